Context: an optimization exercise on an open-source flow, tuned for small area, a short achievable clock period and few clock cycles. The choices shown serve that exercise and are no tape-out recipe. Where RTL was checked, it was by simulation tests only, not by an equivalence proof against the original. Runs are listed by start time; runs that overlapped did not see each other's results, and the first one shown may already differ from the original design. Not every run is shown, and edits may drop behaviour that the tests do not exercise. Function not checked in runs 2 and 3: the RTL went through the layout flow alone. Power and IR drop assume default switching activity.

**config.mk**
```make
export PLATFORM = sky130hd
export DESIGN_NAME = raster_block
export DESIGN_NICKNAME = raster_block
export VERILOG_FILES = /design/flow/design.v
export SDC_FILE = /design/flow/constraint.sdc
export NUM_CORES = 4
export LEC_CHECK = 0
export CAP_MARGIN = 20
export CORE_MARGIN = 2
export CORE_UTILIZATION = 40
export PLACE_DENSITY = 0.6
export SLEW_MARGIN = 20
```
**constraint.sdc**
```tcl
create_clock -name core_clock -period 11.0 [get_ports {clk}]
set_input_delay 2.2000 -clock core_clock [delete_from_list [all_inputs] [get_ports {clk}]]
set_output_delay 2.2000 -clock core_clock [all_outputs]
set_load 0.01 [all_outputs]
```
**design.v**
```verilog
module raster_block (
    input  wire        clk,
    input  wire        rst,           
    input  wire        reg_valid,
    input  wire        reg_write,
    input  wire [5:0]  reg_addr,
    input  wire [31:0] reg_wdata,
    output reg  [31:0] reg_rdata,
    output wire        reg_berr,
    output wire        pix_re,
    output wire [15:0] pix_addr,
    input  wire [7:0]  pix_rdata,
    output wire        bmp_re,
    output wire        bmp_we,
    output wire [12:0] bmp_addr,
    output wire [7:0]  bmp_wdata,
    input  wire [7:0]  bmp_rdata,
    output wire        out_we,
    output wire [14:0] out_addr,
    output wire [7:0]  out_wdata,
    output wire        busy_o
);
    localparam [2:0] S_IDLE = 3'd0,
                     S_ILL  = 3'd1,    
                     S_MUL  = 3'd2,    
                     S_CHK  = 3'd3,    
                     S_RAST = 3'd4,    
                     S_ENC  = 3'd5;    
    localparam [3:0] E_NONE = 4'd0,  E_RSVD = 4'd1,  E_BADOP = 4'd2,
                     E_THRESH = 4'd3, E_WZERO = 4'd4, E_WALIGN = 4'd5,
                     E_HZERO = 4'd6, E_PIXCAP = 4'd7, E_BWZERO = 4'd8,
                     E_BWALIGN = 4'd9, E_BHZERO = 4'd10, E_BMPLEN = 4'd11,
                     E_OUTCAP = 4'd12;
    localparam [2:0] P_LIT = 3'd0, P_NUM = 3'd1, P_REG = 3'd2, P_LOOP = 3'd3,
                     P_END = 3'd4;
    reg [2:0]  st;
    reg        done, errf, ovr;
    reg [3:0]  ecode;
    reg [31:0] width, height, thresh, bmp_w, bmp_h;
    reg [14:0] out_len;
    reg [1:0]  op;         
    reg        ovf;        
    reg [13:0] t_len;      
    reg [15:0] p;          
    reg [15:0] ba;         
    reg [7:0]  acc;        
    reg        wv;         
    reg        rv;         
    reg        sub;        
    reg        ph;         
    reg [3:0]  dg;         
    reg [2:0]  k;          
    reg [5:0]  pc;         
    wire busy = (st != S_IDLE);
    assign busy_o = busy;
    wire rast = (op == 2'd1);
    wire zpl  = (op == 2'd3);
    wire addr_ok = (reg_addr[1:0] == 2'b00) && (reg_addr <= 6'h30);
    assign reg_berr = reg_valid && !addr_ok;
    wire wr = reg_valid && reg_write && addr_ok;
    reg [15:0] err16;
    always @(*) begin
        case (ecode)
            E_RSVD:    err16 = 16'hF105;
            E_BADOP:   err16 = 16'hF005;
            E_THRESH:  err16 = 16'h0101;
            E_WZERO:   err16 = 16'h0201;
            E_WALIGN:  err16 = 16'h0301;
            E_HZERO:   err16 = 16'h0401;
            E_PIXCAP:  err16 = 16'h0504;
            E_BWZERO:  err16 = 16'h1101;
            E_BWALIGN: err16 = 16'h1203;
            E_BHZERO:  err16 = 16'h1301;
            E_BMPLEN:  err16 = 16'h1403;
            E_OUTCAP:  err16 = 16'h3104;
            default:   err16 = 16'h0000;
        endcase
    end
    always @(*) begin
        case (reg_addr[5:2])
            4'd1:    reg_rdata = {28'd0, ovr, errf, done, busy};
            4'd2:    reg_rdata = {16'd0, err16};
            4'd3:    reg_rdata = width;
            4'd4:    reg_rdata = height;
            4'd5:    reg_rdata = thresh;
            4'd6:    reg_rdata = bmp_w;
            4'd7:    reg_rdata = bmp_h;
            4'd8:    reg_rdata = {3'd0, bmp_w[31:3]};
            4'd9:    reg_rdata = {17'd0, out_len};
            4'd10:   reg_rdata = 32'd65536;
            4'd11:   reg_rdata = 32'd8192;
            4'd12:   reg_rdata = 32'd16400;
            default: reg_rdata = 32'd0;
        endcase
    end
    wire [13:0] m_b = rast ? width[16:3]  : bmp_w[16:3];
    wire [13:0] m_h = rast ? height[13:0] : bmp_h[13:0];
    wire        m_big = rast ? ((|width[31:17]) || (|height[31:14]))
                             : ((|bmp_w[31:17]) || (|bmp_h[31:14]));
    wire [15:0] m_sum = {1'b0, t_len, 1'b0} + (m_h[dg] ? {2'b0, m_b} : 16'd0);
    wire [13:0] e_b = bmp_w[16:3];
    wire [2:0]  nd_w = 3'd1 + (e_b >= 14'd2) + (e_b >= 14'd13) + (e_b >= 14'd125) +
                       (e_b >= 14'd1250);
    wire [2:0]  nd_t = 3'd1 + (t_len >= 14'd10) + (t_len >= 14'd100) + (t_len >= 14'd1000);
    wire [2:0]  nd_b = 3'd1 + (e_b >= 14'd10) + (e_b >= 14'd100) + (e_b >= 14'd1000);
    wire [15:0] zpl_len = 16'd34 + {13'd0, nd_w} + {12'd0, nd_t, 1'b0} + {13'd0, nd_b} +
                          {1'b0, t_len, 1'b0};
    function [10:0] prog(input z, input [5:0] i);
        if (!z) begin
            case (i)
                6'd0:  prog = {P_LIT, 8'h1B};
                6'd1:  prog = {P_LIT, 8'h40};
                6'd2:  prog = {P_LIT, 8'h1B};
                6'd3:  prog = {P_LIT, 8'h61};
                6'd4:  prog = {P_LIT, 8'h01};
                6'd5:  prog = {P_LIT, 8'h1D};
                6'd6:  prog = {P_LIT, 8'h76};
                6'd7:  prog = {P_LIT, 8'h30};
                6'd8:  prog = {P_LIT, 8'h00};
                6'd9:  prog = {P_REG, 8'd0};
                6'd10: prog = {P_REG, 8'd1};
                6'd11: prog = {P_REG, 8'd2};
                6'd12: prog = {P_REG, 8'd3};
                6'd13: prog = {P_LOOP, 8'd0};
                6'd14: prog = {P_LIT, 8'h0A};
                6'd15: prog = {P_LIT, 8'h0A};
                6'd16: prog = {P_LIT, 8'h0A};
                6'd17: prog = {P_LIT, 8'h1D};
                6'd18: prog = {P_LIT, 8'h56};
                6'd19: prog = {P_LIT, 8'h00};
                default: prog = {P_END, 8'd0};
            endcase
        end else begin
            case (i)
                6'd0:  prog = {P_LIT, 8'h5E};    
                6'd1:  prog = {P_LIT, 8'h58};
                6'd2:  prog = {P_LIT, 8'h41};
                6'd3:  prog = {P_LIT, 8'h0A};
                6'd4:  prog = {P_LIT, 8'h5E};
                6'd5:  prog = {P_LIT, 8'h50};
                6'd6:  prog = {P_LIT, 8'h57};
                6'd7:  prog = {P_NUM, 8'd0};     
                6'd8:  prog = {P_LIT, 8'h0A};    
                6'd9:  prog = {P_LIT, 8'h5E};
                6'd10: prog = {P_LIT, 8'h4C};
                6'd11: prog = {P_LIT, 8'h48};
                6'd12: prog = {P_LIT, 8'h30};
                6'd13: prog = {P_LIT, 8'h2C};
                6'd14: prog = {P_LIT, 8'h30};
                6'd15: prog = {P_LIT, 8'h0A};
                6'd16: prog = {P_LIT, 8'h5E};
                6'd17: prog = {P_LIT, 8'h46};
                6'd18: prog = {P_LIT, 8'h4F};
                6'd19: prog = {P_LIT, 8'h30};
                6'd20: prog = {P_LIT, 8'h2C};
                6'd21: prog = {P_LIT, 8'h30};
                6'd22: prog = {P_LIT, 8'h0A};
                6'd23: prog = {P_LIT, 8'h5E};
                6'd24: prog = {P_LIT, 8'h47};
                6'd25: prog = {P_LIT, 8'h46};
                6'd26: prog = {P_LIT, 8'h41};
                6'd27: prog = {P_LIT, 8'h2C};
                6'd28: prog = {P_NUM, 8'd1};     
                6'd29: prog = {P_LIT, 8'h2C};
                6'd30: prog = {P_NUM, 8'd1};     
                6'd31: prog = {P_LIT, 8'h2C};
                6'd32: prog = {P_NUM, 8'd2};     
                6'd33: prog = {P_LIT, 8'h2C};
                6'd34: prog = {P_LOOP, 8'd0};    
                6'd35: prog = {P_LIT, 8'h0A};    
                6'd36: prog = {P_LIT, 8'h5E};
                6'd37: prog = {P_LIT, 8'h58};
                6'd38: prog = {P_LIT, 8'h5A};
                default: prog = {P_END, 8'd0};
            endcase
        end
    endfunction
    wire [10:0] pe = prog(zpl, pc);
    wire [2:0]  p_type = pe[10:8];
    wire [7:0]  p_byte = pe[7:0];
    reg [7:0] reg_byte;
    always @(*) begin
        case (p_byte[1:0])
            2'd0:    reg_byte = bmp_w[10:3];
            2'd1:    reg_byte = bmp_w[18:11];
            2'd2:    reg_byte = bmp_h[7:0];
            default: reg_byte = bmp_h[15:8];
        endcase
    end
    wire [15:0] num_val = (p_byte[1:0] == 2'd0) ? bmp_w[15:0] :
                          (p_byte[1:0] == 2'd1) ? {2'd0, t_len} : {3'd0, bmp_w[15:3]};
    wire [2:0]  num_nd  = (p_byte[1:0] == 2'd0) ? nd_w :
                          (p_byte[1:0] == 2'd1) ? nd_t : nd_b;
    reg [15:0] pow10;
    always @(*) begin
        case (k)
            3'd0:    pow10 = 16'd1;
            3'd1:    pow10 = 16'd10;
            3'd2:    pow10 = 16'd100;
            3'd3:    pow10 = 16'd1000;
            default: pow10 = 16'd10000;
        endcase
    end
    wire [16:0] ba_sub = {1'b0, ba} - {1'b0, pow10};
    wire        ba_ge  = !ba_sub[16];
    wire [15:0] ba_inc = ba + 16'd1;
    wire [16:0] p_inc  = {1'b0, p} + 17'd1;
    function [7:0] hex_char(input [3:0] n);
        hex_char = (n < 4'd10) ? {4'h3, n} : (8'h37 + {4'd0, n});
    endfunction
    wire r_read = (st == S_RAST) && !sub;
    wire e_read = (st == S_ENC) && (p_type == P_LOOP) && !sub;
    assign pix_re    = r_read;
    assign pix_addr  = p;
    assign bmp_re    = e_read;
    assign bmp_we    = wv && rast;
    assign bmp_addr  = ba[12:0];
    assign bmp_wdata = acc;
    assign out_we    = wv && !rast;
    assign out_addr  = p[14:0];
    assign out_wdata = acc;
    always @(posedge clk) begin
        if (rst) begin
            st      <= S_IDLE;
            done    <= 1'b0;
            errf    <= 1'b0;
            ovr     <= 1'b0;
            ecode   <= E_NONE;
            width   <= 32'd0;
            height  <= 32'd0;
            thresh  <= 32'd0;
            bmp_w   <= 32'd0;
            bmp_h   <= 32'd0;
            out_len <= 15'd0;
            wv      <= 1'b0;
            rv      <= 1'b0;
        end else begin
            wv <= 1'b0;
            rv <= r_read || e_read;
            if (wr) begin
                case (reg_addr[5:2])
                    4'd0:
                        if (busy) begin
                            ovr <= 1'b1;
                        end else begin
                            done  <= 1'b0;
                            errf  <= 1'b0;
                            ecode <= E_NONE;
                            t_len <= 14'd0;
                            ovf   <= 1'b0;
                            dg    <= 4'd13;
                            if (reg_wdata[31:2] == 30'd0 && reg_wdata[1:0] != 2'd0) begin
                                op <= reg_wdata[1:0];
                                st <= S_MUL;
                            end else begin
                                op <= {1'b0, reg_wdata[31:8] != 24'd0};
                                st <= S_ILL;
                            end
                        end
                    4'd1: begin
                        if (reg_wdata[1]) done <= 1'b0;
                        if (reg_wdata[2]) errf <= 1'b0;
                        if (reg_wdata[3]) ovr  <= 1'b0;
                    end
                    4'd3: if (!busy) width  <= reg_wdata;
                    4'd4: if (!busy) height <= reg_wdata;
                    4'd5: if (!busy) thresh <= reg_wdata;
                    4'd6: if (!busy) bmp_w  <= reg_wdata;
                    4'd7: if (!busy) bmp_h  <= reg_wdata;
                    default: ;
                endcase
            end
            case (st)
                S_ILL: begin
                    st    <= S_IDLE;
                    errf  <= 1'b1;
                    ecode <= op[0] ? E_RSVD : E_BADOP;
                end
                S_MUL: begin
                    t_len <= m_sum[13:0];
                    if (m_sum > 16'd8192) ovf <= 1'b1;
                    dg <= dg - 4'd1;
                    if (dg == 4'd0) st <= S_CHK;
                end
                S_CHK: begin
                    p   <= 16'd0;
                    ba  <= 16'd0;
                    pc  <= 6'd0;
                    sub <= 1'b0;
                    ph  <= 1'b0;
                    if (rast) begin
                        st   <= S_IDLE;
                        errf <= 1'b1;
                        if (|thresh[31:8])          ecode <= E_THRESH;
                        else if (width == 32'd0)    ecode <= E_WZERO;
                        else if (|width[2:0])       ecode <= E_WALIGN;
                        else if (height == 32'd0)   ecode <= E_HZERO;
                        else if (ovf || m_big)      ecode <= E_PIXCAP;
                        else begin
                            errf <= 1'b0;
                            st   <= S_RAST;
                        end
                    end else begin
                        st      <= S_IDLE;
                        errf    <= 1'b1;
                        out_len <= 15'd0;
                        if (bmp_w == 32'd0)         ecode <= E_BWZERO;
                        else if (|bmp_w[2:0])       ecode <= E_BWALIGN;
                        else if (bmp_h == 32'd0)    ecode <= E_BHZERO;
                        else if (ovf || m_big)      ecode <= E_BMPLEN;
                        else if (zpl && zpl_len > 16'd16400) ecode <= E_OUTCAP;
                        else begin
                            errf    <= 1'b0;
                            out_len <= out_len;
                            st      <= S_ENC;
                        end
                    end
                end
                S_RAST: begin
                    if (!sub) begin
                        p <= p_inc[15:0];
                        if (p_inc == {t_len, 3'b000}) sub <= 1'b1;
                    end
                    if (rv) begin
                        acc <= {acc[6:0], pix_rdata < thresh[7:0]};
                        wv  <= (p[2:0] == 3'd0);
                    end
                    if (wv) begin
                        ba <= ba_inc;
                        if (ba_inc == {2'd0, t_len}) begin
                            bmp_w <= width;
                            bmp_h <= height;
                            done  <= 1'b1;
                            st    <= S_IDLE;
                        end
                    end
                end
                S_ENC: begin
                    if (wv) p <= p_inc[15:0];
                    case (p_type)
                        P_LIT: begin
                            acc <= p_byte;
                            wv  <= 1'b1;
                            pc  <= pc + 6'd1;
                        end
                        P_REG: begin
                            acc <= reg_byte;
                            wv  <= 1'b1;
                            pc  <= pc + 6'd1;
                        end
                        P_NUM: begin
                            if (!sub) begin
                                ba  <= num_val;
                                k   <= num_nd - 3'd1;
                                dg  <= 4'd0;
                                sub <= 1'b1;
                            end else if (ba_ge) begin
                                ba <= ba_sub[15:0];
                                dg <= dg + 4'd1;
                            end else begin
                                acc <= {4'h3, dg};
                                wv  <= 1'b1;
                                dg  <= 4'd0;
                                k   <= k - 3'd1;
                                if (k == 3'd0) begin
                                    sub <= 1'b0;
                                    pc  <= pc + 6'd1;
                                end
                            end
                        end
                        P_LOOP: begin
                            if (!sub) begin
                                if (zpl) begin
                                    ph <= !ph;
                                    if (ph) begin
                                        ba <= ba_inc;
                                        if (ba_inc == {2'd0, t_len}) sub <= 1'b1;
                                    end
                                end else begin
                                    ba <= ba_inc;
                                    if (ba_inc == {2'd0, t_len}) sub <= 1'b1;
                                end
                            end else begin
                                sub <= 1'b0;
                                pc  <= pc + 6'd1;
                            end
                            if (rv) begin
                                acc <= zpl ? hex_char(ph ? bmp_rdata[7:4] : bmp_rdata[3:0])
                                           : bmp_rdata;
                                wv  <= 1'b1;
                            end
                        end
                        default: begin
                            out_len <= p_inc[14:0];
                            done    <= 1'b1;
                            st      <= S_IDLE;
                        end
                    endcase
                end
                default: ;
            endcase
        end
    end
endmodule
```
**run.sh**
```bash
#!/bin/bash
# synth_recipe.tcl (not shown) runs the flow's synth.tcl, then flattens the netlist and writes it again
# the make line also repeats each setting of config.mk as NAME=value (left out here)
make -C /OpenROAD-flow-scripts/flow DESIGN_CONFIG=/design/flow/config.mk WORK_HOME=/design/flow/orfs CLKGATE_MAP_FILE= SYNTH_SCRIPT=/design/flow/synth_recipe.tcl finish
```
==> results of run 1 <==
==> per-stage QoR <==
step	cells	power, mW	setup WS (ps)	instance area, um2
6_report	3168	2.562	3618	22660
5_1_grt	3168	2.618	3459	22660
4_1_cts	3168	2.567	3711	22640
3_5_place_dp	3102	1.323	3713	21420
3_3_place_gp	3102	1.320	3770	21420
2_1_floorplan	2448	1.231	4840	19640
==> how the worst max path moves through the flow <==
stage	slack, ps	end	start	cells past startpoint
floorplan	4840	err16[9]	t_len[12]	27
global placement	3770	reg_rdata[6]	reg_addr[2]	7
detailed placement	3710	reg_rdata[5]	reg_addr[2]	7
CTS	3710	reg_rdata[27]	reg_addr[4]	7
global route	3460	err16[9]	bmp_w[5]	25
finish	3620	reg_rdata[6]	reg_addr[2]	7
==> where the power goes <==
part / internal [mW] / switching, mW / total, mW / leakage (nW)
sequential: 1.09 / 0.0148 / 1.11 / 2.44
combinational: 0.0741 / 0.124 / 0.198 / 4.99
clock: 0.744 / 0.513 / 1.26 / 0.600
total: 1.91 / 0.652 / 2.56 / 8.04
==> metal layers <==
layer / GRT usage (%) / wire, um / share of wire, %
met3: 5.139 / 7183 / 9.5
met4: 12.43 / 3283 / 4.3
met1: 39.42 / 31080 / 41
met5: 1.369 / 92 / 0.12
met2: 46.10 / 34040 / 45
==> sequential cells by signal, indices dropped and copies added, names as in the netlist, 2 cells and up, named ones only <==
register,flops
acc,8
ba,16
bmp_h,32
bmp_w,32
dg,4
ecode,4
err16,9
height,32
k,3
op,2
out_len,15
p,16
pc,6
st,3
t_len,14
thresh,32
width,32
==> Yosys cell counts (17+ instances only) <==
cell type | number | area (um2)
nand3_1 | 72 | 360.4
nor3_1 | 63 | 315.3
buf_4 | 37 | 277.8
mux2i_1 | 76 | 760.7
inv_1 | 73 | 274.0
a222oi_1 | 46 | 460.4
nand2b_1 | 20 | 125.1
a211oi_1 | 91 | 683.2
nor2_1 | 251 | 942.2
nand2_1 | 396 | 1486
a21oi_1 | 194 | 970.9
and2_1 | 21 | 131.4
ha_1 | 82 | 1026
and3_1 | 21 | 131.4
nand4_1 | 20 | 125.1
buf_2 | 17 | 85.08
o21ai_0 | 69 | 345.3
edfxtp_1 | 72 | 2162
xnor2_1 | 49 | 429.2
xor2_1 | 38 | 332.8
dfxtp_1 | 216 | 4324
nor4_1 | 54 | 337.8
a22oi_1 | 29 | 217.7
clkbuf_1 | 137 | 514.2
a31oi_1 | 18 | 112.6
==> worst max-delay path: cells and delay by family <==
family,cells,cell delay (ps)
compound gates,1,150
simple gates,3,1160
buf+inv,3,1660
==> kinds of logic (layout without fill, tap and decap cells) <==
| group | Yosys count | in the layout | synth area share (%) |
|---|---|---|---|
| flops | 288 | 288 | 33.02 |
| mux | 94 | 94 | 5.478 |
| compound gates | 631 | 631 | 22.79 |
| buf+inv | 280 | 336 | 6.319 |
| xor+xnor | 87 | 87 | 3.879 |
| simple gates | 979 | 979 | 22.57 |
| fa+ha+maj | 89 | 89 | 5.937 |
==> cell type report <==
| cell class | instances | area (um2) | share of cell area (%) |
|---|---|---|---|
| Inverter | 77 | 289.0 | 1.276 |
| Sequential cell | 288 | 6486 | 28.63 |
| Clock buffer | 47 | 962.2 | 4.246 |
| Timing Repair Buffer | 193 | 1838 | 8.112 |
| Multi-Input combinational cell | 1880 | 12000 | 52.95 |
| Tap cell | 664 | 830.8 | 3.666 |
| Clock inverter | 19 | 255.2 | 1.126 |
==> cell usage in the layout (no fill, tap or decap), types with 9 or more instances in the layout <==
cell,n
nand2_1,396
nor2_1,246
dfxtp_1,216
a21oi_1,194
clkdlybuf4s50_1,154
a211oi_1,91
ha_1,82
mux2i_1,76
inv_1,73
edfxtp_1,72
nand3_1,71
o21ai_0,69
nor3_1,58
nor4_1,54
xnor2_1,49
a222oi_1,46
xor2_1,38
buf_4,38
clkbuf_16,36
a22oi_1,29
and3_1,21
nand2b_1,20
nand4_1,20
and2_1,19
a31oi_1,18
o211ai_1,16
o21a_1,15
o22ai_1,14
nor2b_1,11
a221oi_1,11
a22o_1,11
o2bb2ai_2,10
nand3b_1,9
a21o_1,9
a311oi_1,9
clkbuf_1,9
==> impl_metrics.toml, run 1 <==
[status]
status = "complete, no violations"

[sta]
hold_viol = 0
fin_worst_skew_ps = 30.98
timing.final.max_slew_violations = 0
finalSetupTns_ps = 0
timing.hold.ws_ps = 454.6
rsz0062_at_grt = "false"
min_period_ps = 7382
final.period_utilization_pct = 67.11
timing.fmax_mhz = 135.5
final-setup-viol-count = 0
tightest_slew_ps = 1154
slew_headroom_pct = 22.79

[grt]
overflow = 0
grt_first_pass_wirelength_mm = 114.6
groute.usage.overall_pct = 29.29
grt_max_degree = 101
first_global_vias = 18350
antenna_found_initial = 0

[worst_setup_path]
slowest_delay_ps = 630
r2r_slack_ps = 3870
worstSetupPathType = "in -> out"
slowest_stage = "clkdlybuf4s50_1"
crit_required_ps = 8800
cp_cell_sequence = "clkdlybuf4s50_1, or2_2, nor2_2, buf_4, a22oi_1, nand3_1, clkdlybuf4s50_1"
cp_max_fo = 25
end_kind = "output port"
worstPathArrival_ps = 5180
r2r_end = "err16[10]"
r2r_start = "bmp_w[4]"
cp_common_cell = "clkdlybuf4s50_1"
critical_path.startpoint_type = "primary input"
reg2reg_depth = 24

[detailed_routing]
wirelength_mm = 75.68
drt-wirelength-per-cell_um = 23.89
vias = 19750
drtPass1Iterations = 8
post-route-drc-count = 0
ant_nets = 0
vias_per_cell = 6.235
drt-initial-drc-count = 2885

[place]
gp_congestion = 0.9463
io_buffers = 155
dp_hpwl_mm = 55.61

[yosys]
async_flop_share_pct = 0
yosysSeqAreaShare_pct = 33.02
netlist_area_um2 = 19640
synth_cells = 2448
yosysWarnings = 1
syn_avg_cell_area_um2 = 8.024
synthFlopType = "dfxtp_1"
synth_edf_count = 72
ys_seq_elements = 288
syn-num-nets = 2595
ys_types = 97

[layout]
area_delta_synth_final_pct = 15.36
antenna_cells = 0
finish.utilization_pct = 46.48
fill_cells = 4741
finish.net_count = 2623
drive_gt1_share_pct = 6.550

[flow_run]
drv_cap = 0

[clock_tree]
root_buffer = "clkbuf_16"
cts.sinks = 288
hold_buffers = 0
clockBufferDepth = 3
clock_latency_ps = 580
post-cts-setup-buffers = 0
clkSlewWorstSetupHoldPaths_ps = 50
cts_resized = 0
cts_tree = "built"
numCtsBuffers = 36
htreeDepth = 2

[pwr]
peakVddDrop_mv = 0.1078
p_leak_nw = 8.036
p_per_area_nw_per_um2 = 113.0

[floorplan]
initial_core_util_pct = 40.29
num_rows = 81
dieArea_um2 = 50900
fp.dieW_um = 225.6
core_um2 = 48750
die_h_um = 225.6
io_pins = 156

[hold_path]
min_delay_worst_endpoint = "thresh[3]"
worstHoldStart = "thresh[3]"
hp-class = "reg -> reg"
hold_depth = 2
Testbench counts, summed over its fixed seeds: cycles 1,107,080.
==> inputs of run 2 (changes only) <==
--- a/design.v
+++ b/design.v
@@ -50,2 +50,3 @@
     reg        ph;         
+    reg        nz;         
     reg [3:0]  dg;         
@@ -60,20 +61,14 @@
     wire wr = reg_valid && reg_write && addr_ok;
-    reg [15:0] err16;
-    always @(*) begin
-        case (ecode)
-            E_RSVD:    err16 = 16'hF105;
-            E_BADOP:   err16 = 16'hF005;
-            E_THRESH:  err16 = 16'h0101;
-            E_WZERO:   err16 = 16'h0201;
-            E_WALIGN:  err16 = 16'h0301;
-            E_HZERO:   err16 = 16'h0401;
-            E_PIXCAP:  err16 = 16'h0504;
-            E_BWZERO:  err16 = 16'h1101;
-            E_BWALIGN: err16 = 16'h1203;
-            E_BHZERO:  err16 = 16'h1301;
-            E_BMPLEN:  err16 = 16'h1403;
-            E_OUTCAP:  err16 = 16'h3104;
-            default:   err16 = 16'h0000;
-        endcase
-    end
+    wire [15:0] err16 = (ecode == E_RSVD)    ? 16'hF105 :
+                        (ecode == E_BADOP)   ? 16'hF005 :
+                        (ecode == E_THRESH)  ? 16'h0101 :
+                        (ecode == E_WZERO)   ? 16'h0201 :
+                        (ecode == E_WALIGN)  ? 16'h0301 :
+                        (ecode == E_HZERO)   ? 16'h0401 :
+                        (ecode == E_PIXCAP)  ? 16'h0504 :
+                        (ecode == E_BWZERO)  ? 16'h1101 :
+                        (ecode == E_BWALIGN) ? 16'h1203 :
+                        (ecode == E_BHZERO)  ? 16'h1301 :
+                        (ecode == E_BMPLEN)  ? 16'h1403 :
+                        (ecode == E_OUTCAP)  ? 16'h3104 : 16'h0000;
     always @(*) begin
@@ -101,8 +96,7 @@
     wire [13:0] e_b = bmp_w[16:3];
-    wire [2:0]  nd_w = 3'd1 + (e_b >= 14'd2) + (e_b >= 14'd13) + (e_b >= 14'd125) +
-                       (e_b >= 14'd1250);
-    wire [2:0]  nd_t = 3'd1 + (t_len >= 14'd10) + (t_len >= 14'd100) + (t_len >= 14'd1000);
-    wire [2:0]  nd_b = 3'd1 + (e_b >= 14'd10) + (e_b >= 14'd100) + (e_b >= 14'd1000);
-    wire [15:0] zpl_len = 16'd34 + {13'd0, nd_w} + {12'd0, nd_t, 1'b0} + {13'd0, nd_b} +
-                          {1'b0, t_len, 1'b0};
+    wire zpl_long = (t_len >= 14'd8179) ||
+                    (t_len == 14'd8178 && e_b >= 14'd2) ||
+                    (t_len == 14'd8177 && e_b >= 14'd13) ||
+                    (t_len == 14'd8176 && e_b >= 14'd125) ||
+                    (t_len == 14'd8175 && e_b >= 14'd1250);
     function [10:0] prog(input z, input [5:0] i);
@@ -191,4 +185,2 @@
                           (p_byte[1:0] == 2'd1) ? {2'd0, t_len} : {3'd0, bmp_w[15:3]};
-    wire [2:0]  num_nd  = (p_byte[1:0] == 2'd0) ? nd_w :
-                          (p_byte[1:0] == 2'd1) ? nd_t : nd_b;
     reg [15:0] pow10;
@@ -203,5 +195,6 @@
     end
-    wire [16:0] ba_sub = {1'b0, ba} - {1'b0, pow10};
-    wire        ba_ge  = !ba_sub[16];
-    wire [15:0] ba_inc = ba + 16'd1;
+    wire        numst  = (p_type == P_NUM);
+    wire [16:0] ba_add = {1'b0, ba} + {1'b0, numst ? ~pow10 : 16'd0} + 17'd1;
+    wire [15:0] ba_inc = ba_add[15:0];
+    wire        ba_ge  = ba_add[16];
     wire [16:0] p_inc  = {1'b0, p} + 17'd1;
@@ -310,3 +303,3 @@
                         else if (ovf || m_big)      ecode <= E_BMPLEN;
-                        else if (zpl && zpl_len > 16'd16400) ecode <= E_OUTCAP;
+                        else if (zpl && zpl_long)   ecode <= E_OUTCAP;
                         else begin
@@ -353,7 +346,8 @@
                                 ba  <= num_val;
-                                k   <= num_nd - 3'd1;
+                                k   <= (p_byte[1:0] == 2'd0) ? 3'd4 : 3'd3;
                                 dg  <= 4'd0;
+                                nz  <= 1'b0;
                                 sub <= 1'b1;
                             end else if (ba_ge) begin
-                                ba <= ba_sub[15:0];
+                                ba <= ba_add[15:0];
                                 dg <= dg + 4'd1;
@@ -361,3 +355,6 @@
                                 acc <= {4'h3, dg};
-                                wv  <= 1'b1;
+                                if (dg != 4'd0 || nz || k == 3'd0) begin
+                                    wv <= 1'b1;
+                                    nz <= 1'b1;
+                                end
                                 dg  <= 4'd0;
--- a/config.mk
+++ b/config.mk
@@ -11,2 +11,3 @@
 export PLACE_DENSITY = 0.6
+export SETUP_SLACK_MARGIN = 5
 export SLEW_MARGIN = 20
==> run 2 against run 1 <==
  * Still clean
  * Combinational power rose by about 10%
  * Clock skew fell by 15 ps
  * Clock-buffer cell count rose by 7
  * Die area fell by 3.3%
  * Sequential cell count fell by 8
  * Critical path depth rose by 1
  * First-iteration DRC count fell by 16%
  * Sequential power barely moved
  * Power fell by 1.3%
  * Synthesized area fell by 3.4%
  * Critical path type unchanged
  * Highest routed layer is now met4
==> impl_metrics.toml, run 2 <==
[grt]
antenna_found_initial = 0
groute.usage.overall_pct = 29.86
first_global_vias = 17830
grt_first_pass_wirelength_mm = 113.5
grt_max_degree = 114
overflow = 0

[floorplan]
die_h_um = 221.8
num_rows = 79
dieArea_um2 = 49200
fp.dieW_um = 221.8
io_pins = 156
initial_core_util_pct = 40.68
core_um2 = 46650

[detailed_routing]
drt-initial-drc-count = 2435
vias_per_cell = 6.328
ant_nets = 0
drtPass1Iterations = 19
post-route-drc-count = 0
wirelength_mm = 76.41
drt-wirelength-per-cell_um = 25.19
vias = 19190

[yosys]
yosys.area.top_type = "dfxtp_1"
synth-xor-area-share_pct = 4.035
syn_avg_cell_area_um2 = 8.117
synth.area.mux_share_pct = 7.483
synth_cells = 2338
synthTopCellsByArea = "dfxtp_1 22%, edfxtp_1 12%, nand2_1 6.8%"
syn-num-nets = 2443
netlist_area_um2 = 18980
synth_fa_ha_area_share_pct = 3.231
synth_compound_area_share_pct = 23.82
synth_edf_count = 73
yosys.area_share.simple_pct = 21.94
ys_seq_elements = 280
synthFlopType = "dfxtp_1"
yosysWarnings = 1
yosysMostFrequentCell = "nand2_1"
synth_comb_area_leader = "compound AO/OA/AOI/OAI gates"
synth_common_cells = "343 x nand2_1, 251 x nor2_1, 207 x a21oi_1, 207 x dfxtp_1, 139 x clkbuf_1"
yosysSeqAreaShare_pct = 33.39
synth_top_area_share_pct = 21.84
async_flop_share_pct = 0
ys_types = 97

[layout]
fin_cells = 3033
fill_cells = 4477
antenna_cells = 0
drive_gt1_share_pct = 11.54
mostFrequentLayoutCells = "339 x nand2_1, 247 x nor2_1, 207 x dfxtp_1"
area_delta_synth_final_pct = 18.71
seq_area_um2 = 6336
layout_commonest_cell = "nand2_1"
finish.net_count = 2505
multi_input_area_um2 = 11760

[worst_setup_path]
cp_common_cell = "buf_12"
cp_cell_sequence = "buf_12, nand2b_4, buf_4, nor2_4, buf_12, a22oi_1, nand3_1, clkdlybuf4s50_1"
crit_buf_inv = 4
slowest_stage = "clkdlybuf4s50_1"
r2r_start = "pc[5]"
cp_num_cells = 8
worstSetupPathType = "in -> out"
crit_required_ps = 8800
worstPathArrival_ps = 3770
reg2reg_depth = 24
r2r_slack_ps = 5200
critical_path.startpoint_type = "primary input"
critical-path-top-delay-family = "buffers and inverters"
cp-startpoint = "reg_addr[5]"
end_kind = "output port"
worstSetupEndpoint = "reg_rdata[27]"
cp_max_fo = 16
slowest_delay_ps = 550

[sta]
tightest_slew_ps = 1146
timing.fmax_mhz = 167.4
slew_headroom_pct = 22.88
finalSetupTns_ps = 0
min_period_ps = 5973
timing.final.max_slew_violations = 0
fin_worst_skew_ps = 15.53
final.period_utilization_pct = 54.30
final-setup-viol-count = 0
rsz0062_at_grt = "true"
hold_viol = 0

[clock_tree]
clkSlewWorstSetupHoldPaths_ps = 60
clock_latency_ps = 560
root_buffer = "clkbuf_16"
htreeDepth = 2
cts_tree = "built"
numCtsBuffers = 35
cts.sinks = 280
clockBufferDepth = 3

[place]
dp_hpwl_mm = 54.09
gp_congestion = 0.9702
dp.cells = 2925
io_buffers = 155

[pwr]
p_leak_nw = 8.162
p_per_area_nw_per_um2 = 112.3
design_power_total_mw = 2.529
peakVddDrop_mv = 0.08169

[hold_path]
hp-class = "reg -> reg"

[status]
status = "complete, no violations"

[flow_run]
drv_cap = 0
==> run 2: cell types whose count changed after synthesis, sizes merged, moves of 9 or more <==
cell     previous run  this run
nor3               64        52
a22oi              30        77
dfxtp             216       207
a21oi             195       208
ha                 82        45
nand2             398       343
a222oi             46        10
nor4               56        47
inv                74        40
mux2i              78       108
nand3              72        61
nor2b              11        28
nand4              20        30
o2bb2ai            12         3
==> run 2: metrics by stage <==
step | area (um2) | setup slack, ps | utilization (%) | hold slack (ps)
final | 22530 | 5027 | 48.28 | 474.9
after global routing | 22530 | 4924 | 48.28 | 500.3
after CTS | 22230 | 4979 | 47.65 | 475.1
after detailed placement | 20620 | 3053 | 44.19 | 467.5
after global placement | 20620 | 3088 | 44.19 | 461.2
after floorplan | 18980 | 5055 | - | 448.6
==> run 2: tightest hold or removal path: cells and delay by family, from the launching register on <==
family,cells,cell delay [ps]
and+or+nand+nor,1,60
DFF,1,320
AOI/OAI and AO/OA,1,50
==> run 2: layout make-up <==
class                      instances  share of cell area (%)
multi-input combinational       1808                   52.20
timing repair buffer             234                   10.16
inverter                          41                  0.7332
clock buffer                      54                   4.888
clock inverter                     9                  0.5110
sequential                       280                   28.13
tap                              607                   3.371
==> run 2: cells by family after synthesis <==
kind of cell             Yosys count
AND/OR/NAND/NOR                  914
AO/OA/AOI/OAI                    637
flip-flops                       280
buffers and inverters            251
multiplexers                     128
XOR/XNOR                          80
adder cells (fa/ha/maj)           48
==> run 2: worst min path at each step <==
stage / slack (ps) / start / cells after the start / endpoint
floorplan: 450 / thresh[31] / 2 / thresh[31]
global placement: 460 / thresh[30] / 2 / thresh[30]
detailed placement: 470 / thresh[30] / 2 / thresh[30]
CTS: 480 / thresh[30] / 2 / thresh[30]
global route: 500 / thresh[28] / 2 / thresh[28]
finish: 470 / thresh[30] / 2 / thresh[30]
==> run 2: power by group <==
part | switching, mW | internal [mW] | leakage [nW]
clock | 0.484 | 0.739 | 0.593
sequential | 0.0198 | 1.07 | 2.38
combinational | 0.131 | 0.0872 | 5.19
total | 0.635 | 1.89 | 8.16
==> run 2: repair_timing <==
action / 4_1_cts / 5_1_grt
endpoints found under the setup margin: 120 / 95
pin swaps: 11 / 16
gates cloned: 2 / 1
resized for setup: 95 / 38
setup buffers: 24 / 18
hold buffers: 0 / 0
==> run 2: per-layer routing <==
| layer | global-route usage (%) | vias up | share of wire (%) |
|---|---|---|---|
| li1 | - | 8650 | - |
| met1 | 41.72 | 9345 | 43 |
| met2 | 45.99 | 1012 | 44 |
| met3 | 3.989 | 187 | 8.4 |
| met4 | 13.25 | 0 | 4.5 |
| met5 | 0 | - | 0 |
==> inputs of run 3 (changes only) <==
--- a/config.mk
+++ b/config.mk
@@ -11,3 +11,3 @@
 export PLACE_DENSITY = 0.6
-export SETUP_SLACK_MARGIN = 5
+export SETUP_SLACK_MARGIN = 4
 export SLEW_MARGIN = 20
==> run 3 against run 2 <==
  * Still clean
  * Routed wire length is 1.7% lower
  * Sequential share of layout area up 0.67 points
  * Worst setup slack worse by 910 ps
  * Power is 0.47% lower
  * Via count is 1.3% lower
  * First-iteration DRC count grew 0.78%
  * Sequential cell count did not move
  * Synthesized area unchanged
  * Critical path type unchanged
  * Critical endpoint is now reg_rdata[16]
==> impl_metrics.toml, run 3 <==
[status]
status = "complete, no violations"

[sta]
finalSetupTns_ps = 0
hold_viol = 0
final-setup-viol-count = 0
fin_worst_skew_ps = 16.47
slew_headroom_pct = 26.87
min_period_ps = 6886
timing.fmax_mhz = 145.2
timing.final.max_slew_violations = 0
tightest_slew_ps = 1097
rsz0062_at_grt = "true"
final.period_utilization_pct = 62.60
timing.hold.ws_ps = 472.6

[grt]
antenna_found_initial = 0
overflow = 0
grt_first_pass_wirelength_mm = 112.4
groute.usage.overall_pct = 29.51
grt_max_degree = 114
first_global_vias = 17620

[worst_setup_path]
cp_cell_sequence = "clkdlybuf4s15_2, nand2b_1, nor2_4, buf_4, a22o_1, nor2_1, o21ai_0, clkdlybuf4s50_1"
worstPathArrival_ps = 4690
reg2reg_depth = 24
r2r_slack_ps = 4390
r2r_start = "op[0]"
crit_required_ps = 8800
end_kind = "output port"
critical_path.startpoint_type = "primary input"
slowest_stage = "clkdlybuf4s50_1"
cp_max_fo = 19
worstSetupPathType = "in -> out"
slowest_delay_ps = 620
critical-path-top-delay-family = "buffers and inverters"
crit_buf_inv = 3

[pwr]
peakVddDrop_mv = 0.08185
p_per_area_nw_per_um2 = 114.4
p_leak_nw = 7.733
design_power_total_mw = 2.517

[clock_tree]
clkSlewWorstSetupHoldPaths_ps = 60
hold_buffers = 0
cts.sinks = 280
root_buffer = "clkbuf_16"
clockBufferDepth = 3
numCtsBuffers = 35
cts_tree = "built"
htreeDepth = 2
clock_latency_ps = 560

[layout]
mostFrequentLayoutCells = "341 x nand2_1, 247 x nor2_1, 207 x dfxtp_1"
finalInstanceArea_um2 = 22000
finish.utilization_pct = 47.15
finish.net_count = 2474
antenna_cells = 0
drive_gt1_share_pct = 9.562
layout_commonest_cell = "nand2_1"
area_delta_synth_final_pct = 15.93

[yosys]
ys_types = 97
syn_avg_cell_area_um2 = 8.117
yosysMostFrequentCell = "nand2_1"
synthFlopType = "dfxtp_1"
synthTopCellsByArea = "dfxtp_1 22%, edfxtp_1 12%, nand2_1 6.8%"
netlist_area_um2 = 18980
yosys.area.top_type = "dfxtp_1"
yosysSeqAreaShare_pct = 33.39
yosysWarnings = 1
ys_seq_elements = 280
syn-num-nets = 2443
synth_cells = 2338
async_flop_share_pct = 0
synth_top_area_share_pct = 21.84
synth_common_cells = "343 x nand2_1, 251 x nor2_1, 207 x a21oi_1, 207 x dfxtp_1, 139 x clkbuf_1"
synth_edf_count = 73

[floorplan]
dieArea_um2 = 49200
initial_core_util_pct = 40.68
num_rows = 79
core_um2 = 46650
die_h_um = 221.8
io_pins = 156
fp.dieW_um = 221.8

[hold_path]
hold_depth = 2
min_delay_worst_endpoint = "thresh[30]"
hp-class = "reg -> reg"
worstHoldStart = "thresh[30]"

[place]
gp_congestion = 0.9702
dp_hpwl_mm = 54.09
post_dp_cell_area_um2 = 20620
io_buffers = 155

[detailed_routing]
post-route-drc-count = 0
ant_nets = 0
wirelength_mm = 75.12
vias = 18950
drtPass1Iterations = 17
drt-initial-drc-count = 2454
drt-wirelength-per-cell_um = 25.02
vias_per_cell = 6.311

[flow_run]
drv_cap = 0
## run 3: cell counts after synthesis
Identical to the previous run, type by type.
## run 3: through the flow
stage               instances  setup slack (ps)
floorplan                2338              5055
global placement         2925              3088
detailed placement       2925              3053
CTS                      2991              4031
global route             3002              3988
finish                   3002              4114
## run 3: worst min-delay path, delay by kind of cell (launching register included)
family / cells / cell delay, ps
simple gates: 1 / 50
compound gates: 1 / 50
flops: 1 / 320
## run 3: kinds of logic (layout without fill, tap and decap cells)
logic type               after synthesis  in the layout  share of synthesized area [%]
buffers and inverters                251            307                          6.105
AO/OA/AOI/OAI                        637            637                          23.82
multiplexers                         128            128                          7.483
flip-flops                           280            280                          33.39
adder cells (fa/ha/maj)               48             48                          3.231
AND/OR/NAND/NOR                      914            915                          21.94
XOR/XNOR                              80             80                          4.035
## run 3: cell type report
| class | instances | area, um2 |
|---|---|---|
| Sequential cell | 280 | 6336 |
| Clock inverter | 9 | 115.1 |
| Clock buffer | 54 | 1101 |
| Timing Repair Buffer | 203 | 1908 |
| Tap cell | 607 | 759.5 |
| Inverter | 41 | 158.9 |
| Fill cell | 4502 | 24650 |
| Multi-Input combinational cell | 1808 | 11620 |
## run 3: worst max path at each step
stage / start / to / slack [ps] / depth (start not counted)
5_1_grt: op[0] / flop / 3990 / 24
2_1_floorplan: reg_addr[4] / reg_rdata[30] / 5050 / 8
3_5_place_dp: reg_addr[2] / reg_rdata[1] / 3050 / 9
6_report: reg_addr[3] / reg_rdata[16] / 4110 / 8
3_3_place_gp: reg_addr[2] / reg_rdata[1] / 3090 / 9
4_1_cts: pc[5] / flop / 4030 / 23
## run 3: power breakdown
group / switching [mW] / leakage (nW) / total (mW) / internal [mW]
sequential: 0.0198 / 2.38 / 1.09 / 1.07
clock: 0.485 / 0.593 / 1.22 / 0.739
combinational: 0.127 / 4.76 / 0.205 / 0.0782
## run 3: metal layers
layer  vias up  wire, um  track usage [%]  part of all wire [%]
li1       8586         -                -                     -
met1      9227     32400            41.43                    43
met2       959     33180            45.33                    44
met3       174      6256            4.108                   8.3
met4         0      3287            12.55                   4.4
met5         -         0                0                     0
## run 3: what timing repair did
item	4_1_cts	5_1_grt
pin swaps	3	1
gates resized for setup	19	9
setup endpoints to repair	33	64
setup buffers	3	10
cloned	0	1
==> inputs of run 4 (changes only) <==
==> design.v (replaced) <==
module raster_block (
    input  wire        clk,
    input  wire        rst,           
    input  wire        reg_valid,
    input  wire        reg_write,
    input  wire [5:0]  reg_addr,
    input  wire [31:0] reg_wdata,
    output reg  [31:0] reg_rdata,
    output wire        reg_berr,
    output wire        pix_re,
    output wire [15:0] pix_addr,
    input  wire [7:0]  pix_rdata,
    output wire        bmp_re,
    output wire        bmp_we,
    output wire [12:0] bmp_addr,
    output wire [7:0]  bmp_wdata,
    input  wire [7:0]  bmp_rdata,
    output wire        out_we,
    output wire [14:0] out_addr,
    output wire [7:0]  out_wdata,
    output wire        busy_o
);
    localparam [2:0] S_IDLE = 3'd0,
                     S_ILL  = 3'd1,    
                     S_MUL  = 3'd2,    
                     S_CHK  = 3'd3,    
                     S_RAST = 3'd4,    
                     S_ENC  = 3'd5;    
    localparam [3:0] E_NONE = 4'd0,  E_RSVD = 4'd1,  E_BADOP = 4'd2,
                     E_THRESH = 4'd3, E_WZERO = 4'd4, E_WALIGN = 4'd5,
                     E_HZERO = 4'd6, E_PIXCAP = 4'd7, E_BWZERO = 4'd8,
                     E_BWALIGN = 4'd9, E_BHZERO = 4'd10, E_BMPLEN = 4'd11,
                     E_OUTCAP = 4'd12;
    localparam [2:0] P_LIT = 3'd0, P_NUM = 3'd1, P_REG = 3'd2, P_LOOP = 3'd3,
                     P_END = 3'd4;
    reg [2:0]  st;
    reg        done, errf, ovr;
    reg [3:0]  ecode;
    reg [31:0] thresh;
    reg [31:0] wa, wb, ha, hb;
    reg        ws, wal, hs, hal;
    reg [14:0] out_len;
    reg [1:0]  op;         
    reg        ovf;        
    reg [13:0] t_len;      
    reg [15:0] p;          
    reg [15:0] ba;         
    reg [7:0]  acc;        
    reg        wv;         
    reg        rv;         
    reg        sub;        
    reg        ph;         
    reg        nz;         
    reg [3:0]  dg;         
    reg [2:0]  k;          
    reg [5:0]  pc;         
    wire busy = (st != S_IDLE);
    wire wbw = wal ? ws : !ws;             
    wire hbh = hal ? hs : !hs;             
    wire [31:0] width  = ws  ? wb : wa;
    wire [31:0] bmp_w  = wbw ? wb : wa;
    wire [31:0] height = hs  ? hb : ha;
    wire [31:0] bmp_h  = hbh ? hb : ha;
    assign busy_o = busy;
    wire rast = (op == 2'd1);
    wire zpl  = (op == 2'd3);
    wire in_ill  = (st == S_ILL);
    wire in_mul  = (st == S_MUL);
    wire in_chk  = (st == S_CHK);
    wire in_rast = (st == S_RAST);
    wire in_enc  = (st == S_ENC);
    wire addr_ok = (reg_addr[1:0] == 2'b00) && (reg_addr <= 6'h30);
    assign reg_berr = reg_valid && !addr_ok;
    wire wr = reg_valid && reg_write && addr_ok;
    wire wr_cmd    = wr && (reg_addr[5:2] == 4'd0);
    wire wr_status = wr && (reg_addr[5:2] == 4'd1);
    wire wr_cfg    = wr && !busy;
    wire issue     = wr_cmd && !busy;
    wire [15:0] err16 = (ecode == E_RSVD)    ? 16'hF105 :
                        (ecode == E_BADOP)   ? 16'hF005 :
                        (ecode == E_THRESH)  ? 16'h0101 :
                        (ecode == E_WZERO)   ? 16'h0201 :
                        (ecode == E_WALIGN)  ? 16'h0301 :
                        (ecode == E_HZERO)   ? 16'h0401 :
                        (ecode == E_PIXCAP)  ? 16'h0504 :
                        (ecode == E_BWZERO)  ? 16'h1101 :
                        (ecode == E_BWALIGN) ? 16'h1203 :
                        (ecode == E_BHZERO)  ? 16'h1301 :
                        (ecode == E_BMPLEN)  ? 16'h1403 :
                        (ecode == E_OUTCAP)  ? 16'h3104 : 16'h0000;
    wire [3:0] ra = reg_addr[5:2];
    wire r_wa  = (ra == 4'd3 && !ws) || (ra == 4'd6 && !wbw);
    wire r_wb  = (ra == 4'd3 &&  ws) || (ra == 4'd6 &&  wbw);
    wire r_ha  = (ra == 4'd4 && !hs) || (ra == 4'd7 && !hbh);
    wire r_hb  = (ra == 4'd4 &&  hs) || (ra == 4'd7 &&  hbh);
    wire r_wa3 = (ra == 4'd8 && !wbw);
    wire r_wb3 = (ra == 4'd8 &&  wbw);
    always @(*) begin
        reg_rdata = ({32{r_wa}}  & wa) |
                    ({32{r_wb}}  & wb) |
                    ({32{r_ha}}  & ha) |
                    ({32{r_hb}}  & hb) |
                    ({32{r_wa3}} & {3'd0, wa[31:3]}) |
                    ({32{r_wb3}} & {3'd0, wb[31:3]}) |
                    ({32{ra == 4'd5}}  & thresh) |
                    ({32{ra == 4'd1}}  & {28'd0, ovr, errf, done, busy}) |
                    ({32{ra == 4'd2}}  & {16'd0, err16}) |
                    ({32{ra == 4'd9}}  & {17'd0, out_len}) |
                    ({32{ra == 4'd10}} & 32'd65536) |
                    ({32{ra == 4'd11}} & 32'd8192) |
                    ({32{ra == 4'd12}} & 32'd16400);
    end
    wire        xs = rast ? ws : wbw;
    wire        ys = rast ? hs : hbh;
    wire [18:0] x  = xs ? wb[18:0] : wa[18:0];
    wire [15:0] y  = ys ? hb[15:0] : ha[15:0];
    wire x_zero = xs ? (wb == 32'd0) : (wa == 32'd0);
    wire y_zero = ys ? (hb == 32'd0) : (ha == 32'd0);
    wire x_big  = xs ? (|wb[31:17]) : (|wa[31:17]);
    wire y_big  = ys ? (|hb[31:14]) : (|ha[31:14]);
    wire [13:0] m_b = x[16:3];
    wire [13:0] m_h = y[13:0];
    wire        m_big = x_big || y_big;
    wire [15:0] m_sum = {1'b0, t_len, 1'b0} + (m_h[~dg] ? {2'b0, m_b} : 16'd0);
    wire [13:0] e_b = x[16:3];
    wire zpl_long = (t_len >= 14'd8179) ||
                    (t_len == 14'd8178 && e_b >= 14'd2) ||
                    (t_len == 14'd8177 && e_b >= 14'd13) ||
                    (t_len == 14'd8176 && e_b >= 14'd125) ||
                    (t_len == 14'd8175 && e_b >= 14'd1250);
    wire [3:0] chk_code =
        rast ? ((|thresh[31:8])      ? E_THRESH  :
                x_zero               ? E_WZERO   :
                (|x[2:0])            ? E_WALIGN  :
                y_zero               ? E_HZERO   :
                (ovf || m_big)       ? E_PIXCAP  : E_NONE)
             : (x_zero               ? E_BWZERO  :
                (|x[2:0])            ? E_BWALIGN :
                y_zero               ? E_BHZERO  :
                (ovf || m_big)       ? E_BMPLEN  :
                (zpl && zpl_long)    ? E_OUTCAP  : E_NONE);
    wire chk_fail = in_chk && (chk_code != E_NONE);
    wire chk_ok   = in_chk && (chk_code == E_NONE);
    localparam [21*11-1:0] PROG_ESC = {
        11'h400, 11'h000, 11'h056, 11'h01d, 11'h00a, 11'h00a, 11'h00a, 11'h300,
        11'h203, 11'h202, 11'h201, 11'h200, 11'h000, 11'h030, 11'h076, 11'h01d,
        11'h001, 11'h061, 11'h01b, 11'h040, 11'h01b};
    localparam [40*11-1:0] PROG_ZPL = {
        11'h400, 11'h05a, 11'h058, 11'h05e, 11'h00a, 11'h300, 11'h02c, 11'h102,
        11'h02c, 11'h101, 11'h02c, 11'h101, 11'h02c, 11'h041, 11'h046, 11'h047,
        11'h05e, 11'h00a, 11'h030, 11'h02c, 11'h030, 11'h04f, 11'h046, 11'h05e,
        11'h00a, 11'h030, 11'h02c, 11'h030, 11'h048, 11'h04c, 11'h05e, 11'h00a,
        11'h100, 11'h057, 11'h050, 11'h05e, 11'h00a, 11'h041, 11'h058, 11'h05e};
    wire [10:0] pe_esc = (pc < 6'd21) ? PROG_ESC[pc * 11 +: 11] : {P_END, 8'd0};
    wire [10:0] pe_zpl = (pc < 6'd40) ? PROG_ZPL[pc * 11 +: 11] : {P_END, 8'd0};
    wire [10:0] pe = zpl ? pe_zpl : pe_esc;
    wire [7:0]  p_byte = pe[7:0];
    wire t_lit  = in_enc && (pe[10:8] == P_LIT);
    wire t_num  = in_enc && (pe[10:8] == P_NUM);
    wire t_reg  = in_enc && (pe[10:8] == P_REG);
    wire t_loop = in_enc && (pe[10:8] == P_LOOP);
    wire t_end  = in_enc && (pe[10:8] == P_END);
    wire [7:0] reg_byte = (p_byte[1:0] == 2'd0) ? x[10:3]  :
                          (p_byte[1:0] == 2'd1) ? x[18:11] :
                          (p_byte[1:0] == 2'd2) ? y[7:0]   : y[15:8];
    wire [15:0] num_val = (p_byte[1:0] == 2'd0) ? x[15:0] :
                          (p_byte[1:0] == 2'd1) ? {2'd0, t_len} : {3'd0, x[15:3]};
    wire [15:0] pow10 = (k == 3'd0) ? 16'd1 :
                        (k == 3'd1) ? 16'd10 :
                        (k == 3'd2) ? 16'd100 :
                        (k == 3'd3) ? 16'd1000 : 16'd10000;
    wire [16:0] ba_add = {1'b0, ba} + {1'b0, t_num ? ~pow10 : 16'd0} + 17'd1;
    wire        ba_ge  = ba_add[16];
    wire        ba_last = (ba_add[15:0] == {2'd0, t_len});
    wire [16:0] p_inc  = {1'b0, p} + 17'd1;
    wire num_load = t_num && !sub;
    wire num_sub  = t_num && sub && ba_ge;
    wire num_emit = t_num && sub && !ba_ge;
    wire num_put  = num_emit && (dg != 4'd0 || nz || k == 3'd0);   
    wire num_end  = num_emit && (k == 3'd0);
    wire r_read    = in_rast;
    wire l_read    = t_loop && !sub;
    wire l_adv     = l_read && (!zpl || ph);
    wire l_last    = l_adv && ba_last;
    wire l_drain   = t_loop && sub;
    wire r_byte    = in_rast && rv && (p[2:0] == 3'd0);
    wire r_done    = in_rast && wv && ba_last;
    function [7:0] hex_char(input [3:0] n);
        hex_char = (n < 4'd10) ? {4'h3, n} : (8'h37 + {4'd0, n});
    endfunction
    assign pix_re    = r_read;
    assign pix_addr  = p;
    assign bmp_re    = l_read;
    assign bmp_we    = wv && rast;
    assign bmp_addr  = ba[12:0];
    assign bmp_wdata = acc;
    assign out_we    = wv && !rast;
    assign out_addr  = p[14:0];
    assign out_wdata = acc;
    wire [31:0] wd_r = reg_wdata & {32{!rst}};
    wire we_w  = wr_cfg && (reg_addr[5:2] == 4'd3);
    wire we_h  = wr_cfg && (reg_addr[5:2] == 4'd4);
    wire we_t  = wr_cfg && (reg_addr[5:2] == 4'd5);
    wire we_bw = wr_cfg && (reg_addr[5:2] == 4'd6);
    wire we_bh = wr_cfg && (reg_addr[5:2] == 4'd7);
    wire w_to_b = we_w ? (ws ^ wal) : !ws;
    wire h_to_b = we_h ? (hs ^ hal) : !hs;
    always @(posedge clk) begin
        if (rst || we_t)                             thresh <= wd_r;
        if (rst || ((we_w || we_bw) && !w_to_b))     wa <= wd_r;
        if ((we_w || we_bw) && w_to_b)               wb <= reg_wdata;
        if (rst || ((we_h || we_bh) && !h_to_b))     ha <= wd_r;
        if ((we_h || we_bh) && h_to_b)               hb <= reg_wdata;
    end
    always @(posedge clk) begin
        if (rst) begin
            ws  <= 1'b0;
            wal <= 1'b1;
            hs  <= 1'b0;
            hal <= 1'b1;
        end else begin
            if (we_w)              ws  <= ws ^ wal;
            if (we_w || we_bw)     wal <= 1'b0;
            else if (r_done)       wal <= 1'b1;
            if (we_h)              hs  <= hs ^ hal;
            if (we_h || we_bh)     hal <= 1'b0;
            else if (r_done)       hal <= 1'b1;
        end
    end
    wire fin_ok   = r_done || t_end;
    always @(posedge clk)
        if (rst || t_end || (chk_fail && !rast))
            out_len <= p_inc[14:0] & {15{t_end && !rst}};
    wire fin_fail = in_ill || chk_fail;
    always @(posedge clk) begin
        if (rst) begin
            st      <= S_IDLE;
            done    <= 1'b0;
            errf    <= 1'b0;
            ovr     <= 1'b0;
            ecode   <= E_NONE;
        end else begin
            if (wr_status) begin
                if (reg_wdata[1]) done <= 1'b0;
                if (reg_wdata[2]) errf <= 1'b0;
                if (reg_wdata[3]) ovr  <= 1'b0;
            end
            if (wr_cmd && busy) ovr <= 1'b1;
            if (issue) begin
                done  <= 1'b0;
                errf  <= 1'b0;
                ecode <= E_NONE;
            end
            if (fin_ok)   done <= 1'b1;
            if (fin_fail) errf <= 1'b1;
            if (in_ill)   ecode <= op[0] ? E_RSVD : E_BADOP;
            if (chk_fail) ecode <= chk_code;
            if (issue)
                st <= (reg_wdata[31:2] == 30'd0 && reg_wdata[1:0] != 2'd0) ? S_MUL : S_ILL;
            else if (fin_ok || fin_fail)
                st <= S_IDLE;
            else if (in_mul && dg == 4'd15)
                st <= S_CHK;
            else if (chk_ok)
                st <= rast ? S_RAST : S_ENC;
        end
    end
    always @(posedge clk) begin
        if (rst) begin
            wv <= 1'b0;
            rv <= 1'b0;
        end else begin
            rv <= r_read || l_read;
            wv <= r_byte || (in_enc && rv) || t_lit || t_reg || num_put;
        end
    end
    always @(posedge clk) begin
        if (issue)
            op <= (reg_wdata[31:2] == 30'd0 && reg_wdata[1:0] != 2'd0) ?
                  reg_wdata[1:0] : {1'b0, reg_wdata[31:8] != 24'd0};
        if (issue)       t_len <= 14'd0;
        else if (in_mul) t_len <= m_sum[13:0];
        if (issue)                             ovf <= 1'b0;
        else if (in_mul && m_sum > 16'd8192)   ovf <= 1'b1;
        if (issue)                         dg <= 4'd2;
        else if (num_load || num_emit)     dg <= 4'd0;
        else if (in_mul || num_sub)        dg <= dg + 4'd1;
        if (num_load)      k <= (p_byte[1:0] == 2'd0) ? 3'd4 : 3'd3;
        else if (num_emit) k <= k - 3'd1;
        if (num_load)     nz <= 1'b0;
        else if (num_put) nz <= 1'b1;
        if (in_chk)                     p <= 16'd0;
        else if (r_read || (in_enc && wv)) p <= p_inc[15:0];
        if (in_chk)                     ba <= 16'd0;
        else if (num_load)              ba <= num_val;
        else if (num_sub || l_adv || (in_rast && wv)) ba <= ba_add[15:0];
        if (in_chk) pc <= 6'd0;
        else if (t_lit || t_reg || num_end || l_drain) pc <= pc + 6'd1;
        if (in_chk)                         sub <= 1'b0;
        else if (num_load || l_last)        sub <= 1'b1;
        else if (num_end || l_drain)        sub <= 1'b0;
        if (in_chk)                 ph <= 1'b0;
        else if (l_read && zpl)     ph <= !ph;
        if (in_rast && rv)
            acc <= {acc[6:0], pix_rdata < thresh[7:0]};
        else if (in_enc && rv)
            acc <= zpl ? hex_char(ph ? bmp_rdata[7:4] : bmp_rdata[3:0]) : bmp_rdata;
        else if (t_lit)
            acc <= p_byte;
        else if (t_reg)
            acc <= reg_byte;
        else if (num_emit)
            acc <= {4'h3, dg};
    end
endmodule
--- a/config.mk
+++ b/config.mk
@@ -11,3 +11,3 @@
 export PLACE_DENSITY = 0.6
-export SETUP_SLACK_MARGIN = 4
+export SETUP_SLACK_MARGIN = 5
 export SLEW_MARGIN = 20
==> run 4 against run 3 <==
  * Final area decreased by 3.0%
  * Sequential share of layout area grew 4.8 points
  * Largest power group is now sequential cells
  * Clock power down 16%
  * Still clean
  * Combinational power grew to 3.0 times the previous value
  * Sequential power is 15% higher
==> impl_metrics.toml, run 4 <==
[sta]
final-setup-viol-count = 0
timing.fmax_mhz = 160.7
hold_viol = 0
min_period_ps = 6222
rsz0062_at_grt = "true"
tightest_slew_ps = 1034
final.setup.worst_slack_ps = 4778
slew_headroom_pct = 30.54
timing.final.max_slew_violations = 0
final.period_utilization_pct = 56.57
finalSetupTns_ps = 0
fin_worst_skew_ps = 25.73

[worst_setup_path]
slowest_delay_ps = 300
crit_buf_inv = 4
slowest_stage = "a221oi_2"
end_kind = "output port"
critical_path.startpoint_type = "primary input"
cp_max_fo = 29
worstSetupPathType = "in -> out"
critical-path-top-delay-family = "compound AO/OA/AOI/OAI gates"
crit_required_ps = 8800
worstPathArrival_ps = 4020
cp_cell_sequence = "buf_12, buf_4, nand2b_4, nor4_2, buf_6, a22oi_2, o211ai_1, a221oi_2, nand2_1, dlygate4sd2_1"

[yosys]
yosys.area.top_type = "edfxtp_1"
synth_cells = 1829
ys_types = 86
netlist_area_um2 = 17050
synth_edf_count = 188
syn_avg_cell_area_um2 = 9.322
yosysSeqAreaShare_pct = 42.03
async_flop_share_pct = 0
synthFlopType = "edfxtp_1"
synth_common_cells = "189 x nor2_1, 188 x edfxtp_1, 164 x nand2_1"
yosysWarnings = 1
syn-num-nets = 1937
yosysMostFrequentCell = "nor2_1"
synth_top_area_share_pct = 33.11
synthTopCellsByArea = "edfxtp_1 33%, dfxtp_1 8.9%, nor2_1 4.2%"
ys_seq_elements = 264

[detailed_routing]
drt-initial-drc-count = 2142
drt-wirelength-per-cell_um = 25.49
vias = 16150
post-route-drc-count = 0
vias_per_cell = 6.327
ant_nets = 0
drtPass1Iterations = 9
wirelength_mm = 65.07

[grt]
grt_first_pass_wirelength_mm = 95.92
overflow = 0
groute.usage.overall_pct = 28.30
antenna_found_initial = 1
first_global_vias = 15360
grt_max_degree = 42

[hold_path]
hp-class = "reg -> reg"

[layout]
multi_input_area_um2 = 9600
finish.net_count = 2098
fill_cells = 3874
fin_cells = 2553
layout_commonest_cell = "edfxtp_1"
area_delta_synth_final_pct = 25.14
antenna_cells = 0
mostFrequentLayoutCells = "188 x edfxtp_1, 180 x nor2_1, 157 x nand2_1"
drive_gt1_share_pct = 17.13
seq_area_um2 = 7174

[pwr]
p_clk_share_pct = 35.7
p_per_area_nw_per_um2 = 135.6
peakVddDrop_mv = 0.1295
intPower_mw = 2.002
p_leak_nw = 7.856
power_switching_uw = 891.2
sequentialPowerShare_pct = 43.3
swShare_pct = 30.80
power_frac_comb_pct = 20.9

[clock_tree]
root_buffer = "clkbuf_16"
cts_tree = "built"
cts.sinks = 264
clock_latency_ps = 580
clkSlewWorstSetupHoldPaths_ps = 60
clockBufferDepth = 3
htreeDepth = 1
numCtsBuffers = 31
hold_buffers = 0

[place]
dp.cells = 2403
gp_congestion = 0.9792
dp_hpwl_mm = 44.48
io_buffers = 155
pre_cts_ws_ps = 3035

[floorplan]
io_pins = 156
core_um2 = 42040
dieArea_um2 = 44290
num_rows = 75
fp.dieW_um = 210.5
die_h_um = 210.5
initial_core_util_pct = 40.56

[status]
status = "complete, no violations"

[flow_run]
drv_cap = 0
-- run 4: changes by cell type after synthesis, moves of 24 or more --
cell,change
a211oi_2,-49
a21oi_1,-97
clkbuf_1,-44
dfxtp_1,-131
edfxtp_1,+115
mux2i_1,-63
nand2_1,-179
nor2_1,-62
nor2b_1,+24
-- run 4: cells by family (layout without fill, tap and decap cells) --
logic type | Yosys count | in the layout | share of synthesized area [%]
buffers and inverters | 202 | 384 | 5.364
AO/OA/AOI/OAI | 487 | 489 | 19.70
multiplexers | 67 | 67 | 5.225
adder cells (fa/ha/maj) | 53 | 53 | 3.933
XOR/XNOR | 79 | 79 | 4.308
AND/OR/NAND/NOR | 677 | 678 | 19.44
flip-flops | 264 | 264 | 42.03
-- run 4: layout make-up --
class,count,share of cell area (%)
inverters,52,0.9676
repair buffers,275,12.51
clock inverters,23,1.009
clock buffers,34,3.735
multi-input cells,1366,45.00
well taps,539,3.161
flip-flops and latches,264,33.62
-- run 4: path summary, 6_finish.rpt --
path               startpoint            end  slack, ps  depth (start not counted)
hold reg to reg            nz             nz        480                          2
hold / removal             nz             nz        480                          2
setup reg to reg        op[1]            ovf       5220                         26
setup / recovery  reg_addr[4]  reg_rdata[14]       4780                         10
-- run 4: routing by layer --
layer  track usage [%]  vias up  routed length [um]
met5                 0        -                   0
met4             13.31        0                3594
met3             4.514      192                6057
met2             44.34      945               29080
met1             38.47     7803               26340
li1                  -     7214                   -
-- run 4: what timing repair did --
item,CTS,global route
pin swaps,39,32
endpoints found under the setup margin,81,80
setup buffers,49,34
gates resized for setup,216,68
gates cloned,7,3
-- run 4: power groups by stage --
stage	logic (mW)	clock network [mW]	registers, mW
5_1_grt	0.667	1.09	1.26
3_5_place_dp	0.564	0	1.27
3_3_place_gp	0.554	0	1.27
4_1_cts	0.592	1.05	1.25
6_report	0.606	1.03	1.25
2_1_floorplan	0.418	0	1.20
-- run 4: through the flow --
stage / utilization [%] / power [mW] / hold WS, ps / area, um2
6_report: 50.75 / 2.894 / 479.0 / 21340
5_1_grt: 50.75 / 3.010 / 510.0 / 21340
4_1_cts: 49.83 / 2.886 / 485.6 / 20950
3_5_place_dp: 44.89 / 1.832 / 469.5 / 18870
3_3_place_gp: 44.89 / 1.823 / 455.6 / 18870
2_1_floorplan: - / 1.619 / 431.3 / 17060
-- run 4: tightest hold or removal path: stages (launching register included) --
cell	delay, ps
dfxtp_1	330
a21oi_1	50
nor2_1	70
Testbench counts for the RTL of run 4, summed over its fixed seeds: cycles 1,107,324.
==> inputs of run 5 (changes only) <==
--- a/config.mk
+++ b/config.mk
@@ -7,2 +7,3 @@
 export LEC_CHECK = 0
+export ABC_AREA = 1
 export CAP_MARGIN = 20
==> run 5 against run 4 <==
  * Synthesized area decreased by 1.8%
  * Die area decreased by 1.8%
  * Sequential cell count unchanged
  * Global-route usage increased by 2.3 points
  * Largest power group unchanged
  * Final area decreased by 1.4%
  * Combinational power increased by 58%
==> impl_metrics.toml, run 5 <==
[pwr]
sequentialPowerShare_pct = 38.6
p_leak_nw = 8.821
intPower_mw = 2.137
peakVddDrop_mv = 0.1295
power_switching_mw = 1.191
p_clk_share_pct = 32.6
power_frac_comb_pct = 28.8
p_per_area_nw_per_um2 = 158.1
swShare_pct = 35.78

[detailed_routing]
vias = 17040
drtPass1Iterations = 9
wirelength_mm = 67.88
vias_per_cell = 5.879
ant_nets = 0
drt-wirelength-per-cell_um = 23.42
drt-initial-drc-count = 1876
post-route-drc-count = 0

[floorplan]
initial_core_util_pct = 40.72
num_rows = 74
fp.dieW_um = 208.6
io_pins = 156
dieArea_um2 = 43510
die_h_um = 208.6
core_um2 = 41110

[worst_setup_path]
end_kind = "output port"
critical_path.startpoint_type = "primary input"
cp_max_fo = 6
crit_required_ps = 8800
r2r_slack_ps = 5510
worstSetupPathType = "in -> out"
worstPathArrival_ps = 3960

[sta]
timing.final.max_slew_violations = 0
rsz0062_at_grt = "true"
final.period_utilization_pct = 55.97
hold_viol = 0
min_period_ps = 6157
timing.fmax_mhz = 162.4
slew_headroom_pct = 22.64
final-setup-viol-count = 0
finalSetupTns_ps = 0
timing.hold.ws_ps = 464.7
tightest_slew_ps = 1153
fin_worst_skew_ps = 23.88

[grt]
first_global_vias = 16500
antenna_found_initial = 0
groute.usage.overall_pct = 30.65
overflow = 0
grt_first_pass_wirelength_mm = 101.3
grt_max_degree = 44

[yosys]
synth.area.mux_share_pct = 0.2990
yosysSeqAreaShare_pct = 42.81
ys_seq_elements = 264
synth-xor-area-share_pct = 1.413
syn_avg_cell_area_um2 = 7.834
synth_top_area_share_pct = 33.72
yosys.area_share.simple_pct = 22.12
netlist_area_um2 = 16740
synth_fa_ha_area_share_pct = 3.827
synth_compound_area_share_pct = 18.31
synth_cells = 2137
syn-num-nets = 2245
synth_comb_area_leader = "simple AND/OR/NAND/NOR gates"
synth_edf_count = 188
synth_common_cells = "374 x nand2_1, 336 x inv_1, 225 x nor2_1"
yosys.area.top_type = "edfxtp_1"
synthFlopType = "edfxtp_1"
async_flop_share_pct = 0
synthTopCellsByArea = "edfxtp_1 34%, dfxtp_1 9.1%, nand2_1 8.4%"
ys_types = 56
yosysWarnings = 1
yosysMostFrequentCell = "nand2_1"

[clock_tree]
root_buffer = "clkbuf_16"
cts_tree = "built"
clock_latency_ps = 610
numCtsBuffers = 31
htreeDepth = 1
cts.sinks = 264
clockBufferDepth = 3
clkSlewWorstSetupHoldPaths_ps = 60

[layout]
mostFrequentLayoutCells = "361 x nand2_1, 322 x inv_1, 212 x nor2_1"
layout_commonest_cell = "nand2_1"
multi_input_area_um2 = 8239
drive_gt1_share_pct = 15.00
fill_cells = 3993
seq_area_um2 = 7169
antenna_cells = 0
area_delta_synth_final_pct = 25.71
finish.net_count = 2449
finalInstanceArea_um2 = 21050

[status]
status = "complete, no violations"

[place]
post_dp_cell_area_um2 = 18610
dp_hpwl_mm = 49.29
io_buffers = 155
gp_congestion = 0.9754

[flow_run]
drv_cap = 0

[hold_path]
hp-class = "reg -> reg"
## run 5: power groups by stage
stage	Combinational (mW)	Sequential, mW	Clock (mW)
2_1_floorplan	0.644	1.24	0
3_3_place_gp	0.900	1.30	0
3_5_place_dp	0.906	1.30	0
4_1_cts	0.927	1.28	1.09
5_1_grt	1.07	1.30	1.13
6_report	0.958	1.29	1.08
## run 5: through the flow
| stage | cells | total power [mW] | setup slack [ps] | util, % |
|---|---|---|---|---|
| 2_1_floorplan | 2137 | 1.885 | 5050 | - |
| 3_3_place_gp | 2751 | 2.197 | 3055 | 45.28 |
| 3_5_place_dp | 2751 | 2.203 | 3008 | 45.28 |
| 4_1_cts | 2885 | 3.297 | 4829 | 50.24 |
| 5_1_grt | 2898 | 3.494 | 4790 | 51.19 |
| 6_report | 2898 | 3.328 | 4843 | 51.19 |
## run 5: final cells by class
| type | instances | area share [%] |
|---|---|---|
| flip-flops and latches | 264 | 34.07 |
| multi-input cells | 1425 | 39.15 |
| well taps | 532 | 3.163 |
| repair buffers | 267 | 12.04 |
| inverters | 349 | 6.403 |
| clock buffers | 33 | 3.722 |
| repair inverters | 3 | 0.1486 |
| clock inverters | 25 | 1.308 |
## run 5: logic make-up (layout without fill, tap and decap cells)
| group | after synthesis | in the layout |
|---|---|---|
| adders and majority gates | 50 | 50 |
| DFF | 264 | 264 |
| muxes | 5 | 5 |
| buffers and inverters | 448 | 677 |
| xor gates and xnor gates | 27 | 27 |
| and+or+nand+nor | 842 | 842 |
| AOI/OAI and AO/OA | 501 | 501 |
## run 5: metal layers
metal	part of all wire [%]	global-route usage, %
met4	6.5	15.67
met1	39	39.00
met3	9.2	5.305
met5	0	0
met2	45	50.26
## run 5: path summary, 6_finish.rpt
kind	endpoint	startpoint	cells after the start
worst min register to register	nz	nz	2
worst max register to register	st[0]	pc[0]	33
worst max-delay path	reg_rdata[9]	reg_addr[4]	14
worst min-delay path	nz	nz	2
## run 5: what timing repair did
| action | CTS | global route |
|---|---|---|
| hold buffers | 0 | 0 |
| cloned | 7 | 0 |
| gates resized for setup | 216 | 98 |
| pin swaps | 24 | 27 |
| setup endpoints to repair | 35 | 64 |
| setup buffers | 69 | 13 |
## run 5: worst max-delay path, cell delays in order
cell        delay, ps
buf_8              80
inv_4              30
buf_4             120
nand2_2            90
nor2_2             60
nand2_1            80
buf_6             150
clkinvlp_4        190
buf_6             170
nand2_1            60
o2111ai_2         100
a221oi_2          250
o2111ai_2         180
buf_2             180
==> inputs of run 6 (changes only) <==
==> flow/run.sh (new file) <==
#!/bin/bash
# Layout: the standard ORFS flow (standard.sh, with the standard
# synthesis unchanged), except that the port buffers which placement puts on
# every input and output are sky130_fd_sc_hd__buf_1 cells instead of the
# resizer's default pick (a delay cell, clkdlybuf4s50_1); timing repair still
# resizes them where a path needs it. Each ORFS step writes its full log
# under orfs/logs/; make's own output goes to make.log here.
set -euo pipefail
bash standard.sh "BUFFER_PORTS_ARGS=-buffer_cell sky130_fd_sc_hd__buf_1" finish > make.log 2>&1
==> standard.sh (new file) <==
#!/bin/bash
# synth_recipe.tcl (not shown) runs the flow's synth.tcl, then flattens the netlist and writes it again
# the make line also repeats each setting of config.mk as NAME=value (left out here)
make -C /OpenROAD-flow-scripts/flow DESIGN_CONFIG=/design/flow/config.mk WORK_HOME=/design/flow/orfs CLKGATE_MAP_FILE= SYNTH_SCRIPT=/design/flow/synth_recipe.tcl "${@:-finish}"
removed: run.sh
==> run 6 against run 5 <==
  * Still clean on timing, DRC and antenna
  * Final area decreased by 4.3%
  * Hold slack about the same
  * Routed wire length decreased by 3.0%
  * Cell count decreased by 0.83%
  * Power increased by 0.67%
  * Critical path depth decreased by 4
  * Largest cell class unchanged
  * Largest power group unchanged
==> impl_metrics.toml, run 6 <==
[detailed_routing]
drtPass1Iterations = 6
ant_nets = 0
vias_per_cell = 5.825
drt-initial-drc-count = 1877
vias = 16740
wirelength_mm = 65.87
post-route-drc-count = 0
drt-wirelength-per-cell_um = 22.92

[layout]
fill_cells = 4029
fin_cells = 2874
mostFrequentLayoutCells = "360 x nand2_1, 322 x inv_1, 211 x nor2_1"
layout_commonest_cell = "nand2_1"
area_delta_synth_final_pct = 20.35
finalInstanceArea_um2 = 20150
antenna_cells = 0
seq_area_um2 = 7168
finish.net_count = 2425
drive_gt1_share_pct = 13.24
multi_input_area_um2 = 8220

[yosys]
netlist_area_um2 = 16740
async_flop_share_pct = 0
synthFlopType = "edfxtp_1"
synth_common_cells = "374 x nand2_1, 336 x inv_1, 225 x nor2_1"
yosysSeqAreaShare_pct = 42.81
syn_avg_cell_area_um2 = 7.834
synth_cells = 2137
ys_seq_elements = 264
synth_edf_count = 188
yosys.area.top_type = "edfxtp_1"
yosysMostFrequentCell = "nand2_1"
ys_types = 56
synthTopCellsByArea = "edfxtp_1 34%, dfxtp_1 9.1%, nand2_1 8.4%"
synth_top_area_share_pct = 33.72
syn-num-nets = 2245
yosysWarnings = 1

[clock_tree]
cts.sinks = 264
numCtsBuffers = 31
clock_latency_ps = 610
clockBufferDepth = 3
root_buffer = "clkbuf_16"
htreeDepth = 1
cts_tree = "built"
clkSlewWorstSetupHoldPaths_ps = 60

[sta]
fin_worst_skew_ps = 18.85
rsz0062_at_grt = "true"
final-setup-viol-count = 0
timing.fmax_mhz = 164.4
slew_headroom_pct = 22.32
final.setup.worst_slack_ps = 4918
final.period_utilization_pct = 55.29
min_period_ps = 6082
tightest_slew_ps = 1157
timing.final.max_slew_violations = 0
finalSetupTns_ps = 0
hold_viol = 0

[floorplan]
io_pins = 156
core_um2 = 41110
die_h_um = 208.6
num_rows = 74
dieArea_um2 = 43510
initial_core_util_pct = 40.72
fp.dieW_um = 208.6

[worst_setup_path]
crit_required_ps = 8800
end_kind = "output port"
worstSetupPathType = "in -> out"
reg2reg_depth = 33
r2r_slack_ps = 5600
cp_max_fo = 6
critical_path.startpoint_type = "primary input"
r2r_end = "st[0]"
worstPathArrival_ps = 3880
r2r_start = "pc[0]"

[flow_run]
drv_cap = 0

[hold_path]
min_delay_worst_endpoint = "nz"
worstHoldStart = "nz"
hold_depth = 2
hp-class = "reg -> reg"

[pwr]
p_leak_nw = 8.345
p_per_area_nw_per_um2 = 166.3
design_power_total_mw = 3.350
peakVddDrop_mv = 0.1252

[place]
dp_hpwl_mm = 48.63
io_buffers = 155
gp_congestion = 0.9647
dp.cells = 2749
pre_cts_ws_ps = 3862
post_dp_cell_area_um2 = 17690

[grt]
overflow = 0
grt_first_pass_wirelength_mm = 97.99
first_global_vias = 15990
antenna_found_initial = 0
groute.usage.overall_pct = 29.47
grt_max_degree = 44

[status]
status = "complete, no violations"
[run 6: cell types whose count changed in the layout (fill, tap and decap cells not counted), sizes merged, moves of 2 or more]
cell / before / now
clkinv: 19 / 12
inv: 341 / 346
clkdlybuf4s50: 118 / 0
buf: 140 / 238
clkbuf: 41 / 35
bufinv: 5 / 7
[run 6: worst max path at each step]
stage	startpoint	to	slack, ps	cells past startpoint
2_1_floorplan	reg_addr[2]	reg_rdata[15]	5050	9
3_3_place_gp	reg_addr[5]	reg_rdata[1]	3900	13
3_5_place_dp	reg_addr[5]	reg_rdata[1]	3860	14
4_1_cts	reg_addr[4]	reg_rdata[1]	4920	14
5_1_grt	reg_addr[4]	reg_rdata[1]	4850	14
6_report	reg_addr[5]	reg_rdata[0]	4920	10
[run 6: area by class of cell]
type                       instances  area share, %
clock buffer                      32          3.869
clock inverter                    26          1.764
inverter                         349          6.732
multi-input combinational       1425          40.80
sequential                       264          35.58
tap                              532          3.304
timing repair buffer             243          7.800
timing repair inverter             3         0.1553
[run 6: cell families after synthesis]
logic type	Yosys count	synth area share [%]
buf+inv	448	11.23
mux	5	0.2990
fa+ha+maj	50	3.827
compound gates	501	18.31
xor+xnor	27	1.413
flops	264	42.81
simple gates	842	22.12
[run 6: repair_timing]
| item | 4_1_cts | 5_1_grt |
|---|---|---|
| endpoints found under the setup margin | 37 | 75 |
| pin swaps | 14 | 25 |
| setup buffers | 39 | 20 |
| hold buffers | 0 | 0 |
| gates resized for setup | 110 | 89 |
| gates cloned | 6 | 1 |
[run 6: per-stage QoR]
stage	utilization, %	hold WS, ps
2_1_floorplan	-	435.9
3_3_place_gp	42.91	444.5
3_5_place_dp	43.03	452.2
4_1_cts	47.82	461.4
5_1_grt	49.01	522.0
6_report	49.01	464.7
[run 6: worst max-delay path, cell delays in order]
cell and delay, ps:
buf_6 110, nand2_1 140, nor2_2 70, nand2_1 90, buf_6 160, clkinvlp_4 210
buf_4 210, a221oi_4 260, o2111ai_2 220, buf_2 200
[run 6: metal layers]
metal  routed length (um)  GRT usage [%]  up-vias  part of all wire (%)
met3                 5599          5.035      202                   8.5
met5                    0              0        -                     0
met2                29870          48.01      948                    45
li1                     -              -     7719                     -
met4                 3499          12.96        0                   5.3
met1                26900          38.63     7872                    41
[run 6: power breakdown]
part / total [mW] / internal, mW / leakage, nW / switching, mW
registers: 1.28 / 1.16 / 2.43 / 0.123
logic: 0.914 / 0.303 / 5.38 / 0.611
clock network: 1.15 / 0.688 / 0.538 / 0.466
total: 3.35 / 2.15 / 8.35 / 1.20
==> inputs of run 7 (changes only) <==
--- a/config.mk
+++ b/config.mk
@@ -11,2 +11,4 @@
 export CORE_UTILIZATION = 40
+export CTS_CLUSTER_DIAMETER = 150
+export CTS_CLUSTER_SIZE = 20
 export PLACE_DENSITY = 0.6
==> run 7 against run 6 <==
  * Cell count shrank 1.1%
  * Non-clock buffer count shrank 4
  * Final area shrank 3.8%
  * Synthesized cell count is the same
  * Highest routed layer unchanged
  * Synthesized area is the same
  * Global-route usage shrank 0.20 points
  * Register-to-register slack lost 20 ps
  * Sequential cell count is the same
  * Via count shrank 0.70%
  * Power shrank 15%
  * Critical path depth is the same
  * Critical endpoint is now reg_rdata[2]
==> impl_metrics.toml, run 7 <==
[yosys]
synth_edf_count = 188
synth_cells = 2137
yosysWarnings = 1
synth_fa_ha_area_share_pct = 3.827
syn_avg_cell_area_um2 = 7.834
synthTopCellsByArea = "edfxtp_1 34%, dfxtp_1 9.1%, nand2_1 8.4%"
synthFlopType = "edfxtp_1"
synth.area.mux_share_pct = 0.2990
ys_seq_elements = 264
syn-num-nets = 2245
async_flop_share_pct = 0
yosys.area_share.simple_pct = 22.12
ys_types = 56
yosys.area.top_type = "edfxtp_1"
synth_top_area_share_pct = 33.72
yosysMostFrequentCell = "nand2_1"
netlist_area_um2 = 16740
yosysSeqAreaShare_pct = 42.81
synth_compound_area_share_pct = 18.31
synth-xor-area-share_pct = 1.413
synth_comb_area_leader = "simple AND/OR/NAND/NOR gates"
synth_common_cells = "374 x nand2_1, 336 x inv_1, 225 x nor2_1"

[layout]
layout_commonest_cell = "nand2_1"
finish.utilization_pct = 47.16
area_delta_synth_final_pct = 15.80
drive_gt1_share_pct = 11.34
antenna_cells = 0
finalInstanceArea_um2 = 19390
mostFrequentLayoutCells = "359 x nand2_1, 323 x inv_1, 214 x nor2_1"
finish.net_count = 2408

[floorplan]
io_pins = 156
initial_core_util_pct = 40.72
num_rows = 74
die_h_um = 208.6
dieArea_um2 = 43510
core_um2 = 41110
fp.dieW_um = 208.6

[hold_path]
worstHoldStart = "nz"
hold_depth = 2
min_delay_worst_endpoint = "nz"
hp-class = "reg -> reg"

[detailed_routing]
vias_per_cell = 5.847
wirelength_mm = 65.48
drt-initial-drc-count = 1877
ant_nets = 0
vias = 16620
drtPass1Iterations = 6
post-route-drc-count = 0
drt-wirelength-per-cell_um = 23.03

[clock_tree]
htreeDepth = 1
clockBufferDepth = 3
cts.sinks = 264
cts_tree = "built"
hold_buffers = 0
clkSlewWorstSetupHoldPaths_ps = 100
numCtsBuffers = 17
root_buffer = "clkbuf_16"
clock_latency_ps = 550

[sta]
min_period_ps = 6108
finalSetupTns_ps = 0
timing.fmax_mhz = 163.7
slew_headroom_pct = 23.93
rsz0062_at_grt = "true"
hold_viol = 0
timing.final.max_slew_violations = 0
final.setup.worst_slack_ps = 4892
final-setup-viol-count = 0
tightest_slew_ps = 1129
final.period_utilization_pct = 55.53
fin_worst_skew_ps = 36.49

[place]
io_buffers = 155
dp_hpwl_mm = 48.63
gp_congestion = 0.9647
pre_cts_ws_ps = 3862
post_dp_cell_area_um2 = 17690

[worst_setup_path]
worstSetupPathType = "in -> out"
r2r_slack_ps = 5580
r2r_end = "st[0]"
cp_max_fo = 5
critical_path.startpoint_type = "primary input"
reg2reg_depth = 33
r2r_start = "pc[0]"
worstPathArrival_ps = 3910
crit_required_ps = 8800
end_kind = "output port"

[grt]
antenna_found_initial = 0
grt_max_degree = 44
overflow = 0
groute.usage.overall_pct = 29.27
grt_first_pass_wirelength_mm = 97.30
first_global_vias = 15800

[pwr]
p_leak_nw = 8.007
p_per_area_nw_per_um2 = 147.6
peakVddDrop_mv = 0.1023

[flow_run]
drv_cap = 0

[status]
status = "complete, no violations"
-- run 7: cell counts after synthesis --
No cell type changed its count.
-- run 7: worst max-delay path by stage --
| stage | from | to | cells after the start |
|---|---|---|---|
| 6_report | reg_addr[5] | reg_rdata[2] | 10 |
| 5_1_grt | reg_addr[2] | reg_rdata[1] | 14 |
| 4_1_cts | reg_addr[4] | reg_rdata[1] | 15 |
| 3_5_place_dp | reg_addr[5] | reg_rdata[1] | 14 |
| 3_3_place_gp | reg_addr[5] | reg_rdata[1] | 13 |
| 2_1_floorplan | reg_addr[2] | reg_rdata[15] | 9 |
-- run 7: routing by layer --
metal	track usage [%]	part of all wire, %	vias up
met2	47.86	45	935
met3	4.433	8.5	185
met5	0	0	-
li1	-	-	7661
met1	38.88	41	7842
met4	12.12	5.1	0
-- run 7: layout make-up --
cell class                      count  area, um2
Clock inverter                      2      25.02
Tap cell                          532      665.6
Multi-Input combinational cell   1425       8157
Sequential cell                   264       7168
Timing Repair Buffer              239       1518
Inverter                          349       1354
Clock buffer                       28      466.7
Fill cell                        4106      21720
Timing Repair inverter              4      32.53
-- run 7: what timing repair did --
item / in CTS / in global routing
pin swaps: 16 / 22
resized for setup: 109 / 78
endpoints found under the setup margin: 39 / 65
setup buffers: 38 / 19
cloned: 7 / 0
-- run 7: worst max-delay path, stage by stage --
cell	delay [ps]
buf_8	110
nor2_2	110
inv_2	80
buf_4	130
nor2_1	510
nand2_1	160
o21ai_1	200
a2111oi_4	60
o2111ai_2	150
buf_2	190
-- run 7: stage by stage --
step	std cells	hold WS (ps)	power, mW
2_1_floorplan	2137	435.9	1.885
3_3_place_gp	2747	444.5	2.149
3_5_place_dp	2749	452.2	2.151
4_1_cts	2824	466.1	2.833
5_1_grt	2843	525.9	3.011
6_report	2843	468.3	2.861
-- run 7: kinds of logic (layout without fill, tap and decap cells) --
kind of cell	Yosys count	in the layout
buffers and inverters	448	622
AND/OR/NAND/NOR	842	842
flip-flops	264	264
multiplexers	5	5
AO/OA/AOI/OAI	501	501
adder cells (fa/ha/maj)	50	50
XOR/XNOR	27	27
-- run 7: power breakdown --
| group | leakage [nW] | internal [mW] | switching [mW] | total [mW] |
|---|---|---|---|---|
| sequential | 2.43 | 1.16 | 0.125 | 1.28 |
| combinational | 5.35 | 0.301 | 0.610 | 0.911 |
| clock | 0.234 | 0.298 | 0.371 | 0.669 |
| total | 8.01 | 1.76 | 1.11 | 2.86 |
==> inputs of run 8 (changes only) <==
==> flow/run.sh (replaced) <==
#!/bin/bash
# Layout: the standard ORFS flow (standard.sh, with the standard
# synthesis unchanged), except that the port buffers which placement puts on
# every input and output are sky130_fd_sc_hd__buf_2 cells instead of the
# resizer's default pick (a delay cell, clkdlybuf4s50_1); timing repair still
# resizes them where a path needs it. Each ORFS step writes its full log
# under orfs/logs/; make's own output goes to make.log here.
set -euo pipefail
bash standard.sh "BUFFER_PORTS_ARGS=-buffer_cell sky130_fd_sc_hd__buf_2" finish > make.log 2>&1
==> run 8 against run 7 <==
  * Die area unchanged
  * Clock-buffer cell count unchanged
  * Clock skew up 4.7 ps
  * Register-to-register slack worse by 120 ps
  * First-iteration DRC count up 10%
  * Sequential share of layout area down 0.37 points
  * Core utilization up 0.48 points
  * Hold slack better by 2.6 ps
  * Cell count about the same
  * Via count up 0.29%
  * Largest power group unchanged
  * Fmax up 0.18%
  * Still clean
  * Synthesized area unchanged
==> impl_metrics.toml, run 8 <==
[status]
status = "complete, no violations"

[clock_tree]
numCtsBuffers = 17
clock_latency_ps = 540
htreeDepth = 1
cts.sinks = 264
clockBufferDepth = 3
root_buffer = "clkbuf_16"
cts_tree = "built"
clkSlewWorstSetupHoldPaths_ps = 90

[sta]
hold_viol = 0
final-setup-viol-count = 0
finalSetupTns_ps = 0
tightest_slew_ps = 1164
min_period_ps = 6097
rsz0062_at_grt = "true"
slew_headroom_pct = 21.68
timing.final.max_slew_violations = 0
final.period_utilization_pct = 55.43
fin_worst_skew_ps = 41.23
timing.fmax_mhz = 164.0

[yosys]
yosysMostFrequentCell = "nand2_1"
ys_types = 56
synthTopCellsByArea = "edfxtp_1 34%, dfxtp_1 9.1%, nand2_1 8.4%"
yosys.area.top_type = "edfxtp_1"
yosysSeqAreaShare_pct = 42.81
syn-num-nets = 2245
syn_avg_cell_area_um2 = 7.834
synth_cells = 2137
async_flop_share_pct = 0
synth_common_cells = "374 x nand2_1, 336 x inv_1, 225 x nor2_1"
yosysWarnings = 1
synth_edf_count = 188
synthFlopType = "edfxtp_1"
ys_seq_elements = 264
synth_top_area_share_pct = 33.72
netlist_area_um2 = 16740

[detailed_routing]
vias_per_cell = 5.862
vias = 16670
drt-initial-drc-count = 2069
post-route-drc-count = 0
drtPass1Iterations = 7
wirelength_mm = 66.73
drt-wirelength-per-cell_um = 23.46
ant_nets = 0

[worst_setup_path]
worstPathArrival_ps = 3900
r2r_start = "pc[0]"
crit_buf_inv = 7
cp_max_fo = 5
reg2reg_depth = 33
critical_path.startpoint_type = "primary input"
cp_cell_sequence = "buf_6, nor2_2, inv_2, nor2_4, nand2_2, nand2_4, buf_12, buf_6, clkinvlp_4, buf_6, o22ai_1, a21oi_1, o211ai_1, buf_2"
worstSetupPathType = "in -> out"
critical-path-top-delay-family = "buffers and inverters"
r2r_end = "st[0]"
slowest_stage = "buf_6"
end_kind = "output port"
slowest_delay_ps = 190
r2r_slack_ps = 5460
cp_common_cell = "buf_6"
crit_required_ps = 8800

[pwr]
sequentialPowerShare_pct = 44.6
power_frac_comb_pct = 32.0
intPower_mw = 1.762
peakVddDrop_mv = 0.1109
design_power_total_mw = 2.872
p_clk_share_pct = 23.3
swShare_pct = 38.64
power_switching_mw = 1.110
p_leak_nw = 8.441
p_per_area_nw_per_um2 = 146.6

[place]
post_dp_cell_area_um2 = 17880
dp_hpwl_mm = 49.41
io_buffers = 155
gp_congestion = 0.9944

[grt]
grt_max_degree = 44
groute.usage.overall_pct = 29.86
overflow = 0
first_global_vias = 15710
antenna_found_initial = 0
grt_first_pass_wirelength_mm = 98.80

[floorplan]
fp.dieW_um = 208.6
dieArea_um2 = 43510
num_rows = 74
core_um2 = 41110
initial_core_util_pct = 40.72
io_pins = 156
die_h_um = 208.6

[layout]
area_delta_synth_final_pct = 16.98
seq_area_um2 = 7168
drive_gt1_share_pct = 17.47
mostFrequentLayoutCells = "361 x nand2_1, 323 x inv_1, 213 x nor2_1"
layout_commonest_cell = "nand2_1"
multi_input_area_um2 = 8215
finish.utilization_pct = 47.64
antenna_cells = 0
finish.net_count = 2409
fill_cells = 4082
finalInstanceArea_um2 = 19580

[hold_path]
hp-class = "reg -> reg"
hold_depth = 2
worstHoldStart = "nz"
min_delay_worst_endpoint = "nz"

[flow_run]
drv_cap = 0
run 8: final cells by class:
type	instances	area share, %
tap	532	3.399
sequential	264	36.60
timing repair buffer	239	8.459
clock buffer	28	2.383
inverter	349	6.906
clock inverter	2	0.1278
multi-input combinational	1426	41.95
timing repair inverter	4	0.1725
run 8: cell families (layout without fill, tap and decap cells):
kind of cell	after synthesis	in the layout	synth area share, %
AO/OA/AOI/OAI	501	501	18.31
XOR/XNOR	27	27	1.413
adder cells (fa/ha/maj)	50	50	3.827
buffers and inverters	448	622	11.23
flip-flops	264	264	42.81
multiplexers	5	5	0.2990
AND/OR/NAND/NOR	842	843	22.12
run 8: per-stage QoR:
stage / setup slack [ps] / std cells / hold WS, ps
after CTS: 4887 / 2824 / 465.9
after global routing: 4811 / 2844 / 509.8
after global placement: 3881 / 2748 / 448.0
after detailed placement: 3747 / 2750 / 451.9
after floorplan: 5050 / 2137 / 435.9
final: 4903 / 2844 / 471.0
run 8: worst max-delay path by stage:
stage / startpoint / end / slack (ps) / cells after the start
6_report: reg_addr[5] / reg_rdata[15] / 4900 / 14
5_1_grt: reg_addr[4] / reg_rdata[1] / 4810 / 14
4_1_cts: reg_addr[4] / reg_rdata[1] / 4890 / 13
3_5_place_dp: reg_addr[5] / reg_rdata[1] / 3750 / 13
3_3_place_gp: reg_addr[4] / reg_rdata[1] / 3880 / 14
2_1_floorplan: reg_addr[2] / reg_rdata[15] / 5050 / 9
run 8: worst register-to-register path: cells and delay by family (launching register included):
family	cells	cell delay (ps)
adders and majority gates	2	620
and+or+nand+nor	24	3010
AOI/OAI and AO/OA	3	600
DFF	1	570
buffers and inverters	4	650
run 8: power groups by stage:
| stage | Sequential [mW] | Combinational [mW] | Clock [mW] |
|---|---|---|---|
| 2_1_floorplan | 1.24 | 0.644 | 0 |
| 4_1_cts | 1.28 | 0.895 | 0.678 |
| 3_3_place_gp | 1.30 | 0.869 | 0 |
| 6_report | 1.28 | 0.920 | 0.670 |
| 3_5_place_dp | 1.30 | 0.874 | 0 |
| 5_1_grt | 1.29 | 1.02 | 0.709 |
run 8: metal layers:
metal	track usage [%]	up-vias	wire length [um]
met2	49.34	865	30870
li1	-	7677	-
met4	11.43	0	3008
met1	39.93	7956	27370
met3	4.028	174	5486
met5	0	-	0
run 8: what timing repair did:
action	in CTS	in global routing
setup endpoints to repair	41	65
pin swaps	15	26
setup buffers	37	20
gates resized for setup	85	83
cloned	7	0
hold buffers	0	0
==> inputs of run 9 (changes only) <==
==> flow/run.sh (replaced) <==
#!/bin/bash
# Layout: the standard ORFS flow (standard.sh, with the standard
# synthesis unchanged), except that the port buffers which placement puts on
# every input and output are sky130_fd_sc_hd__buf_1 cells instead of the
# resizer's default pick (a delay cell, clkdlybuf4s50_1); timing repair still
# resizes them where a path needs it. Each ORFS step writes its full log
# under orfs/logs/; make's own output goes to make.log here.
set -euo pipefail
bash standard.sh "BUFFER_PORTS_ARGS=-buffer_cell sky130_fd_sc_hd__buf_1" finish > make.log 2>&1
--- a/config.mk
+++ b/config.mk
@@ -16 +16,2 @@
 export SLEW_MARGIN = 20
+export TNS_END_PERCENT = 20
==> run 9 against run 8 <==
  * Highest routed layer unchanged
  * Register-to-register slack worse by 30 ps
  * Global-route usage decreased by 0.70 points
  * Synthesized area stayed put
  * Clock power is essentially flat
  * Clock-buffer cell count unchanged
  * Die area did not move
==> impl_metrics.toml, run 9 <==
[sta]
finalSetupTns_ps = 0
hold_viol = 0
fin_worst_skew_ps = 37.35
slew_headroom_pct = 18.58
tightest_slew_ps = 1210
min_period_ps = 6158
timing.fmax_mhz = 162.4
timing.hold.ws_ps = 468.6
timing.final.max_slew_violations = 0
final.period_utilization_pct = 55.98
rsz0062_at_grt = "true"
final-setup-viol-count = 0

[detailed_routing]
vias = 16350
drt-initial-drc-count = 1853
drtPass1Iterations = 5
wirelength_mm = 64.74
vias_per_cell = 5.796
drt-wirelength-per-cell_um = 22.96
post-route-drc-count = 0
ant_nets = 0

[floorplan]
dieArea_um2 = 43510
num_rows = 74
die_h_um = 208.6
initial_core_util_pct = 40.72
fp.dieW_um = 208.6
io_pins = 156
core_um2 = 41110

[yosys]
yosysWarnings = 1
syn_avg_cell_area_um2 = 7.834
yosysMostFrequentCell = "nand2_1"
yosys.area.top_type = "edfxtp_1"
synth_cells = 2137
async_flop_share_pct = 0
synth_common_cells = "374 x nand2_1, 336 x inv_1, 225 x nor2_1"
synth_edf_count = 188
ys_seq_elements = 264
synth_top_area_share_pct = 33.72
syn-num-nets = 2245
synthFlopType = "edfxtp_1"
netlist_area_um2 = 16740
ys_types = 56
synthTopCellsByArea = "edfxtp_1 34%, dfxtp_1 9.1%, nand2_1 8.4%"
yosysSeqAreaShare_pct = 42.81

[layout]
mostFrequentLayoutCells = "364 x nand2_1, 324 x inv_1, 216 x nor2_1"
drive_gt1_share_pct = 8.479
fin_cells = 2820
fill_cells = 4151
layout_commonest_cell = "nand2_1"
area_delta_synth_final_pct = 12.89
finish.net_count = 2385
antenna_cells = 0
multi_input_area_um2 = 7916
seq_area_um2 = 7168
finalInstanceArea_um2 = 18900

[clock_tree]
clkSlewWorstSetupHoldPaths_ps = 90
root_buffer = "clkbuf_16"
cts.sinks = 264
cts_tree = "built"
hold_buffers = 0
htreeDepth = 1
numCtsBuffers = 17
clock_latency_ps = 550
clockBufferDepth = 3

[pwr]
power_frac_comb_pct = 31.4
peakVddDrop_mv = 0.1020
p_clk_share_pct = 23.5
intPower_mw = 1.747
power_switching_mw = 1.092
p_per_area_nw_per_um2 = 150.2
sequentialPowerShare_pct = 45.1
p_leak_nw = 7.763
swShare_pct = 38.46

[place]
gp_congestion = 0.9647
post_dp_cell_area_um2 = 17690
dp_hpwl_mm = 48.63
io_buffers = 155
dp.cells = 2749

[grt]
groute.usage.overall_pct = 29.17
grt_first_pass_wirelength_mm = 97.13
antenna_found_initial = 1
grt_max_degree = 44
overflow = 0
first_global_vias = 15710

[worst_setup_path]
worstPathArrival_ps = 3960
end_kind = "output port"
crit_required_ps = 8800
critical_path.startpoint_type = "primary input"
worstSetupPathType = "in -> out"
cp_max_fo = 13

[status]
status = "complete, no violations"

[hold_path]
hp-class = "reg -> reg"

[flow_run]
drv_cap = 0
[run 9: cell counts after synthesis]
No cell type changed its count.
[run 9: logic make-up after synthesis]
kind of cell	after synthesis	synth area share, %
AOI/OAI and AO/OA	501	18.31
xor gates and xnor gates	27	1.413
and+or+nand+nor	842	22.12
buffers and inverters	448	11.23
DFF	264	42.81
adders and majority gates	50	3.827
muxes	5	0.2990
[run 9: stage by stage]
step	setup WS (ps)	power, mW	utilization, %
floorplan	5050	1.885	-
global placement	3902	2.149	42.91
detailed placement	3862	2.151	43.03
CTS	4937	2.830	45.92
global route	4756	2.994	45.97
finish	4842	2.839	45.97
[run 9: timing repair]
item | 4_1_cts | 5_1_grt
resized for setup | 92 | 4
pin swaps | 14 | 1
setup buffers | 34 | 1
gates cloned | 6 | 0
endpoints found under the setup margin | 39 | 74
[run 9: power groups by stage]
stage	registers (mW)	logic, mW	clock network, mW
after floorplan	1.24	0.644	0
after global placement	1.30	0.852	0
after detailed placement	1.30	0.855	0
after CTS	1.27	0.876	0.681
after global routing	1.29	0.994	0.709
final	1.28	0.892	0.668
[run 9: layout make-up]
type	instances	area share, %
Tap cell	532	3.522
Timing Repair Buffer	217	6.872
Inverter	349	7.077
Multi-Input combinational cell	1425	41.89
Clock inverter	2	0.1324
Clock buffer	28	2.469
Timing Repair inverter	3	0.1125
Sequential cell	264	37.93
[run 9: per-layer routing]
layer  part of all wire, %  GRT usage, %
met5                     0             0
met4                   4.7         11.75
met3                   8.1         4.388
met2                    45         47.81
met1                    42         38.78
[run 9: final timing paths]
kind,from,to,slack [ps],cells after the start
max,reg_addr[5],reg_rdata[13],4840,11
min reg2reg,nz,nz,470,2
max reg2reg,op[0],ovf,5430,37
min,nz,nz,470,2
[run 9: worst max-delay path, stage by stage]
cell	delay, ps
buf_2	120
nand2_1	150
nor2_1	100
nand2_2	110
buf_12	170
clkinvlp_4	120
a221oi_1	310
o2111ai_1	220
a21oi_1	220
o21ai_1	100
buf_2	150
==> inputs of run 10 (changes only) <==
--- a/design.v
+++ b/design.v
@@ -38,5 +38,3 @@
     reg [3:0]  ecode;
-    reg [31:0] thresh;
-    reg [31:0] wa, wb, ha, hb;
-    reg        ws, wal, hs, hal;
+    reg [31:0] width, height, thresh, bmp_w, bmp_h;
     reg [14:0] out_len;
@@ -57,8 +55,2 @@
     wire busy = (st != S_IDLE);
-    wire wbw = wal ? ws : !ws;             
-    wire hbh = hal ? hs : !hs;             
-    wire [31:0] width  = ws  ? wb : wa;
-    wire [31:0] bmp_w  = wbw ? wb : wa;
-    wire [31:0] height = hs  ? hb : ha;
-    wire [31:0] bmp_h  = hbh ? hb : ha;
     assign busy_o = busy;
@@ -91,15 +83,8 @@
     wire [3:0] ra = reg_addr[5:2];
-    wire r_wa  = (ra == 4'd3 && !ws) || (ra == 4'd6 && !wbw);
-    wire r_wb  = (ra == 4'd3 &&  ws) || (ra == 4'd6 &&  wbw);
-    wire r_ha  = (ra == 4'd4 && !hs) || (ra == 4'd7 && !hbh);
-    wire r_hb  = (ra == 4'd4 &&  hs) || (ra == 4'd7 &&  hbh);
-    wire r_wa3 = (ra == 4'd8 && !wbw);
-    wire r_wb3 = (ra == 4'd8 &&  wbw);
     always @(*) begin
-        reg_rdata = ({32{r_wa}}  & wa) |
-                    ({32{r_wb}}  & wb) |
-                    ({32{r_ha}}  & ha) |
-                    ({32{r_hb}}  & hb) |
-                    ({32{r_wa3}} & {3'd0, wa[31:3]}) |
-                    ({32{r_wb3}} & {3'd0, wb[31:3]}) |
+        reg_rdata = ({32{ra == 4'd3}}  & width) |
+                    ({32{ra == 4'd4}}  & height) |
+                    ({32{ra == 4'd6}}  & bmp_w) |
+                    ({32{ra == 4'd7}}  & bmp_h) |
+                    ({32{ra == 4'd8}}  & {3'd0, bmp_w[31:3]}) |
                     ({32{ra == 4'd5}}  & thresh) |
@@ -112,10 +97,8 @@
     end
-    wire        xs = rast ? ws : wbw;
-    wire        ys = rast ? hs : hbh;
-    wire [18:0] x  = xs ? wb[18:0] : wa[18:0];
-    wire [15:0] y  = ys ? hb[15:0] : ha[15:0];
-    wire x_zero = xs ? (wb == 32'd0) : (wa == 32'd0);
-    wire y_zero = ys ? (hb == 32'd0) : (ha == 32'd0);
-    wire x_big  = xs ? (|wb[31:17]) : (|wa[31:17]);
-    wire y_big  = ys ? (|hb[31:14]) : (|ha[31:14]);
+    wire [18:0] x  = rast ? width[18:0]  : bmp_w[18:0];
+    wire [15:0] y  = rast ? height[15:0] : bmp_h[15:0];
+    wire x_zero = rast ? (width == 32'd0)  : (bmp_w == 32'd0);
+    wire y_zero = rast ? (height == 32'd0) : (bmp_h == 32'd0);
+    wire x_big  = rast ? (|width[31:17])  : (|bmp_w[31:17]);
+    wire y_big  = rast ? (|height[31:14]) : (|bmp_h[31:14]);
     wire [13:0] m_b = x[16:3];
@@ -205,25 +188,9 @@
     wire we_bh = wr_cfg && (reg_addr[5:2] == 4'd7);
-    wire w_to_b = we_w ? (ws ^ wal) : !ws;
-    wire h_to_b = we_h ? (hs ^ hal) : !hs;
-    always @(posedge clk) begin
-        if (rst || we_t)                             thresh <= wd_r;
-        if (rst || ((we_w || we_bw) && !w_to_b))     wa <= wd_r;
-        if ((we_w || we_bw) && w_to_b)               wb <= reg_wdata;
-        if (rst || ((we_h || we_bh) && !h_to_b))     ha <= wd_r;
-        if ((we_h || we_bh) && h_to_b)               hb <= reg_wdata;
-    end
-    always @(posedge clk) begin
-        if (rst) begin
-            ws  <= 1'b0;
-            wal <= 1'b1;
-            hs  <= 1'b0;
-            hal <= 1'b1;
-        end else begin
-            if (we_w)              ws  <= ws ^ wal;
-            if (we_w || we_bw)     wal <= 1'b0;
-            else if (r_done)       wal <= 1'b1;
-            if (we_h)              hs  <= hs ^ hal;
-            if (we_h || we_bh)     hal <= 1'b0;
-            else if (r_done)       hal <= 1'b1;
-        end
+    wire cp    = r_done && !rst;
+    always @(posedge clk) begin
+        if (rst || we_t) thresh <= wd_r;
+        if (rst || we_w) width  <= wd_r;
+        if (rst || we_h) height <= wd_r;
+        if (rst || we_bw || cp) bmp_w <= cp ? width  : wd_r;
+        if (rst || we_bh || cp) bmp_h <= cp ? height : wd_r;
     end
==> run 10 against run 9 <==
  * Still clean
  * Clock power is 4.2% lower
  * Register-to-register slack about the same
  * Hold slack improved by 6.1 ps
  * Core utilization decreased by 0.88 points
  * Global-route usage fell by 0.65 points
  * Final area grew 2.1%
  * Combinational power fell by 59%
  * Cell count is 2.6% higher
  * Die area is 3.0% higher
  * Via count is 3.1% higher
  * Sequential cell count fell by 4
==> impl_metrics.toml, run 10 <==
[grt]
antenna_found_initial = 0
grtUsageMet3_pct = 3.768
met1_usage_pct = 36.36
grt_first_pass_wirelength_mm = 97.03
use_met2_pct = 47.69
groute.usage.overall_pct = 28.52
first_global_vias = 15960
grt_max_degree = 65
grt.busiest_layer = "met2"
overflow = 0

[detailed_routing]
drtPass1Iterations = 6
ant_nets = 0
wirelength_mm = 65.06
post-route-drc-count = 0
drt-wirelength-per-cell_um = 22.49
vias = 16850
vias_per_cell = 5.824
drt-initial-drc-count = 1939

[layout]
finish.utilization_pct = 45.09
finish.net_count = 2445
drive_gt1_share_pct = 9.246
antenna_cells = 0
layout_commonest_cell = "nand2_1"
mostFrequentLayoutCells = "399 x nand2_1, 348 x inv_1, 208 x nor2_1"
area_delta_synth_final_pct = 11.79

[yosys]
ys_seq_elements = 260
yosysWarnings = 1
syn-num-nets = 2335
async_flop_share_pct = 0
synth_common_cells = "401 x nand2_1, 358 x inv_1, 221 x nor2_1"
netlist_area_um2 = 17260
synth_top_area_share_pct = 32.71
syn_avg_cell_area_um2 = 7.751
yosysMostFrequentCell = "nand2_1"
synth_compound_area_share_pct = 19.64
yosys.area.top_type = "edfxtp_1"
synth_fa_ha_area_share_pct = 3.711
synthFlopType = "edfxtp_1"
synth.area.mux_share_pct = 0.05799
synth_edf_count = 188
synthTopCellsByArea = "edfxtp_1 33%, nand2_1 8.7%, dfxtp_1 8.4%"
yosys.area_share.simple_pct = 21.51
yosysSeqAreaShare_pct = 41.06
synth_comb_area_leader = "simple AND/OR/NAND/NOR gates"
synth_cells = 2227
ys_types = 61
synth-xor-area-share_pct = 1.856

[pwr]
swShare_pct = 30.64
intPower_mw = 1.506
p_per_area_nw_per_um2 = 112.5
sequentialPowerShare_pct = 53.5
power_frac_comb_pct = 17.0
peakVddDrop_mv = 0.1049
p_clk_share_pct = 29.5
p_leak_nw = 8.005
power_switching_uw = 665.4

[floorplan]
initial_core_util_pct = 40.34
core_um2 = 42790
num_rows = 76
die_h_um = 211.7
dieArea_um2 = 44830
io_pins = 156
fp.dieW_um = 211.7

[worst_setup_path]
worstSetupPathType = "in -> out"
crit_required_ps = 8800
critical_path.startpoint_type = "primary input"
cp_max_fo = 12
end_kind = "output port"
worstPathArrival_ps = 3800

[status]
status = "complete, no violations"

[sta]
final-setup-viol-count = 0
min_period_ps = 5995
slew_headroom_pct = 29.81
finalSetupTns_ps = 0
final.period_utilization_pct = 54.50
timing.fmax_mhz = 166.8
tightest_slew_ps = 1046
fin_worst_skew_ps = 27.04
hold_viol = 0
rsz0062_at_grt = "true"
timing.final.max_slew_violations = 0

[place]
gp_congestion = 0.9632
dp_hpwl_mm = 47.92
io_buffers = 155

[hold_path]
hp-class = "reg -> reg"

[flow_run]
drv_cap = 0

[clock_tree]
clock_latency_ps = 540
clkSlewWorstSetupHoldPaths_ps = 100
cts.sinks = 260
numCtsBuffers = 16
htreeDepth = 1
cts_tree = "built"
clockBufferDepth = 3
root_buffer = "clkbuf_16"
run 10: cell count changes in the layout (fill, tap and decap cells not counted), sizes merged, moves of 9 or more:
cell	previous run	this run
o31ai	6	61
inv	343	368
nand2	384	405
a21oi	128	108
o221ai	11	24
nand4	42	52
nor2	237	227
a221oi	42	33
nor3	23	32
run 10: cells by family after synthesis:
logic type      Yosys count
simple gates            859
buf+inv                 501
mux                       1
xor+xnor                 35
fa+ha+maj                50
flops                   260
compound gates          521
run 10: worst paths after layout:
kind                from       endpoint  slack, ps  depth (start not counted)
max          reg_addr[3]  reg_rdata[11]       5000                         12
min                   nz             nz        470                          2
max reg2reg        op[1]            ovf       5430                         27
min reg2reg           nz             nz        470                          2
run 10: per-stage QoR:
step	hold WS [ps]	power (mW)	area, um2	worst slack, ps	std cells
floorplan	436.1	1.388	17260	5107	2227
global placement	448.1	1.515	18060	3662	2825
detailed placement	456.0	1.521	18060	3579	2825
CTS	471.3	2.165	18990	4917	2880
global route	501.2	2.249	19300	4947	2893
finish	474.7	2.171	19300	5005	2893
run 10: final cells by class:
cell class / count / area [um2]
clock inverter: 1 / 16.27
inverter: 376 / 1454
tap: 546 / 683.2
timing repair inverter: 2 / 13.76
timing repair buffer: 214 / 1167
clock buffer: 27 / 441.7
sequential: 260 / 7091
fill: 4346 / 23500
multi-input combinational: 1467 / 8429
run 10: routing by layer:
| layer | up-vias | routed length [um] |
|---|---|---|
| met5 | - | 0 |
| met4 | 0 | 3608 |
| met2 | 826 | 30590 |
| li1 | 7877 | - |
| met3 | 174 | 4776 |
| met1 | 7972 | 26090 |
run 10: critical path: stages:
cell	delay (ps)
buf_4	140
inv_1	50
nor2_1	40
inv_2	120
nor2_4	60
buf_12	160
clkinvlp_4	100
buf_12	150
o22ai_1	90
a221oi_2	260
o2111ai_2	220
buf_2	190
run 10: timing repair:
action | 4_1_cts | 5_1_grt
gates resized for setup | 68 | 61
endpoints found under the setup margin | 162 | 158
hold buffers | 0 | 0
endpoints found under the hold margin | 0 | 0
cloned | 4 | 0
pin swaps | 8 | 9
setup buffers | 23 | 13
run 10: power by group through the flow:
stage / Clock, mW / Combinational [mW] / Sequential [mW]
finish: 0.640 / 0.369 / 1.16
floorplan: 0 / 0.227 / 1.16
global placement: 0 / 0.336 / 1.18
CTS: 0.651 / 0.355 / 1.16
detailed placement: 0 / 0.340 / 1.18
global route: 0.677 / 0.405 / 1.17
Testbench counts for the RTL of run 10, summed over its fixed seeds: cycles 1,107,324.
==> inputs of run 11 (changes only) <==
--- a/config.mk
+++ b/config.mk
@@ -16,2 +16 @@
 export SLEW_MARGIN = 20
-export TNS_END_PERCENT = 20
==> run 11 against run 10 <==
  * Critical path type unchanged
  * Critical path depth up 2
  * Clock skew rose by 2.4 ps
  * Highest routed layer unchanged
  * Clock power is essentially flat
  * First-iteration DRC count decreased by 3.6%
  * Largest power group unchanged
  * Global-route usage about the same
  * Die area is the same
  * Register-to-register slack lost 50 ps
  * Largest cell class unchanged
  * Cell count up 0.24%
  * Sequential power barely moved
  * Fmax grew 0.48%
  * Clock-buffer cell count is the same
  * Non-clock buffer count rose by 7
==> impl_metrics.toml, run 11 <==
[pwr]
power_switching_uw = 668.4
peakVddDrop_mv = 0.1051
power_frac_comb_pct = 17.1
design_power_total_mw = 2.177
p_clk_share_pct = 29.5
p_leak_nw = 8.073
swShare_pct = 30.71
sequentialPowerShare_pct = 53.4
intPower_mw = 1.508
p_per_area_nw_per_um2 = 112.2

[hold_path]
hp-class = "reg -> reg"

[worst_setup_path]
crit_buf_inv = 7
end_kind = "output port"
critical-path-top-delay-family = "compound AO/OA/AOI/OAI gates"
slowest_stage = "a221oi_2"
cp_max_fo = 5
critical_path.startpoint_type = "primary input"
slowest_delay_ps = 240
cp_common_cell = "nor2_4"
worstPathArrival_ps = 3770
worstSetupPathType = "in -> out"
crit_required_ps = 8800
cp_cell_sequence = "buf_8, clkinv_4, nor2_4, inv_4, nor2_4, buf_6, clkinvlp_4, buf_12, o22ai_4, a221oi_2, o2111ai_1, a21oi_1, o21ai_2, buf_2"

[yosys]
async_flop_share_pct = 0
synth.area.mux_share_pct = 0.05799
syn-num-nets = 2335
synthTopCellsByArea = "edfxtp_1 33%, nand2_1 8.7%, dfxtp_1 8.4%"
yosysMostFrequentCell = "nand2_1"
synth_comb_area_leader = "simple AND/OR/NAND/NOR gates"
ys_types = 61
yosysSeqAreaShare_pct = 41.06
synth_common_cells = "401 x nand2_1, 358 x inv_1, 221 x nor2_1"
yosys.area_share.simple_pct = 21.51
synth_top_area_share_pct = 32.71
netlist_area_um2 = 17260
synth_compound_area_share_pct = 19.64
yosys.area.top_type = "edfxtp_1"
synth-xor-area-share_pct = 1.856
synth_edf_count = 188
synth_fa_ha_area_share_pct = 3.711
yosysWarnings = 1
synthFlopType = "edfxtp_1"
syn_avg_cell_area_um2 = 7.751
synth_cells = 2227
ys_seq_elements = 260

[clock_tree]
cts.sinks = 260
root_buffer = "clkbuf_16"
clock_latency_ps = 530
cts_tree = "built"
clkSlewWorstSetupHoldPaths_ps = 100
clockBufferDepth = 3
hold_buffers = 0
htreeDepth = 1
numCtsBuffers = 16

[sta]
final-setup-viol-count = 0
min_period_ps = 5967
timing.fmax_mhz = 167.6
finalSetupTns_ps = 0
final.period_utilization_pct = 54.24
rsz0062_at_grt = "true"
timing.final.max_slew_violations = 0
hold_viol = 0
fin_worst_skew_ps = 29.40
final.setup.worst_slack_ps = 5033
slew_headroom_pct = 29.76
tightest_slew_ps = 1047

[floorplan]
num_rows = 76
dieArea_um2 = 44830
die_h_um = 211.7
initial_core_util_pct = 40.34
io_pins = 156
core_um2 = 42790
fp.dieW_um = 211.7

[place]
dp_hpwl_mm = 47.92
gp_congestion = 0.9632
io_buffers = 155
pre_cts_ws_ps = 3579

[grt]
first_global_vias = 15960
met1_usage_pct = 36.36
grtUsageMet3_pct = 3.768
antenna_found_initial = 0
grt.busiest_layer = "met2"
grt_first_pass_wirelength_mm = 97.04
overflow = 0
grt_max_degree = 65
groute.usage.overall_pct = 28.53
use_met2_pct = 47.69

[layout]
layout_commonest_cell = "nand2_1"
finish.utilization_pct = 45.35
finish.net_count = 2452
mostFrequentLayoutCells = "398 x nand2_1, 348 x inv_1, 208 x nor2_1"
area_delta_synth_final_pct = 12.42
fill_cells = 4331
antenna_cells = 0
drive_gt1_share_pct = 9.898

[detailed_routing]
post-route-drc-count = 0
ant_nets = 0
wirelength_mm = 65.31
drt-initial-drc-count = 1869
vias = 16940
drt-wirelength-per-cell_um = 22.52
drtPass1Iterations = 6
vias_per_cell = 5.842

[status]
status = "complete, no violations"

[flow_run]
drv_cap = 0
-- run 11: cell types whose count changed in the layout (fill, tap and decap cells not counted), moves of 2 or more --
cell,before,now
buf_4,50,56
o22ai_2,7,9
buf_1,138,133
o22ai_1,31,29
o21ai_0,149,147
o21ai_1,6,8
buf_2,12,15
-- run 11: repair_timing --
item | CTS | global route
setup buffers | 23 | 19
setup endpoints to repair | 162 | 158
pin swaps | 8 | 11
resized for setup | 70 | 76
gates cloned | 4 | 1
-- run 11: worst register-to-register path: cells and delay by family (launching register included) --
kind            cells  cell delay, ps
xor+xnor            1             150
fa+ha+maj           2             590
simple gates       14            2260
buf+inv             4             900
flops               1             450
compound gates      6            1140
-- run 11: metrics by stage --
| step | hold WS, ps | area [um2] | instances |
|---|---|---|---|
| finish | 475.0 | 19400 | 2900 |
| floorplan | 436.1 | 17260 | 2227 |
| detailed placement | 456.0 | 18060 | 2825 |
| global route | 501.2 | 19400 | 2900 |
| CTS | 471.3 | 18990 | 2880 |
| global placement | 448.1 | 18060 | 2825 |
-- run 11: power groups by stage --
stage               combinational [mW]  clock [mW]  sequential, mW
finish                           0.372       0.643            1.16
global route                     0.409       0.677            1.17
CTS                              0.355       0.651            1.16
detailed placement               0.340           0            1.18
global placement                 0.336           0            1.18
floorplan                        0.227           0            1.16
-- run 11: final cells by class --
class / count / area, um2 / share of cell area, %
Clock inverter: 1 / 16.27 / 0.08382
Timing Repair Buffer: 221 / 1250 / 6.441
Tap cell: 546 / 683.2 / 3.521
Sequential cell: 260 / 7091 / 36.54
Multi-Input combinational cell: 1467 / 8456 / 43.57
Inverter: 376 / 1454 / 7.492
Timing Repair inverter: 2 / 13.76 / 0.07093
Clock buffer: 27 / 441.7 / 2.276
-- run 11: cells by family (layout without fill, tap and decap cells) --
group,count (synthesis),count (layout)
AOI/OAI and AO/OA,521,521
xor gates and xnor gates,35,35
adders and majority gates,50,50
buffers and inverters,501,627
DFF,260,260
muxes,1,1
and+or+nand+nor,859,860
-- run 11: worst paths after layout --
| kind | startpoint | endpoint | slack (ps) | cells past startpoint |
|---|---|---|---|---|
| setup / recovery | reg_addr[4] | reg_rdata[13] | 5030 | 14 |
| hold / removal | nz | nz | 480 | 2 |
| setup reg to reg | op[1] | ovf | 5380 | 27 |
| hold reg to reg | nz | nz | 480 | 2 |
-- run 11: metal layers --
| metal | share of wire, % | wire (um) |
|---|---|---|
| met4 | 5.5 | 3577 |
| met2 | 47 | 30790 |
| met1 | 40 | 26050 |
| met3 | 7.5 | 4891 |
| met5 | 0 | 0 |
==> inputs of run 12 (changes only) <==
==> flow/run.sh (replaced) <==
#!/bin/bash
set -euo pipefail
bash standard.sh "BUFFER_PORTS_ARGS=-buffer_cell sky130_fd_sc_hd__buf_1" \
    "SETUP_SLACK_MARGIN=5.3" finish > make.log 2>&1
--- a/config.mk
+++ b/config.mk
@@ -16 +16,2 @@
 export SLEW_MARGIN = 20
+export TNS_END_PERCENT = 20
==> run 12 against run 11 <==
  * Clock power about the same
  * Power increased by 0.72%
  * Critical path depth decreased by 2
  * Sequential share of layout area decreased by 0.81 points
  * Clock skew decreased by 12 ps
  * Non-clock buffer count increased by 15
  * Via count increased by 1.5%
  * Critical endpoint is now reg_rdata[6]
  * Highest routed layer is now met5
==> impl_metrics.toml, run 12 <==
[detailed_routing]
drtPass1Iterations = 6
ant_nets = 0
vias = 17190
drt-initial-drc-count = 2023
drt-wirelength-per-cell_um = 22.97
vias_per_cell = 5.894
post-route-drc-count = 0
wirelength_mm = 66.98

[hold_path]
worstHoldStart = "nz"
min_delay_worst_endpoint = "nz"
hp-class = "reg -> reg"
hold_depth = 2

[grt]
grt.busiest_layer = "met2"
grtUsageMet3_pct = 4.005
grt_max_degree = 72
groute.usage.overall_pct = 29.12
grt_first_pass_wirelength_mm = 99.17
overflow = 0
antenna_found_initial = 1
met1_usage_pct = 36.95
first_global_vias = 16280
use_met2_pct = 48.96

[floorplan]
num_rows = 76
io_pins = 156
core_um2 = 42790
die_h_um = 211.7
dieArea_um2 = 44830
initial_core_util_pct = 40.34
fp.dieW_um = 211.7

[worst_setup_path]
worstSetupPathType = "in -> out"
crit_required_ps = 8800
slowest_delay_ps = 310
critical-path-top-delay-family = "buffers and inverters"
cp_cell_sequence = "buf_8, inv_4, nor2_4, inv_4, buf_4, nor2_4, buf_4, buf_12, buf_6, a221oi_4, o2111ai_2, buf_2"
r2r_end = "ovf"
reg2reg_depth = 25
worstPathArrival_ps = 3780
cp_max_fo = 10
critical_path.startpoint_type = "primary input"
slowest_stage = "a221oi_4"
r2r_slack_ps = 5560
end_kind = "output port"
crit_buf_inv = 8
r2r_start = "op[0]"

[flow_run]
drv_cap = 0

[layout]
finalInstanceArea_um2 = 19850
finish.utilization_pct = 46.40
fill_cells = 4269
mostFrequentLayoutCells = "398 x nand2_1, 345 x inv_1, 207 x nor2_1"
finish.net_count = 2468
layout_commonest_cell = "nand2_1"
area_delta_synth_final_pct = 15.02
drive_gt1_share_pct = 12.19
antenna_cells = 0

[yosys]
synth_cells = 2227
synth_fa_ha_area_share_pct = 3.711
netlist_area_um2 = 17260
async_flop_share_pct = 0
yosysMostFrequentCell = "nand2_1"
synthFlopType = "edfxtp_1"
yosysSeqAreaShare_pct = 41.06
synth_common_cells = "401 x nand2_1, 358 x inv_1, 221 x nor2_1"
synth.area.mux_share_pct = 0.05799
yosys.area_share.simple_pct = 21.51
yosysWarnings = 1
synth_top_area_share_pct = 32.71
synth_compound_area_share_pct = 19.64
synth_edf_count = 188
synth-xor-area-share_pct = 1.856
syn-num-nets = 2335
yosys.area.top_type = "edfxtp_1"
synth_comb_area_leader = "simple AND/OR/NAND/NOR gates"
ys_seq_elements = 260
synthTopCellsByArea = "edfxtp_1 33%, nand2_1 8.7%, dfxtp_1 8.4%"
syn_avg_cell_area_um2 = 7.751
ys_types = 61

[place]
gp_congestion = 0.9781
io_buffers = 155
post_dp_cell_area_um2 = 18080
pre_cts_ws_ps = 3690
dp_hpwl_mm = 48.25

[sta]
fin_worst_skew_ps = 17.00
final-setup-viol-count = 0
timing.hold.ws_ps = 478.1
tightest_slew_ps = 1023
rsz0062_at_grt = "true"
min_period_ps = 5978
final.period_utilization_pct = 54.35
finalSetupTns_ps = 0
timing.fmax_mhz = 167.3
final.setup.worst_slack_ps = 5022
slew_headroom_pct = 31.06
hold_viol = 0
timing.final.max_slew_violations = 0

[pwr]
p_per_area_nw_per_um2 = 110.4
p_leak_nw = 8.284
peakVddDrop_mv = 0.1284

[clock_tree]
clkSlewWorstSetupHoldPaths_ps = 100
root_buffer = "clkbuf_16"
htreeDepth = 1
numCtsBuffers = 16
cts_tree = "built"
clock_latency_ps = 530
cts.sinks = 260
clockBufferDepth = 3
hold_buffers = 0

[status]
status = "complete, no violations"
==> run 12: cell counts after synthesis <==
Identical to the previous run, type by type.
==> run 12: logic make-up after synthesis <==
kind of cell	Yosys count
AND/OR/NAND/NOR	859
AO/OA/AOI/OAI	521
buffers and inverters	501
flip-flops	260
adder cells (fa/ha/maj)	50
XOR/XNOR	35
multiplexers	1
==> run 12: how the worst max path moves through the flow <==
stage / end / from / cells past startpoint / slack (ps)
global route: reg_rdata[12] / reg_addr[5] / 13 / 5000
CTS: reg_rdata[4] / reg_addr[4] / 13 / 5040
finish: reg_rdata[6] / reg_addr[4] / 12 / 5020
floorplan: thresh[0] / reg_addr[4] / 8 / 5190
detailed placement: reg_rdata[5] / reg_addr[2] / 7 / 3690
global placement: reg_rdata[5] / reg_addr[2] / 7 / 3820
==> run 12: cell type report <==
class                           count  area [um2]  area share [%]
Multi-Input combinational cell   1467        8647           43.55
Clock buffer                       27       441.7           2.225
Clock inverter                      1       16.27         0.08193
Inverter                          376        1460           7.354
Sequential cell                   260        7093           35.73
Tap cell                          546       683.2           3.441
Timing Repair Buffer              236        1488           7.493
Timing Repair inverter              3       25.02          0.1260
==> run 12: per-stage QoR <==
stage	power [mW]	instances
after global routing	2.266	2916
after global placement	1.518	2827
final	2.192	2916
after floorplan	1.387	2227
after detailed placement	1.523	2827
after CTS	2.187	2901
==> run 12: layer usage <==
| metal | part of all wire (%) | wire length [um] |
|---|---|---|
| met1 | 39 | 26360 |
| met2 | 47 | 31360 |
| met3 | 8.1 | 5429 |
| met4 | 5.7 | 3809 |
| met5 | 0.019 | 13 |
==> run 12: what timing repair did <==
action                                  CTS  global route
setup buffers                            39            14
resized for setup                       167            28
pin swaps                                24             9
endpoints found under the setup margin  174           165
cloned                                    7             1
==> run 12: report_power, final <==
part | total [mW] | switching [mW] | internal (mW)
clock network | 0.642 | 0.362 | 0.280
logic | 0.387 | 0.263 | 0.124
registers | 1.16 | 0.0508 | 1.11
==> run 12: worst min-delay path: cells and delay by family, from the launching register on <==
kind	cells	cell delay [ps]
flip-flops	1	310
buffers and inverters	1	70
AO/OA/AOI/OAI	1	60
==> inputs of run 13 (changes only) <==
==> flow/run.sh (replaced) <==
#!/bin/bash
# Layout: the standard ORFS flow (standard.sh, with the standard
# synthesis unchanged), except that the port buffers which placement puts on
# every input and output are sky130_fd_sc_hd__buf_1 cells instead of the
# resizer's default pick (a delay cell, clkdlybuf4s50_1); timing repair still
# resizes them where a path needs it. Each ORFS step writes its full log
# under orfs/logs/; make's own output goes to make.log here.
set -euo pipefail
bash standard.sh "BUFFER_PORTS_ARGS=-buffer_cell sky130_fd_sc_hd__buf_1" finish > make.log 2>&1
--- a/config.mk
+++ b/config.mk
@@ -10,6 +10,6 @@
 export CORE_MARGIN = 2
-export CORE_UTILIZATION = 40
+export CORE_UTILIZATION = 50
 export CTS_CLUSTER_DIAMETER = 150
 export CTS_CLUSTER_SIZE = 20
-export PLACE_DENSITY = 0.6
+export PLACE_DENSITY = 0.7
 export SETUP_SLACK_MARGIN = 5
==> run 13 against run 12 <==
  * Critical path depth stayed put
  * Worst setup slack worse by 66 ps
  * Highest routed layer is now met4
  * Power is 1.7% lower
  * Via count is 0.33% lower
  * Fmax is 1.1% lower
  * Synthesized cell count stayed put
  * Synthesized area stayed put
==> impl_metrics.toml, run 13 <==
[grt]
groute.usage.overall_pct = 32.54
grt_first_pass_wirelength_mm = 90.85
first_global_vias = 15940
use_met2_pct = 52.20
met1_usage_pct = 41.90
grtUsageMet3_pct = 6.253
overflow = 0
grt_max_degree = 72
antenna_found_initial = 0
grt.busiest_layer = "met2"

[layout]
layout_commonest_cell = "nand2_1"
fin_cells = 2802
drive_gt1_share_pct = 8.138
area_delta_synth_final_pct = 10.17
antenna_cells = 0
fill_cells = 3240
mostFrequentLayoutCells = "400 x nand2_1, 348 x inv_1, 208 x nor2_1"
finish.net_count = 2445
finalInstanceArea_um2 = 19020

[clock_tree]
cts.sinks = 260
clock_latency_ps = 530
numCtsBuffers = 16
root_buffer = "clkbuf_16"
hold_buffers = 0
clkSlewWorstSetupHoldPaths_ps = 100
cts_tree = "built"
htreeDepth = 1
clockBufferDepth = 3

[hold_path]
hp-class = "reg -> reg"
hold_depth = 2

[worst_setup_path]
end_kind = "output port"
crit_buf_inv = 7
cp_max_fo = 11
slowest_delay_ps = 220
worstSetupPathType = "in -> out"
reg2reg_depth = 26
critical-path-top-delay-family = "buffers and inverters"
critical_path.startpoint_type = "primary input"
worstPathArrival_ps = 3840
cp_cell_sequence = "clkbuf_2, inv_1, nor2_1, inv_2, nor2_4, buf_12, clkinvlp_4, buf_4, o221ai_2, a221oi_2, o2111ai_1, buf_2"
crit_required_ps = 8800
slowest_stage = "a221oi_2"
cp_num_cells = 12

[sta]
tightest_slew_ps = 1099
rsz0062_at_grt = "true"
final.period_utilization_pct = 54.94
timing.fmax_mhz = 165.5
min_period_ps = 6044
hold_viol = 0
finalSetupTns_ps = 0
timing.final.max_slew_violations = 0
slew_headroom_pct = 25.94
fin_worst_skew_ps = 24.91
final-setup-viol-count = 0

[yosys]
synthTopCellsByArea = "edfxtp_1 33%, nand2_1 8.7%, dfxtp_1 8.4%"
yosysSeqAreaShare_pct = 41.06
yosys.area.top_type = "edfxtp_1"
ys_seq_elements = 260
async_flop_share_pct = 0
ys_types = 61
syn_avg_cell_area_um2 = 7.751
syn-num-nets = 2335
synth_top_area_share_pct = 32.71
yosysMostFrequentCell = "nand2_1"
synthFlopType = "edfxtp_1"
yosysWarnings = 1
synth_common_cells = "401 x nand2_1, 358 x inv_1, 221 x nor2_1"
synth_edf_count = 188
netlist_area_um2 = 17260
synth_cells = 2227

[detailed_routing]
vias = 17130
post-route-drc-count = 0
ant_nets = 0
drt-initial-drc-count = 2101
vias_per_cell = 6.113
wirelength_mm = 60.59
drt-wirelength-per-cell_um = 21.63
drtPass1Iterations = 6

[flow_run]
drv_cap = 0

[place]
post_dp_cell_area_um2 = 17950
gp_congestion = 1.024
dp.cells = 2734
dp_hpwl_mm = 44.39
io_buffers = 155

[floorplan]
initial_core_util_pct = 50.34
fp.dieW_um = 189.8
core_um2 = 34290
die_h_um = 189.8
io_pins = 156
dieArea_um2 = 36030
num_rows = 68

[pwr]
p_leak_nw = 7.916
p_per_area_nw_per_um2 = 113.3
design_power_total_mw = 2.155
peakVddDrop_mv = 0.1247

[status]
status = "complete, no violations"
## run 13: metal layers
layer	wire length, um	vias up	share of wire [%]
met3	5901	242	9.7
met2	27330	1042	45
met1	23660	7979	39
met5	0	-	0
li1	-	7867	-
met4	3700	0	6.1
## run 13: worst paths after layout
check                                    end         from  slack (ps)
worst max-delay path            reg_rdata[8]  reg_addr[3]        4960
worst min-delay path                      nz           nz         480
worst max register to register     bmp_h[19]        pc[1]        5370
worst min register to register            nz           nz         480
## run 13: kinds of logic (layout without fill, tap and decap cells)
group | Yosys count | in the layout | synth area share (%)
XOR/XNOR | 35 | 35 | 1.856
adder cells (fa/ha/maj) | 50 | 50 | 3.711
multiplexers | 1 | 1 | 0.05799
buffers and inverters | 501 | 621 | 12.17
AO/OA/AOI/OAI | 521 | 521 | 19.64
AND/OR/NAND/NOR | 859 | 859 | 21.51
flip-flops | 260 | 260 | 41.06
## run 13: layout make-up
type,instances,area (um2),area share (%)
Clock buffer,28,466.7,2.454
Inverter,376,1454,7.645
Timing Repair inverter,3,22.52,0.1184
Sequential cell,260,7091,37.29
Tap cell,455,569.3,2.994
Multi-Input combinational cell,1466,8285,43.57
Timing Repair Buffer,214,1129,5.935
## run 13: tightest hold or removal path: cells and delay by family, from the launching register on
kind,cells,cell delay [ps]
flip-flops,1,310
buffers and inverters,1,70
AO/OA/AOI/OAI,1,60
## run 13: repair_timing
| item | 4_1_cts | 5_1_grt |
|---|---|---|
| gates resized for setup | 47 | 39 |
| setup buffers | 20 | 15 |
| endpoints found under the setup margin | 167 | 165 |
| gates cloned | 4 | 1 |
| pin swaps | 3 | 6 |
## run 13: metrics by stage
step	worst slack, ps	hold slack (ps)	util, %
detailed placement	3781	464.2	52.34
CTS	4853	477.3	54.73
floorplan	5107	436.1	-
global placement	3813	460.6	52.32
finish	4956	483.8	55.46
global route	4917	499.9	55.46
## run 13: power breakdown
part | total [mW] | leakage (nW) | switching (mW) | internal (mW)
combinational | 0.356 | 5.24 | 0.245 | 0.110
sequential | 1.16 | 2.45 | 0.0484 | 1.11
clock | 0.638 | 0.222 | 0.347 | 0.292
total | 2.15 | 7.92 | 0.641 | 1.51
==> inputs of run 14 (changes only) <==
==> design.v: back to that of run 4 <==
==> run 14 against run 13 <==
  * Still clean
  * Cell count shrank 2.7%
  * Via count shrank 1.4%
  * Worst setup slack lost 110 ps
  * Clock skew shrank 2.5 ps
  * Critical path depth shrank 2
  * Routed wire length grew 1.2%
  * Clock-buffer cell count shrank 6
  * Die area shrank 3.0%
  * Core utilization grew 0.88 points
  * Sequential cell count grew 4
  * Synthesized cell count shrank 4.0%
  * Critical path type unchanged
==> impl_metrics.toml, run 14 <==
[status]
status = "complete, no violations"

[worst_setup_path]
cp_cell_sequence = "clkbuf_4, nor2_4, inv_4, nor2_4, nand2_4, clkinvlp_4, buf_4, a221oi_1, o2111ai_1, buf_1"
slowest_stage = "a221oi_1"
worstSetupPathType = "in -> out"
r2r_slack_ps = 5450
r2r_start = "op[0]"
slowest_delay_ps = 300
critical-path-top-delay-family = "buffers and inverters"
crit_buf_inv = 5
cp-startpoint = "reg_addr[3]"
crit_required_ps = 8800
reg2reg_depth = 37
cp_max_fo = 9
end_kind = "output port"
r2r_end = "ovf"
worstPathArrival_ps = 3960
cp_common_cell = "nor2_4"
critical_path.startpoint_type = "primary input"
cp_num_cells = 10

[pwr]
peakVddDrop_mv = 0.1429
design_power_total_mw = 2.816
sequentialPowerShare_pct = 45.7
intPower_mw = 1.740
p_leak_nw = 7.756
p_per_area_nw_per_um2 = 150.2
swShare_pct = 38.22
power_switching_mw = 1.076
power_frac_comb_pct = 31.2
p_clk_share_pct = 23.0

[clock_tree]
numCtsBuffers = 17
htreeDepth = 1
cts.sinks = 264
hold_buffers = 0
cts_tree = "built"
clkSlewWorstSetupHoldPaths_ps = 80
root_buffer = "clkbuf_16"
clockBufferDepth = 3
clock_latency_ps = 530

[yosys]
synth_cells = 2137
synth_common_cells = "374 x nand2_1, 336 x inv_1, 225 x nor2_1"
yosysWarnings = 1
synth_edf_count = 188
synthTopCellsByArea = "edfxtp_1 34%, dfxtp_1 9.1%, nand2_1 8.4%"
synth_top_area_share_pct = 33.72
ys_seq_elements = 264
syn_avg_cell_area_um2 = 7.834
netlist_area_um2 = 16740
yosys.area.top_type = "edfxtp_1"
ys_types = 56
yosysMostFrequentCell = "nand2_1"
async_flop_share_pct = 0
yosysSeqAreaShare_pct = 42.81
syn-num-nets = 2245
synthFlopType = "edfxtp_1"

[hold_path]
hold_depth = 2
hp-class = "reg -> reg"
min_delay_worst_endpoint = "p[15]"
worstHoldStart = "p[15]"

[sta]
final.period_utilization_pct = 55.98
timing.fmax_mhz = 162.4
finalSetupTns_ps = 0
rsz0062_at_grt = "true"
min_period_ps = 6158
fin_worst_skew_ps = 22.42
timing.final.max_slew_violations = 0
hold_viol = 0
slew_headroom_pct = 15.14
tightest_slew_ps = 1261
final-setup-viol-count = 0

[detailed_routing]
vias_per_cell = 6.193
vias = 16890
ant_nets = 0
post-route-drc-count = 0
drtPass1Iterations = 8
drt-initial-drc-count = 2339
drt-wirelength-per-cell_um = 22.49
wirelength_mm = 61.33

[floorplan]
dieArea_um2 = 34960
num_rows = 67
core_um2 = 33280
die_h_um = 187.0
initial_core_util_pct = 50.30
fp.dieW_um = 187.0
io_pins = 156

[layout]
mostFrequentLayoutCells = "361 x nand2_1, 324 x inv_1, 212 x nor2_1"
drive_gt1_share_pct = 8.951
finish.net_count = 2382
layout_commonest_cell = "nand2_1"
area_delta_synth_final_pct = 12.00
antenna_cells = 0
fin_cells = 2727

[grt]
grt_first_pass_wirelength_mm = 92.95
groute.usage.overall_pct = 34.18
first_global_vias = 15890
antenna_found_initial = 0
overflow = 0
grt_max_degree = 44

[place]
dp_hpwl_mm = 44.26
gp_congestion = 0.9890
dp.cells = 2659
io_buffers = 155

[flow_run]
drv_cap = 0
==> run 14: cell types whose count changed after synthesis, moves of 9 or more <==
cell and change:
a221oi_1 +9, clkbuf_1 -22, nand4_1 -10, o31ai_1 -37
o21ai_0 -9, o31ai_2 -18, a21oi_1 +21, inv_1 -22
o221ai_1 -13, nand2_1 -27, o21ai_1 +17, nor3_1 -9
==> run 14: what timing repair did <==
action | 4_1_cts | 5_1_grt
setup buffers | 30 | 7
gates cloned | 6 | 0
gates resized for setup | 94 | 26
endpoints found under the setup margin | 42 | 71
pin swaps | 14 | 11
hold endpoints to repair | 0 | 0
==> run 14: tightest hold or removal path: stages, from the launching register on <==
cell and delay (ps):
dfxtp_1 340, inv_1 70, a21oi_1 50
==> run 14: worst max path at each step <==
| stage | to |
|---|---|
| global placement | reg_rdata[1] |
| floorplan | reg_rdata[15] |
| CTS | reg_rdata[0] |
| finish | reg_rdata[0] |
| global route | reg_rdata[3] |
| detailed placement | reg_rdata[1] |
==> run 14: power groups by stage <==
stage / Combinational, mW / Clock (mW) / Sequential [mW]
after CTS: 0.855 / 0.650 / 1.28
after floorplan: 0.644 / 0 / 1.24
final: 0.880 / 0.648 / 1.29
after detailed placement: 0.833 / 0 / 1.30
after global routing: 0.980 / 0.681 / 1.30
after global placement: 0.820 / 0 / 1.30
==> run 14: kinds of logic (layout without fill, tap and decap cells) <==
group	after synthesis	in the layout	share of synthesized area [%]
AO/OA/AOI/OAI	501	501	18.31
buffers and inverters	448	590	11.23
adder cells (fa/ha/maj)	50	50	3.827
XOR/XNOR	27	27	1.413
flip-flops	264	264	42.81
AND/OR/NAND/NOR	842	842	22.12
multiplexers	5	5	0.2990
==> run 14: layout make-up <==
cell class,instances,area [um2]
clock inverter,2,25.02
inverter,349,1344
tap,448,560.5
timing repair inverter,3,20.02
timing repair buffer,214,1236
multi-input combinational,1425,7951
clock buffer,22,444.2
sequential,264,7169
fill,3153,14530
==> run 14: per-layer routing <==
| layer | vias up | wire (um) | global-route usage [%] |
|---|---|---|---|
| met5 | - | 0 | 0 |
| met2 | 1156 | 27700 | 55.65 |
| met3 | 274 | 6634 | 5.704 |
| li1 | 7600 | - | - |
| met4 | 0 | 3704 | 16.58 |
| met1 | 7858 | 23290 | 44.39 |
==> run 14: stage by stage <==
stage               utilization (%)  hold WS [ps]  cell area, um2  setup slack [ps]
floorplan                         -         435.9           16740              5050
global route                  56.34         531.6           18750              4847
CTS                           55.86         499.3           18590              4956
finish                        56.34         496.7           18750              4842
global placement              52.54         446.9           17490              3939
detailed placement            52.54         455.0           17490              3798
Testbench counts for the RTL of run 14, summed over its fixed seeds: cycles 1,107,324.
==> inputs of run 15 (changes only) <==
==> design.v: back to that of run 10 <==
==> flow/run.sh (replaced) <==
#!/bin/bash
# Layout: the standard ORFS flow (standard.sh, with the standard
# synthesis unchanged), except that the port buffers which placement puts on
# every input and output are sky130_fd_sc_hd__buf_2 cells instead of the
# resizer's default pick (a delay cell, clkdlybuf4s50_1); timing repair still
# resizes them where a path needs it. Each ORFS step writes its full log
# under orfs/logs/; make's own output goes to make.log here.
set -euo pipefail
bash standard.sh "BUFFER_PORTS_ARGS=-buffer_cell sky130_fd_sc_hd__buf_2" finish > make.log 2>&1
==> run 15 against run 14 <==
  * Still clean
  * Fmax increased by 2.4%
  * Synthesized area rose by 3.1%
  * Final area increased by 2.0%
  * Register-to-register slack lost 40 ps
  * Critical endpoint is now reg_rdata[10]
==> impl_metrics.toml, run 15 <==
[yosys]
yosysSeqAreaShare_pct = 41.06
netlist_area_um2 = 17260
synth_common_cells = "401 x nand2_1, 358 x inv_1, 221 x nor2_1"
yosys.area.top_type = "edfxtp_1"
synthFlopType = "edfxtp_1"
yosysMostFrequentCell = "nand2_1"
async_flop_share_pct = 0
synthTopCellsByArea = "edfxtp_1 33%, nand2_1 8.7%, dfxtp_1 8.4%"
synth_cells = 2227
synth_top_area_share_pct = 32.71
syn_avg_cell_area_um2 = 7.751
yosysWarnings = 1
syn-num-nets = 2335
ys_types = 61
synth_edf_count = 188
ys_seq_elements = 260

[worst_setup_path]
worstPathArrival_ps = 3810
slowest_stage = "buf_4"
end_kind = "output port"
cp_max_fo = 29
crit_required_ps = 8800
critical-path-top-delay-family = "buffers and inverters"
slowest_delay_ps = 400
crit_buf_inv = 4
critical_path.startpoint_type = "primary input"
worstSetupPathType = "in -> out"
cp_cell_sequence = "buf_2, nand2_1, nor2_2, buf_4, inv_1, o221ai_1, a31oi_1, nand2_1, buf_2"

[floorplan]
die_h_um = 189.8
fp.dieW_um = 189.8
initial_core_util_pct = 50.34
core_um2 = 34290
num_rows = 68
io_pins = 156
dieArea_um2 = 36030

[grt]
grtUsageMet3_pct = 5.073
groute.usage.overall_pct = 32.09
antenna_found_initial = 0
first_global_vias = 15550
use_met2_pct = 52.73
grt_max_degree = 65
grt.busiest_layer = "met2"
grt_first_pass_wirelength_mm = 89.37
overflow = 0
met1_usage_pct = 42.25

[sta]
final-setup-viol-count = 0
timing.final.max_slew_violations = 0
timing.hold.ws_ps = 487.7
fin_worst_skew_ps = 24.08
final.period_utilization_pct = 54.67
timing.fmax_mhz = 166.3
tightest_slew_ps = 1062
slew_headroom_pct = 28.44
hold_viol = 0
min_period_ps = 6014
finalSetupTns_ps = 0
rsz0062_at_grt = "true"

[detailed_routing]
drt-initial-drc-count = 2323
wirelength_mm = 59.61
post-route-drc-count = 0
vias_per_cell = 6.079
drtPass1Iterations = 7
ant_nets = 0
drt-wirelength-per-cell_um = 21.37
vias = 16950

[place]
dp.cells = 2734
post_dp_cell_area_um2 = 18140
io_buffers = 155
dp_hpwl_mm = 44.22
gp_congestion = 1.004

[clock_tree]
cts.sinks = 260
clkSlewWorstSetupHoldPaths_ps = 100
clockBufferDepth = 3
htreeDepth = 1
cts_tree = "built"
root_buffer = "clkbuf_16"
hold_buffers = 0
clock_latency_ps = 530
numCtsBuffers = 16

[layout]
drive_gt1_share_pct = 13.54
mostFrequentLayoutCells = "399 x nand2_1, 351 x inv_1, 210 x nor2_1"
multi_input_area_um2 = 8265
fin_cells = 2789
fill_cells = 3199
area_delta_synth_final_pct = 10.77
layout_commonest_cell = "nand2_1"
antenna_cells = 0
seq_area_um2 = 7091
finish.net_count = 2432
finalInstanceArea_um2 = 19120

[status]
status = "complete, no violations"

[pwr]
p_leak_nw = 8.348
design_power_total_mw = 2.164
p_per_area_nw_per_um2 = 113.2
peakVddDrop_mv = 0.1474

[hold_path]
hp-class = "reg -> reg"

[flow_run]
drv_cap = 0
-- run 15: final cells by class --
cell class                      instances  area share (%)
Sequential cell                       260           37.08
Clock buffer                           28           2.441
Multi-Input combinational cell       1466           43.23
Timing Repair Buffer                  202           6.648
Timing Repair inverter                  2         0.07852
Inverter                              376           7.545
Tap cell                              455           2.977
-- run 15: logic make-up after synthesis --
group           Yosys count  synth area share [%]
mux                       1               0.05799
buf+inv                 501                 12.17
fa+ha+maj                50                 3.711
xor+xnor                 35                 1.856
simple gates            859                 21.51
flops                   260                 41.06
compound gates          521                 19.64
-- run 15: per-layer routing --
metal	vias up	routed length, um
li1	7830	-
met2	1042	27390
met4	0	2826
met3	167	6008
met1	7914	23390
met5	-	0
-- run 15: tightest hold or removal path, stage by stage, from the launching register on --
cell and delay [ps]:
dfxtp_1 310, inv_1 70, a21oi_1 60
-- run 15: timing repair --
item | CTS | global route
pin swaps | 3 | 6
gates resized for setup | 40 | 23
setup buffers | 13 | 9
gates cloned | 3 | 1
setup endpoints to repair | 145 | 148
-- run 15: where the power goes --
group | switching (mW) | total [mW] | internal, mW | leakage [nW]
combinational | 0.245 | 0.360 | 0.115 | 5.68
clock | 0.352 | 0.644 | 0.292 | 0.222
sequential | 0.0482 | 1.16 | 1.11 | 2.45
total | 0.645 | 2.16 | 1.52 | 8.35
-- run 15: metrics by stage --
step	setup WS, ps	utilization (%)
detailed placement	3781	52.90
global placement	3877	52.90
floorplan	5107	-
global route	4906	55.77
finish	4986	55.77
CTS	4960	55.11
-- run 15: worst paths after layout --
path               startpoint       endpoint  slack [ps]  cells after the start
setup / recovery  reg_addr[3]  reg_rdata[10]        4990                      9
hold / removal             nz             nz         490                      2
setup reg to reg        pc[1]      bmp_h[22]        5410                     25
hold reg to reg            nz             nz         490                      2
Testbench counts for the RTL of run 15, summed over its fixed seeds: cycles 1,107,324.

[port drivers added, routing unchanged]
How much do the figures lean on ideal ports? The routed layouts below were timed once more, with nothing changed but the port constraints.
Step 1 (the two cells are an assumption about what drives the block):
set clk [get_ports {clk}]
set_driving_cell -lib_cell sky130_fd_sc_hd__clkbuf_16 $clk
set_driving_cell -lib_cell sky130_fd_sc_hd__buf_2 [delete_from_list [all_inputs] $clk]
Step 2, shift: input delay + t, output delay - t, t = (earliest + latest rising clock arrival at the registers) / 2. This alone moves slack from input paths to output paths.
Three values: ideal, step 1, step 2; two values: the first two.
run | t (ns) | slack for setup (ns) | worst setup path after step 2 | latest minus earliest clock arrival (ns) | pins driven straight from the clock port
run 1 | 0.623 | 3.618 / 3.575 / 3.575 | input to output | 0.037 / 0.037 | 1
run 2 | 0.612 | 5.027 / 4.974 / 4.974 | input to output | 0.015 / 0.016 | 1
run 3 | 0.611 | 4.114 / 4.051 / 4.051 | input to output | 0.018 / 0.017 | 1
run 4 | 0.624 | 4.778 / 4.705 / 4.705 | input to output | 0.026 / 0.026 | 1
run 5 | 0.658 | 4.843 / 4.790 / 4.790 | input to output | 0.026 / 0.026 | 1
run 6 | 0.660 | 4.918 / 4.870 / 4.870 | input to output | 0.020 / 0.020 | 1
run 7 | 0.585 | 4.892 / 4.853 / 4.853 | input to output | 0.037 / 0.038 | 1
run 8 | 0.578 | 4.903 / 4.868 / 4.868 | input to output | 0.042 / 0.042 | 1
run 9 | 0.587 | 4.842 / 4.822 / 4.822 | input to output | 0.038 / 0.037 | 1
run 10 | 0.577 | 5.005 / 4.941 / 4.941 | input to output | 0.027 / 0.027 | 1
run 11 | 0.574 | 5.033 / 4.983 / 4.983 | input to output | 0.030 / 0.029 | 1
run 12 | 0.579 | 5.022 / 4.971 / 4.971 | input to output | 0.017 / 0.017 | 1
run 13 | 0.570 | 4.956 / 4.927 / 4.927 | input to output | 0.025 / 0.024 | 1
run 14 | 0.571 | 4.842 / 4.797 / 4.797 | input to output | 0.032 / 0.033 | 1
run 15 | 0.572 | 4.986 / 4.956 / 4.956 | input to output | 0.024 / 0.024 | 1
After both steps every run listed still meets setup and hold. For run 4, which loses most, drivers alone change the setup slack by -0.073 ns; drivers and shift together by -0.073 ns.
